Context: an optimization exercise on an open-source flow, tuned for a short achievable clock period and few clock cycles. The choices shown serve that exercise and are no tape-out recipe.
In this exercise RTL edits were held to simulation tests only and were not proved equivalent to the original.
The runs stand in the order in which they began. Some may have run side by side, so a run need not build on the results above it, and the first need not be the original design.
Some runs may be left out. An edit can pass the tests and still lose a function that they never use.
No activity file was given, so power comes from the tool's default toggle rates.

[constraint.sdc]
create_clock -name core_clock -period 6.5 [get_ports {clk}]
set_input_delay 1.3000 -clock core_clock [delete_from_list [all_inputs] [get_ports {clk}]]
set_output_delay 1.3000 -clock core_clock [all_outputs]
set_load 0.01 [all_outputs]
[run.sh]
#!/bin/bash
# synth_recipe.tcl (not shown) runs the flow's synth.tcl, then flattens the netlist and writes it again
# the make line also repeats each setting of config.mk as NAME=value (left out here)
make -C /OpenROAD-flow-scripts/flow DESIGN_CONFIG=/design/flow/config.mk WORK_HOME=/design/flow/orfs CLKGATE_MAP_FILE= SYNTH_SCRIPT=/design/flow/synth_recipe.tcl finish
[config.mk]
export PLATFORM = sky130hd
export DESIGN_NAME = nibble_core
export DESIGN_NICKNAME = nibble_core
export VERILOG_FILES = /design/flow/design.v
export SDC_FILE = /design/flow/constraint.sdc
export NUM_CORES = 4
export LEC_CHECK = 0
export CAP_MARGIN = 20
export CORE_MARGIN = 2
export CORE_UTILIZATION = 40
export SLEW_MARGIN = 20
[design.v]
module nibble_core #(
    parameter W = 320,
    parameter H = 240
) (
    input  wire         clk,
    input  wire         rst_n,         
    input  wire         cmd_valid,
    output wire         cmd_ready,
    input  wire [127:0] cmd_word,
    output reg          done,
    output reg  [2:0]   result,
    output reg          vram_req,
    output reg          vram_we,
    output reg  [15:0]  vram_addr,
    output reg  [7:0]   vram_wdata,
    input  wire         vram_gnt,
    input  wire [7:0]   vram_rdata,
    output reg          text_req,
    output reg  [15:0]  text_addr,
    input  wire         text_gnt,
    input  wire [7:0]   text_rdata,
    output reg          font_req,
    output reg  [8:0]   font_addr,
    input  wire         font_gnt,
    input  wire [7:0]   font_rdata
);
    localparam RB  = W / 2;
    localparam SBC = RB * H;
    localparam OP_SETADDR    = 8'h01;
    localparam OP_SETSTEP    = 8'h02;
    localparam OP_WRBYTE     = 8'h03;
    localparam OP_RMW        = 8'h04;
    localparam OP_CLEAR      = 8'h10;
    localparam OP_SETPIXEL   = 8'h11;
    localparam OP_DRAWLINE   = 8'h20;
    localparam OP_DRAWGLYPH  = 8'h30;
    localparam OP_DRAWSTRING = 8'h31;
    localparam E_OK    = 3'd0;
    localparam E_ADDR  = 3'd1;
    localparam E_GEOM  = 3'd2;
    localparam E_CHAR  = 3'd3;
    localparam E_COLOR = 3'd4;
    localparam E_STEP  = 3'd5;
    localparam E_ILL   = 3'd6;
    localparam S_IDLE     = 5'd0;
    localparam S_DECODE   = 5'd1;
    localparam S_WRBYTE   = 5'd2;
    localparam S_CLEAR    = 5'd3;
    localparam S_PADDR    = 5'd4;    
    localparam S_PRD      = 5'd5;    
    localparam S_PLAT     = 5'd6;    
    localparam S_PWR      = 5'd7;    
    localparam S_PNEXT    = 5'd8;    
    localparam S_SCAN_RD  = 5'd9;    
    localparam S_SCAN_CHK = 5'd10;   
    localparam S_TXT_RD   = 5'd11;   
    localparam S_TXT_LAT  = 5'd12;
    localparam S_FNT_RD   = 5'd13;   
    localparam S_FNT_LAT  = 5'd14;
    localparam S_FINISH   = 5'd15;
    localparam M_RMW   = 3'd0;       
    localparam M_PIXEL = 3'd1;
    localparam M_VLINE = 3'd2;
    localparam M_HLINE = 3'd3;
    localparam M_GLYPH = 3'd4;
    localparam M_TEXT  = 3'd5;
    reg [4:0]   state;
    reg [2:0]   mode;
    reg [127:0] cw;
    reg [2:0]   code;
    reg [15:0]  ADDR;
    reg         STEP;
    reg [15:0]  px, py;              
    reg [15:0]  xe, ye;              
    reg [7:0]   color;               
    reg [7:0]   rmw_m, rmw_v;        
    reg [7:0]   rbuf;                
    reg [15:0]  gx, gy;              
    reg [2:0]   gr, gc;              
    reg [7:0]   rowbits;             
    reg [15:0]  sp;                  
    reg [15:0]  nchar;               
    reg [15:0]  ichar;               
    reg [17:0]  cursor;              
    reg [7:0]   ch;                  
    assign cmd_ready = (state == S_IDLE);
    wire [7:0]  op      = cw[7:0];
    wire [15:0] f_a     = cw[23:8];
    wire        f_n     = cw[8];
    wire [7:0]  f_v8    = cw[15:8];
    wire [7:0]  f_m     = cw[15:8];
    wire [7:0]  f_rv    = cw[23:16];
    wire [15:0] f_x     = cw[23:8];
    wire [15:0] f_y     = cw[39:24];
    wire [7:0]  f_pcol  = cw[47:40];
    wire [15:0] f_x1    = cw[55:40];
    wire [15:0] f_y1    = cw[71:56];
    wire [7:0]  f_lcol  = cw[79:72];
    wire [7:0]  f_gfg   = cw[47:40];
    wire [7:0]  f_gbg   = cw[55:48];
    wire [15:0] f_sp    = cw[23:8];
    wire [15:0] f_sx    = cw[39:24];
    wire [15:0] f_sy    = cw[55:40];
    wire [7:0]  f_sfg   = cw[63:56];
    wire [7:0]  f_sbg   = cw[71:64];
    reg legal;
    always @(*) begin
        case (op)
            OP_SETADDR:    legal = (cw[127:24] == 0);
            OP_SETSTEP:    legal = (cw[127:9]  == 0);
            OP_WRBYTE:     legal = (cw[127:16] == 0);
            OP_RMW:        legal = (cw[127:24] == 0);
            OP_CLEAR:      legal = (cw[127:16] == 0);
            OP_SETPIXEL:   legal = (cw[127:48] == 0);
            OP_DRAWLINE:   legal = (cw[127:80] == 0);
            OP_DRAWGLYPH:  legal = (cw[127:120] == 0);
            OP_DRAWSTRING: legal = (cw[127:72] == 0);
            default:       legal = 1'b0;
        endcase
    end
    wire px_oor    = (f_x >= W) || (f_y >= H);
    wire line_oor  = (f_x >= W) || (f_x1 >= W) || (f_y >= H) || (f_y1 >= H);
    wire line_vert = (f_x == f_x1) && (f_y <= f_y1);
    wire line_horz = (f_y == f_y1) && (f_x < f_x1);
    wire [16:0] gx7 = {1'b0, f_x} + 17'd7;
    wire [16:0] gy7 = {1'b0, f_y} + 17'd7;
    wire glyph_oor = (gx7 >= W) || (gy7 >= H);
    wire [16:0] sy7 = {1'b0, f_sy} + 17'd7;
    wire [31:0] pix_off = py * RB + (px >> 1);
    reg  [7:0] f_gfg_r, f_gbg_r;     
    wire [7:0] cell_col = rowbits[3'd7 - gc] ? f_gfg_r : f_gbg_r;
    wire [7:0] pix_col = (mode == M_GLYPH || mode == M_TEXT) ? cell_col : color;
    wire [7:0] pmask   = px[0] ? 8'h0F : 8'hF0;
    wire [7:0] pval    = px[0] ? {4'h0, pix_col[3:0]} : {pix_col[3:0], 4'h0};
    wire [7:0] cur_m = (mode == M_RMW) ? rmw_m : pmask;
    wire [7:0] cur_v = (mode == M_RMW) ? rmw_v : pval;
    wire [7:0] fidx = ch - 8'd32;
    wire [17:0] cursor7 = cursor + 18'd7;
    always @(posedge clk) begin
        if (!rst_n) begin
            state      <= S_IDLE;
            mode       <= M_RMW;
            cw         <= 128'd0;
            code       <= E_OK;
            ADDR       <= 16'd0;
            STEP       <= 1'b0;
            done       <= 1'b0;
            result     <= E_OK;
            vram_req   <= 1'b0;
            vram_we    <= 1'b0;
            vram_addr  <= 16'd0;
            vram_wdata <= 8'd0;
            text_req   <= 1'b0;
            text_addr  <= 16'd0;
            font_req   <= 1'b0;
            font_addr  <= 9'd0;
            px <= 0; py <= 0; xe <= 0; ye <= 0; color <= 0;
            rmw_m <= 0; rmw_v <= 0; rbuf <= 0;
            gx <= 0; gy <= 0; gr <= 0; gc <= 0; rowbits <= 0;
            f_gfg_r <= 0; f_gbg_r <= 0;
            sp <= 0; nchar <= 0; ichar <= 0; cursor <= 0; ch <= 0;
        end else begin
            done <= 1'b0;
            case (state)
            S_IDLE: begin
                if (cmd_valid) begin
                    cw    <= cmd_word;
                    state <= S_DECODE;
                end
            end
            S_DECODE: begin
                code  <= E_OK;
                state <= S_FINISH;
                if (!legal) begin
                    code <= E_ILL;
                end else begin
                    case (op)
                    OP_SETADDR: begin
                        if (f_a >= SBC) code <= E_ADDR;
                        else            ADDR <= f_a;
                    end
                    OP_SETSTEP: begin
                        STEP <= f_n;
                    end
                    OP_WRBYTE: begin
                        if (ADDR >= SBC) code <= E_ADDR;
                        else             state <= S_WRBYTE;
                    end
                    OP_RMW: begin
                        if (ADDR >= SBC)   code <= E_ADDR;
                        else if (STEP)     code <= E_STEP;
                        else begin
                            mode  <= M_RMW;
                            rmw_m <= f_m;
                            rmw_v <= f_rv;
                            state <= S_PRD;
                        end
                    end
                    OP_CLEAR: begin
                        if (f_v8 > 15) code <= E_COLOR;
                        else begin
                            ADDR  <= 16'd0;
                            STEP  <= 1'b1;
                            state <= S_CLEAR;
                        end
                    end
                    OP_SETPIXEL: begin
                        if (px_oor)           code <= E_ADDR;
                        else if (f_pcol > 15) code <= E_COLOR;
                        else begin
                            mode  <= M_PIXEL;
                            px    <= f_x;
                            py    <= f_y;
                            color <= f_pcol;
                            state <= S_PADDR;
                        end
                    end
                    OP_DRAWLINE: begin
                        if (line_oor)                     code <= E_ADDR;
                        else if (!line_vert && !line_horz) code <= E_GEOM;
                        else if (f_lcol > 15)             code <= E_COLOR;
                        else begin
                            mode  <= line_vert ? M_VLINE : M_HLINE;
                            px    <= f_x;
                            py    <= f_y;
                            xe    <= f_x1;
                            ye    <= f_y1;
                            color <= f_lcol;
                            state <= S_PADDR;
                        end
                    end
                    OP_DRAWGLYPH: begin
                        if (glyph_oor)                       code <= E_ADDR;
                        else if (f_gfg > 15 || f_gbg > 15)   code <= E_COLOR;
                        else begin
                            mode    <= M_GLYPH;
                            gx      <= f_x;
                            gy      <= f_y;
                            px      <= f_x;
                            py      <= f_y;
                            gr      <= 3'd0;
                            gc      <= 3'd0;
                            rowbits <= cw[63:56];
                            f_gfg_r <= f_gfg;
                            f_gbg_r <= f_gbg;
                            state   <= S_PADDR;
                        end
                    end
                    OP_DRAWSTRING: begin
                        mode    <= M_TEXT;
                        sp      <= f_sp;
                        nchar   <= 16'd0;
                        cursor  <= {2'b00, f_sx};
                        f_gfg_r <= f_sfg;
                        f_gbg_r <= f_sbg;
                        state   <= S_SCAN_RD;
                    end
                    default: code <= E_ILL;
                    endcase
                end
            end
            S_WRBYTE: begin
                vram_req   <= 1'b1;
                vram_we    <= 1'b1;
                vram_addr  <= ADDR;
                vram_wdata <= f_v8;
                if (vram_req && vram_gnt) begin
                    vram_req <= 1'b0;
                    vram_we  <= 1'b0;
                    ADDR     <= ADDR + {15'd0, STEP};
                    state    <= S_FINISH;
                end
            end
            S_CLEAR: begin
                vram_req   <= 1'b1;
                vram_we    <= 1'b1;
                vram_addr  <= ADDR;
                vram_wdata <= {f_v8[3:0], f_v8[3:0]};
                if (vram_req && vram_gnt) begin
                    ADDR      <= ADDR + 16'd1;
                    vram_addr <= ADDR + 16'd1;
                    if (ADDR == SBC - 1) begin
                        vram_req <= 1'b0;
                        vram_we  <= 1'b0;
                        state    <= S_FINISH;
                    end
                end
            end
            S_PADDR: begin
                ADDR  <= pix_off[15:0];
                STEP  <= 1'b0;
                state <= S_PRD;
            end
            S_PRD: begin
                vram_req  <= 1'b1;
                vram_we   <= 1'b0;
                vram_addr <= ADDR;
                if (vram_req && vram_gnt) begin
                    vram_req <= 1'b0;
                    state    <= S_PLAT;
                end
            end
            S_PLAT: begin
                rbuf  <= vram_rdata;
                state <= S_PWR;
            end
            S_PWR: begin
                vram_req   <= 1'b1;
                vram_we    <= 1'b1;
                vram_addr  <= ADDR;
                vram_wdata <= (rbuf & ~cur_m) | cur_v;
                if (vram_req && vram_gnt) begin
                    vram_req <= 1'b0;
                    vram_we  <= 1'b0;
                    state    <= S_PNEXT;
                end
            end
            S_PNEXT: begin
                state <= S_PADDR;
                case (mode)
                M_RMW, M_PIXEL: state <= S_FINISH;
                M_VLINE: begin
                    if (py == ye) state <= S_FINISH;
                    else          py    <= py + 16'd1;
                end
                M_HLINE: begin
                    if (px == xe) state <= S_FINISH;
                    else          px    <= px + 16'd1;
                end
                default: begin   
                    gc <= gc + 3'd1;
                    px <= px + 16'd1;
                    if (gc == 3'd7) begin
                        gr <= gr + 3'd1;
                        px <= gx;
                        py <= py + 16'd1;
                        if (mode == M_GLYPH)
                            rowbits <= cw[56 + 8 * (gr + 3'd1) +: 8];
                        else
                            state <= S_FNT_RD;
                        if (gr == 3'd7) begin
                            if (mode == M_GLYPH) begin
                                state <= S_FINISH;
                            end else if (ichar + 16'd1 == nchar) begin
                                state <= S_FINISH;
                            end else begin
                                ichar <= ichar + 16'd1;
                                gx    <= gx + 16'd8;
                                state <= S_TXT_RD;
                            end
                        end
                    end
                end
                endcase
            end
            S_SCAN_RD: begin
                text_req  <= 1'b1;
                text_addr <= sp + nchar;
                if (text_req && text_gnt) begin
                    text_req <= 1'b0;
                    state    <= S_SCAN_CHK;
                end
            end
            S_SCAN_CHK: begin
                if (text_rdata == 8'd0) begin
                    if (f_sfg > 15 || f_sbg > 15) begin
                        code  <= E_COLOR;
                        state <= S_FINISH;
                    end else if (nchar == 16'd0) begin
                        code  <= E_OK;
                        state <= S_FINISH;
                    end else begin
                        code  <= E_OK;
                        ichar <= 16'd0;
                        gx    <= f_sx;
                        gy    <= f_sy;
                        state <= S_TXT_RD;
                    end
                end else if (cursor7 >= W || sy7 >= H) begin
                    code  <= E_ADDR;
                    state <= S_FINISH;
                end else if (text_rdata < 8'd32 || text_rdata > 8'd95) begin
                    code  <= E_CHAR;
                    state <= S_FINISH;
                end else begin
                    nchar  <= nchar + 16'd1;
                    cursor <= cursor + 18'd8;
                    state  <= S_SCAN_RD;
                end
            end
            S_TXT_RD: begin
                text_req  <= 1'b1;
                text_addr <= sp + ichar;
                if (text_req && text_gnt) begin
                    text_req <= 1'b0;
                    state    <= S_TXT_LAT;
                end
            end
            S_TXT_LAT: begin
                ch    <= text_rdata;
                gr    <= 3'd0;
                gc    <= 3'd0;
                px    <= gx;
                py    <= gy;
                state <= S_FNT_RD;
            end
            S_FNT_RD: begin
                font_req  <= 1'b1;
                font_addr <= {fidx[5:0], gr};
                if (font_req && font_gnt) begin
                    font_req <= 1'b0;
                    state    <= S_FNT_LAT;
                end
            end
            S_FNT_LAT: begin
                rowbits <= font_rdata;
                gc      <= 3'd0;
                state   <= S_PADDR;
            end
            S_FINISH: begin
                done   <= 1'b1;
                result <= code;
                state  <= S_IDLE;
            end
            default: state <= S_IDLE;
            endcase
        end
    end
endmodule
==> results of run 1 <==
[cell type report]
| class | instances | area (um^2) | share of cell area (%) |
|---|---|---|---|
| tap | 782 | 978.4 | 3.399 |
| multi-input combinational | 2439 | 14810 | 51.46 |
| antenna | 2 | 5.005 | 0.01739 |
| clock inverter | 20 | 235.2 | 0.8173 |
| inverter | 69 | 266.5 | 0.9259 |
| clock buffer | 70 | 1406 | 4.886 |
| sequential | 430 | 8610 | 29.91 |
| timing repair buffer | 258 | 2470 | 8.581 |
[layer usage]
| layer | vias up | global-route usage (%) |
|---|---|---|
| li1 | 11520 | - |
| met1 | 11820 | 37.42 |
| met2 | 1100 | 44.39 |
| met3 | 201 | 4.663 |
| met4 | 0 | 10.67 |
| met5 | - | 0 |
[critical path: stages (launching register included)]
cell and delay, ps:
sky130_fd_sc_hd__dfxtp_1 990, sky130_fd_sc_hd__nor2b_1 280, sky130_fd_sc_hd__nand3_1 170, sky130_fd_sc_hd__buf_4 270
sky130_fd_sc_hd__mux2_2 380, sky130_fd_sc_hd__ha_1 210, sky130_fd_sc_hd__fa_1 430, sky130_fd_sc_hd__a211oi_1 240
sky130_fd_sc_hd__o21a_1 180, sky130_fd_sc_hd__o21ai_0 130, sky130_fd_sc_hd__a41oi_1 330, sky130_fd_sc_hd__a21oi_1 150
sky130_fd_sc_hd__a21o_1 200, sky130_fd_sc_hd__a21oi_1 170, sky130_fd_sc_hd__xnor2_1 130, sky130_fd_sc_hd__nand2_1 60
sky130_fd_sc_hd__a21oi_1 130
[synthesized netlist by cell type, types with 12 or more instances]
cell type	instances
sky130_fd_sc_hd__nand2_1	614
sky130_fd_sc_hd__dfxtp_1	430
sky130_fd_sc_hd__a21oi_1	366
sky130_fd_sc_hd__nor2_1	294
sky130_fd_sc_hd__clkbuf_1	192
sky130_fd_sc_hd__o21ai_0	113
sky130_fd_sc_hd__ha_1	87
sky130_fd_sc_hd__nand3_1	87
sky130_fd_sc_hd__xnor2_1	76
sky130_fd_sc_hd__inv_1	68
sky130_fd_sc_hd__nor3_1	62
sky130_fd_sc_hd__nand4_1	52
sky130_fd_sc_hd__xor2_1	48
sky130_fd_sc_hd__a221oi_1	44
sky130_fd_sc_hd__mux2i_1	43
sky130_fd_sc_hd__nor4_1	39
sky130_fd_sc_hd__and3_1	36
sky130_fd_sc_hd__o211ai_1	32
sky130_fd_sc_hd__a211oi_1	29
sky130_fd_sc_hd__o31ai_1	25
sky130_fd_sc_hd__or3_1	22
sky130_fd_sc_hd__nand2b_1	21
sky130_fd_sc_hd__a222oi_1	20
sky130_fd_sc_hd__buf_2	19
sky130_fd_sc_hd__mux4_2	18
sky130_fd_sc_hd__a22oi_1	17
sky130_fd_sc_hd__a31oi_1	16
sky130_fd_sc_hd__nor2b_1	16
sky130_fd_sc_hd__a211oi_2	14
sky130_fd_sc_hd__mux2_2	14
sky130_fd_sc_hd__a311oi_1	13
sky130_fd_sc_hd__a21o_1	12
[registers in the layout, indices dropped and copies added (netlist names), 16 cells and up]
name,count
ADDR,16
text_addr,16
ye,16
vram_addr,16
gx,16
gy,16
nchar,16
sp,16
cursor,18
ichar,16
py,16
cw,128
px,16
xe,16
[report_power, final]
| part | switching (mW) | total [mW] | leakage, nW | internal, mW |
|---|---|---|---|---|
| Clock | 1.21 | 2.84 | 0.803 | 1.64 |
| Sequential | 0.579 | 3.54 | 3.48 | 2.96 |
| Combinational | 2.03 | 3.14 | 5.82 | 1.11 |
[stage by stage]
step	cell area [um^2]	utilization [%]	worst slack [ps]	hold WS, ps
global placement	27130	44.78	1907	422.3
floorplan	24620	-	2763	413.1
CTS	28770	47.49	2029	434.4
detailed placement	27130	44.78	1886	425.7
finish	28780	47.51	1945	438.3
global route	28780	47.50	1556	462.5
[how the worst max path moves through the flow]
stage | endpoint | slack (ps) | depth (start not counted)
global placement | gx[11] | 1910 | 9
CTS | text_addr[14] | 2030 | 16
finish | text_addr[14] | 1940 | 16
detailed placement | gx[5] | 1890 | 9
floorplan | text_addr[14] | 2760 | 17
global route | text_addr[14] | 1560 | 16
[cell usage in the layout, fill, tap and decap left out, types with 44 or more instances in the layout]
cell type	instances
sky130_fd_sc_hd__nand2_1	613
sky130_fd_sc_hd__dfxtp_1	429
sky130_fd_sc_hd__a21oi_1	365
sky130_fd_sc_hd__nor2_1	290
sky130_fd_sc_hd__clkdlybuf4s50_1	214
sky130_fd_sc_hd__o21ai_0	112
sky130_fd_sc_hd__nand3_1	87
sky130_fd_sc_hd__ha_1	87
sky130_fd_sc_hd__xnor2_1	76
sky130_fd_sc_hd__inv_1	68
sky130_fd_sc_hd__nor3_1	60
sky130_fd_sc_hd__nand4_1	52
sky130_fd_sc_hd__clkbuf_16	50
sky130_fd_sc_hd__xor2_1	48
sky130_fd_sc_hd__a221oi_1	44
[kinds of logic (layout without fill, tap and decap cells)]
family,count (synthesis),after routing,synth area share [%]
buffers and inverters,304,417,5.067
xor gates and xnor gates,124,124,4.412
adders and majority gates,90,90,4.666
other,0,2,0
muxes,75,75,4.036
and+or+nand+nor,1324,1324,24.58
DFF,430,430,34.97
AOI/OAI and AO/OA,826,826,22.27
==> summary.md, run 1 <==
| Metric | Value |
|---|---|
| Core area | 60580 um^2 |
| Uppermost routed layer | met4 |
| Critical register-to-register path endpoint | text_addr[14] |
| Finished Layout Cells | 4070 |
| Detailed placer's ending HPWL | 66080 um |
| First-pass GRT wire length | 138200 um |
| Final sum of negative setup slack | 0 ps |
| Clock root cell | sky130_fd_sc_hd__clkbuf_16 |
| Pins Over Slew Limit | 0 |
| Die height | 252.1 um |
| Overall power of the completed layout | 9.524 mW |
| Achievable clock frequency | 219.5 MHz |
| Total of endpoints with negative setup slack in the final report | 0 |
| Post-synth ARST share | 0% |
| Growth of design area from synthesis to finish | 16.92% |
| Setup bufs post-CTS | 0 |
| Number of distinct library cells after synthesis | 102 |
| Crit Path Max Fanout | 29 |
| Pleak | 10.10 nW |
| Worst Setup SP | state[2] |
| Detail Route met2 WL | 41300 um |
| Crit end category | flop |
| Clock-pin transition on the worst setup and hold timing paths | 70 ps |
| RSZ-0062 raised after global routing | false |
| Count of placed standard cells including taps | 3978 |
| Final wirelength | 91350 um |
| Number of buffers inserted for hold repair after clock tree synthesis | 0 |
| IR drop worst, VDD | 0.2488 mV |
| Dominant register cell in the synthesized netlist | sky130_fd_sc_hd__dfxtp_1 |
| Source of the worst register-to-register timing path | state[2] |
| Count of fill cells added during filler insertion | 6005 |
| Total global routing track utilization | 27.77% |
| Cts repair resizes | 0 |
| Maximum number of pins on one net before global-route repair | 112 |
| Number of clock sinks seen by CTS | 430 |
| Kind of start point of the critical path | flop |
| Detail-routed via count per cell | 6.054 |
| Met3 WL post-DR | 7607 um |
| Setup slack of the worst register-to-register path | 1940 ps |
| Sequential share of the synthesized area | 34.97% |
| Number of global-route vias before repair | 22990 |
| Hold Startpoint | ch[5] |
| Number of enable-type register cells in the synthesized netlist | 0 |
| # Max-Cap Violations | 0 |
| DRT Pass-1 Iters | 8 |
| TritonCTS clock tree | built |
| H-Tree Level Count | 2 |
| Yosys Warn Count | 1 |
| Syn_area_per_cell | 7.758 um^2 |
| Critical setup path kind | flop to flop |
| Vias | 24640 |
| Final cycle utilization of the critical path | 70.08% |
| Proportion of layout cells with a drive suffix above 1 | 7.456% |
| Net Count, Synth | 3421 |
| Post-synth top area cell | sky130_fd_sc_hd__dfxtp_1 |
| I/O Pins | 216 |
| Final hold viol count | 0 |
| Number of cells on the worst reg-to-reg path | 16 |
| Number of instances on the worst hold path | 1 |
| DIE AREA | 63540 um^2 |
| Number of buffers on the longest clock path | 3 |
| Required arrival time at the worst endpoint | 7040 ps |
| Path category of the worst min-delay check | flop to flop |
| Total routed wire length on the met1 layer | 38690 um |
| Slew @ Worst Pin | 1104 ps |
| Pwr Density | 330.9 nW/um^2 |
| Final nets | 3496 |
| Shortest period the worst path allows | 4555 ps |
| TritonCTS buffer count | 50 |
| Post-route antenna net violation count | 0 |
| Detail-routed net length per standard cell | 22.44 um |
| Number of storage elements in the synthesis netlist | 430 |
| Most area-consuming cells after synthesis | sky130_fd_sc_hd__dfxtp_1 35%, sky130_fd_sc_hd__nand2_1 9.4%, sky130_fd_sc_hd__a21oi_1 7.4% |
| Data arrival time of the worst path | 5100 ps |
| Final GP Congestion | 0.9681 |
| Count of buffers inserted at the top-level ports | 215 |
| Clock Latency Late Sink | 630 ps |
| Min-Delay Endpoint | font_addr[8] |
| Detailed Route Iter0 Violations | 2452 |
| Outcome | timing/DRC/antenna clean |
| Initial standard-cell utilization of the core | 40.63% |
| Global route overflow | 0 |
| Max-slew headroom at the worst pin | 26.23% |
| Antenna violations before repair | 2 |
| Total DRC errors in the routed layout | 0 |
| Worst clock skew | 32.58 ps |
| Share of the synthesized area in the top cell type | 34.97% |
| Cells after synthesis | 3173 |
| Row count | 90 |
| Post-synthesis instance area | 24620 um^2 |
| Die X | 252.1 um |
Testbench counts, summed over its fixed seeds: cycles 1,175,351.
==> run 2, diff against run 1 <==
==> design.v (replaced) <==
module nibble_core (
    input  wire         clk,
    input  wire         rst_n,         
    input  wire         cmd_valid,
    output wire         cmd_ready,
    input  wire [127:0] cmd_word,
    output reg          done,
    output reg  [2:0]   result,
    output reg          vram_req,
    output reg          vram_we,
    output reg  [15:0]  vram_addr,
    output reg  [7:0]   vram_wdata,
    input  wire         vram_gnt,
    input  wire [7:0]   vram_rdata,
    output reg          text_req,
    output reg  [15:0]  text_addr,
    input  wire         text_gnt,
    input  wire [7:0]   text_rdata,
    output reg          font_req,
    output reg  [8:0]   font_addr,
    input  wire         font_gnt,
    input  wire [7:0]   font_rdata
);
    localparam W   = 320;
    localparam H   = 240;
    localparam RB  = 160;
    localparam SBC = 38400;
    localparam OP_SETADDR    = 8'h01;
    localparam OP_SETSTEP    = 8'h02;
    localparam OP_WRBYTE     = 8'h03;
    localparam OP_RMW        = 8'h04;
    localparam OP_CLEAR      = 8'h10;
    localparam OP_SETPIXEL   = 8'h11;
    localparam OP_DRAWLINE   = 8'h20;
    localparam OP_DRAWGLYPH  = 8'h30;
    localparam OP_DRAWSTRING = 8'h31;
    localparam E_OK    = 3'd0;
    localparam E_ADDR  = 3'd1;
    localparam E_GEOM  = 3'd2;
    localparam E_CHAR  = 3'd3;
    localparam E_COLOR = 3'd4;
    localparam E_STEP  = 3'd5;
    localparam E_ILL   = 3'd6;
    localparam M_FILL = 2'd0;
    localparam M_RMW  = 2'd1;
    localparam M_GLY  = 2'd2;
    reg [15:0]  ADDR;
    reg         STEP;
    reg         busy;                
    assign cmd_ready = !busy;
    wire accept = cmd_valid && !busy;
    reg         run;                 
    reg [1:0]   mode;
    reg         upd_addr;            
    reg [7:0]   fill;                
    reg [7:0]   rmw_m, rmw_v;
    reg         head_p, tail_p;      
    reg         xodd;                
    reg [3:0]   fg, bg;
    reg [63:0]  G0, G1;              
    reg [7:0]   gv0, gv1;            
    reg [7:0]   pcol7;               
    reg         w_active;
    reg [15:0]  w_addr, w_rowaddr, w_charbase;
    reg [7:0]   w_k, w_nk_last;
    reg [7:0]   w_r, w_nr_last;
    reg [5:0]   w_i, w_ni_last;
    reg         w_tail;
    reg [15:0]  r_base;
    reg [7:0]   r_cnt;
    reg         r_col;               
    reg [15:0]  toff;                
    reg         b_ok;                
    reg [7:0]   nr;                  
    reg [15:0]  a0r;                 
    reg [7:0]   fd [0:7];
    reg [2:0]   f_wp, f_rp;
    reg [3:0]   f_cnt;
    reg         rd_cap_q;
    reg         sc_active;
    reg         tcap_q;
    reg [17:0]  sc_cursor;
    reg [5:0]   sc_n;
    reg         sc_ybad;
    reg         sc_colbad;
    reg [5:0]   codes [0:39];
    reg [5:0]   f_char;
    reg [2:0]   f_row;
    reg         fo_buf;  reg [2:0] fo_row;     
    reg         fcap_q;
    reg         fcap_buf; reg [2:0] fcap_row;
    wire [127:0] dw = cmd_word;
    wire [7:0]   d_op  = dw[7:0];
    wire [15:0]  d_a   = dw[23:8];
    wire [7:0]   d_v8  = dw[15:8];
    wire [7:0]   d_rv  = dw[23:16];
    wire [15:0]  d_x   = dw[23:8];
    wire [15:0]  d_y   = dw[39:24];
    wire [7:0]   d_pc  = dw[47:40];
    wire [15:0]  d_x1  = dw[55:40];
    wire [15:0]  d_y1  = dw[71:56];
    wire [7:0]   d_lc  = dw[79:72];
    wire [7:0]   d_gfg = dw[47:40];
    wire [7:0]   d_gbg = dw[55:48];
    wire [15:0]  d_sp  = dw[23:8];
    wire [15:0]  d_sx  = dw[39:24];
    wire [15:0]  d_sy  = dw[55:40];
    wire [7:0]   d_sfg = dw[63:56];
    wire [7:0]   d_sbg = dw[71:64];
    reg d_legal;
    always @(*) begin
        case (d_op)
            OP_SETADDR:    d_legal = (dw[127:24] == 0);
            OP_SETSTEP:    d_legal = (dw[127:9]  == 0);
            OP_WRBYTE:     d_legal = (dw[127:16] == 0);
            OP_RMW:        d_legal = (dw[127:24] == 0);
            OP_CLEAR:      d_legal = (dw[127:16] == 0);
            OP_SETPIXEL:   d_legal = (dw[127:48] == 0);
            OP_DRAWLINE:   d_legal = (dw[127:80] == 0);
            OP_DRAWGLYPH:  d_legal = (dw[127:120] == 0);
            OP_DRAWSTRING: d_legal = (dw[127:72] == 0);
            default:       d_legal = 1'b0;
        endcase
    end
    wire [15:0] d_a0   = {d_y[8:0], 7'd0} + {d_y[10:0], 5'd0} + {1'b0, d_x[15:1]};
    wire        d_xoor = (d_x >= W);
    wire        d_yoor = (d_y >= H);
    wire        d_x1oor = (d_x1 >= W);
    wire        d_y1oor = (d_y1 >= H);
    wire        d_vert = (d_x == d_x1) && (d_y <= d_y1);
    wire        d_horz = (d_y == d_y1) && (d_x < d_x1);
    wire        d_gxoor = (d_x > W - 8);
    wire        d_gyoor = (d_y > H - 8);
    wire [7:0]  d_hnk  = d_x1[8:1] - d_x[8:1];       
    wire [7:0]  d_vnr  = d_y1[7:0] - d_y[7:0];       
    wire [15:0] d_sa0  = {d_sy[8:0], 7'd0} + {d_sy[10:0], 5'd0} + {1'b0, d_sx[15:1]};
    wire        d_shead = d_sx[0] && (d_sx <= W - 8) && (d_sy <= H - 8);
    wire [63:0] gbuf  = w_i[0] ? G1 : G0;
    wire [7:0]  gvb   = w_i[0] ? gv1 : gv0;
    wire [7:0]  grow  = gbuf[{w_r[2:0], 3'd0} +: 8];
    wire        grow_v = gvb[w_r[2:0]];
    wire        pc    = pcol7[w_r[2:0]];
    wire [8:0]  erow  = {pc, grow};
    reg         hb, lb;
    always @(*) begin
        case ({xodd, w_k[1:0]})
            3'b000: begin hb = erow[7]; lb = erow[6]; end
            3'b001: begin hb = erow[5]; lb = erow[4]; end
            3'b010: begin hb = erow[3]; lb = erow[2]; end
            3'b011: begin hb = erow[1]; lb = erow[0]; end
            3'b100: begin hb = erow[8]; lb = erow[7]; end
            3'b101: begin hb = erow[6]; lb = erow[5]; end
            3'b110: begin hb = erow[4]; lb = erow[3]; end
            default: begin hb = erow[2]; lb = erow[1]; end
        endcase
    end
    wire [3:0] hcol = hb ? fg : bg;
    wire [3:0] lcol = lb ? fg : bg;
    wire [3:0] pcol = pc ? fg : bg;
    wire w_first_k = (w_k == 8'd0);
    wire w_last_k  = (w_k == w_nk_last);
    reg        w_part;
    reg [7:0]  w_keep, w_nd;
    reg        w_gate;                
    always @(*) begin
        w_part = 1'b0; w_keep = 8'h00; w_nd = fill; w_gate = 1'b1;
        case (mode)
            M_FILL: begin
                if (w_first_k && head_p) begin
                    w_part = 1'b1; w_keep = 8'hF0; w_nd = {4'h0, fill[3:0]};
                end else if (w_last_k && tail_p) begin
                    w_part = 1'b1; w_keep = 8'h0F; w_nd = {fill[7:4], 4'h0};
                end
            end
            M_RMW: begin
                w_part = 1'b1; w_keep = ~rmw_m; w_nd = rmw_v;
            end
            default: begin
                if (w_tail) begin
                    w_part = 1'b1; w_keep = 8'h0F; w_nd = {pcol, 4'h0};
                end else begin
                    w_gate = grow_v;
                    if (xodd && w_i == 6'd0 && w_first_k) begin
                        w_part = 1'b1; w_keep = 8'hF0; w_nd = {4'h0, lcol};
                    end else begin
                        w_nd = {hcol, lcol};
                    end
                end
            end
        endcase
    end
    wire        fifo_avail = (f_cnt != 4'd0) || rd_cap_q;
    wire [7:0]  fifo_head  = (f_cnt != 4'd0) ? fd[f_rp] : vram_rdata;
    wire [3:0]  rd_occ     = f_cnt + {3'd0, rd_cap_q} + {3'd0, vram_req && !vram_we};
    wire w_ready = w_active && w_gate && (!w_part || fifo_avail);
    wire r_ready = (r_cnt != 8'd0) && (!r_col || b_ok) && (rd_occ < 4'd8);
    wire port_free = !vram_req || vram_gnt;
    wire do_w = port_free && w_ready;
    wire do_r = port_free && !w_ready && r_ready;
    wire pop  = do_w && w_part;
    wire [15:0] r_addr_eff = r_base + (r_col ? toff : 16'd0);
    wire [5:0] f_lead = f_char - w_i;
    wire       f_can  = sc_n_ok && (f_char < sc_n) && (f_lead[5:1] == 5'd0);
    reg        sc_n_ok;    
    wire       font_free = !font_req || font_gnt;
    wire [7:0] tc = text_rdata;
    wire       tc_ok = (tc[7:5] == 3'b001) || (tc[7:5] == 3'b010);
    integer j;
    always @(posedge clk) begin
        if (!rst_n) begin
            busy <= 1'b0; done <= 1'b0; result <= E_OK;
            ADDR <= 16'd0; STEP <= 1'b0;
            run <= 1'b0; w_active <= 1'b0; r_cnt <= 8'd0;
            vram_req <= 1'b0; vram_we <= 1'b0;
            text_req <= 1'b0; font_req <= 1'b0;
            rd_cap_q <= 1'b0; tcap_q <= 1'b0; fcap_q <= 1'b0;
            f_cnt <= 4'd0; f_wp <= 3'd0; f_rp <= 3'd0;
            sc_active <= 1'b0; sc_n_ok <= 1'b0; sc_n <= 6'd0;
            gv0 <= 8'd0; gv1 <= 8'd0;
            upd_addr <= 1'b0;
        end else begin
            done <= 1'b0;
            rd_cap_q <= vram_req && vram_gnt && !vram_we;
            if (rd_cap_q) begin
                fd[f_wp] <= vram_rdata;
                f_wp <= f_wp + 3'd1;
            end
            f_cnt <= f_cnt + {3'd0, rd_cap_q} - {3'd0, pop};
            if (pop) f_rp <= f_rp + 3'd1;
            if (port_free) vram_req <= 1'b0;
            if (do_w) begin
                vram_req   <= 1'b1;
                vram_we    <= 1'b1;
                vram_addr  <= w_addr;
                vram_wdata <= w_part ? ((fifo_head & w_keep) | w_nd) : w_nd;
                if (!w_last_k) begin
                    w_k    <= w_k + 8'd1;
                    w_addr <= w_addr + 16'd1;
                end else if (w_r != w_nr_last) begin
                    w_k       <= 8'd0;
                    w_r       <= w_r + 8'd1;
                    w_rowaddr <= w_rowaddr + RB;
                    w_addr    <= w_rowaddr + RB;
                end else if (mode == M_GLY && !w_tail && (w_i != w_ni_last || xodd)) begin
                    w_k <= 8'd0;
                    w_r <= 8'd0;
                    for (j = 0; j < 8; j = j + 1) pcol7[j] <= gbuf[8*j];
                    if (w_i[0]) gv1 <= 8'd0; else gv0 <= 8'd0;
                    w_charbase <= w_charbase + 16'd4;
                    w_rowaddr  <= w_charbase + 16'd4;
                    w_addr     <= w_charbase + 16'd4;
                    if (w_i != w_ni_last) begin
                        w_i <= w_i + 6'd1;
                    end else begin
                        w_tail    <= 1'b1;
                        w_nk_last <= 8'd0;
                    end
                end else begin
                    w_active <= 1'b0;
                    if (upd_addr) begin
                        ADDR <= w_addr;
                        STEP <= 1'b0;
                    end
                end
            end else if (do_r) begin
                vram_req  <= 1'b1;
                vram_we   <= 1'b0;
                vram_addr <= r_addr_eff;
                if (r_cnt == 8'd1 && !r_col && tail_p) begin
                    r_col  <= 1'b1;
                    r_cnt  <= nr;
                    r_base <= a0r;
                end else begin
                    r_cnt  <= r_cnt - 8'd1;
                    r_base <= r_base + RB;
                end
            end
            if (run && !w_active && port_free) begin
                run      <= 1'b0;
                done     <= 1'b1;
                result   <= E_OK;
                busy     <= 1'b0;
                vram_req <= 1'b0;
                sc_n_ok  <= 1'b0;
            end
            tcap_q <= text_req && text_gnt;
            if (text_req && text_gnt) text_addr <= text_addr + 16'd1;
            if (sc_active && tcap_q) begin
                if (tc == 8'd0) begin
                    sc_active <= 1'b0;
                    text_req  <= 1'b0;
                    if (sc_colbad || sc_n == 6'd0) begin
                        done     <= 1'b1;
                        result   <= sc_colbad ? E_COLOR : E_OK;
                        busy     <= 1'b0;
                        vram_req <= 1'b0;
                        font_req <= 1'b0;
                        sc_n_ok  <= 1'b0;
                        r_cnt    <= 8'd0;
                    end else begin
                        run       <= 1'b1;
                        w_active  <= 1'b1;
                        w_ni_last <= sc_n - 6'd1;
                        toff      <= {8'd0, sc_n, 2'b00};
                        b_ok      <= 1'b1;
                    end
                end else if (sc_cursor >= W - 7 || sc_ybad || !tc_ok) begin
                    sc_active <= 1'b0;
                    text_req  <= 1'b0;
                    done      <= 1'b1;
                    result    <= (sc_cursor >= W - 7 || sc_ybad) ? E_ADDR : E_CHAR;
                    busy      <= 1'b0;
                    vram_req  <= 1'b0;
                    font_req  <= 1'b0;
                    sc_n_ok   <= 1'b0;
                    r_cnt     <= 8'd0;
                end else begin
                    codes[sc_n] <= {~tc[5], tc[4:0]};
                    sc_n      <= sc_n + 6'd1;
                    sc_cursor <= sc_cursor + 18'd8;
                end
            end
            fcap_q <= font_req && font_gnt;
            fcap_buf <= fo_buf;
            fcap_row <= fo_row;
            if (fcap_q) begin
                if (fcap_buf) begin
                    G1[{fcap_row, 3'd0} +: 8] <= font_rdata;
                    gv1[fcap_row] <= 1'b1;
                end else begin
                    G0[{fcap_row, 3'd0} +: 8] <= font_rdata;
                    gv0[fcap_row] <= 1'b1;
                end
            end
            if (font_free) begin
                font_req <= 1'b0;
                if (f_can) begin
                    font_req  <= 1'b1;
                    font_addr <= {codes[f_char], f_row};
                    fo_buf    <= f_char[0];
                    fo_row    <= f_row;
                    f_row     <= f_row + 3'd1;
                    if (f_row == 3'd7) f_char <= f_char + 6'd1;
                end
            end
            if (accept) begin
                w_k <= 8'd0; w_r <= 8'd0; w_i <= 6'd0; w_tail <= 1'b0;
                w_ni_last <= 6'd0;
                f_cnt <= 4'd0; f_wp <= 3'd0; f_rp <= 3'd0;
                b_ok <= 1'b1;
                upd_addr <= 1'b0;
                head_p <= 1'b0; tail_p <= 1'b0;
                r_col <= 1'b0; r_cnt <= 8'd0;
                font_req <= 1'b0; fcap_q <= 1'b0;
                a0r <= (d_op == OP_DRAWSTRING) ? d_sa0 : d_a0;
                result <= E_OK;
                if (!d_legal) begin
                    done <= 1'b1; result <= E_ILL;
                end else begin
                    case (d_op)
                    OP_SETADDR: begin
                        done <= 1'b1;
                        if (d_a >= SBC) result <= E_ADDR;
                        else            ADDR <= d_a;
                    end
                    OP_SETSTEP: begin
                        done <= 1'b1;
                        STEP <= dw[8];
                    end
                    OP_WRBYTE: begin
                        if (ADDR >= SBC) begin
                            done <= 1'b1; result <= E_ADDR;
                        end else begin
                            busy <= 1'b1; run <= 1'b1; w_active <= 1'b1;
                            mode <= M_FILL; fill <= d_v8;
                            w_addr <= ADDR; w_rowaddr <= ADDR; w_charbase <= ADDR;
                            w_nk_last <= 8'd0; w_nr_last <= 8'd0;
                            ADDR <= ADDR + {15'd0, STEP};
                        end
                    end
                    OP_RMW: begin
                        if (ADDR >= SBC) begin
                            done <= 1'b1; result <= E_ADDR;
                        end else if (STEP) begin
                            done <= 1'b1; result <= E_STEP;
                        end else begin
                            busy <= 1'b1; run <= 1'b1; w_active <= 1'b1;
                            mode <= M_RMW; rmw_m <= d_v8; rmw_v <= d_rv;
                            w_addr <= ADDR; w_rowaddr <= ADDR; w_charbase <= ADDR;
                            w_nk_last <= 8'd0; w_nr_last <= 8'd0;
                            r_base <= ADDR; r_cnt <= 8'd1; nr <= 8'd1; toff <= 16'd0;
                        end
                    end
                    OP_CLEAR: begin
                        if (d_v8 > 8'd15) begin
                            done <= 1'b1; result <= E_COLOR;
                        end else begin
                            busy <= 1'b1; run <= 1'b1; w_active <= 1'b1;
                            mode <= M_FILL; fill <= {d_v8[3:0], d_v8[3:0]};
                            w_addr <= 16'd0; w_rowaddr <= 16'd0; w_charbase <= 16'd0;
                            w_nk_last <= RB - 1; w_nr_last <= H - 1;
                            ADDR <= SBC; STEP <= 1'b1;
                        end
                    end
                    OP_SETPIXEL: begin
                        if (d_xoor || d_yoor) begin
                            done <= 1'b1; result <= E_ADDR;
                        end else if (d_pc > 8'd15) begin
                            done <= 1'b1; result <= E_COLOR;
                        end else begin
                            busy <= 1'b1; run <= 1'b1; w_active <= 1'b1; upd_addr <= 1'b1;
                            mode <= M_FILL; fill <= {d_pc[3:0], d_pc[3:0]};
                            w_addr <= d_a0; w_rowaddr <= d_a0; w_charbase <= d_a0;
                            w_nk_last <= 8'd0; w_nr_last <= 8'd0;
                            head_p <= d_x[0]; tail_p <= !d_x[0];
                            r_col <= !d_x[0]; r_base <= d_a0; r_cnt <= 8'd1; nr <= 8'd1;
                            toff <= 16'd0;
                        end
                    end
                    OP_DRAWLINE: begin
                        if (d_xoor || d_x1oor || d_yoor || d_y1oor) begin
                            done <= 1'b1; result <= E_ADDR;
                        end else if (!d_vert && !d_horz) begin
                            done <= 1'b1; result <= E_GEOM;
                        end else if (d_lc > 8'd15) begin
                            done <= 1'b1; result <= E_COLOR;
                        end else begin
                            busy <= 1'b1; run <= 1'b1; w_active <= 1'b1; upd_addr <= 1'b1;
                            mode <= M_FILL; fill <= {d_lc[3:0], d_lc[3:0]};
                            w_addr <= d_a0; w_rowaddr <= d_a0; w_charbase <= d_a0;
                            r_base <= d_a0;
                            if (d_vert) begin
                                w_nk_last <= 8'd0; w_nr_last <= d_vnr;
                                head_p <= d_x[0]; tail_p <= !d_x[0];
                                r_col <= !d_x[0]; r_cnt <= d_vnr + 8'd1; nr <= d_vnr + 8'd1;
                                toff <= 16'd0;
                            end else begin
                                w_nk_last <= d_hnk; w_nr_last <= 8'd0;
                                head_p <= d_x[0]; tail_p <= !d_x1[0];
                                r_col <= !d_x[0];
                                r_cnt <= (d_x[0] || !d_x1[0]) ? 8'd1 : 8'd0;
                                nr <= 8'd1;
                                toff <= {8'd0, d_hnk};
                            end
                        end
                    end
                    OP_DRAWGLYPH: begin
                        if (d_gxoor || d_gyoor) begin
                            done <= 1'b1; result <= E_ADDR;
                        end else if (d_gfg > 8'd15 || d_gbg > 8'd15) begin
                            done <= 1'b1; result <= E_COLOR;
                        end else begin
                            busy <= 1'b1; run <= 1'b1; w_active <= 1'b1; upd_addr <= 1'b1;
                            mode <= M_GLY; xodd <= d_x[0];
                            fg <= d_gfg[3:0]; bg <= d_gbg[3:0];
                            G0 <= dw[119:56]; gv0 <= 8'hFF; gv1 <= 8'h00;
                            w_addr <= d_a0; w_rowaddr <= d_a0; w_charbase <= d_a0;
                            w_nk_last <= 8'd3; w_nr_last <= 8'd7;
                            head_p <= d_x[0]; tail_p <= d_x[0];
                            r_base <= d_a0; r_cnt <= d_x[0] ? 8'd8 : 8'd0; nr <= 8'd8;
                            toff <= 16'd4;
                        end
                    end
                    OP_DRAWSTRING: begin
                        busy <= 1'b1;
                        mode <= M_GLY; xodd <= d_sx[0]; upd_addr <= 1'b1;
                        fg <= d_sfg[3:0]; bg <= d_sbg[3:0];
                        gv0 <= 8'h00; gv1 <= 8'h00;
                        w_addr <= d_sa0; w_rowaddr <= d_sa0; w_charbase <= d_sa0;
                        w_nk_last <= 8'd3; w_nr_last <= 8'd7;
                        head_p <= d_shead; tail_p <= d_shead;
                        r_base <= d_sa0; r_cnt <= d_shead ? 8'd8 : 8'd0; nr <= 8'd8;
                        b_ok <= 1'b0;
                        sc_active <= 1'b1;
                        text_req  <= 1'b1;
                        text_addr <= d_sp;
                        sc_cursor <= {2'b00, d_sx};
                        sc_n      <= 6'd0;
                        sc_ybad   <= (d_sy > H - 8);
                        sc_colbad <= (d_sfg > 8'd15) || (d_sbg > 8'd15);
                        sc_n_ok   <= 1'b1;
                        f_char    <= 6'd0;
                        f_row     <= 3'd0;
                    end
                    default: begin
                        done <= 1'b1; result <= E_ILL;
                    end
                    endcase
                end
            end
        end
    end
endmodule
==> run 2 against run 1 <==
Compared with the run above: highest routed layer is now met5; critical path depth is 5 lower; count of clock-buffer cells in the layout increased by 55; hold slack lost 9.8 ps; first-iteration DRC count is 110% higher; via count grew 46%; wire length increased by 91%; still clean on timing, DRC and antenna; synthesized cell count grew 25%; combinational power down 34%.
==> summary.md, run 2 <==
| Metric | Value |
|---|---|
| Path category of the worst min-delay check | flop to flop |
| Commonest cells after routing, fill and taps aside | 711 x sky130_fd_sc_hd__edfxtp_1, 423 x sky130_fd_sc_hd__nor2_1, 372 x sky130_fd_sc_hd__nand2_1 |
| H-Tree Level Count | 3 |
| Number of buffer and inverter stages on the critical path | 1 |
| Detail-routed via count per cell | 6.273 |
| Number of global-route vias before repair | 33730 |
| Post-synth ARST share | 0% |
| Overall power of the completed layout | 13.15 mW |
| I/O Pins | 216 |
| Growth of design area from synthesis to finish | 16.81% |
| Sequential share of the synthesized area | 52.00% |
| Required arrival time at the worst endpoint | 6940 ps |
| Number of buffers on the longest clock path | 3 |
| Source of the worst register-to-register timing path | w_i[0] |
| Kind of start point of the critical path | input pin |
| First-pass GRT wire length | 247600 um |
| Slew @ Worst Pin | 1132 ps |
| Number of clock sinks seen by CTS | 788 |
| DIE AREA | 112700 um^2 |
| Detailed Route Iter0 Violations | 5197 |
| TritonCTS buffer count | 90 |
| Critical setup path kind | input pin to flop |
| Critical Path Max Stage Delay | 800 ps |
| Slowest cell on the critical path | sky130_fd_sc_hd__o31a_1 |
| Number of storage elements in the synthesis netlist | 788 |
| Setup bufs post-CTS | 0 |
| Library cell appearing most often on the critical path | sky130_fd_sc_hd__o21ai_0 |
| Number of enable-type register cells in the synthesized netlist | 711 |
| Vias | 35920 |
| Final GP Congestion | 1.057 |
| Data arrival time of the worst path | 5760 ps |
| Core area | 109000 um^2 |
| Count of fill cells added during filler insertion | 10080 |
| Number of distinct library cells after synthesis | 93 |
| Setup slack of the worst register-to-register path | 1610 ps |
| Clock root cell | sky130_fd_sc_hd__clkbuf_16 |
| Yosys Warn Count | 1 |
| Final sum of negative setup slack | 0 ps |
| Detail-routed net length per standard cell | 30.52 um |
| Final hold viol count | 0 |
| Total of endpoints with negative setup slack in the final report | 0 |
| Total global routing track utilization | 30.56% |
| TritonCTS clock tree | built |
| Worst Setup SP | cmd_word[34] |
| Most area-consuming cells after synthesis | sky130_fd_sc_hd__edfxtp_1 48%, sky130_fd_sc_hd__mux4_2 6.7%, sky130_fd_sc_hd__ha_1 3.7% |
| Pins Over Slew Limit | 0 |
| Number of instances on the worst hold path | 0 |
| Cts repair resizes | 0 |
| Final wirelength | 174700 um |
| Leading cell type in the layout, fill and taps excluded | sky130_fd_sc_hd__edfxtp_1 |
| Shortest period the worst path allows | 5315 ps |
| Clock Latency Late Sink | 700 ps |
| Final nets | 4543 |
| Area of combinational cells with multiple inputs | 19910 um^2 |
| Post-synth top area cell | sky130_fd_sc_hd__edfxtp_1 |
| Maximum number of pins on one net before global-route repair | 68 |
| Global route overflow | 0 |
| FF/Latch Area | 22890 um^2 |
| Clock-pin transition on the worst setup and hold timing paths | 70 ps |
| Hold Startpoint | fo_buf |
| Number of buffers inserted for hold repair after clock tree synthesis | 0 |
| Pwr Density | 255.7 nW/um^2 |
| RSZ-0062 raised after global routing | false |
| Proportion of layout cells with a drive suffix above 1 | 11.77% |
| Final cycle utilization of the critical path | 81.77% |
| Row count | 121 |
| Count of buffers inserted at the top-level ports | 215 |
| Min-Delay Endpoint | fcap_buf |
| DRT Pass-1 Iters | 6 |
| Cells after synthesis | 3971 |
| Total DRC errors in the routed layout | 0 |
| Initial standard-cell utilization of the core | 40.39% |
| Share of the synthesized area in the top cell type | 48.50% |
| Number of cells on the worst reg-to-reg path | 10 |
| Pleak | 18.02 nW |
| Antenna violations before repair | 21 |
| Die height | 335.8 um |
| Crit end category | flop |
| Max reg flops | 240 |
| Dominant register cell in the synthesized netlist | sky130_fd_sc_hd__edfxtp_1 |
| Detailed placer's ending HPWL | 132200 um |
| Largest Register | codes |
| Crit Path Max Fanout | 12 |
| Cell with the most instances after synthesis | sky130_fd_sc_hd__edfxtp_1 |
| Die X | 335.8 um |
| Syn_area_per_cell | 11.09 um^2 |
| Worst clock skew | 31.97 ps |
| # Max-Cap Violations | 0 |
| Outcome | timing/DRC/antenna clean |
| Cell family with most CP delay | compound AO/OA/AOI/OAI gates |
| IR drop worst, VDD | 0.2360 mV |
| Critical register-to-register path endpoint | w_charbase[12] |
| Post-synthesis instance area | 44020 um^2 |
| Post-route antenna net violation count | 0 |
| Max-slew headroom at the worst pin | 23.98% |
| Net Count, Synth | 4281 |
| Sequence of cells on the critical path | clkdlybuf4s50_1, ha_1, nand3_1, nor4_1, a21bo_2, a21oi_1, o21a_1, o31a_1, o21ai_0, nor3_1, o21ai_0 |
| Top post-synthesis cells by count | 711 x sky130_fd_sc_hd__edfxtp_1, 426 x sky130_fd_sc_hd__nor2_1, 373 x sky130_fd_sc_hd__nand2_1 |
| Achievable clock frequency | 188.1 MHz |
[run 2: changes by cell type in the layout (fill, tap and decap cells not counted), sizes merged, moves of 55 or more]
cell    change
edfxtp    +711
nand2     -240
a21oi      -89
buf       +112
a22oi      +70
o21ai     +113
dfxtp     -353
inv        +79
mux4      +112
clkbuf     +55
nor2      +132
[run 2: cells by family (layout without fill, tap and decap cells)]
logic type	count (synthesis)	in the layout	synth area share, %
and+or+nand+nor	1340	1340	14.40
buffers and inverters	345	680	3.018
other	0	5	0
adders and majority gates	152	152	4.695
xor gates and xnor gates	170	170	3.382
DFF	788	788	52.00
muxes	207	207	8.461
AOI/OAI and AO/OA	969	969	14.04
[run 2: power by group]
part	internal, mW	leakage (nW)	switching, mW
Sequential	5.73	7.16	0.186
Combinational	0.770	9.42	1.30
Clock	2.98	1.44	2.19
[run 2: area by class of cell]
cell class	instances	area share [%]
flip-flops and latches	788	44.51
multi-input cells	2838	38.72
repair buffers	370	6.482
clock buffers	125	5.019
well taps	1414	3.440
inverters	145	1.058
clock inverters	40	0.7372
diodes	5	0.02433
[run 2: stage by stage]
| step | instances | worst slack (ps) | util (%) | instance area, um^2 | hold slack, ps |
|---|---|---|---|---|---|
| finish | 5725 | 1185 | 47.18 | 51430 | 428.5 |
| global route | 5720 | 1119 | 47.17 | 51410 | 464.1 |
| CTS | 5720 | 1429 | 47.15 | 51390 | 437.3 |
| detailed placement | 5555 | 701.2 | 44.43 | 48430 | 424.4 |
| global placement | 5555 | 699.8 | 44.43 | 48430 | 402.2 |
| floorplan | 3971 | 1287 | - | 44020 | 400.3 |
[run 2: worst max path at each step]
stage,depth (start not counted),end,slack [ps]
global route,11,w_addr[15],1120
floorplan,10,fill[0],1290
finish,11,w_addr[15],1180
global placement,12,sc_cursor[6],700
detailed placement,11,w_addr[15],700
CTS,11,w_addr[15],1430
[run 2: layer usage]
metal	up-vias	wire length, um	GRT usage [%]
li1	15600	-	-
met4	28	7085	11.04
met1	17780	71960	42.43
met2	2134	76230	45.82
met3	376	19260	8.374
met5	-	165	0
Testbench counts for the RTL of run 2, summed over its fixed seeds: cycles 105,480.
==> run 3, diff against run 2 <==
--- a/design.v
+++ b/design.v
@@ -4,7 +4,7 @@
     input  wire         cmd_valid,
     output wire         cmd_ready,
     input  wire [127:0] cmd_word,
-    output reg          done,
+    output wire         done,
     output reg  [2:0]   result,
     output reg          vram_req,
     output reg          vram_we,
@@ -47,8 +47,14 @@
     reg [15:0]  ADDR;
     reg         STEP;
     reg         busy;                
-    assign cmd_ready = !busy;
-    wire accept = cmd_valid && !busy;
+    reg         done_q;              
+    wire        done_now;            
+    assign done      = done_q || done_now;
+    assign cmd_ready = !busy || done_now;
+    wire accept = cmd_valid && cmd_ready;
+    reg [127:0] cw;
+    reg         dec;
+    always @(posedge clk) cw <= cmd_word;
     reg         run;                 
     reg [1:0]   mode;
     reg         upd_addr;            
@@ -89,7 +95,7 @@
     reg         fo_buf;  reg [2:0] fo_row;     
     reg         fcap_q;
     reg         fcap_buf; reg [2:0] fcap_row;
-    wire [127:0] dw = cmd_word;
+    wire [127:0] dw = cw;
     wire [7:0]   d_op  = dw[7:0];
     wire [15:0]  d_a   = dw[23:8];
     wire [7:0]   d_v8  = dw[15:8];
@@ -195,8 +201,9 @@
     wire w_ready = w_active && w_gate && (!w_part || fifo_avail);
     wire r_ready = (r_cnt != 8'd0) && (!r_col || b_ok) && (rd_occ < 4'd8);
     wire port_free = !vram_req || vram_gnt;
-    wire do_w = port_free && w_ready;
-    wire do_r = port_free && !w_ready && r_ready;
+    wire do_r = port_free && r_ready;
+    wire do_w = port_free && !r_ready && w_ready;
+    assign done_now = run && !w_active && vram_req && vram_we && vram_gnt;
     wire pop  = do_w && w_part;
     wire [15:0] r_addr_eff = r_base + (r_col ? toff : 16'd0);
     wire [5:0] f_lead = f_char - w_i;
@@ -208,7 +215,7 @@
     integer j;
     always @(posedge clk) begin
         if (!rst_n) begin
-            busy <= 1'b0; done <= 1'b0; result <= E_OK;
+            busy <= 1'b0; done_q <= 1'b0; result <= E_OK; dec <= 1'b0;
             ADDR <= 16'd0; STEP <= 1'b0;
             run <= 1'b0; w_active <= 1'b0; r_cnt <= 8'd0;
             vram_req <= 1'b0; vram_we <= 1'b0;
@@ -219,7 +226,7 @@
             gv0 <= 8'd0; gv1 <= 8'd0;
             upd_addr <= 1'b0;
         end else begin
-            done <= 1'b0;
+            done_q <= 1'b0;
             rd_cap_q <= vram_req && vram_gnt && !vram_we;
             if (rd_cap_q) begin
                 fd[f_wp] <= vram_rdata;
@@ -275,14 +282,35 @@
                     r_base <= r_base + RB;
                 end
             end
-            if (run && !w_active && port_free) begin
+            if (done_now) begin
                 run      <= 1'b0;
-                done     <= 1'b1;
-                result   <= E_OK;
                 busy     <= 1'b0;
                 vram_req <= 1'b0;
                 sc_n_ok  <= 1'b0;
             end
+            fcap_q <= font_req && font_gnt;
+            fcap_buf <= fo_buf;
+            fcap_row <= fo_row;
+            if (fcap_q) begin
+                if (fcap_buf) begin
+                    G1[{fcap_row, 3'd0} +: 8] <= font_rdata;
+                    gv1[fcap_row] <= 1'b1;
+                end else begin
+                    G0[{fcap_row, 3'd0} +: 8] <= font_rdata;
+                    gv0[fcap_row] <= 1'b1;
+                end
+            end
+            if (font_free) begin
+                font_req <= 1'b0;
+                if (f_can) begin
+                    font_req  <= 1'b1;
+                    font_addr <= {codes[f_char], f_row};
+                    fo_buf    <= f_char[0];
+                    fo_row    <= f_row;
+                    f_row     <= f_row + 3'd1;
+                    if (f_row == 3'd7) f_char <= f_char + 6'd1;
+                end
+            end
             tcap_q <= text_req && text_gnt;
             if (text_req && text_gnt) text_addr <= text_addr + 16'd1;
             if (sc_active && tcap_q) begin
@@ -290,7 +318,7 @@
                     sc_active <= 1'b0;
                     text_req  <= 1'b0;
                     if (sc_colbad || sc_n == 6'd0) begin
-                        done     <= 1'b1;
+                        done_q     <= 1'b1;
                         result   <= sc_colbad ? E_COLOR : E_OK;
                         busy     <= 1'b0;
                         vram_req <= 1'b0;
@@ -307,7 +335,7 @@
                 end else if (sc_cursor >= W - 7 || sc_ybad || !tc_ok) begin
                     sc_active <= 1'b0;
                     text_req  <= 1'b0;
-                    done      <= 1'b1;
+                    done_q      <= 1'b1;
                     result    <= (sc_cursor >= W - 7 || sc_ybad) ? E_ADDR : E_CHAR;
                     busy      <= 1'b0;
                     vram_req  <= 1'b0;
@@ -320,30 +348,10 @@
                     sc_cursor <= sc_cursor + 18'd8;
                 end
             end
-            fcap_q <= font_req && font_gnt;
-            fcap_buf <= fo_buf;
-            fcap_row <= fo_row;
-            if (fcap_q) begin
-                if (fcap_buf) begin
-                    G1[{fcap_row, 3'd0} +: 8] <= font_rdata;
-                    gv1[fcap_row] <= 1'b1;
-                end else begin
-                    G0[{fcap_row, 3'd0} +: 8] <= font_rdata;
-                    gv0[fcap_row] <= 1'b1;
-                end
-            end
-            if (font_free) begin
-                font_req <= 1'b0;
-                if (f_can) begin
-                    font_req  <= 1'b1;
-                    font_addr <= {codes[f_char], f_row};
-                    fo_buf    <= f_char[0];
-                    fo_row    <= f_row;
-                    f_row     <= f_row + 3'd1;
-                    if (f_row == 3'd7) f_char <= f_char + 6'd1;
-                end
-            end
-            if (accept) begin
+            dec <= accept;
+            if (accept) busy <= 1'b1;
+            if (dec) begin
+                busy <= 1'b0;
                 w_k <= 8'd0; w_r <= 8'd0; w_i <= 6'd0; w_tail <= 1'b0;
                 w_ni_last <= 6'd0;
                 f_cnt <= 4'd0; f_wp <= 3'd0; f_rp <= 3'd0;
@@ -355,45 +363,49 @@
                 a0r <= (d_op == OP_DRAWSTRING) ? d_sa0 : d_a0;
                 result <= E_OK;
                 if (!d_legal) begin
-                    done <= 1'b1; result <= E_ILL;
+                    done_q <= 1'b1; result <= E_ILL;
                 end else begin
                     case (d_op)
                     OP_SETADDR: begin
-                        done <= 1'b1;
+                        done_q <= 1'b1;
                         if (d_a >= SBC) result <= E_ADDR;
                         else            ADDR <= d_a;
                     end
                     OP_SETSTEP: begin
-                        done <= 1'b1;
+                        done_q <= 1'b1;
                         STEP <= dw[8];
                     end
                     OP_WRBYTE: begin
                         if (ADDR >= SBC) begin
-                            done <= 1'b1; result <= E_ADDR;
+                            done_q <= 1'b1; result <= E_ADDR;
                         end else begin
                             busy <= 1'b1; run <= 1'b1; w_active <= 1'b1;
                             mode <= M_FILL; fill <= d_v8;
                             w_addr <= ADDR; w_rowaddr <= ADDR; w_charbase <= ADDR;
                             w_nk_last <= 8'd0; w_nr_last <= 8'd0;
                             ADDR <= ADDR + {15'd0, STEP};
+                            vram_req <= 1'b1; vram_we <= 1'b1;
+                            vram_addr <= ADDR; vram_wdata <= d_v8;
+                            w_active <= 1'b0;
                         end
                     end
                     OP_RMW: begin
                         if (ADDR >= SBC) begin
-                            done <= 1'b1; result <= E_ADDR;
+                            done_q <= 1'b1; result <= E_ADDR;
                         end else if (STEP) begin
-                            done <= 1'b1; result <= E_STEP;
+                            done_q <= 1'b1; result <= E_STEP;
                         end else begin
                             busy <= 1'b1; run <= 1'b1; w_active <= 1'b1;
                             mode <= M_RMW; rmw_m <= d_v8; rmw_v <= d_rv;
                             w_addr <= ADDR; w_rowaddr <= ADDR; w_charbase <= ADDR;
                             w_nk_last <= 8'd0; w_nr_last <= 8'd0;
-                            r_base <= ADDR; r_cnt <= 8'd1; nr <= 8'd1; toff <= 16'd0;
+                            r_base <= ADDR; r_cnt <= 8'd0; nr <= 8'd1; toff <= 16'd0;
+                            vram_req <= 1'b1; vram_we <= 1'b0; vram_addr <= ADDR;
                         end
                     end
                     OP_CLEAR: begin
                         if (d_v8 > 8'd15) begin
-                            done <= 1'b1; result <= E_COLOR;
+                            done_q <= 1'b1; result <= E_COLOR;
                         end else begin
                             busy <= 1'b1; run <= 1'b1; w_active <= 1'b1;
                             mode <= M_FILL; fill <= {d_v8[3:0], d_v8[3:0]};
@@ -404,26 +416,27 @@
                     end
                     OP_SETPIXEL: begin
                         if (d_xoor || d_yoor) begin
-                            done <= 1'b1; result <= E_ADDR;
+                            done_q <= 1'b1; result <= E_ADDR;
                         end else if (d_pc > 8'd15) begin
-                            done <= 1'b1; result <= E_COLOR;
+                            done_q <= 1'b1; result <= E_COLOR;
                         end else begin
                             busy <= 1'b1; run <= 1'b1; w_active <= 1'b1; upd_addr <= 1'b1;
                             mode <= M_FILL; fill <= {d_pc[3:0], d_pc[3:0]};
                             w_addr <= d_a0; w_rowaddr <= d_a0; w_charbase <= d_a0;
                             w_nk_last <= 8'd0; w_nr_last <= 8'd0;
                             head_p <= d_x[0]; tail_p <= !d_x[0];
-                            r_col <= !d_x[0]; r_base <= d_a0; r_cnt <= 8'd1; nr <= 8'd1;
+                            r_col <= !d_x[0]; r_base <= d_a0; r_cnt <= 8'd0; nr <= 8'd1;
                             toff <= 16'd0;
+                            vram_req <= 1'b1; vram_we <= 1'b0; vram_addr <= d_a0;
                         end
                     end
                     OP_DRAWLINE: begin
                         if (d_xoor || d_x1oor || d_yoor || d_y1oor) begin
-                            done <= 1'b1; result <= E_ADDR;
+                            done_q <= 1'b1; result <= E_ADDR;
                         end else if (!d_vert && !d_horz) begin
-                            done <= 1'b1; result <= E_GEOM;
+                            done_q <= 1'b1; result <= E_GEOM;
                         end else if (d_lc > 8'd15) begin
-                            done <= 1'b1; result <= E_COLOR;
+                            done_q <= 1'b1; result <= E_COLOR;
                         end else begin
                             busy <= 1'b1; run <= 1'b1; w_active <= 1'b1; upd_addr <= 1'b1;
                             mode <= M_FILL; fill <= {d_lc[3:0], d_lc[3:0]};
@@ -432,23 +445,42 @@
                             if (d_vert) begin
                                 w_nk_last <= 8'd0; w_nr_last <= d_vnr;
                                 head_p <= d_x[0]; tail_p <= !d_x[0];
-                                r_col <= !d_x[0]; r_cnt <= d_vnr + 8'd1; nr <= d_vnr + 8'd1;
+                                r_col <= !d_x[0]; r_cnt <= d_vnr; nr <= d_vnr + 8'd1;
+                                r_base <= d_a0 + RB;
                                 toff <= 16'd0;
+                                vram_req <= 1'b1; vram_we <= 1'b0; vram_addr <= d_a0;
                             end else begin
                                 w_nk_last <= d_hnk; w_nr_last <= 8'd0;
                                 head_p <= d_x[0]; tail_p <= !d_x1[0];
-                                r_col <= !d_x[0];
-                                r_cnt <= (d_x[0] || !d_x1[0]) ? 8'd1 : 8'd0;
                                 nr <= 8'd1;
                                 toff <= {8'd0, d_hnk};
+                                if (d_x[0]) begin
+                                    vram_req <= 1'b1; vram_we <= 1'b0; vram_addr <= d_a0;
+                                    r_col <= 1'b1;
+                                    r_cnt <= !d_x1[0] ? 8'd1 : 8'd0;
+                                end else if (d_x1[0]) begin
+                                    vram_req <= 1'b1; vram_we <= 1'b1; vram_addr <= d_a0;
+                                    vram_wdata <= {d_lc[3:0], d_lc[3:0]};
+                                    if (d_hnk == 8'd0) begin
+                                        w_active <= 1'b0;
+                                        ADDR <= d_a0;
+                                        STEP <= 1'b0;
+                                    end else begin
+                                        w_k <= 8'd1;
+                                        w_addr <= d_a0 + 16'd1;
+                                    end
+                                end else begin
+                                    r_col <= 1'b1;
+                                    r_cnt <= 8'd1;
+                                end
                             end
                         end
                     end
                     OP_DRAWGLYPH: begin
                         if (d_gxoor || d_gyoor) begin
-                            done <= 1'b1; result <= E_ADDR;
+                            done_q <= 1'b1; result <= E_ADDR;
                         end else if (d_gfg > 8'd15 || d_gbg > 8'd15) begin
-                            done <= 1'b1; result <= E_COLOR;
+                            done_q <= 1'b1; result <= E_COLOR;
                         end else begin
                             busy <= 1'b1; run <= 1'b1; w_active <= 1'b1; upd_addr <= 1'b1;
                             mode <= M_GLY; xodd <= d_x[0];
@@ -457,8 +489,17 @@
                             w_addr <= d_a0; w_rowaddr <= d_a0; w_charbase <= d_a0;
                             w_nk_last <= 8'd3; w_nr_last <= 8'd7;
                             head_p <= d_x[0]; tail_p <= d_x[0];
-                            r_base <= d_a0; r_cnt <= d_x[0] ? 8'd8 : 8'd0; nr <= 8'd8;
+                            nr <= 8'd8;
                             toff <= 16'd4;
+                            vram_req <= 1'b1; vram_we <= !d_x[0]; vram_addr <= d_a0;
+                            vram_wdata <= {dw[63] ? d_gfg[3:0] : d_gbg[3:0],
+                                           dw[62] ? d_gfg[3:0] : d_gbg[3:0]};
+                            if (d_x[0]) begin
+                                r_base <= d_a0 + RB; r_cnt <= 8'd7;
+                            end else begin
+                                r_cnt <= 8'd0;
+                                w_k <= 8'd1; w_addr <= d_a0 + 16'd1;
+                            end
                         end
                     end
                     OP_DRAWSTRING: begin
@@ -483,7 +524,7 @@
                         f_row     <= 3'd0;
                     end
                     default: begin
-                        done <= 1'b1; result <= E_ILL;
+                        done_q <= 1'b1; result <= E_ILL;
                     end
                     endcase
                 end
--- a/config.mk
+++ b/config.mk
@@ -5,7 +5,9 @@
 export SDC_FILE = /design/flow/constraint.sdc
 export NUM_CORES = 4
 export LEC_CHECK = 0
+export ABC_CLOCK_PERIOD_IN_PS = 3500
 export CAP_MARGIN = 20
 export CORE_MARGIN = 2
 export CORE_UTILIZATION = 40
+export SETUP_SLACK_MARGIN = 2.5
 export SLEW_MARGIN = 20
==> run 3 against run 2 <==
Compared with the run above: maximum frequency is 27% higher; hold slack worse by 4.4 ps; utilization is 1.1 points higher; cell area is 16% higher; clock power is 24% higher; count of clock-buffer cells in the layout is 1 lower; wire length is 23% higher; sequential power is 16% higher; non-clock buffer count is 82 higher.
==> summary.md, run 3 <==
| Metric | Value |
|---|---|
| Detail-routed net length per standard cell | 32.30 um |
| Part of the total power dissipated in combinational logic | 18.1% |
| Max reg flops | 240 |
| Dominant register cell in the synthesized netlist | sky130_fd_sc_hd__edfxtp_1 |
| Slew @ Worst Pin | 1266 ps |
| Total global routing track utilization | 33.01% |
| I/O Pins | 216 |
| Count of buffers inserted at the top-level ports | 215 |
| Critical setup path kind | flop to flop |
| Yosys Warn Count | 1 |
| Count of placed standard cells including taps | 6359 |
| Placed Area | 54010 um^2 |
| DRT Pass-1 Iters | 7 |
| Pwr Density | 272.9 nW/um^2 |
| Max-slew headroom at the worst pin | 14.50% |
| Slowest cell on the critical path | sky130_fd_sc_hd__a222oi_1 |
| Antenna violations before repair | 13 |
| Row count | 129 |
| Final cycle utilization of the critical path | 64.57% |
| Number of distinct library cells after synthesis | 105 |
| Leading cell type in the layout, fill and taps excluded | sky130_fd_sc_hd__edfxtp_1 |
| Sw power | 4.731 mW |
| Total DRC errors in the routed layout | 0 |
| Path category of the worst min-delay check | flop to flop |
| Internal power | 11.53 mW |
| Core area | 123300 um^2 |
| Number of storage elements in the synthesis netlist | 917 |
| Worst setup slack after layout | 2303 ps |
| Clock network power share | 39.6% |
| Global route overflow | 0 |
| Fraction of power spent switching nets | 29.10% |
| Detailed Route Iter0 Violations | 6630 |
| Post-layout instance area | 59570 um^2 |
| Finished Layout Cells | 6639 |
| Initial standard-cell utilization of the core | 40.18% |
| Largest Register | codes |
| Sequential share of the synthesized area | 51.41% |
| Syn_area_per_cell | 10.77 um^2 |
| Final hold viol count | 0 |
| Library cell appearing most often on the critical path | sky130_fd_sc_hd__nand2_1 |
| DIE AREA | 126700 um^2 |
| Maximum number of pins on one net before global-route repair | 89 |
| Clock-pin transition on the worst setup and hold timing paths | 70 ps |
| Worst clock skew | 33.04 ps |
| Hold Startpoint | fo_buf |
| Cells after synthesis | 4599 |
| Kind of start point of the critical path | flop |
| Sequence of cells on the critical path | a21o_1, a211o_1, nand2_1, nand2_1, buf_4, nand2_1, buf_4, a222oi_1, o21ai_0, nor4_1, a21oi_1 |
| Worst slack, placed | 1297 ps |
| Detail-routed via count per cell | 6.464 |
| First-pass GRT wire length | 299500 um |
| Number of buffers inserted for hold repair after clock tree synthesis | 0 |
| Most area-consuming cells after synthesis | sky130_fd_sc_hd__edfxtp_1 43%, sky130_fd_sc_hd__dfxtp_1 8.3%, sky130_fd_sc_hd__mux4_2 5.6% |
| Pins Over Slew Limit | 0 |
| RSZ-0062 raised after global routing | true |
| Commonest cells after routing, fill and taps aside | 711 x sky130_fd_sc_hd__edfxtp_1, 499 x sky130_fd_sc_hd__nor2_1, 411 x sky130_fd_sc_hd__nand2_1 |
| Die height | 356.0 um |
| Hold Worst Slack | 424.0 ps |
| Post-synth ARST share | 0% |
| Pleak | 21.08 nW |
| Crit end category | flop |
| Final wirelength | 214500 um |
| H-Tree Level Count | 3 |
| Clock Latency Late Sink | 730 ps |
| Critical Path Max Stage Delay | 990 ps |
| Proportion of layout cells with a drive suffix above 1 | 16.53% |
| Source of the worst register-to-register timing path | ADDR[10] |
| Registers with the highest flip-flop counts | codes: 240 flops, cw: 128 flops |
| Final nets | 5226 |
| Post-route antenna net violation count | 0 |
| Clock root cell | sky130_fd_sc_hd__clkbuf_16 |
| Detailed placer's ending HPWL | 158300 um |
| Number of global-route vias before repair | 39780 |
| TritonCTS clock tree | built |
| Number of enable-type register cells in the synthesized netlist | 711 |
| Cell with the most instances after synthesis | sky130_fd_sc_hd__edfxtp_1 |
| Data arrival time of the worst path | 4660 ps |
| Vias | 42910 |
| Sequential power share | 42.3% |
| Overall power of the completed layout | 16.26 mW |
| Final sum of negative setup slack | 0 ps |
| Final core utilization | 48.31% |
| Shortest period the worst path allows | 4197 ps |
| Post-synthesis instance area | 49550 um^2 |
| Worst Setup SP | ADDR[10] |
| IR drop worst, VDD | 0.2772 mV |
| Growth of design area from synthesis to finish | 20.23% |
| Total of endpoints with negative setup slack in the final report | 0 |
| Crit Path Max Fanout | 19 |
| TritonCTS buffer count | 100 |
| Number of buffers on the longest clock path | 3 |
| Count of fill cells added during filler insertion | 11330 |
| Final GP Congestion | 1.045 |
| Number of clock sinks seen by CTS | 917 |
| Outcome | timing/DRC/antenna clean |
| # Max-Cap Violations | 0 |
| Achievable clock frequency | 238.2 MHz |
| Required arrival time at the worst endpoint | 6970 ps |
| Share of the synthesized area in the top cell type | 43.09% |
| Net Count, Synth | 4915 |
| Post-synth top area cell | sky130_fd_sc_hd__edfxtp_1 |
| Die X | 356.0 um |
| Top post-synthesis cells by count | 711 x sky130_fd_sc_hd__edfxtp_1, 533 x sky130_fd_sc_hd__nor2_1, 427 x sky130_fd_sc_hd__nand2_1 |
## run 3: changes by cell type after synthesis, moves of 24 or more
cell | before | now
sky130_fd_sc_hd__dfxtp_1 | 77 | 206
sky130_fd_sc_hd__nor2_1 | 426 | 533
sky130_fd_sc_hd__a221oi_1 | 11 | 84
sky130_fd_sc_hd__nand2_1 | 373 | 427
sky130_fd_sc_hd__a22oi_1 | 86 | 41
sky130_fd_sc_hd__nand3_1 | 110 | 153
sky130_fd_sc_hd__inv_1 | 143 | 108
sky130_fd_sc_hd__nor3_1 | 80 | 108
sky130_fd_sc_hd__clkbuf_1 | 154 | 181
sky130_fd_sc_hd__o211ai_1 | 11 | 36
sky130_fd_sc_hd__a21o_1 | 19 | 43
## run 3: path summary, 6_finish.rpt
kind         slack (ps)        end  cells past startpoint
max                2300  w_addr[1]                     11
min                 420   fcap_buf                      0
max reg2reg        2300  w_addr[1]                     11
min reg2reg         420   fcap_buf                      0
## run 3: power by group through the flow
stage               Sequential (mW)  Combinational (mW)  Clock, mW
floorplan                      6.88                1.51          0
global placement               6.98                2.63          0
detailed placement             6.98                2.65          0
CTS                            6.86                2.74       6.48
global route                   6.89                3.10       6.69
finish                         6.88                2.95       6.43
## run 3: cell type report
class / count / area [um^2] / area share [%]
Sequential cell: 917 / 25530 / 42.85
Multi-Input combinational cell: 3326 / 23790 / 39.93
Timing Repair Buffer: 452 / 4065 / 6.824
Clock buffer: 124 / 2756 / 4.627
Tap cell: 1637 / 2048 / 3.438
Clock inverter: 65 / 942.2 / 1.582
Inverter: 113 / 431.7 / 0.7246
Antenna cell: 5 / 12.51 / 0.02100
## run 3: critical path, delay by kind of cell (launching register included)
family	cells	cell delay, ps
AO/OA/AOI/OAI	5	1930
buffers and inverters	2	500
flip-flops	1	660
AND/OR/NAND/NOR	4	850
## run 3: what timing repair did
item / CTS / global route
resized for setup: 152 / 133
endpoints found under the hold margin: 0 / 0
setup buffers: 39 / 45
gates cloned: 1 / 1
endpoints found under the setup margin: 314 / 244
pin swaps: 21 / 32
## run 3: per-layer routing
layer / GRT usage (%) / share of wire, %
met5: 0 / 0.077
met4: 12.86 / 4.7
met3: 10.92 / 13
met2: 44.70 / 40
met1: 48.26 / 42
## run 3: cells by family (layout without fill, tap and decap cells)
group           Yosys count  after routing  synth area share [%]
simple gates           1602           1604                 15.18
compound gates         1150           1150                 15.12
flops                   917            917                 51.41
buf+inv                 358            754                 2.914
mux                     213            213                 7.455
xor+xnor                201            201                 3.591
fa+ha+maj               158            158                 4.323
other cells               0              5                     0
Testbench counts for the RTL of run 3, summed over its fixed seeds: cycles 104,608.
==> run 4, diff against run 3 <==
==> design.v (replaced) <==
module nibble_core (
    input  wire         clk,
    input  wire         rst_n,         
    input  wire         cmd_valid,
    output wire         cmd_ready,
    input  wire [127:0] cmd_word,
    output wire         done,
    output wire [2:0]   result,
    output reg          vram_req,
    output reg          vram_we,
    output reg  [15:0]  vram_addr,
    output reg  [7:0]   vram_wdata,
    input  wire         vram_gnt,
    input  wire [7:0]   vram_rdata,
    output reg          text_req,
    output reg  [15:0]  text_addr,
    input  wire         text_gnt,
    input  wire [7:0]   text_rdata,
    output reg          font_req,
    output reg  [8:0]   font_addr,
    input  wire         font_gnt,
    input  wire [7:0]   font_rdata
);
    localparam W   = 320;
    localparam H   = 240;
    localparam RB  = 160;
    localparam SBC = 38400;
    localparam OP_SETADDR    = 8'h01;
    localparam OP_SETSTEP    = 8'h02;
    localparam OP_WRBYTE     = 8'h03;
    localparam OP_RMW        = 8'h04;
    localparam OP_CLEAR      = 8'h10;
    localparam OP_SETPIXEL   = 8'h11;
    localparam OP_DRAWLINE   = 8'h20;
    localparam OP_DRAWGLYPH  = 8'h30;
    localparam OP_DRAWSTRING = 8'h31;
    localparam E_OK    = 3'd0;
    localparam E_ADDR  = 3'd1;
    localparam E_GEOM  = 3'd2;
    localparam E_CHAR  = 3'd3;
    localparam E_COLOR = 3'd4;
    localparam E_STEP  = 3'd5;
    localparam E_ILL   = 3'd6;
    localparam M_FILL = 2'd0;
    localparam M_RMW  = 2'd1;
    localparam M_GLY  = 2'd2;
    reg [15:0]  ADDR;
    reg         STEP;
    reg         addr_oor;            
    reg         busy;                
    reg         dec;                 
    reg         done_q;              
    reg [2:0]   result_q;
    wire        done_now;            
    wire        dec_fin;             
    wire [2:0]  dec_res;
    wire        dec_done = dec && dec_fin;
    assign done      = done_q || done_now || dec_done;
    assign result    = dec ? dec_res : result_q;
    assign cmd_ready = !busy || done_now || dec_done;
    wire accept = cmd_valid && cmd_ready;
    reg [127:0] cw;
    wire [7:0]  c_op = cmd_word[7:0];
    wire c_z24  = (cmd_word[127:24]  == 0);
    wire c_z9   = (cmd_word[127:9]   == 0);
    wire c_z16  = (cmd_word[127:16]  == 0);
    wire c_z48  = (cmd_word[127:48]  == 0);
    wire c_z80  = (cmd_word[127:80]  == 0);
    wire c_z120 = (cmd_word[127:120] == 0);
    wire c_z72  = (cmd_word[127:72]  == 0);
    wire c_setaddr = (c_op == OP_SETADDR)    && c_z24;
    wire c_setstep = (c_op == OP_SETSTEP)    && c_z9;
    wire c_wrbyte  = (c_op == OP_WRBYTE)     && c_z16;
    wire c_rmw     = (c_op == OP_RMW)        && c_z24;
    wire c_clear   = (c_op == OP_CLEAR)      && c_z16;
    wire c_pixel   = (c_op == OP_SETPIXEL)   && c_z48;
    wire c_line    = (c_op == OP_DRAWLINE)   && c_z80;
    wire c_glyph   = (c_op == OP_DRAWGLYPH)  && c_z120;
    wire c_string  = (c_op == OP_DRAWSTRING) && c_z72;
    wire c_legal   = c_setaddr | c_setstep | c_wrbyte | c_rmw | c_clear |
                     c_pixel | c_line | c_glyph | c_string;
    wire [15:0] c_x   = cmd_word[23:8];
    wire [15:0] c_y   = cmd_word[39:24];
    wire [15:0] c_x1  = cmd_word[55:40];
    wire [15:0] c_y1  = cmd_word[71:56];
    wire        c_xoor  = (c_x >= W);
    wire        c_yoor  = (c_y >= H);
    wire        c_px_col = (cmd_word[47:44] != 4'd0);
    wire        c_ln_oor = c_xoor || c_yoor || (c_x1 >= W) || (c_y1 >= H);
    wire        c_vert  = (c_x == c_x1) && (c_y <= c_y1);
    wire        c_horz  = (c_y == c_y1) && (c_x < c_x1);
    wire        c_ln_col = (cmd_word[79:76] != 4'd0);
    wire        c_gl_oor = (c_x > W - 8) || (c_y > H - 8);
    wire        c_gl_col = (cmd_word[47:44] != 4'd0) || (cmd_word[55:52] != 4'd0);
    wire        c_cl_col = (cmd_word[15:12] != 4'd0);
    wire        c_sa_oor = (c_x >= SBC);
    reg         c_fin;
    reg [2:0]   c_res;
    always @(*) begin
        c_fin = 1'b1; c_res = E_OK;
        if (!c_legal)                  c_res = E_ILL;
        else if (c_setaddr)            c_res = c_sa_oor ? E_ADDR : E_OK;
        else if (c_setstep)            c_res = E_OK;
        else if (c_clear && c_cl_col)  c_res = E_COLOR;
        else if (c_pixel && c_xoor)    c_res = E_ADDR;
        else if (c_pixel && c_yoor)    c_res = E_ADDR;
        else if (c_pixel && c_px_col)  c_res = E_COLOR;
        else if (c_line && c_ln_oor)   c_res = E_ADDR;
        else if (c_line && !c_vert && !c_horz) c_res = E_GEOM;
        else if (c_line && c_ln_col)   c_res = E_COLOR;
        else if (c_glyph && c_gl_oor)  c_res = E_ADDR;
        else if (c_glyph && c_gl_col)  c_res = E_COLOR;
        else                           c_fin = 1'b0;
    end
    reg pd_fin; reg [2:0] pd_res;
    reg pd_setaddr, pd_setstep, pd_wrbyte, pd_rmw, pd_clear, pd_pixel, pd_vline,
        pd_hline, pd_glyph, pd_string;
    reg pd_sxok;    
    always @(posedge clk) begin
        cw         <= cmd_word;
        pd_fin     <= c_fin;
        pd_res     <= c_res;
        pd_setaddr <= c_setaddr && !c_sa_oor;
        pd_setstep <= c_setstep;
        pd_wrbyte  <= c_wrbyte;
        pd_rmw     <= c_rmw;
        pd_clear   <= c_clear;
        pd_pixel   <= c_pixel;
        pd_vline   <= c_line && c_vert;
        pd_hline   <= c_line && !c_vert;
        pd_glyph   <= c_glyph;
        pd_string  <= c_string;
        pd_sxok    <= (cmd_word[39:24] <= W - 8) && (cmd_word[55:40] <= H - 8);
    end
    wire [15:0] d_x   = cw[23:8];
    wire [15:0] d_y   = cw[39:24];
    wire [15:0] d_x1  = cw[55:40];
    wire [15:0] d_y1  = cw[71:56];
    wire [15:0] d_sx  = cw[39:24];
    wire [15:0] d_sy  = cw[55:40];
    wire [15:0] d_a0  = {d_y[8:0], 7'd0} + {d_y[10:0], 5'd0} + {1'b0, d_x[15:1]};
    wire [15:0] d_a0p = {d_y[8:0], 7'd0} + {d_y[10:0], 5'd0} + {1'b0, d_x[15:1]} + 16'd1;
    wire [15:0] d_a1  = {d_y1[8:0], 7'd0} + {d_y1[10:0], 5'd0} + {1'b0, d_x1[15:1]};
    wire [15:0] d_a0r = {d_y[8:0], 7'd0} + {d_y[10:0], 5'd0} + {1'b0, d_x[15:1]} + RB;
    wire [15:0] d_sa0 = {d_sy[8:0], 7'd0} + {d_sy[10:0], 5'd0} + {1'b0, d_sx[15:1]};
    wire [15:0] d_sa0r= {d_sy[8:0], 7'd0} + {d_sy[10:0], 5'd0} + {1'b0, d_sx[15:1]} + RB;
    wire [15:0] d_ga4 = {d_y[8:0], 7'd0} + {d_y[10:0], 5'd0} + {1'b0, d_x[15:1]} + 16'd4;
    wire [7:0]  d_hnk = d_x1[8:1] - d_x[8:1];       
    wire [7:0]  d_vnr = d_y1[7:0] - d_y[7:0];       
    wire [3:0]  d_gfg = cw[43:40];
    wire [3:0]  d_gbg = cw[51:48];
    wire [8:0]  d_sroom9 = 9'd312 - d_sx[8:0];
    wire [5:0]  d_sroom  = pd_sxok ? (d_sroom9[8:3] + 6'd1) : 6'd0;
    assign dec_fin = pd_fin || (pd_wrbyte && addr_oor) || (pd_rmw && (addr_oor || STEP));
    assign dec_res = pd_fin ? pd_res : (addr_oor ? E_ADDR : E_STEP);
    reg         run;                 
    reg [1:0]   mode;
    reg         upd_addr;            
    reg [7:0]   fill;
    reg [7:0]   rmw_m, rmw_v;
    reg         head_p, tail_p;      
    reg         xodd;                
    reg [3:0]   fg, bg;
    reg [63:0]  G0, G1;              
    reg [7:0]   gv0, gv1;            
    reg [1:0]   buf_free;            
    reg [7:0]   pcol7;               
    reg         p_valid;
    reg [15:0]  p_addr, p_rowaddr, p_charbase;
    reg [7:0]   p_k, nk_last;
    reg [7:0]   p_r, nr_last;
    reg [5:0]   p_i, ni_last;
    reg         p_tail;
    reg         w_go;                
    reg         o_valid;
    reg [15:0]  o_addr;
    reg         o_part;
    reg [7:0]   o_keep, o_nd;
    reg [15:0]  r_addr;              
    reg [7:0]   r_cnt;               
    reg         r_col;               
    reg         has_b;               
    reg [7:0]   nr;                  
    reg [15:0]  tb_addr;             
    reg         b_ok;                
    reg [3:0]   occ;                 
    reg [7:0]   fd [0:7];
    reg [2:0]   f_wp, f_rp;
    reg [3:0]   f_cnt;
    reg         rd_cap_q;
    reg         sc_active;
    reg         tcap_q;
    reg [5:0]   sc_n;
    reg [5:0]   sc_room;
    reg         sc_colbad;
    reg [5:0]   codes [0:39];
    reg         sc_n_ok;
    reg [5:0]   f_char;
    reg [2:0]   f_row;
    reg         f_busy;
    reg         fo_buf;  reg [2:0] fo_row;
    reg         fcap_q;
    reg         fcap_buf; reg [2:0] fcap_row;
    wire [63:0] gbuf   = p_i[0] ? G1 : G0;
    wire [7:0]  gvb    = p_i[0] ? gv1 : gv0;
    wire [7:0]  grow   = gbuf[{p_r[2:0], 3'd0} +: 8];
    wire        grow_v = gvb[p_r[2:0]];
    wire        pc     = pcol7[p_r[2:0]];
    wire [8:0]  erow   = {pc, grow};
    reg         hb, lb;
    always @(*) begin
        case ({xodd, p_k[1:0]})
            3'b000: begin hb = erow[7]; lb = erow[6]; end
            3'b001: begin hb = erow[5]; lb = erow[4]; end
            3'b010: begin hb = erow[3]; lb = erow[2]; end
            3'b011: begin hb = erow[1]; lb = erow[0]; end
            3'b100: begin hb = erow[8]; lb = erow[7]; end
            3'b101: begin hb = erow[6]; lb = erow[5]; end
            3'b110: begin hb = erow[4]; lb = erow[3]; end
            default: begin hb = erow[2]; lb = erow[1]; end
        endcase
    end
    wire [3:0] hcol = hb ? fg : bg;
    wire [3:0] lcol = lb ? fg : bg;
    wire [3:0] pcol = pc ? fg : bg;
    wire p_first_k = (p_k == 8'd0);
    wire p_last_k  = (p_k == nk_last);
    wire p_last_r  = (p_r == nr_last);
    wire p_last_i  = (p_i == ni_last);
    reg        p_part;
    reg [7:0]  p_keep, p_nd;
    reg        p_gate;
    always @(*) begin
        p_part = 1'b0; p_keep = 8'h00; p_nd = fill; p_gate = 1'b1;
        case (mode)
            M_FILL: begin
                if (p_first_k && head_p) begin
                    p_part = 1'b1; p_keep = 8'hF0; p_nd = {4'h0, fill[3:0]};
                end else if (p_last_k && tail_p) begin
                    p_part = 1'b1; p_keep = 8'h0F; p_nd = {fill[7:4], 4'h0};
                end
            end
            M_RMW: begin
                p_part = 1'b1; p_keep = ~rmw_m; p_nd = rmw_v;
            end
            default: begin
                if (p_tail) begin
                    p_part = 1'b1; p_keep = 8'h0F; p_nd = {pcol, 4'h0};
                end else begin
                    p_gate = grow_v;
                    if (xodd && p_i == 6'd0 && p_first_k) begin
                        p_part = 1'b1; p_keep = 8'hF0; p_nd = {4'h0, lcol};
                    end else begin
                        p_nd = {hcol, lcol};
                    end
                end
            end
        endcase
    end
    wire        fifo_avail = (f_cnt != 4'd0) || rd_cap_q;
    wire [7:0]  fifo_head  = (f_cnt != 4'd0) ? fd[f_rp] : vram_rdata;
    wire r_ready   = (r_cnt != 8'd0) && (!r_col || b_ok) && !occ[3];
    wire w_ready   = o_valid && w_go && (!o_part || fifo_avail);
    wire port_free = !vram_req || vram_gnt;
    wire do_r = port_free && r_ready;
    wire do_w = port_free && !r_ready && w_ready;
    wire pop  = do_w && o_part;
    wire ld   = p_valid && p_gate && (!o_valid || do_w);
    assign done_now = run && !p_valid && !o_valid && vram_req && vram_we && vram_gnt;
    wire f_can     = sc_n_ok && (f_busy || ((f_char < sc_n) && buf_free[f_char[0]]));
    wire font_free = !font_req || font_gnt;
    wire [7:0] tc = text_rdata;
    wire       tc_zero = (tc == 8'd0);
    wire       tc_ok   = (tc[7:5] == 3'b001) || (tc[7:5] == 3'b010);
    wire       sc_now  = sc_active && tcap_q;
    integer j;
    always @(posedge clk) begin
        if (!rst_n) begin
            busy <= 1'b0; dec <= 1'b0; done_q <= 1'b0; result_q <= E_OK;
            ADDR <= 16'd0; STEP <= 1'b0; addr_oor <= 1'b0;
            run <= 1'b0; p_valid <= 1'b0; o_valid <= 1'b0; w_go <= 1'b0;
            r_cnt <= 8'd0; occ <= 4'd0;
            vram_req <= 1'b0; vram_we <= 1'b0;
            text_req <= 1'b0; font_req <= 1'b0;
            rd_cap_q <= 1'b0; tcap_q <= 1'b0; fcap_q <= 1'b0;
            f_cnt <= 4'd0; f_wp <= 3'd0; f_rp <= 3'd0;
            sc_active <= 1'b0; sc_n_ok <= 1'b0; f_busy <= 1'b0;
            gv0 <= 8'd0; gv1 <= 8'd0; buf_free <= 2'b11;
            upd_addr <= 1'b0;
        end else begin
            done_q <= 1'b0;
            rd_cap_q <= vram_req && vram_gnt && !vram_we;
            if (rd_cap_q) begin
                fd[f_wp] <= vram_rdata;
                f_wp <= f_wp + 3'd1;
            end
            f_cnt <= f_cnt + {3'd0, rd_cap_q} - {3'd0, pop};
            if (pop) f_rp <= f_rp + 3'd1;
            occ <= occ + {3'd0, do_r} - {3'd0, pop};
            if (port_free) vram_req <= 1'b0;
            if (do_r) begin
                vram_req  <= 1'b1;
                vram_we   <= 1'b0;
                vram_addr <= r_addr;
                if (r_cnt == 8'd1 && !r_col && has_b) begin
                    r_col  <= 1'b1;
                    r_cnt  <= nr;
                    r_addr <= tb_addr;
                end else begin
                    r_cnt  <= r_cnt - 8'd1;
                    r_addr <= r_addr + RB;
                end
            end else if (do_w) begin
                vram_req   <= 1'b1;
                vram_we    <= 1'b1;
                vram_addr  <= o_addr;
                vram_wdata <= o_part ? ((fifo_head & o_keep) | o_nd) : o_nd;
            end
            if (do_w) o_valid <= 1'b0;
            if (ld) begin
                o_valid <= 1'b1;
                o_addr  <= p_addr;
                o_part  <= p_part;
                o_keep  <= p_keep;
                o_nd    <= p_nd;
                if (!p_last_k) begin
                    p_k    <= p_k + 8'd1;
                    p_addr <= p_addr + 16'd1;
                end else if (!p_last_r) begin
                    p_k       <= 8'd0;
                    p_r       <= p_r + 8'd1;
                    p_rowaddr <= p_rowaddr + RB;
                    p_addr    <= p_rowaddr + RB;
                end else if (mode == M_GLY && !p_tail && (!p_last_i || xodd)) begin
                    p_k <= 8'd0;
                    p_r <= 8'd0;
                    for (j = 0; j < 8; j = j + 1) pcol7[j] <= gbuf[8*j];
                    if (p_i[0]) begin gv1 <= 8'd0; buf_free[1] <= 1'b1; end
                    else        begin gv0 <= 8'd0; buf_free[0] <= 1'b1; end
                    p_charbase <= p_charbase + 16'd4;
                    p_rowaddr  <= p_charbase + 16'd4;
                    p_addr     <= p_charbase + 16'd4;
                    if (!p_last_i) begin
                        p_i <= p_i + 6'd1;
                    end else begin
                        p_tail  <= 1'b1;
                        nk_last <= 8'd0;
                    end
                end else begin
                    p_valid <= 1'b0;
                    if (upd_addr) begin
                        ADDR     <= p_addr;
                        STEP     <= 1'b0;
                        addr_oor <= 1'b0;
                    end
                end
            end
            if (done_now) begin
                run  <= 1'b0;
                busy <= 1'b0;
                sc_n_ok <= 1'b0;
            end
            fcap_q   <= font_req && font_gnt;
            fcap_buf <= fo_buf;
            fcap_row <= fo_row;
            if (fcap_q) begin
                if (fcap_buf) begin
                    G1[{fcap_row, 3'd0} +: 8] <= font_rdata;
                    gv1[fcap_row] <= 1'b1;
                end else begin
                    G0[{fcap_row, 3'd0} +: 8] <= font_rdata;
                    gv0[fcap_row] <= 1'b1;
                end
            end
            if (font_free) begin
                font_req <= 1'b0;
                if (f_can) begin
                    font_req  <= 1'b1;
                    font_addr <= {codes[f_char], f_row};
                    fo_buf    <= f_char[0];
                    fo_row    <= f_row;
                    f_row     <= f_row + 3'd1;
                    if (f_row == 3'd0) buf_free[f_char[0]] <= 1'b0;
                    f_busy    <= (f_row != 3'd7);
                    if (f_row == 3'd7) f_char <= f_char + 6'd1;
                end
            end
            tcap_q <= text_req && text_gnt;
            if (text_req && text_gnt) text_addr <= text_addr + 16'd1;
            if (sc_now) begin
                if (tc_zero) begin
                    sc_active <= 1'b0;
                    text_req  <= 1'b0;
                    if (sc_colbad || sc_n == 6'd0) begin
                        done_q   <= 1'b1;
                        result_q <= sc_colbad ? E_COLOR : E_OK;
                        busy     <= 1'b0;
                        run      <= 1'b0;
                        p_valid  <= 1'b0;
                        o_valid  <= 1'b0;
                        r_cnt    <= 8'd0;
                        vram_req <= 1'b0;
                        font_req <= 1'b0;
                        sc_n_ok  <= 1'b0;
                    end else begin
                        w_go    <= 1'b1;
                        ni_last <= sc_n - 6'd1;
                        b_ok    <= 1'b1;
                        if (r_col) r_addr <= tb_addr;
                    end
                end else if (sc_room == 6'd0 || !tc_ok) begin
                    sc_active <= 1'b0;
                    text_req  <= 1'b0;
                    done_q    <= 1'b1;
                    result_q  <= (sc_room == 6'd0) ? E_ADDR : E_CHAR;
                    busy      <= 1'b0;
                    run       <= 1'b0;
                    p_valid   <= 1'b0;
                    o_valid   <= 1'b0;
                    r_cnt     <= 8'd0;
                    vram_req  <= 1'b0;
                    font_req  <= 1'b0;
                    sc_n_ok   <= 1'b0;
                end else begin
                    codes[sc_n] <= {~tc[5], tc[4:0]};
                    sc_n    <= sc_n + 6'd1;
                    sc_room <= sc_room - 6'd1;
                    tb_addr <= tb_addr + 16'd4;
                end
            end
            if (dec) begin
                busy     <= 1'b0;
                result_q <= E_OK;
                f_cnt <= 4'd0; f_wp <= 3'd0; f_rp <= 3'd0; occ <= 4'd0;
                p_k <= 8'd0; p_r <= 8'd0; p_i <= 6'd0; p_tail <= 1'b0;
                ni_last <= 6'd0;
                r_col <= 1'b0; r_cnt <= 8'd0; has_b <= 1'b0; b_ok <= 1'b1;
                head_p <= 1'b0; tail_p <= 1'b0;
                upd_addr <= 1'b0;
                w_go <= 1'b1;
                o_valid <= 1'b0;
                p_valid <= 1'b0;
                font_req <= 1'b0; fcap_q <= 1'b0; sc_n_ok <= 1'b0;
                if (!dec_fin) begin
                    busy <= 1'b1;
                    run  <= 1'b1;
                end
                if (pd_setaddr) begin
                    ADDR <= cw[23:8]; addr_oor <= 1'b0;
                end
                if (pd_setstep) STEP <= cw[8];
                if (!dec_fin) begin
                    if (pd_wrbyte) begin
                        vram_req <= 1'b1; vram_we <= 1'b1;
                        vram_addr <= ADDR; vram_wdata <= cw[15:8];
                        ADDR <= ADDR + {15'd0, STEP};
                        addr_oor <= STEP && (ADDR == SBC - 1);
                    end
                    if (pd_rmw) begin
                        mode <= M_RMW; rmw_m <= cw[15:8]; rmw_v <= cw[23:16];
                        p_valid <= 1'b1; p_addr <= ADDR;
                        nk_last <= 8'd0; nr_last <= 8'd0;
                        vram_req <= 1'b1; vram_we <= 1'b0; vram_addr <= ADDR; occ <= 4'd1;
                    end
                    if (pd_clear) begin
                        mode <= M_FILL; fill <= {cw[11:8], cw[11:8]};
                        p_valid <= 1'b1; p_addr <= 16'd0; p_rowaddr <= 16'd0;
                        nk_last <= RB - 1; nr_last <= H - 1;
                        ADDR <= SBC; STEP <= 1'b1; addr_oor <= 1'b1;
                    end
                    if (pd_pixel) begin
                        mode <= M_FILL; fill <= {cw[43:40], cw[43:40]};
                        p_valid <= 1'b1; p_addr <= d_a0; p_rowaddr <= d_a0;
                        nk_last <= 8'd0; nr_last <= 8'd0;
                        head_p <= d_x[0]; tail_p <= !d_x[0];
                        vram_req <= 1'b1; vram_we <= 1'b0; vram_addr <= d_a0; occ <= 4'd1;
                        ADDR <= d_a0; STEP <= 1'b0; addr_oor <= 1'b0;
                    end
                    if (pd_vline) begin
                        mode <= M_FILL; fill <= {cw[75:72], cw[75:72]};
                        p_valid <= 1'b1; p_addr <= d_a0; p_rowaddr <= d_a0;
                        nk_last <= 8'd0; nr_last <= d_vnr;
                        head_p <= d_x[0]; tail_p <= !d_x[0];
                        vram_req <= 1'b1; vram_we <= 1'b0; vram_addr <= d_a0; occ <= 4'd1;
                        r_cnt <= d_vnr; r_addr <= d_a0r;
                        ADDR <= d_a1; STEP <= 1'b0; addr_oor <= 1'b0;
                    end
                    if (pd_hline) begin
                        mode <= M_FILL; fill <= {cw[75:72], cw[75:72]};
                        nk_last <= d_hnk; nr_last <= 8'd0;
                        head_p <= d_x[0]; tail_p <= !d_x1[0];
                        tb_addr <= d_a1;
                        ADDR <= d_a1; STEP <= 1'b0; addr_oor <= 1'b0;
                        if (d_x[0]) begin
                            vram_req <= 1'b1; vram_we <= 1'b0; vram_addr <= d_a0; occ <= 4'd1;
                            p_valid <= 1'b1; p_addr <= d_a0; p_rowaddr <= d_a0;
                            r_col <= 1'b1; r_addr <= d_a1;
                            r_cnt <= !d_x1[0] ? 8'd1 : 8'd0;
                        end else if (d_x1[0]) begin
                            vram_req <= 1'b1; vram_we <= 1'b1; vram_addr <= d_a0;
                            vram_wdata <= {cw[75:72], cw[75:72]};
                            o_valid <= (d_hnk != 8'd0);
                            o_addr  <= d_a0p; o_part <= 1'b0; o_nd <= {cw[75:72], cw[75:72]};
                            p_valid <= (d_hnk[7:1] != 7'd0);
                            p_k <= 8'd2; p_addr <= d_a0p + 16'd1; p_rowaddr <= d_a0;
                        end else begin
                            p_valid <= 1'b1; p_addr <= d_a0; p_rowaddr <= d_a0;
                            r_col <= 1'b1; r_addr <= d_a1; r_cnt <= 8'd1;
                        end
                    end
                    if (pd_glyph) begin
                        mode <= M_GLY; xodd <= d_x[0]; upd_addr <= 1'b1;
                        fg <= d_gfg; bg <= d_gbg;
                        G0 <= cw[119:56]; gv0 <= 8'hFF; gv1 <= 8'h00;
                        p_valid <= 1'b1; p_rowaddr <= d_a0; p_charbase <= d_a0;
                        nk_last <= 8'd3; nr_last <= 8'd7;
                        tb_addr <= d_ga4; nr <= 8'd8;
                        vram_req <= 1'b1; vram_we <= !d_x[0]; vram_addr <= d_a0;
                        vram_wdata <= {cw[63] ? d_gfg : d_gbg, cw[62] ? d_gfg : d_gbg};
                        if (d_x[0]) begin
                            p_addr <= d_a0; occ <= 4'd1;
                            r_cnt <= 8'd7; r_addr <= d_a0r; has_b <= 1'b1;
                        end else begin
                            o_valid <= 1'b1; o_addr <= d_a0p; o_part <= 1'b0;
                            o_nd <= {cw[61] ? d_gfg : d_gbg, cw[60] ? d_gfg : d_gbg};
                            p_k <= 8'd2; p_addr <= d_a0p + 16'd1;
                        end
                    end
                    if (pd_string) begin
                        mode <= M_GLY; xodd <= d_sx[0]; upd_addr <= 1'b1;
                        fg <= cw[59:56]; bg <= cw[67:64];
                        gv0 <= 8'h00; gv1 <= 8'h00; buf_free <= 2'b11;
                        w_go <= 1'b0; b_ok <= 1'b0;
                        p_valid <= 1'b1; p_addr <= d_sa0; p_rowaddr <= d_sa0; p_charbase <= d_sa0;
                        nk_last <= 8'd3; nr_last <= 8'd7;
                        tb_addr <= d_sa0; nr <= 8'd8;
                        if (d_sx[0] && pd_sxok) begin
                            vram_req <= 1'b1; vram_we <= 1'b0; vram_addr <= d_sa0; occ <= 4'd1;
                            r_cnt <= 8'd7; r_addr <= d_sa0r; has_b <= 1'b1;
                        end
                        sc_active <= 1'b1;
                        sc_n      <= 6'd0;
                        sc_room   <= d_sroom;
                        sc_colbad <= (cw[63:60] != 4'd0) || (cw[71:68] != 4'd0);
                        sc_n_ok   <= 1'b1;
                        f_char    <= 6'd0;
                        f_row     <= 3'd0;
                        f_busy    <= 1'b0;
                    end
                end
            end
            if (dec && !pd_string) text_req <= 1'b0;
            dec <= accept;
            if (accept) begin
                busy <= 1'b1;
                if (cmd_word[7:0] == OP_DRAWSTRING) begin
                    text_req  <= 1'b1;
                    text_addr <= cmd_word[23:8];
                end
            end
        end
    end
endmodule
--- a/config.mk
+++ b/config.mk
@@ -5,9 +5,9 @@
 export SDC_FILE = /design/flow/constraint.sdc
 export NUM_CORES = 4
 export LEC_CHECK = 0
-export ABC_CLOCK_PERIOD_IN_PS = 3500
+export ABC_CLOCK_PERIOD_IN_PS = 3000
 export CAP_MARGIN = 20
 export CORE_MARGIN = 2
 export CORE_UTILIZATION = 40
-export SETUP_SLACK_MARGIN = 2.5
+export SETUP_SLACK_MARGIN = 3.0
 export SLEW_MARGIN = 20
==> run 4 against run 3 <==
Compared with the run above: hold slack gained 23 ps; clock skew is 19 ps higher; synthesized area rose by 2.3%; critical path type is now input pin to flop; largest power group unchanged.
==> summary.md, run 4 <==
| Metric | Value |
|---|---|
| Global route overflow | 0 |
| Cell with the most instances after synthesis | sky130_fd_sc_hd__edfxtp_1 |
| Achievable clock frequency | 264.5 MHz |
| Post-synth ARST share | 0% |
| Worst Setup SP | cmd_word[52] |
| Required arrival time at the worst endpoint | 7130 ps |
| Number of buffers on the longest clock path | 3 |
| Post-route antenna net violation count | 0 |
| Proportion of layout cells with a drive suffix above 1 | 17.40% |
| Pins Over Slew Limit | 0 |
| TritonCTS buffer count | 102 |
| Crit end category | flop |
| Final wirelength | 190700 um |
| Sequence of cells on the critical path | clkdlybuf4s50_1, nor4_2, nand4_1, nor2_1, nand4_1, or4_4, or4_4, a21oi_4, a2111oi_4, buf_4, nand4bb_1 |
| Total DRC errors in the routed layout | 0 |
| Placed Area | 54820 um^2 |
| Sw power | 5.064 mW |
| Final GP Congestion | 0.9804 |
| Outcome | timing/DRC/antenna clean |
| Pleak | 21.84 nW |
| Dominant register cell in the synthesized netlist | sky130_fd_sc_hd__edfxtp_1 |
| Growth of design area from synthesis to finish | 21.21% |
| Number of enable-type register cells in the synthesized netlist | 710 |
| Sequential share of the synthesized area | 50.31% |
| Commonest cells after routing, fill and taps aside | 710 x sky130_fd_sc_hd__edfxtp_1, 425 x sky130_fd_sc_hd__nand2_1, 424 x sky130_fd_sc_hd__nor2_1 |
| Number of cells on the worst reg-to-reg path | 16 |
| Clock root cell | sky130_fd_sc_hd__clkbuf_16 |
| Final hold viol count | 0 |
| Count of buffers inserted at the top-level ports | 215 |
| Number of buffer and inverter stages on the critical path | 2 |
| Sequential power share | 41.5% |
| Number of clock sinks seen by CTS | 919 |
| Setup slack of the worst register-to-register path | 2900 ps |
| Die X | 360.0 um |
| RSZ-0062 raised after global routing | true |
| Die height | 360.0 um |
| Number of distinct library cells after synthesis | 92 |
| Number of instances on the worst hold path | 0 |
| Crit Path Max Fanout | 3 |
| Detailed placer's ending HPWL | 134700 um |
| Share of the synthesized area in the top cell type | 42.06% |
| Core area | 125700 um^2 |
| Clock-pin transition on the worst setup and hold timing paths | 60 ps |
| Number of storage elements in the synthesis netlist | 919 |
| Kind of start point of the critical path | input pin |
| H-Tree Level Count | 3 |
| Number of buffers inserted for hold repair after clock tree synthesis | 0 |
| Final cycle utilization of the critical path | 58.16% |
| Antenna violations before repair | 14 |
| Slew @ Worst Pin | 1272 ps |
| Clock Latency Late Sink | 770 ps |
| Detailed Route Iter0 Violations | 5328 |
| End point of the critical path | pd_fin |
| IR drop worst, VDD | 0.2331 mV |
| Post-synth top area cell | sky130_fd_sc_hd__edfxtp_1 |
| DRT Pass-1 Iters | 9 |
| Shortest period the worst path allows | 3781 ps |
| Maximum number of pins on one net before global-route repair | 131 |
| Cells after synthesis | 4709 |
| I/O Pins | 216 |
| DIE AREA | 129600 um^2 |
| Max reg flops | 240 |
| Cell family with most CP delay | simple AND/OR/NAND/NOR gates |
| Detail-routed via count per cell | 6.225 |
| Final sum of negative setup slack | 0 ps |
| Data arrival time of the worst path | 4410 ps |
| Leading cell type in the layout, fill and taps excluded | sky130_fd_sc_hd__edfxtp_1 |
| Row count | 130 |
| Fraction of power spent switching nets | 30.39% |
| Post-layout instance area | 61440 um^2 |
| Final nets | 5363 |
| Critical Path Max Stage Delay | 600 ps |
| # Max-Cap Violations | 0 |
| Largest Register | codes |
| Clock network power share | 36.6% |
| Critical register-to-register path endpoint | r_addr[15] |
| Slowest cell on the critical path | sky130_fd_sc_hd__clkdlybuf4s50_1 |
| Vias | 41990 |
| Internal power | 11.60 mW |
| Source of the worst register-to-register timing path | cw[24] |
| TritonCTS clock tree | built |
| Levels on crit path | 11 |
| Number of global-route vias before repair | 40080 |
| Total of endpoints with negative setup slack in the final report | 0 |
| Path category of the worst min-delay check | flop to flop |
| Worst clock skew | 51.71 ps |
| Initial standard-cell utilization of the core | 40.32% |
| Registers with the highest flip-flop counts | codes: 240 flops, cw: 112 flops |
| Pwr Density | 271.2 nW/um^2 |
| Syn_area_per_cell | 10.76 um^2 |
| Most area-consuming cells after synthesis | sky130_fd_sc_hd__edfxtp_1 42%, sky130_fd_sc_hd__dfxtp_1 8.3%, sky130_fd_sc_hd__mux4_2 5.1% |
| Net Count, Synth | 5067 |
| Top post-synthesis cells by count | 710 x sky130_fd_sc_hd__edfxtp_1, 465 x sky130_fd_sc_hd__nor2_1, 437 x sky130_fd_sc_hd__nand2_1 |
| First-pass GRT wire length | 274100 um |
| Post-synthesis instance area | 50690 um^2 |
| Detail-routed net length per standard cell | 28.27 um |
| Yosys Warn Count | 1 |
| Part of the total power dissipated in combinational logic | 21.9% |
| Total global routing track utilization | 28.31% |
| Critical setup path kind | input pin to flop |
| Max-slew headroom at the worst pin | 14.91% |
run 4: cell types whose count changed in the layout (fill, tap and decap cells not counted), moves of 39 or more:
cell	change
sky130_fd_sc_hd__a21oi_1	+56
sky130_fd_sc_hd__inv_1	+58
sky130_fd_sc_hd__nor2_1	-75
sky130_fd_sc_hd__a22oi_1	+44
sky130_fd_sc_hd__clkdlybuf4s50_1	-39
sky130_fd_sc_hd__a221oi_1	-63
run 4: worst min path at each step:
| stage | startpoint | end |
|---|---|---|
| final | fo_buf | fcap_buf |
| after global routing | fo_buf | fcap_buf |
| after CTS | fo_buf | fcap_buf |
| after detailed placement | fo_buf | fcap_buf |
| after global placement | fo_buf | fcap_buf |
| after floorplan | fo_buf | fcap_buf |
run 4: final cells by class:
| cell class | count | area (um^2) |
|---|---|---|
| Tap cell | 1650 | 2064 |
| Timing Repair Buffer | 471 | 4578 |
| Fill cell | 11300 | 64290 |
| Inverter | 173 | 668.1 |
| Sequential cell | 919 | 25590 |
| Multi-Input combinational cell | 3338 | 25010 |
| Antenna cell | 4 | 10.01 |
| Clock inverter | 62 | 678.2 |
| Clock buffer | 129 | 2843 |
run 4: through the flow:
stage | utilization, % | instances | total power, mW | hold slack [ps] | worst slack (ps)
after detailed placement | 43.60 | 6397 | 10.00 | 408.9 | 916.4
after global routing | 48.86 | 6744 | 17.18 | 454.0 | 2653
after floorplan | - | 4709 | 8.746 | 400.3 | 2757
final | 48.87 | 6746 | 16.66 | 447.5 | 2719
after global placement | 43.58 | 6397 | 9.961 | 404.2 | 984.6
after CTS | 47.70 | 6676 | 16.37 | 449.5 | 2564
run 4: power groups by stage:
stage	clock network, mW	registers, mW	logic [mW]
floorplan	0	6.90	1.85
global placement	0	7.03	2.93
detailed placement	0	7.03	2.98
CTS	6.18	6.90	3.29
global route	6.38	6.93	3.87
finish	6.09	6.92	3.65
run 4: per-layer routing:
layer  global-route usage (%)  vias up  wire, um
met2                    42.08     2445     82650
met3                    8.132      512     22530
met4                    13.26       10      9676
met1                    38.06    20730     75780
met5                        0        -        64
li1                         -    18300         -
run 4: cells by family (layout without fill, tap and decap cells):
| logic type | count (synthesis) | after routing | share of synthesized area, % |
|---|---|---|---|
| flops | 919 | 919 | 50.31 |
| other cells | 0 | 4 | 0 |
| buf+inv | 452 | 835 | 3.451 |
| fa+ha+maj | 201 | 201 | 5.623 |
| xor+xnor | 254 | 254 | 4.389 |
| simple gates | 1421 | 1421 | 12.91 |
| compound gates | 1216 | 1216 | 15.36 |
| mux | 246 | 246 | 7.946 |
run 4: timing repair:
action                                  in CTS  in global routing
pin swaps                                   63                 85
cloned                                       1                  7
gates resized for setup                    298                202
endpoints found under the setup margin     358                337
setup buffers                               87                 59
Testbench counts for the RTL of run 4, summed over its fixed seeds: cycles 104,255.
==> run 5, diff against run 4 <==
--- a/design.v
+++ b/design.v
@@ -41,7 +41,7 @@
     localparam E_COLOR = 3'd4;
     localparam E_STEP  = 3'd5;
     localparam E_ILL   = 3'd6;
-    localparam M_FILL = 2'd0;
+    localparam M_FILL = 2'd0;   
     localparam M_RMW  = 2'd1;
     localparam M_GLY  = 2'd2;
     reg [15:0]  ADDR;
@@ -54,10 +54,10 @@
     wire        done_now;            
     wire        dec_fin;             
     wire [2:0]  dec_res;
-    wire        dec_done = dec && dec_fin;
-    assign done      = done_q || done_now || dec_done;
-    assign result    = dec ? dec_res : result_q;
-    assign cmd_ready = !busy || done_now || dec_done;
+    reg         last_pend;           
+    assign done      = done_q || (last_pend && vram_gnt);
+    assign cmd_ready = !busy  || (last_pend && vram_gnt);
+    assign result    = result_q;
     wire accept = cmd_valid && cmd_ready;
     reg [127:0] cw;
     wire [7:0]  c_op = cmd_word[7:0];
@@ -94,31 +94,26 @@
     wire        c_gl_col = (cmd_word[47:44] != 4'd0) || (cmd_word[55:52] != 4'd0);
     wire        c_cl_col = (cmd_word[15:12] != 4'd0);
     wire        c_sa_oor = (c_x >= SBC);
-    reg         c_fin;
-    reg [2:0]   c_res;
-    always @(*) begin
-        c_fin = 1'b1; c_res = E_OK;
-        if (!c_legal)                  c_res = E_ILL;
-        else if (c_setaddr)            c_res = c_sa_oor ? E_ADDR : E_OK;
-        else if (c_setstep)            c_res = E_OK;
-        else if (c_clear && c_cl_col)  c_res = E_COLOR;
-        else if (c_pixel && c_xoor)    c_res = E_ADDR;
-        else if (c_pixel && c_yoor)    c_res = E_ADDR;
-        else if (c_pixel && c_px_col)  c_res = E_COLOR;
-        else if (c_line && c_ln_oor)   c_res = E_ADDR;
-        else if (c_line && !c_vert && !c_horz) c_res = E_GEOM;
-        else if (c_line && c_ln_col)   c_res = E_COLOR;
-        else if (c_glyph && c_gl_oor)  c_res = E_ADDR;
-        else if (c_glyph && c_gl_col)  c_res = E_COLOR;
-        else                           c_fin = 1'b0;
-    end
+    wire c_bad_px = c_pixel && (c_xoor || c_yoor || c_px_col);
+    wire c_bad_ln = c_line && (c_ln_oor || !(c_vert || c_horz) || c_ln_col);
+    wire c_bad_gl = c_glyph && (c_gl_oor || c_gl_col);
+    wire c_bad    = !c_legal || c_setaddr || c_setstep || (c_clear && c_cl_col) ||
+                    c_bad_px || c_bad_ln || c_bad_gl;
+    wire c_r_addr = (c_setaddr && c_sa_oor) || (c_pixel && (c_xoor || c_yoor)) ||
+                    (c_line && c_ln_oor) || (c_glyph && c_gl_oor);
+    wire c_r_geom = c_line && !c_ln_oor && !(c_vert || c_horz);
+    wire c_r_col  = (c_clear && c_cl_col) || (c_pixel && !(c_xoor || c_yoor) && c_px_col) ||
+                    (c_line && !c_ln_oor && (c_vert || c_horz) && c_ln_col) ||
+                    (c_glyph && !c_gl_oor && c_gl_col);
+    wire [2:0] c_res = {!c_legal || c_r_col, !c_legal || c_r_geom, c_r_addr};
     reg pd_fin; reg [2:0] pd_res;
     reg pd_setaddr, pd_setstep, pd_wrbyte, pd_rmw, pd_clear, pd_pixel, pd_vline,
         pd_hline, pd_glyph, pd_string;
     reg pd_sxok;    
+    reg [15:0] yc, yc1, ysc;        
     always @(posedge clk) begin
         cw         <= cmd_word;
-        pd_fin     <= c_fin;
+        pd_fin     <= c_bad;
         pd_res     <= c_res;
         pd_setaddr <= c_setaddr && !c_sa_oor;
         pd_setstep <= c_setstep;
@@ -131,6 +126,9 @@
         pd_glyph   <= c_glyph;
         pd_string  <= c_string;
         pd_sxok    <= (cmd_word[39:24] <= W - 8) && (cmd_word[55:40] <= H - 8);
+        yc         <= {cmd_word[32:24], 7'd0} + {cmd_word[34:24], 5'd0} + {1'b0, cmd_word[23:9]};
+        yc1        <= {cmd_word[64:56], 7'd0} + {cmd_word[66:56], 5'd0} + {1'b0, cmd_word[55:41]};
+        ysc        <= {cmd_word[48:40], 7'd0} + {cmd_word[50:40], 5'd0} + {1'b0, cmd_word[39:25]};
     end
     wire [15:0] d_x   = cw[23:8];
     wire [15:0] d_y   = cw[39:24];
@@ -138,13 +136,14 @@
     wire [15:0] d_y1  = cw[71:56];
     wire [15:0] d_sx  = cw[39:24];
     wire [15:0] d_sy  = cw[55:40];
-    wire [15:0] d_a0  = {d_y[8:0], 7'd0} + {d_y[10:0], 5'd0} + {1'b0, d_x[15:1]};
-    wire [15:0] d_a0p = {d_y[8:0], 7'd0} + {d_y[10:0], 5'd0} + {1'b0, d_x[15:1]} + 16'd1;
-    wire [15:0] d_a1  = {d_y1[8:0], 7'd0} + {d_y1[10:0], 5'd0} + {1'b0, d_x1[15:1]};
-    wire [15:0] d_a0r = {d_y[8:0], 7'd0} + {d_y[10:0], 5'd0} + {1'b0, d_x[15:1]} + RB;
-    wire [15:0] d_sa0 = {d_sy[8:0], 7'd0} + {d_sy[10:0], 5'd0} + {1'b0, d_sx[15:1]};
-    wire [15:0] d_sa0r= {d_sy[8:0], 7'd0} + {d_sy[10:0], 5'd0} + {1'b0, d_sx[15:1]} + RB;
-    wire [15:0] d_ga4 = {d_y[8:0], 7'd0} + {d_y[10:0], 5'd0} + {1'b0, d_x[15:1]} + 16'd4;
+    wire [15:0] d_a0  = yc;
+    wire [15:0] d_a0p = yc + 16'd1;
+    wire [15:0] d_a0q = yc + 16'd2;
+    wire [15:0] d_a1  = yc1;
+    wire [15:0] d_a0r = yc + RB;
+    wire [15:0] d_sa0 = ysc;
+    wire [15:0] d_sa0r= ysc + RB;
+    wire [15:0] d_ga4 = yc + 16'd4;
     wire [7:0]  d_hnk = d_x1[8:1] - d_x[8:1];       
     wire [7:0]  d_vnr = d_y1[7:0] - d_y[7:0];       
     wire [3:0]  d_gfg = cw[43:40];
@@ -175,7 +174,8 @@
     reg         o_valid;
     reg [15:0]  o_addr;
     reg         o_part;
-    reg [7:0]   o_keep, o_nd;
+    reg [7:0]   o_keep, o_nd;        
+    reg         o_gly, o_hb, o_lb;   
     reg [15:0]  r_addr;              
     reg [7:0]   r_cnt;               
     reg         r_col;               
@@ -202,10 +202,19 @@
     reg         fcap_q;
     reg         fcap_buf; reg [2:0] fcap_row;
     wire [63:0] gbuf   = p_i[0] ? G1 : G0;
-    wire [7:0]  gvb    = p_i[0] ? gv1 : gv0;
-    wire [7:0]  grow   = gbuf[{p_r[2:0], 3'd0} +: 8];
-    wire        grow_v = gvb[p_r[2:0]];
-    wire        pc     = pcol7[p_r[2:0]];
+    reg  [7:0]  p_rsel;              
+    reg  [7:0]  grow0, grow1;
+    integer     jr;
+    always @(*) begin
+        grow0 = 8'd0; grow1 = 8'd0;
+        for (jr = 0; jr < 8; jr = jr + 1) begin
+            grow0 = grow0 | ({8{p_rsel[jr]}} & G0[8*jr +: 8]);
+            grow1 = grow1 | ({8{p_rsel[jr]}} & G1[8*jr +: 8]);
+        end
+    end
+    wire [7:0]  grow   = p_i[0] ? grow1 : grow0;
+    wire        grow_v = p_i[0] ? |(p_rsel & gv1) : |(p_rsel & gv0);
+    wire        pc     = |(p_rsel & pcol7);
     wire [8:0]  erow   = {pc, grow};
     reg         hb, lb;
     always @(*) begin
@@ -257,6 +266,7 @@
             end
         endcase
     end
+    wire [7:0]  o_data = o_gly ? ({o_hb ? fg : bg, o_lb ? fg : bg} & ~o_keep) : o_nd;
     wire        fifo_avail = (f_cnt != 4'd0) || rd_cap_q;
     wire [7:0]  fifo_head  = (f_cnt != 4'd0) ? fd[f_rp] : vram_rdata;
     wire r_ready   = (r_cnt != 8'd0) && (!r_col || b_ok) && !occ[3];
@@ -266,17 +276,20 @@
     wire do_w = port_free && !r_ready && w_ready;
     wire pop  = do_w && o_part;
     wire ld   = p_valid && p_gate && (!o_valid || do_w);
-    assign done_now = run && !p_valid && !o_valid && vram_req && vram_we && vram_gnt;
-    wire f_can     = sc_n_ok && (f_busy || ((f_char < sc_n) && buf_free[f_char[0]]));
+    assign done_now  = last_pend && vram_gnt;
     wire font_free = !font_req || font_gnt;
     wire [7:0] tc = text_rdata;
     wire       tc_zero = (tc == 8'd0);
     wire       tc_ok   = (tc[7:5] == 3'b001) || (tc[7:5] == 3'b010);
     wire       sc_now  = sc_active && tcap_q;
+    reg  [5:0] f_navail;            
+    wire f_can     = sc_n_ok && (f_busy || ((f_navail != 6'd0) && buf_free[f_char[0]]));
+    wire f_inc     = sc_now && !tc_zero;
+    wire f_dec     = font_free && f_can && (f_row == 3'd7);
     integer j;
     always @(posedge clk) begin
         if (!rst_n) begin
-            busy <= 1'b0; dec <= 1'b0; done_q <= 1'b0; result_q <= E_OK;
+            busy <= 1'b0; dec <= 1'b0; done_q <= 1'b0; result_q <= E_OK; last_pend <= 1'b0;
             ADDR <= 16'd0; STEP <= 1'b0; addr_oor <= 1'b0;
             run <= 1'b0; p_valid <= 1'b0; o_valid <= 1'b0; w_go <= 1'b0;
             r_cnt <= 8'd0; occ <= 4'd0;
@@ -298,6 +311,8 @@
             if (pop) f_rp <= f_rp + 3'd1;
             occ <= occ + {3'd0, do_r} - {3'd0, pop};
             if (port_free) vram_req <= 1'b0;
+            if (do_w)          last_pend <= !p_valid;
+            else if (vram_gnt) last_pend <= 1'b0;
             if (do_r) begin
                 vram_req  <= 1'b1;
                 vram_we   <= 1'b0;
@@ -314,7 +329,7 @@
                 vram_req   <= 1'b1;
                 vram_we    <= 1'b1;
                 vram_addr  <= o_addr;
-                vram_wdata <= o_part ? ((fifo_head & o_keep) | o_nd) : o_nd;
+                vram_wdata <= o_part ? ((fifo_head & o_keep) | o_data) : o_data;
             end
             if (do_w) o_valid <= 1'b0;
             if (ld) begin
@@ -323,17 +338,22 @@
                 o_part  <= p_part;
                 o_keep  <= p_keep;
                 o_nd    <= p_nd;
+                o_gly   <= (mode == M_GLY);
+                o_hb    <= p_tail ? pc : hb;
+                o_lb    <= lb;
                 if (!p_last_k) begin
                     p_k    <= p_k + 8'd1;
                     p_addr <= p_addr + 16'd1;
                 end else if (!p_last_r) begin
                     p_k       <= 8'd0;
                     p_r       <= p_r + 8'd1;
+                    p_rsel    <= {p_rsel[6:0], p_rsel[7]};
                     p_rowaddr <= p_rowaddr + RB;
                     p_addr    <= p_rowaddr + RB;
                 end else if (mode == M_GLY && !p_tail && (!p_last_i || xodd)) begin
                     p_k <= 8'd0;
                     p_r <= 8'd0;
+                    p_rsel <= 8'd1;
                     for (j = 0; j < 8; j = j + 1) pcol7[j] <= gbuf[8*j];
                     if (p_i[0]) begin gv1 <= 8'd0; buf_free[1] <= 1'b1; end
                     else        begin gv0 <= 8'd0; buf_free[0] <= 1'b1; end
@@ -348,14 +368,14 @@
                     end
                 end else begin
                     p_valid <= 1'b0;
-                    if (upd_addr) begin
-                        ADDR     <= p_addr;
-                        STEP     <= 1'b0;
-                        addr_oor <= 1'b0;
-                    end
                 end
             end
             if (done_now) begin
+                if (upd_addr) begin
+                    ADDR     <= vram_addr;
+                    STEP     <= 1'b0;
+                    addr_oor <= 1'b0;
+                end
                 run  <= 1'b0;
                 busy <= 1'b0;
                 sc_n_ok <= 1'b0;
@@ -363,13 +383,14 @@
             fcap_q   <= font_req && font_gnt;
             fcap_buf <= fo_buf;
             fcap_row <= fo_row;
-            if (fcap_q) begin
-                if (fcap_buf) begin
-                    G1[{fcap_row, 3'd0} +: 8] <= font_rdata;
-                    gv1[fcap_row] <= 1'b1;
-                end else begin
-                    G0[{fcap_row, 3'd0} +: 8] <= font_rdata;
-                    gv0[fcap_row] <= 1'b1;
+            for (j = 0; j < 8; j = j + 1) begin
+                if (fcap_q && fcap_buf && fcap_row == j) begin
+                    G1[8*j +: 8] <= font_rdata;
+                    gv1[j] <= 1'b1;
+                end
+                if (fcap_q && !fcap_buf && fcap_row == j) begin
+                    G0[8*j +: 8] <= font_rdata;
+                    gv0[j] <= 1'b1;
                 end
             end
             if (font_free) begin
@@ -385,8 +406,10 @@
                     if (f_row == 3'd7) f_char <= f_char + 6'd1;
                 end
             end
+            f_navail <= f_navail + {5'd0, f_inc} - {5'd0, f_dec};
             tcap_q <= text_req && text_gnt;
             if (text_req && text_gnt) text_addr <= text_addr + 16'd1;
+            if (sc_now) codes[sc_n] <= {~tc[5], tc[4:0]};
             if (sc_now) begin
                 if (tc_zero) begin
                     sc_active <= 1'b0;
@@ -422,7 +445,6 @@
                     font_req  <= 1'b0;
                     sc_n_ok   <= 1'b0;
                 end else begin
-                    codes[sc_n] <= {~tc[5], tc[4:0]};
                     sc_n    <= sc_n + 6'd1;
                     sc_room <= sc_room - 6'd1;
                     tb_addr <= tb_addr + 16'd4;
@@ -432,7 +454,7 @@
                 busy     <= 1'b0;
                 result_q <= E_OK;
                 f_cnt <= 4'd0; f_wp <= 3'd0; f_rp <= 3'd0; occ <= 4'd0;
-                p_k <= 8'd0; p_r <= 8'd0; p_i <= 6'd0; p_tail <= 1'b0;
+                p_k <= 8'd0; p_r <= 8'd0; p_i <= 6'd0; p_tail <= 1'b0; p_rsel <= 8'd1;
                 ni_last <= 6'd0;
                 r_col <= 1'b0; r_cnt <= 8'd0; has_b <= 1'b0; b_ok <= 1'b1;
                 head_p <= 1'b0; tail_p <= 1'b0;
@@ -440,10 +462,14 @@
                 w_go <= 1'b1;
                 o_valid <= 1'b0;
                 p_valid <= 1'b0;
+                last_pend <= 1'b0;
                 font_req <= 1'b0; fcap_q <= 1'b0; sc_n_ok <= 1'b0;
                 if (!dec_fin) begin
                     busy <= 1'b1;
                     run  <= 1'b1;
+                end else begin
+                    done_q   <= 1'b1;
+                    result_q <= dec_res;
                 end
                 if (pd_setaddr) begin
                     ADDR <= cw[23:8]; addr_oor <= 1'b0;
@@ -453,6 +479,7 @@
                     if (pd_wrbyte) begin
                         vram_req <= 1'b1; vram_we <= 1'b1;
                         vram_addr <= ADDR; vram_wdata <= cw[15:8];
+                        last_pend <= 1'b1;
                         ADDR <= ADDR + {15'd0, STEP};
                         addr_oor <= STEP && (ADDR == SBC - 1);
                     end
@@ -500,9 +527,11 @@
                             vram_req <= 1'b1; vram_we <= 1'b1; vram_addr <= d_a0;
                             vram_wdata <= {cw[75:72], cw[75:72]};
                             o_valid <= (d_hnk != 8'd0);
+                            last_pend <= (d_hnk == 8'd0);
                             o_addr  <= d_a0p; o_part <= 1'b0; o_nd <= {cw[75:72], cw[75:72]};
+                            o_gly <= 1'b0; o_keep <= 8'h00;
                             p_valid <= (d_hnk[7:1] != 7'd0);
-                            p_k <= 8'd2; p_addr <= d_a0p + 16'd1; p_rowaddr <= d_a0;
+                            p_k <= 8'd2; p_addr <= d_a0q; p_rowaddr <= d_a0;
                         end else begin
                             p_valid <= 1'b1; p_addr <= d_a0; p_rowaddr <= d_a0;
                             r_col <= 1'b1; r_addr <= d_a1; r_cnt <= 8'd1;
@@ -522,8 +551,8 @@
                             r_cnt <= 8'd7; r_addr <= d_a0r; has_b <= 1'b1;
                         end else begin
                             o_valid <= 1'b1; o_addr <= d_a0p; o_part <= 1'b0;
-                            o_nd <= {cw[61] ? d_gfg : d_gbg, cw[60] ? d_gfg : d_gbg};
-                            p_k <= 8'd2; p_addr <= d_a0p + 16'd1;
+                            o_gly <= 1'b1; o_hb <= cw[61]; o_lb <= cw[60]; o_keep <= 8'h00;
+                            p_k <= 8'd2; p_addr <= d_a0q;
                         end
                     end
                     if (pd_string) begin
@@ -546,6 +575,7 @@
                         f_char    <= 6'd0;
                         f_row     <= 3'd0;
                         f_busy    <= 1'b0;
+                        f_navail  <= 6'd0;
                     end
                 end
             end
--- a/config.mk
+++ b/config.mk
@@ -5,9 +5,9 @@
 export SDC_FILE = /design/flow/constraint.sdc
 export NUM_CORES = 4
 export LEC_CHECK = 0
-export ABC_CLOCK_PERIOD_IN_PS = 3000
+export ABC_CLOCK_PERIOD_IN_PS = 2700
 export CAP_MARGIN = 20
 export CORE_MARGIN = 2
 export CORE_UTILIZATION = 40
-export SETUP_SLACK_MARGIN = 3.0
+export SETUP_SLACK_MARGIN = 3.8
 export SLEW_MARGIN = 20
==> run 5 against run 4 <==
Compared with the run above: sequential power up 11%; first-iteration DRC count up 14%; clock skew up 14 ps; highest routed layer unchanged; maximum frequency increased by 19%; synthesized cell count shrank 4.6%; wire length shrank 0.99%; count of clock-buffer cells in the layout increased by 11; combinational power decreased by 16%; register-to-register slack gained 440 ps.
==> summary.md, run 5 <==
| Metric | Value |
|---|---|
| Leading cell type in the layout, fill and taps excluded | sky130_fd_sc_hd__edfxtp_1 |
| Final cycle utilization of the critical path | 48.78% |
| Detailed placer's ending HPWL | 126500 um |
| Kind of start point of the critical path | input pin |
| Die X | 356.0 um |
| Data arrival time of the worst path | 3790 ps |
| Initial standard-cell utilization of the core | 40.19% |
| DRT Pass-1 Iters | 7 |
| Share of the synthesized area in the top cell type | 44.05% |
| Internal power | 11.76 mW |
| Total global routing track utilization | 28.78% |
| Slowest cell on the critical path | sky130_fd_sc_hd__nor4b_1 |
| Pwr Density | 264.9 nW/um^2 |
| Detail-routed via count per cell | 6.146 |
| TritonCTS buffer count | 105 |
| Sw power | 5.023 mW |
| Clock-pin transition on the worst setup and hold timing paths | 70 ps |
| Commonest cells after routing, fill and taps aside | 727 x sky130_fd_sc_hd__edfxtp_1, 401 x sky130_fd_sc_hd__nor2_1, 302 x sky130_fd_sc_hd__nand2_1 |
| Hold Worst Slack | 414.0 ps |
| RSZ-0062 raised after global routing | true |
| Achievable clock frequency | 315.4 MHz |
| Pleak | 22.83 nW |
| Sequence of cells on the critical path | clkdlybuf4s50_1, nor4b_1, nand4bb_4, and2_1, o31a_1, o221ai_2, o31ai_2, a311oi_2, o41ai_2 |
| Crit end category | flop |
| Post-synth ARST share | 0% |
| Sequential share of the synthesized area | 53.38% |
| Row count | 129 |
| TritonCTS clock tree | built |
| Worst clock skew | 65.79 ps |
| Number of buffers on the longest clock path | 3 |
| Path category of the worst min-delay check | flop to flop |
| Clock network power share | 36.2% |
| Antenna violations before repair | 7 |
| Overall power of the completed layout | 16.78 mW |
| Max reg flops | 240 |
| First-pass GRT wire length | 268900 um |
| Outcome | timing/DRC/antenna clean |
| Count of buffers inserted at the top-level ports | 215 |
| Sequential power share | 45.6% |
| Clock Latency Late Sink | 760 ps |
| Dominant register cell in the synthesized netlist | sky130_fd_sc_hd__edfxtp_1 |
| Post-synthesis instance area | 49560 um^2 |
| Syn_area_per_cell | 11.03 um^2 |
| Total DRC errors in the routed layout | 0 |
| Final sum of negative setup slack | 0 ps |
| Pins Over Slew Limit | 0 |
| Slew @ Worst Pin | 1180 ps |
| Critical setup path kind | input pin to flop |
| Part of the total power dissipated in combinational logic | 18.2% |
| Final nets | 5277 |
| Core area | 123300 um^2 |
| Critical Path Max Stage Delay | 570 ps |
| Fraction of power spent switching nets | 29.93% |
| Number of storage elements in the synthesis netlist | 958 |
| Maximum number of pins on one net before global-route repair | 86 |
| Growth of design area from synthesis to finish | 27.83% |
| Largest Register | codes |
| Yosys Warn Count | 1 |
| Post-layout instance area | 63350 um^2 |
| IR drop worst, VDD | 0.2446 mV |
| Post-route antenna net violation count | 0 |
| Required arrival time at the worst endpoint | 7120 ps |
| Clock root cell | sky130_fd_sc_hd__clkbuf_16 |
| # Max-Cap Violations | 0 |
| Crit Path Max Fanout | 4 |
| Global route overflow | 0 |
| Final GP Congestion | 0.9643 |
| Net Count, Synth | 4812 |
| Count of fill cells added during filler insertion | 10760 |
| I/O Pins | 216 |
| Detail-routed net length per standard cell | 28.22 um |
| Die height | 356.0 um |
| Detailed Route Iter0 Violations | 6087 |
| Worst slack, placed | 1784 ps |
| Post-synth top area cell | sky130_fd_sc_hd__edfxtp_1 |
| Placed Area | 54250 um^2 |
| Final hold viol count | 0 |
| Worst setup slack after layout | 3329 ps |
| Number of distinct library cells after synthesis | 94 |
| Registers with the highest flip-flop counts | codes: 240 flops, cw: 86 flops |
| Total of endpoints with negative setup slack in the final report | 0 |
| Max-slew headroom at the worst pin | 21.16% |
| Proportion of layout cells with a drive suffix above 1 | 27.47% |
| Number of global-route vias before repair | 38780 |
| Cells after synthesis | 4493 |
| Top post-synthesis cells by count | 727 x sky130_fd_sc_hd__edfxtp_1, 496 x sky130_fd_sc_hd__nor2_1, 360 x sky130_fd_sc_hd__nand2_1 |
| Vias | 41120 |
| DIE AREA | 126700 um^2 |
| Shortest period the worst path allows | 3171 ps |
| Most area-consuming cells after synthesis | sky130_fd_sc_hd__edfxtp_1 44%, sky130_fd_sc_hd__dfxtp_1 9.3%, sky130_fd_sc_hd__mux4_2 4.0% |
| Number of clock sinks seen by CTS | 958 |
| Final wirelength | 188800 um |
| H-Tree Level Count | 3 |
| Cell with the most instances after synthesis | sky130_fd_sc_hd__edfxtp_1 |
| Number of enable-type register cells in the synthesized netlist | 727 |
==> run 5: changes by cell type after synthesis, moves of 21 or more <==
cell and change:
sky130_fd_sc_hd__ha_1 -26, sky130_fd_sc_hd__o21ai_0 -38, sky130_fd_sc_hd__a22o_1 -28, sky130_fd_sc_hd__a21oi_1 -24
sky130_fd_sc_hd__nand2_1 -77, sky130_fd_sc_hd__dfxtp_1 +22, sky130_fd_sc_hd__nor2_1 +31, sky130_fd_sc_hd__mux2i_1 +53
sky130_fd_sc_hd__inv_1 -30, sky130_fd_sc_hd__a32oi_1 -22, sky130_fd_sc_hd__clkbuf_1 -21, sky130_fd_sc_hd__mux4_2 -26
==> run 5: critical path: cells and delay by family <==
| kind | cells | cell delay (ps) |
|---|---|---|
| buf+inv | 1 | 530 |
| simple gates | 3 | 970 |
| compound gates | 5 | 1000 |
==> run 5: cell families after synthesis <==
kind of cell | share of synthesized area [%]
AO/OA/AOI/OAI | 14.07
XOR/XNOR | 4.559
adder cells (fa/ha/maj) | 4.549
buffers and inverters | 3.181
flip-flops | 53.38
multiplexers | 7.925
AND/OR/NAND/NOR | 12.33
==> run 5: layout make-up <==
class | instances | area [um^2] | share of cell area, %
diodes | 3 | 7.507 | 0.01185
clock buffers | 140 | 2849 | 4.497
clock inverters | 59 | 631.9 | 0.9974
inverters | 142 | 594.3 | 0.9381
multi-input cells | 3135 | 24610 | 38.85
flip-flops and latches | 958 | 26510 | 41.85
well taps | 1637 | 2048 | 3.233
repair buffers | 616 | 6095 | 9.620
==> run 5: final timing paths <==
kind,slack [ps],cells after the start,endpoint,startpoint
setup reg to reg,3340,12,o_nd[5],p_rsel[2]
setup / recovery,3330,9,pd_res[2],cmd_word[1]
hold reg to reg,410,0,fcap_buf,fo_buf
hold / removal,410,0,fcap_buf,fo_buf
==> run 5: repair_timing <==
item / CTS / global route
setup endpoints to repair: 667 / 644
cloned: 20 / 11
pin swaps: 170 / 169
hold buffers: 0 / 0
setup buffers: 200 / 92
resized for setup: 927 / 407
==> run 5: through the flow <==
stage / std cells / utilization, %
after floorplan: 4493 / -
after global routing: 6688 / 51.37
after detailed placement: 6165 / 43.99
after CTS: 6584 / 49.48
after global placement: 6164 / 43.98
final: 6690 / 51.37
==> run 5: routing by layer <==
layer	up-vias	share of wire (%)	track usage, %	wire length (um)
met5	-	0.038	0	72
met2	2649	43	42.77	81650
met4	6	5.6	13.71	10650
li1	17810	-	-	-
met3	588	12	6.412	21720
met1	20070	40	39.83	74740
==> run 5: power by group through the flow <==
stage,sequential [mW],combinational (mW),clock (mW)
CTS,7.59,2.75,6.13
detailed placement,7.78,2.38,0
floorplan,7.32,1.74,0
global placement,7.77,2.34,0
finish,7.66,3.05,6.08
global route,7.65,3.25,6.37
Testbench counts for the RTL of run 5, summed over its fixed seeds: cycles 104,392.
==> run 6, diff against run 5 <==
--- a/design.v
+++ b/design.v
@@ -60,76 +60,89 @@
     assign result    = result_q;
     wire accept = cmd_valid && cmd_ready;
     reg [127:0] cw;
-    wire [7:0]  c_op = cmd_word[7:0];
-    wire c_z24  = (cmd_word[127:24]  == 0);
-    wire c_z9   = (cmd_word[127:9]   == 0);
-    wire c_z16  = (cmd_word[127:16]  == 0);
-    wire c_z48  = (cmd_word[127:48]  == 0);
-    wire c_z80  = (cmd_word[127:80]  == 0);
-    wire c_z120 = (cmd_word[127:120] == 0);
-    wire c_z72  = (cmd_word[127:72]  == 0);
-    wire c_setaddr = (c_op == OP_SETADDR)    && c_z24;
-    wire c_setstep = (c_op == OP_SETSTEP)    && c_z9;
-    wire c_wrbyte  = (c_op == OP_WRBYTE)     && c_z16;
-    wire c_rmw     = (c_op == OP_RMW)        && c_z24;
-    wire c_clear   = (c_op == OP_CLEAR)      && c_z16;
-    wire c_pixel   = (c_op == OP_SETPIXEL)   && c_z48;
-    wire c_line    = (c_op == OP_DRAWLINE)   && c_z80;
-    wire c_glyph   = (c_op == OP_DRAWGLYPH)  && c_z120;
-    wire c_string  = (c_op == OP_DRAWSTRING) && c_z72;
-    wire c_legal   = c_setaddr | c_setstep | c_wrbyte | c_rmw | c_clear |
-                     c_pixel | c_line | c_glyph | c_string;
     wire [15:0] c_x   = cmd_word[23:8];
     wire [15:0] c_y   = cmd_word[39:24];
     wire [15:0] c_x1  = cmd_word[55:40];
     wire [15:0] c_y1  = cmd_word[71:56];
-    wire        c_xoor  = (c_x >= W);
-    wire        c_yoor  = (c_y >= H);
-    wire        c_px_col = (cmd_word[47:44] != 4'd0);
-    wire        c_ln_oor = c_xoor || c_yoor || (c_x1 >= W) || (c_y1 >= H);
-    wire        c_vert  = (c_x == c_x1) && (c_y <= c_y1);
-    wire        c_horz  = (c_y == c_y1) && (c_x < c_x1);
-    wire        c_ln_col = (cmd_word[79:76] != 4'd0);
-    wire        c_gl_oor = (c_x > W - 8) || (c_y > H - 8);
-    wire        c_gl_col = (cmd_word[47:44] != 4'd0) || (cmd_word[55:52] != 4'd0);
-    wire        c_cl_col = (cmd_word[15:12] != 4'd0);
-    wire        c_sa_oor = (c_x >= SBC);
-    wire c_bad_px = c_pixel && (c_xoor || c_yoor || c_px_col);
-    wire c_bad_ln = c_line && (c_ln_oor || !(c_vert || c_horz) || c_ln_col);
-    wire c_bad_gl = c_glyph && (c_gl_oor || c_gl_col);
-    wire c_bad    = !c_legal || c_setaddr || c_setstep || (c_clear && c_cl_col) ||
-                    c_bad_px || c_bad_ln || c_bad_gl;
-    wire c_r_addr = (c_setaddr && c_sa_oor) || (c_pixel && (c_xoor || c_yoor)) ||
-                    (c_line && c_ln_oor) || (c_glyph && c_gl_oor);
-    wire c_r_geom = c_line && !c_ln_oor && !(c_vert || c_horz);
-    wire c_r_col  = (c_clear && c_cl_col) || (c_pixel && !(c_xoor || c_yoor) && c_px_col) ||
-                    (c_line && !c_ln_oor && (c_vert || c_horz) && c_ln_col) ||
-                    (c_glyph && !c_gl_oor && c_gl_col);
-    wire [2:0] c_res = {!c_legal || c_r_col, !c_legal || c_r_geom, c_r_addr};
-    reg pd_fin; reg [2:0] pd_res;
-    reg pd_setaddr, pd_setstep, pd_wrbyte, pd_rmw, pd_clear, pd_pixel, pd_vline,
-        pd_hline, pd_glyph, pd_string;
-    reg pd_sxok;    
-    reg [15:0] yc, yc1, ysc;        
+    reg  [8:0]  q_op;                
+    reg         zA, zB, zC, zD, zE, zF, zG;    
+    reg         q_xoor, q_yoor, q_x1oor, q_y1oor, q_vert, q_horz;
+    reg         q_px_col, q_ln_col, q_gl_oor, q_gl_col, q_cl_col, q_sa_oor;
+    reg         pd_sxok;    
+    reg [15:0]  yc, yc1, ysc;        
     always @(posedge clk) begin
-        cw         <= cmd_word;
-        pd_fin     <= c_bad;
-        pd_res     <= c_res;
-        pd_setaddr <= c_setaddr && !c_sa_oor;
-        pd_setstep <= c_setstep;
-        pd_wrbyte  <= c_wrbyte;
-        pd_rmw     <= c_rmw;
-        pd_clear   <= c_clear;
-        pd_pixel   <= c_pixel;
-        pd_vline   <= c_line && c_vert;
-        pd_hline   <= c_line && !c_vert;
-        pd_glyph   <= c_glyph;
-        pd_string  <= c_string;
-        pd_sxok    <= (cmd_word[39:24] <= W - 8) && (cmd_word[55:40] <= H - 8);
-        yc         <= {cmd_word[32:24], 7'd0} + {cmd_word[34:24], 5'd0} + {1'b0, cmd_word[23:9]};
-        yc1        <= {cmd_word[64:56], 7'd0} + {cmd_word[66:56], 5'd0} + {1'b0, cmd_word[55:41]};
-        ysc        <= {cmd_word[48:40], 7'd0} + {cmd_word[50:40], 5'd0} + {1'b0, cmd_word[39:25]};
+        cw       <= cmd_word;
+        q_op     <= {cmd_word[7:0] == OP_DRAWSTRING, cmd_word[7:0] == OP_DRAWGLYPH,
+                     cmd_word[7:0] == OP_DRAWLINE,   cmd_word[7:0] == OP_SETPIXEL,
+                     cmd_word[7:0] == OP_CLEAR,      cmd_word[7:0] == OP_RMW,
+                     cmd_word[7:0] == OP_WRBYTE,     cmd_word[7:0] == OP_SETSTEP,
+                     cmd_word[7:0] == OP_SETADDR};
+        zA       <= (cmd_word[127:120] == 0);
+        zB       <= (cmd_word[119:80]  == 0);
+        zC       <= (cmd_word[79:72]   == 0);
+        zD       <= (cmd_word[71:48]   == 0);
+        zE       <= (cmd_word[47:24]   == 0);
+        zF       <= (cmd_word[23:16]   == 0);
+        zG       <= (cmd_word[15:9]    == 0);
+        q_xoor   <= (c_x >= W);
+        q_yoor   <= (c_y >= H);
+        q_x1oor  <= (c_x1 >= W);
+        q_y1oor  <= (c_y1 >= H);
+        q_vert   <= (c_x == c_x1) && (c_y <= c_y1);
+        q_horz   <= (c_y == c_y1) && (c_x < c_x1);
+        q_px_col <= (cmd_word[47:44] != 4'd0);
+        q_ln_col <= (cmd_word[79:76] != 4'd0);
+        q_gl_oor <= (c_x > W - 8) || (c_y > H - 8);
+        q_gl_col <= (cmd_word[47:44] != 4'd0) || (cmd_word[55:52] != 4'd0);
+        q_cl_col <= (cmd_word[15:12] != 4'd0);
+        q_sa_oor <= (c_x >= SBC);
+        pd_sxok  <= (cmd_word[39:24] <= W - 8) && (cmd_word[55:40] <= H - 8);
+        yc       <= {cmd_word[32:24], 7'd0} + {cmd_word[34:24], 5'd0} + {1'b0, cmd_word[23:9]};
+        yc1      <= {cmd_word[64:56], 7'd0} + {cmd_word[66:56], 5'd0} + {1'b0, cmd_word[55:41]};
+        ysc      <= {cmd_word[48:40], 7'd0} + {cmd_word[50:40], 5'd0} + {1'b0, cmd_word[39:25]};
     end
+    wire z120 = zA;
+    wire z80  = z120 && zB;
+    wire z72  = z80 && zC;
+    wire z48  = z72 && zD;
+    wire z24  = z48 && zE;
+    wire z16  = z24 && zF;
+    wire z9   = z16 && zG;
+    wire c_setaddr = q_op[0] && z24;
+    wire c_setstep = q_op[1] && z9;
+    wire c_wrbyte  = q_op[2] && z16;
+    wire c_rmw     = q_op[3] && z24;
+    wire c_clear   = q_op[4] && z16;
+    wire c_pixel   = q_op[5] && z48;
+    wire c_line    = q_op[6] && z80;
+    wire c_glyph   = q_op[7] && z120;
+    wire c_string  = q_op[8] && z72;
+    wire c_legal   = c_setaddr | c_setstep | c_wrbyte | c_rmw | c_clear |
+                     c_pixel | c_line | c_glyph | c_string;
+    wire c_pxoor   = q_xoor || q_yoor;
+    wire c_ln_oor  = q_xoor || q_yoor || q_x1oor || q_y1oor;
+    wire c_bad_px  = c_pixel && (c_pxoor || q_px_col);
+    wire c_bad_ln  = c_line && (c_ln_oor || !(q_vert || q_horz) || q_ln_col);
+    wire c_bad_gl  = c_glyph && (q_gl_oor || q_gl_col);
+    wire c_r_addr  = (c_setaddr && q_sa_oor) || (c_pixel && c_pxoor) ||
+                     (c_line && c_ln_oor) || (c_glyph && q_gl_oor);
+    wire c_r_geom  = c_line && !c_ln_oor && !(q_vert || q_horz);
+    wire c_r_col   = (c_clear && q_cl_col) || (c_pixel && !c_pxoor && q_px_col) ||
+                     (c_line && !c_ln_oor && (q_vert || q_horz) && q_ln_col) ||
+                     (c_glyph && !q_gl_oor && q_gl_col);
+    wire       pd_fin = !c_legal || c_setaddr || c_setstep || (c_clear && q_cl_col) ||
+                        c_bad_px || c_bad_ln || c_bad_gl;
+    wire [2:0] pd_res = {!c_legal || c_r_col, !c_legal || c_r_geom, c_r_addr};
+    wire pd_setaddr = c_setaddr && !q_sa_oor;
+    wire pd_setstep = c_setstep;
+    wire pd_wrbyte  = c_wrbyte;
+    wire pd_rmw     = c_rmw;
+    wire pd_clear   = c_clear;
+    wire pd_pixel   = c_pixel;
+    wire pd_vline   = c_line && q_vert;
+    wire pd_hline   = c_line && !q_vert;
+    wire pd_glyph   = c_glyph;
+    wire pd_string  = c_string;
     wire [15:0] d_x   = cw[23:8];
     wire [15:0] d_y   = cw[39:24];
     wire [15:0] d_x1  = cw[55:40];
@@ -183,6 +196,7 @@
     reg [7:0]   nr;                  
     reg [15:0]  tb_addr;             
     reg         b_ok;                
+    reg         b_arm;               
     reg [3:0]   occ;                 
     reg [7:0]   fd [0:7];
     reg [2:0]   f_wp, f_rp;
@@ -229,9 +243,6 @@
             default: begin hb = erow[2]; lb = erow[1]; end
         endcase
     end
-    wire [3:0] hcol = hb ? fg : bg;
-    wire [3:0] lcol = lb ? fg : bg;
-    wire [3:0] pcol = pc ? fg : bg;
     wire p_first_k = (p_k == 8'd0);
     wire p_last_k  = (p_k == nk_last);
     wire p_last_r  = (p_r == nr_last);
@@ -254,13 +265,13 @@
             end
             default: begin
                 if (p_tail) begin
-                    p_part = 1'b1; p_keep = 8'h0F; p_nd = {pcol, 4'h0};
+                    p_part = 1'b1; p_keep = 8'h0F;
                 end else begin
                     p_gate = grow_v;
                     if (xodd && p_i == 6'd0 && p_first_k) begin
-                        p_part = 1'b1; p_keep = 8'hF0; p_nd = {4'h0, lcol};
+                        p_part = 1'b1; p_keep = 8'hF0;
                     end else begin
-                        p_nd = {hcol, lcol};
+                        p_nd = 8'h00;    
                     end
                 end
             end
@@ -284,12 +295,13 @@
     wire       sc_now  = sc_active && tcap_q;
     reg  [5:0] f_navail;            
     wire f_can     = sc_n_ok && (f_busy || ((f_navail != 6'd0) && buf_free[f_char[0]]));
-    wire f_inc     = sc_now && !tc_zero;
+    reg  f_inc;                     
     wire f_dec     = font_free && f_can && (f_row == 3'd7);
     integer j;
     always @(posedge clk) begin
         if (!rst_n) begin
             busy <= 1'b0; dec <= 1'b0; done_q <= 1'b0; result_q <= E_OK; last_pend <= 1'b0;
+            b_arm <= 1'b0; f_inc <= 1'b0;
             ADDR <= 16'd0; STEP <= 1'b0; addr_oor <= 1'b0;
             run <= 1'b0; p_valid <= 1'b0; o_valid <= 1'b0; w_go <= 1'b0;
             r_cnt <= 8'd0; occ <= 4'd0;
@@ -407,6 +419,12 @@
                 end
             end
             f_navail <= f_navail + {5'd0, f_inc} - {5'd0, f_dec};
+            f_inc    <= sc_now && !tc_zero;
+            b_arm    <= 1'b0;
+            if (b_arm) begin
+                b_ok <= 1'b1;
+                if (r_col) r_addr <= tb_addr;
+            end
             tcap_q <= text_req && text_gnt;
             if (text_req && text_gnt) text_addr <= text_addr + 16'd1;
             if (sc_now) codes[sc_n] <= {~tc[5], tc[4:0]};
@@ -428,8 +446,7 @@
                     end else begin
                         w_go    <= 1'b1;
                         ni_last <= sc_n - 6'd1;
-                        b_ok    <= 1'b1;
-                        if (r_col) r_addr <= tb_addr;
+                        b_arm   <= 1'b1;
                     end
                 end else if (sc_room == 6'd0 || !tc_ok) begin
                     sc_active <= 1'b0;
@@ -576,6 +593,7 @@
                         f_row     <= 3'd0;
                         f_busy    <= 1'b0;
                         f_navail  <= 6'd0;
+                        f_inc     <= 1'b0;
                     end
                 end
             end
==> run 6 against run 5 <==
Compared with the run above: highest routed layer unchanged; utilization is 0.91 points higher; flip-flop and latch count is 16 higher; die area is 1.3% higher; wire length increased by 7.4%.
==> summary.md, run 6 <==
| Metric | Value |
|---|---|
| Total DRC errors in the routed layout | 0 |
| Detailed placer's ending HPWL | 132400 um |
| Cell with the most instances after synthesis | sky130_fd_sc_hd__edfxtp_1 |
| Final sum of negative setup slack | 0 ps |
| Net Count, Synth | 4856 |
| Number of storage elements in the synthesis netlist | 974 |
| # Max-Cap Violations | 0 |
| DIE AREA | 128400 um^2 |
| H-Tree Level Count | 3 |
| TritonCTS buffer count | 106 |
| Dominant register cell in the synthesized netlist | sky130_fd_sc_hd__edfxtp_1 |
| Total of endpoints with negative setup slack in the final report | 0 |
| Leading cell type in the layout, fill and taps excluded | sky130_fd_sc_hd__edfxtp_1 |
| Crit Path Max Fanout | 4 |
| Detailed Route Iter0 Violations | 6470 |
| Number of distinct library cells after synthesis | 97 |
| Count of buffers inserted at the top-level ports | 215 |
| Post-synth top area cell | sky130_fd_sc_hd__edfxtp_1 |
| Clock Latency Late Sink | 780 ps |
| Crit end category | output pin |
| TritonCTS clock tree | built |
| Pins Over Slew Limit | 0 |
| Number of clock sinks seen by CTS | 974 |
| Required arrival time at the worst endpoint | 5200 ps |
| Growth of design area from synthesis to finish | 29.26% |
| Clock-pin transition on the worst setup and hold timing paths | 60 ps |
| Number of buffers on the longest clock path | 3 |
| Post-synth ARST share | 0% |
| Path category of the worst min-delay check | flop to flop |
| Post-route antenna net violation count | 0 |
| Most area-consuming cells after synthesis | sky130_fd_sc_hd__edfxtp_1 43%, sky130_fd_sc_hd__dfxtp_1 9.8%, sky130_fd_sc_hd__mux4_2 3.9% |
| Vias | 42960 |
| Commonest cells after routing, fill and taps aside | 727 x sky130_fd_sc_hd__edfxtp_1, 381 x sky130_fd_sc_hd__nor2_1, 313 x sky130_fd_sc_hd__nand2_1 |
| Final GP Congestion | 1.038 |
| Die X | 358.3 um |
| Initial standard-cell utilization of the core | 40.45% |
| Yosys Warn Count | 1 |
| Worst clock skew | 104.0 ps |
| Share of the synthesized area in the top cell type | 43.49% |
| Largest Register | codes |
| Post-synthesis instance area | 50200 um^2 |
| IR drop worst, VDD | 0.2188 mV |
| Data arrival time of the worst path | 1770 ps |
| Cells after synthesis | 4538 |
| Final hold viol count | 0 |
| DRT Pass-1 Iters | 10 |
| I/O Pins | 216 |
| Kind of start point of the critical path | input pin |
| Syn_area_per_cell | 11.06 um^2 |
| Number of global-route vias before repair | 39600 |
| Row count | 129 |
| Antenna violations before repair | 12 |
| Top post-synthesis cells by count | 727 x sky130_fd_sc_hd__edfxtp_1, 468 x sky130_fd_sc_hd__nor2_1, 362 x sky130_fd_sc_hd__nand2_1 |
| RSZ-0062 raised after global routing | true |
| Final nets | 5369 |
| Final wirelength | 202800 um |
| Shortest period the worst path allows | 3074 ps |
| Count of fill cells added during filler insertion | 10640 |
| Die height | 358.3 um |
| Finished Layout Cells | 6784 |
| Clock root cell | sky130_fd_sc_hd__clkbuf_16 |
| Global route overflow | 0 |
| Achievable clock frequency | 325.3 MHz |
| Max-slew headroom at the worst pin | 29.26% |
| Pwr Density | 281.7 nW/um^2 |
| Critical setup path kind | input pin to output pin |
| Core area | 124100 um^2 |
| Max reg flops | 240 |
| Detail-routed via count per cell | 6.333 |
| Worst slack, placed | 1662 ps |
| Worst setup slack after layout | 3426 ps |
| Sequential share of the synthesized area | 53.33% |
| Number of buffers inserted for hold repair after clock tree synthesis | 0 |
| Registers with the highest flip-flop counts | codes: 240 flops, cw: 86 flops |
| Outcome | timing/DRC/antenna clean |
| Number of enable-type register cells in the synthesized netlist | 727 |
| Maximum number of pins on one net before global-route repair | 131 |
| Slew @ Worst Pin | 1060 ps |
| Detail-routed net length per standard cell | 29.90 um |
| Pleak | 23.56 nW |
| Final core utilization | 52.28% |
| Count of placed standard cells including taps | 6211 |
| Total global routing track utilization | 30.03% |
| Proportion of layout cells with a drive suffix above 1 | 27.58% |
| Final cycle utilization of the critical path | 47.30% |
| First-pass GRT wire length | 279800 um |
## run 6: layout make-up
class / instances / area (um^2) / share of cell area (%)
Tap cell: 1637 / 2048 / 3.156
Clock inverter: 51 / 679.4 / 1.047
Timing Repair Buffer: 671 / 6665 / 10.27
Timing Repair inverter: 1 / 8.758 / 0.01350
Multi-Input combinational cell: 3172 / 25050 / 38.61
Inverter: 125 / 523.0 / 0.8059
Sequential cell: 974 / 26860 / 41.39
Antenna cell: 5 / 12.51 / 0.01928
Clock buffer: 148 / 3043 / 4.689
## run 6: path summary, 6_finish.rpt
path	to	from	slack, ps	cells after the start
max	done	vram_gnt	3430	4
min	fcap_buf	fo_buf	420	0
max reg2reg	last_pend	yc1[0]	3530	12
min reg2reg	fcap_buf	fo_buf	420	0
## run 6: kinds of logic (layout without fill, tap and decap cells)
family          count (synthesis)  after routing  synth area share (%)
compound gates               1091           1091                 14.06
xor+xnor                      249            249                 4.344
fa+ha+maj                     160            160                 4.466
buf+inv                       402            996                 3.185
flops                         974            974                 53.33
mux                           271            271                 7.674
other cells                     0              5                     0
simple gates                 1391           1401                 12.93
## run 6: metrics by stage
| stage | hold slack, ps | total power [mW] | instance area (um^2) |
|---|---|---|---|
| finish | 419.6 | 18.28 | 64890 |
| global route | 431.1 | 18.75 | 64880 |
| CTS | 423.6 | 17.35 | 61560 |
| detailed placement | 408.4 | 10.79 | 54940 |
| global placement | 404.4 | 10.75 | 54940 |
| floorplan | 400.3 | 9.404 | 51250 |
## run 6: critical path, stage by stage
cell,delay (ps)
sky130_fd_sc_hd__buf_12,120
sky130_fd_sc_hd__nand2_8,130
sky130_fd_sc_hd__nand2b_4,90
sky130_fd_sc_hd__buf_6,120
## run 6: report_power, final
| group | internal, mW | total, mW | switching [mW] |
|---|---|---|---|
| clock | 3.67 | 6.39 | 2.72 |
| combinational | 1.78 | 4.16 | 2.38 |
| sequential | 7.09 | 7.73 | 0.647 |
## run 6: metal layers
| layer | vias to the layer above | track usage, % | part of all wire (%) |
|---|---|---|---|
| met5 | - | 0 | 0.046 |
| met4 | 14 | 15.67 | 6.7 |
| met3 | 787 | 10.11 | 13 |
| met2 | 2990 | 43.42 | 42 |
| met1 | 20990 | 39.86 | 38 |
| li1 | 18180 | - | - |
## run 6: what timing repair did
| action | 4_1_cts | 5_1_grt |
|---|---|---|
| setup endpoints to repair | 745 | 637 |
| resized for setup | 772 | 503 |
| setup buffers | 195 | 134 |
| pin swaps | 96 | 185 |
| cloned | 19 | 21 |
| hold endpoints to repair | 0 | 0 |
Testbench counts for the RTL of run 6, summed over its fixed seeds: cycles 104,441.
==> run 7, diff against run 6 <==
--- a/design.v
+++ b/design.v
@@ -184,11 +184,16 @@
     reg [5:0]   p_i, ni_last;
     reg         p_tail;
     reg         w_go;                
-    reg         o_valid;
-    reg [15:0]  o_addr;
-    reg         o_part;
-    reg [7:0]   o_keep, o_nd;        
-    reg         o_gly, o_hb, o_lb;   
+    reg         q0v, q1v;
+    reg [35:0]  q0, q1;
+    wire        o_valid = q0v;
+    wire [15:0] o_addr  = q0[35:20];
+    wire        o_part  = q0[19];
+    wire [7:0]  o_keep  = q0[18:11];
+    wire [7:0]  o_nd    = q0[10:3];
+    wire        o_gly   = q0[2];
+    wire        o_hb    = q0[1];
+    wire        o_lb    = q0[0];
     reg [15:0]  r_addr;              
     reg [7:0]   r_cnt;               
     reg         r_col;               
@@ -286,7 +291,8 @@
     wire do_r = port_free && r_ready;
     wire do_w = port_free && !r_ready && w_ready;
     wire pop  = do_w && o_part;
-    wire ld   = p_valid && p_gate && (!o_valid || do_w);
+    wire ld   = p_valid && p_gate && !(q0v && q1v);
+    wire [35:0] p_op = {p_addr, p_part, p_keep, p_nd, mode == M_GLY, p_tail ? pc : hb, lb};
     assign done_now  = last_pend && vram_gnt;
     wire font_free = !font_req || font_gnt;
     wire [7:0] tc = text_rdata;
@@ -303,7 +309,7 @@
             busy <= 1'b0; dec <= 1'b0; done_q <= 1'b0; result_q <= E_OK; last_pend <= 1'b0;
             b_arm <= 1'b0; f_inc <= 1'b0;
             ADDR <= 16'd0; STEP <= 1'b0; addr_oor <= 1'b0;
-            run <= 1'b0; p_valid <= 1'b0; o_valid <= 1'b0; w_go <= 1'b0;
+            run <= 1'b0; p_valid <= 1'b0; q0v <= 1'b0; q1v <= 1'b0; w_go <= 1'b0;
             r_cnt <= 8'd0; occ <= 4'd0;
             vram_req <= 1'b0; vram_we <= 1'b0;
             text_req <= 1'b0; font_req <= 1'b0;
@@ -323,7 +329,7 @@
             if (pop) f_rp <= f_rp + 3'd1;
             occ <= occ + {3'd0, do_r} - {3'd0, pop};
             if (port_free) vram_req <= 1'b0;
-            if (do_w)          last_pend <= !p_valid;
+            if (do_w)          last_pend <= !p_valid && !q1v;
             else if (vram_gnt) last_pend <= 1'b0;
             if (do_r) begin
                 vram_req  <= 1'b1;
@@ -343,16 +349,18 @@
                 vram_addr  <= o_addr;
                 vram_wdata <= o_part ? ((fifo_head & o_keep) | o_data) : o_data;
             end
-            if (do_w) o_valid <= 1'b0;
+            if (do_w) begin
+                q0  <= q1v ? q1 : p_op;
+                q0v <= q1v || ld;
+                q1  <= p_op;
+                q1v <= q1v && ld;
+            end else begin
+                if (!q0v) q0 <= p_op;
+                else if (!q1v) q1 <= p_op;
+                q0v <= q0v || ld;
+                q1v <= q1v || (q0v && ld);
+            end
             if (ld) begin
-                o_valid <= 1'b1;
-                o_addr  <= p_addr;
-                o_part  <= p_part;
-                o_keep  <= p_keep;
-                o_nd    <= p_nd;
-                o_gly   <= (mode == M_GLY);
-                o_hb    <= p_tail ? pc : hb;
-                o_lb    <= lb;
                 if (!p_last_k) begin
                     p_k    <= p_k + 8'd1;
                     p_addr <= p_addr + 16'd1;
@@ -438,7 +446,8 @@
                         busy     <= 1'b0;
                         run      <= 1'b0;
                         p_valid  <= 1'b0;
-                        o_valid  <= 1'b0;
+                        q0v      <= 1'b0;
+                        q1v      <= 1'b0;
                         r_cnt    <= 8'd0;
                         vram_req <= 1'b0;
                         font_req <= 1'b0;
@@ -456,7 +465,8 @@
                     busy      <= 1'b0;
                     run       <= 1'b0;
                     p_valid   <= 1'b0;
-                    o_valid   <= 1'b0;
+                    q0v       <= 1'b0;
+                    q1v       <= 1'b0;
                     r_cnt     <= 8'd0;
                     vram_req  <= 1'b0;
                     font_req  <= 1'b0;
@@ -477,7 +487,8 @@
                 head_p <= 1'b0; tail_p <= 1'b0;
                 upd_addr <= 1'b0;
                 w_go <= 1'b1;
-                o_valid <= 1'b0;
+                q0v <= 1'b0;
+                q1v <= 1'b0;
                 p_valid <= 1'b0;
                 last_pend <= 1'b0;
                 font_req <= 1'b0; fcap_q <= 1'b0; sc_n_ok <= 1'b0;
@@ -543,10 +554,9 @@
                         end else if (d_x1[0]) begin
                             vram_req <= 1'b1; vram_we <= 1'b1; vram_addr <= d_a0;
                             vram_wdata <= {cw[75:72], cw[75:72]};
-                            o_valid <= (d_hnk != 8'd0);
+                            q0v <= (d_hnk != 8'd0);
                             last_pend <= (d_hnk == 8'd0);
-                            o_addr  <= d_a0p; o_part <= 1'b0; o_nd <= {cw[75:72], cw[75:72]};
-                            o_gly <= 1'b0; o_keep <= 8'h00;
+                            q0 <= {d_a0p, 1'b0, 8'h00, cw[75:72], cw[75:72], 3'b000};
                             p_valid <= (d_hnk[7:1] != 7'd0);
                             p_k <= 8'd2; p_addr <= d_a0q; p_rowaddr <= d_a0;
                         end else begin
@@ -567,8 +577,8 @@
                             p_addr <= d_a0; occ <= 4'd1;
                             r_cnt <= 8'd7; r_addr <= d_a0r; has_b <= 1'b1;
                         end else begin
-                            o_valid <= 1'b1; o_addr <= d_a0p; o_part <= 1'b0;
-                            o_gly <= 1'b1; o_hb <= cw[61]; o_lb <= cw[60]; o_keep <= 8'h00;
+                            q0v <= 1'b1;
+                            q0 <= {d_a0p, 1'b0, 8'h00, 8'h00, 1'b1, cw[61], cw[60]};
                             p_k <= 8'd2; p_addr <= d_a0q;
                         end
                     end
==> run 7 against run 6 <==
Compared with the run above: sequential share of layout area up 0.65 points; clock power up 2%; synthesized cell count up 5.9%; cell area up 2.4%; count of clock-buffer cells in the layout down 2; non-clock buffer count down 7; register-to-register slack better by 60 ps; clock skew down 25 ps; highest routed layer unchanged.
==> summary.md, run 7 <==
| Metric | Value |
|---|---|
| Outcome | timing/DRC/antenna clean |
| Post-route antenna net violation count | 0 |
| Most area-consuming cells after synthesis | sky130_fd_sc_hd__edfxtp_1 44%, sky130_fd_sc_hd__dfxtp_1 9.4%, sky130_fd_sc_hd__mux4_2 3.8% |
| DRT Pass-1 Iters | 9 |
| Area share of xor/xnor cells in the synthesized design | 4.165% |
| Global route overflow | 0 |
| Detail-routed via count per cell | 6.307 |
| Number of distinct library cells after synthesis | 110 |
| Crit end category | output pin |
| Pwr Density | 263.4 nW/um^2 |
| Worst clock skew | 78.88 ps |
| Max reg flops | 240 |
| Detail-routed net length per standard cell | 29.77 um |
| Shortest period the worst path allows | 3134 ps |
| Cells after synthesis | 4805 |
| Data arrival time of the worst path | 1830 ps |
| DIE AREA | 134300 um^2 |
| Required arrival time at the worst endpoint | 5200 ps |
| Detailed Route Iter0 Violations | 6936 |
| Leading cell type in the layout, fill and taps excluded | sky130_fd_sc_hd__edfxtp_1 |
| Crit Path Max Fanout | 3 |
| Worst slack, placed | 2048 ps |
| Number of global-route vias before repair | 41510 |
| Antenna violations before repair | 17 |
| Top post-synthesis cells by count | 763 x sky130_fd_sc_hd__edfxtp_1, 464 x sky130_fd_sc_hd__nor2_1, 461 x sky130_fd_sc_hd__nand2_1 |
| Critical setup path kind | input pin to output pin |
| Number of storage elements in the synthesis netlist | 1011 |
| Die X | 366.5 um |
| TritonCTS clock tree | built |
| Post-synthesis instance area | 52570 um^2 |
| Kind of start point of the critical path | input pin |
| Overall power of the completed layout | 17.50 mW |
| Achievable clock frequency | 319.1 MHz |
| First-pass GRT wire length | 293600 um |
| Critical Path Max Stage Delay | 130 ps |
| Vias | 45110 |
| Syn_area_per_cell | 10.94 um^2 |
| Clock root cell | sky130_fd_sc_hd__clkbuf_16 |
| Final core utilization | 50.75% |
| Pleak | 24.01 nW |
| Hold Worst Slack | 432.3 ps |
| Slowest cell on the critical path | sky130_fd_sc_hd__buf_12 |
| Total DRC errors in the routed layout | 0 |
| Detail Route met2 WL | 91080 um |
| Worst setup slack after layout | 3366 ps |
| Final nets | 5611 |
| Library cell appearing most often on the critical path | sky130_fd_sc_hd__buf_6 |
| Post-synth top area cell | sky130_fd_sc_hd__edfxtp_1 |
| Commonest cells after routing, fill and taps aside | 763 x sky130_fd_sc_hd__edfxtp_1, 425 x sky130_fd_sc_hd__nand2_1, 387 x sky130_fd_sc_hd__nor2_1 |
| Maximum number of pins on one net before global-route repair | 110 |
| Final hold viol count | 0 |
| Net Count, Synth | 5123 |
| Clock Latency Late Sink | 780 ps |
| Dominant register cell in the synthesized netlist | sky130_fd_sc_hd__edfxtp_1 |
| Core area | 131000 um^2 |
| Sequential share of the synthesized area | 53.03% |
| Final cycle utilization of the critical path | 48.21% |
| Pins Over Slew Limit | 0 |
| Row count | 133 |
| Final wirelength | 212900 um |
| Growth of design area from synthesis to finish | 26.43% |
| Yosys Warn Count | 1 |
| Share of the synthesized area in the top cell type | 43.58% |
| Number of buffers on the longest clock path | 3 |
| Share of synthesized cell area in and, or, nand and nor gates | 13.65% |
| Fraction of synthesized area in multiplexers | 7.093% |
| Final sum of negative setup slack | 0 ps |
| Total of endpoints with negative setup slack in the final report | 0 |
| Largest Register | codes |
| TritonCTS buffer count | 108 |
| Cell with the most instances after synthesis | sky130_fd_sc_hd__edfxtp_1 |
| Slew @ Worst Pin | 1195 ps |
| Uppermost routed layer | met5 |
| Registers with the highest flip-flop counts | codes: 240 flops, cw: 86 flops |
| IR drop worst, VDD | 0.2487 mV |
| Total global routing track utilization | 29.62% |
| Total routed wire length on the met1 layer | 80980 um |
| Post-synth ARST share | 0% |
| Number of clock sinks seen by CTS | 1011 |
| Arithmetic-cell share of the synthesized area counting full adders, half adders and majority gates | 4.265% |
| Initial standard-cell utilization of the core | 40.14% |
| I/O Pins | 216 |
| Count of buffers inserted at the top-level ports | 215 |
| Path category of the worst min-delay check | flop to flop |
| Proportion of layout cells with a drive suffix above 1 | 24.40% |
| Number of buffers inserted for hold repair after clock tree synthesis | 0 |
| RSZ-0062 raised after global routing | true |
| Clock-pin transition on the worst setup and hold timing paths | 60 ps |
| H-Tree Level Count | 3 |
| Compound-cell area share of the yosys netlist | 14.41% |
| Sequence of cells on the critical path | buf_6, buf_12, nand2_8, nand2_4, buf_6 |
| Die height | 366.5 um |
| Max-slew headroom at the worst pin | 20.36% |
| # Max-Cap Violations | 0 |
| Final GP Congestion | 1.030 |
| Largest family of logic cells by synthesized area | compound AO/OA/AOI/OAI gates |
| Number of enable-type register cells in the synthesized netlist | 763 |
| Met3 WL post-DR | 25920 um |
| Detailed placer's ending HPWL | 136600 um |
[run 7: changes by cell type after synthesis, moves of 21 or more]
cell / previous run / this run
sky130_fd_sc_hd__a21oi_1: 293 / 357
sky130_fd_sc_hd__edfxtp_1: 727 / 763
sky130_fd_sc_hd__nand2_1: 362 / 461
sky130_fd_sc_hd__o21ai_0: 246 / 221
sky130_fd_sc_hd__o22ai_1: 53 / 113
sky130_fd_sc_hd__o31ai_1: 9 / 30
[run 7: power by group]
part | internal [mW] | switching (mW)
clock | 3.68 | 2.83
sequential | 7.31 | 0.557
combinational | 1.32 | 1.81
[run 7: per-stage QoR]
step / instances / cell area [um^2]
3_3_place_gp: 6573 / 56780
5_1_grt: 7145 / 66450
4_1_cts: 6968 / 63310
2_1_floorplan: 4805 / 53020
6_report: 7152 / 66460
3_5_place_dp: 6573 / 56790
[run 7: critical path, delay by kind of cell]
family                 cells  cell delay [ps]
buffers and inverters      3              350
and+or+nand+nor            2              170
[run 7: final cells by class]
cell class / instances / area [um^2]
multi-input cells: 3379 / 25420
clock buffers: 146 / 3112
repair inverters: 1 / 7.507
fillers: 11590 / 64500
diodes: 8 / 20.02
flip-flops and latches: 1011 / 27940
repair buffers: 664 / 6575
clock inverters: 60 / 656.9
well taps: 1755 / 2196
inverters: 128 / 529.3
[run 7: final timing paths]
path	to	startpoint	slack, ps	cells past startpoint
setup reg to reg	p_charbase[3]	p_r[6]	3590	9
hold reg to reg	fcap_buf	fo_buf	430	0
setup / recovery	cmd_ready	vram_gnt	3370	5
hold / removal	fcap_buf	fo_buf	430	0
[run 7: routing by layer]
layer / vias up / global-route usage (%)
met1: 21920 / 39.55
met5: - / 0
met4: 12 / 15.36
met2: 3228 / 43.89
met3: 866 / 8.214
li1: 19080 / -
[run 7: cell families after synthesis]
kind of cell             count (synthesis)
AO/OA/AOI/OAI                         1177
XOR/XNOR                               250
adder cells (fa/ha/maj)                160
buffers and inverters                  429
flip-flops                            1011
multiplexers                           259
AND/OR/NAND/NOR                       1519
[run 7: timing repair]
item,CTS,global route
gates resized for setup,718,401
pin swaps,77,146
setup buffers,165,154
endpoints found under the setup margin,682,609
gates cloned,24,22
Testbench counts for the RTL of run 7, summed over its fixed seeds: cycles 104,441.
==> run 8, diff against run 7 <==
--- a/design.v
+++ b/design.v
@@ -55,8 +55,8 @@
     wire        dec_fin;             
     wire [2:0]  dec_res;
     reg         last_pend;           
-    assign done      = done_q || (last_pend && vram_gnt);
-    assign cmd_ready = !busy  || (last_pend && vram_gnt);
+    assign done      = done_q;
+    assign cmd_ready = !busy;
     assign result    = result_q;
     wire accept = cmd_valid && cmd_ready;
     reg [127:0] cw;
@@ -164,6 +164,15 @@
     wire [8:0]  d_sroom9 = 9'd312 - d_sx[8:0];
     wire [5:0]  d_sroom  = pd_sxok ? (d_sroom9[8:3] + 6'd1) : 6'd0;
     assign dec_fin = pd_fin || (pd_wrbyte && addr_oor) || (pd_rmw && (addr_oor || STEP));
+    wire   dec_go  = !dec_fin;
+    wire k_wrbyte = q_op[2];
+    wire k_rmw    = q_op[3];
+    wire k_clear  = q_op[4];
+    wire k_pixel  = q_op[5];
+    wire k_vline  = q_op[6] && q_vert;
+    wire k_hline  = q_op[6] && !q_vert;
+    wire k_glyph  = q_op[7];
+    wire k_string = q_op[8];
     assign dec_res = pd_fin ? pd_res : (addr_oor ? E_ADDR : E_STEP);
     reg         run;                 
     reg [1:0]   mode;
@@ -391,6 +400,7 @@
                 end
             end
             if (done_now) begin
+                done_q <= 1'b1;
                 if (upd_addr) begin
                     ADDR     <= vram_addr;
                     STEP     <= 1'b0;
@@ -478,136 +488,174 @@
                 end
             end
             if (dec) begin
-                busy     <= 1'b0;
-                result_q <= E_OK;
-                f_cnt <= 4'd0; f_wp <= 3'd0; f_rp <= 3'd0; occ <= 4'd0;
-                p_k <= 8'd0; p_r <= 8'd0; p_i <= 6'd0; p_tail <= 1'b0; p_rsel <= 8'd1;
-                ni_last <= 6'd0;
-                r_col <= 1'b0; r_cnt <= 8'd0; has_b <= 1'b0; b_ok <= 1'b1;
-                head_p <= 1'b0; tail_p <= 1'b0;
-                upd_addr <= 1'b0;
-                w_go <= 1'b1;
-                q0v <= 1'b0;
-                q1v <= 1'b0;
-                p_valid <= 1'b0;
+                busy      <= dec_go;
+                run       <= dec_go;
+                done_q    <= !dec_go;
+                result_q  <= dec_go ? E_OK : dec_res;
+                p_valid   <= 1'b0;
+                q0v       <= 1'b0;
+                q1v       <= 1'b0;
+                r_cnt     <= 8'd0;
+                occ       <= 4'd0;
                 last_pend <= 1'b0;
-                font_req <= 1'b0; fcap_q <= 1'b0; sc_n_ok <= 1'b0;
-                if (!dec_fin) begin
-                    busy <= 1'b1;
-                    run  <= 1'b1;
-                end else begin
-                    done_q   <= 1'b1;
-                    result_q <= dec_res;
-                end
+                font_req  <= 1'b0; fcap_q <= 1'b0; sc_n_ok <= 1'b0;
                 if (pd_setaddr) begin
                     ADDR <= cw[23:8]; addr_oor <= 1'b0;
                 end
                 if (pd_setstep) STEP <= cw[8];
-                if (!dec_fin) begin
-                    if (pd_wrbyte) begin
-                        vram_req <= 1'b1; vram_we <= 1'b1;
-                        vram_addr <= ADDR; vram_wdata <= cw[15:8];
+                if (dec_go) begin
+                    if (k_wrbyte) begin
+                        vram_req  <= 1'b1;
                         last_pend <= 1'b1;
-                        ADDR <= ADDR + {15'd0, STEP};
-                        addr_oor <= STEP && (ADDR == SBC - 1);
+                        ADDR      <= ADDR + {15'd0, STEP};
+                        addr_oor  <= STEP && (ADDR == SBC - 1);
+                    end
+                    if (k_rmw) begin
+                        p_valid <= 1'b1;
+                        vram_req <= 1'b1; occ <= 4'd1;
                     end
-                    if (pd_rmw) begin
-                        mode <= M_RMW; rmw_m <= cw[15:8]; rmw_v <= cw[23:16];
-                        p_valid <= 1'b1; p_addr <= ADDR;
-                        nk_last <= 8'd0; nr_last <= 8'd0;
-                        vram_req <= 1'b1; vram_we <= 1'b0; vram_addr <= ADDR; occ <= 4'd1;
-                    end
-                    if (pd_clear) begin
-                        mode <= M_FILL; fill <= {cw[11:8], cw[11:8]};
-                        p_valid <= 1'b1; p_addr <= 16'd0; p_rowaddr <= 16'd0;
-                        nk_last <= RB - 1; nr_last <= H - 1;
+                    if (k_clear) begin
+                        p_valid <= 1'b1;
                         ADDR <= SBC; STEP <= 1'b1; addr_oor <= 1'b1;
                     end
-                    if (pd_pixel) begin
-                        mode <= M_FILL; fill <= {cw[43:40], cw[43:40]};
-                        p_valid <= 1'b1; p_addr <= d_a0; p_rowaddr <= d_a0;
-                        nk_last <= 8'd0; nr_last <= 8'd0;
-                        head_p <= d_x[0]; tail_p <= !d_x[0];
-                        vram_req <= 1'b1; vram_we <= 1'b0; vram_addr <= d_a0; occ <= 4'd1;
+                    if (k_pixel) begin
+                        p_valid <= 1'b1;
+                        vram_req <= 1'b1; occ <= 4'd1;
                         ADDR <= d_a0; STEP <= 1'b0; addr_oor <= 1'b0;
                     end
-                    if (pd_vline) begin
-                        mode <= M_FILL; fill <= {cw[75:72], cw[75:72]};
-                        p_valid <= 1'b1; p_addr <= d_a0; p_rowaddr <= d_a0;
-                        nk_last <= 8'd0; nr_last <= d_vnr;
-                        head_p <= d_x[0]; tail_p <= !d_x[0];
-                        vram_req <= 1'b1; vram_we <= 1'b0; vram_addr <= d_a0; occ <= 4'd1;
-                        r_cnt <= d_vnr; r_addr <= d_a0r;
+                    if (k_vline) begin
+                        p_valid <= 1'b1;
+                        vram_req <= 1'b1; occ <= 4'd1;
+                        r_cnt <= d_vnr;
                         ADDR <= d_a1; STEP <= 1'b0; addr_oor <= 1'b0;
                     end
-                    if (pd_hline) begin
-                        mode <= M_FILL; fill <= {cw[75:72], cw[75:72]};
-                        nk_last <= d_hnk; nr_last <= 8'd0;
-                        head_p <= d_x[0]; tail_p <= !d_x1[0];
-                        tb_addr <= d_a1;
+                    if (k_hline) begin
                         ADDR <= d_a1; STEP <= 1'b0; addr_oor <= 1'b0;
                         if (d_x[0]) begin
-                            vram_req <= 1'b1; vram_we <= 1'b0; vram_addr <= d_a0; occ <= 4'd1;
-                            p_valid <= 1'b1; p_addr <= d_a0; p_rowaddr <= d_a0;
-                            r_col <= 1'b1; r_addr <= d_a1;
+                            vram_req <= 1'b1; occ <= 4'd1;
+                            p_valid <= 1'b1;
                             r_cnt <= !d_x1[0] ? 8'd1 : 8'd0;
                         end else if (d_x1[0]) begin
-                            vram_req <= 1'b1; vram_we <= 1'b1; vram_addr <= d_a0;
-                            vram_wdata <= {cw[75:72], cw[75:72]};
+                            vram_req <= 1'b1;
                             q0v <= (d_hnk != 8'd0);
                             last_pend <= (d_hnk == 8'd0);
-                            q0 <= {d_a0p, 1'b0, 8'h00, cw[75:72], cw[75:72], 3'b000};
                             p_valid <= (d_hnk[7:1] != 7'd0);
-                            p_k <= 8'd2; p_addr <= d_a0q; p_rowaddr <= d_a0;
                         end else begin
-                            p_valid <= 1'b1; p_addr <= d_a0; p_rowaddr <= d_a0;
-                            r_col <= 1'b1; r_addr <= d_a1; r_cnt <= 8'd1;
+                            p_valid <= 1'b1;
+                            r_cnt <= 8'd1;
                         end
                     end
-                    if (pd_glyph) begin
-                        mode <= M_GLY; xodd <= d_x[0]; upd_addr <= 1'b1;
-                        fg <= d_gfg; bg <= d_gbg;
-                        G0 <= cw[119:56]; gv0 <= 8'hFF; gv1 <= 8'h00;
-                        p_valid <= 1'b1; p_rowaddr <= d_a0; p_charbase <= d_a0;
-                        nk_last <= 8'd3; nr_last <= 8'd7;
-                        tb_addr <= d_ga4; nr <= 8'd8;
-                        vram_req <= 1'b1; vram_we <= !d_x[0]; vram_addr <= d_a0;
-                        vram_wdata <= {cw[63] ? d_gfg : d_gbg, cw[62] ? d_gfg : d_gbg};
+                    if (k_glyph) begin
+                        p_valid <= 1'b1;
+                        vram_req <= 1'b1;
                         if (d_x[0]) begin
-                            p_addr <= d_a0; occ <= 4'd1;
-                            r_cnt <= 8'd7; r_addr <= d_a0r; has_b <= 1'b1;
+                            occ <= 4'd1; r_cnt <= 8'd7;
                         end else begin
                             q0v <= 1'b1;
-                            q0 <= {d_a0p, 1'b0, 8'h00, 8'h00, 1'b1, cw[61], cw[60]};
-                            p_k <= 8'd2; p_addr <= d_a0q;
                         end
                     end
-                    if (pd_string) begin
-                        mode <= M_GLY; xodd <= d_sx[0]; upd_addr <= 1'b1;
-                        fg <= cw[59:56]; bg <= cw[67:64];
-                        gv0 <= 8'h00; gv1 <= 8'h00; buf_free <= 2'b11;
-                        w_go <= 1'b0; b_ok <= 1'b0;
-                        p_valid <= 1'b1; p_addr <= d_sa0; p_rowaddr <= d_sa0; p_charbase <= d_sa0;
-                        nk_last <= 8'd3; nr_last <= 8'd7;
-                        tb_addr <= d_sa0; nr <= 8'd8;
+                    if (k_string) begin
+                        p_valid <= 1'b1;
                         if (d_sx[0] && pd_sxok) begin
-                            vram_req <= 1'b1; vram_we <= 1'b0; vram_addr <= d_sa0; occ <= 4'd1;
-                            r_cnt <= 8'd7; r_addr <= d_sa0r; has_b <= 1'b1;
+                            vram_req <= 1'b1; occ <= 4'd1; r_cnt <= 8'd7;
                         end
                         sc_active <= 1'b1;
-                        sc_n      <= 6'd0;
-                        sc_room   <= d_sroom;
-                        sc_colbad <= (cw[63:60] != 4'd0) || (cw[71:68] != 4'd0);
                         sc_n_ok   <= 1'b1;
-                        f_char    <= 6'd0;
-                        f_row     <= 3'd0;
-                        f_busy    <= 1'b0;
-                        f_navail  <= 6'd0;
-                        f_inc     <= 1'b0;
                     end
                 end
+                f_cnt <= 4'd0; f_wp <= 3'd0; f_rp <= 3'd0;
+                p_k <= 8'd0; p_r <= 8'd0; p_i <= 6'd0; p_tail <= 1'b0; p_rsel <= 8'd1;
+                ni_last <= 6'd0;
+                r_col <= 1'b0; has_b <= 1'b0; b_ok <= 1'b1;
+                head_p <= 1'b0; tail_p <= 1'b0;
+                upd_addr <= 1'b0;
+                w_go <= 1'b1;
+                vram_we <= 1'b0;
+                if (k_wrbyte) begin
+                    vram_we <= 1'b1; vram_addr <= ADDR; vram_wdata <= cw[15:8];
+                end
+                if (k_rmw) begin
+                    mode <= M_RMW; rmw_m <= cw[15:8]; rmw_v <= cw[23:16];
+                    p_addr <= ADDR;
+                    nk_last <= 8'd0; nr_last <= 8'd0;
+                    vram_addr <= ADDR;
+                end
+                if (k_clear) begin
+                    mode <= M_FILL; fill <= {cw[11:8], cw[11:8]};
+                    p_addr <= 16'd0; p_rowaddr <= 16'd0;
+                    nk_last <= RB - 1; nr_last <= H - 1;
+                end
+                if (k_pixel) begin
+                    mode <= M_FILL; fill <= {cw[43:40], cw[43:40]};
+                    p_addr <= d_a0; p_rowaddr <= d_a0;
+                    nk_last <= 8'd0; nr_last <= 8'd0;
+                    head_p <= d_x[0]; tail_p <= !d_x[0];
+                    vram_addr <= d_a0;
+                end
+                if (k_vline) begin
+                    mode <= M_FILL; fill <= {cw[75:72], cw[75:72]};
+                    p_addr <= d_a0; p_rowaddr <= d_a0;
+                    nk_last <= 8'd0; nr_last <= d_vnr;
+                    head_p <= d_x[0]; tail_p <= !d_x[0];
+                    vram_addr <= d_a0;
+                    r_addr <= d_a0r;
+                end
+                if (k_hline) begin
+                    mode <= M_FILL; fill <= {cw[75:72], cw[75:72]};
+                    nk_last <= d_hnk; nr_last <= 8'd0;
+                    head_p <= d_x[0]; tail_p <= !d_x1[0];
+                    tb_addr <= d_a1;
+                    r_col <= 1'b1; r_addr <= d_a1;
+                    vram_addr <= d_a0;
+                    vram_we <= !d_x[0] && d_x1[0];
+                    vram_wdata <= {cw[75:72], cw[75:72]};
+                    q0 <= {d_a0p, 1'b0, 8'h00, cw[75:72], cw[75:72], 3'b000};
+                    if (!d_x[0] && d_x1[0]) begin
+                        p_k <= 8'd2; p_addr <= d_a0q; p_rowaddr <= d_a0;
+                    end else begin
+                        p_addr <= d_a0; p_rowaddr <= d_a0;
+                    end
+                end
+                if (k_glyph) begin
+                    mode <= M_GLY; xodd <= d_x[0]; upd_addr <= 1'b1;
+                    fg <= d_gfg; bg <= d_gbg;
+                    G0 <= cw[119:56]; gv0 <= 8'hFF; gv1 <= 8'h00;
+                    p_rowaddr <= d_a0; p_charbase <= d_a0;
+                    nk_last <= 8'd3; nr_last <= 8'd7;
+                    tb_addr <= d_ga4; nr <= 8'd8;
+                    vram_we <= !d_x[0]; vram_addr <= d_a0;
+                    vram_wdata <= {cw[63] ? d_gfg : d_gbg, cw[62] ? d_gfg : d_gbg};
+                    q0 <= {d_a0p, 1'b0, 8'h00, 8'h00, 1'b1, cw[61], cw[60]};
+                    r_addr <= d_a0r;
+                    has_b <= d_x[0];
+                    if (d_x[0]) begin
+                        p_addr <= d_a0;
+                    end else begin
+                        p_k <= 8'd2; p_addr <= d_a0q;
+                    end
+                end
+                if (k_string) begin
+                    mode <= M_GLY; xodd <= d_sx[0]; upd_addr <= 1'b1;
+                    fg <= cw[59:56]; bg <= cw[67:64];
+                    gv0 <= 8'h00; gv1 <= 8'h00; buf_free <= 2'b11;
+                    w_go <= 1'b0; b_ok <= 1'b0;
+                    p_addr <= d_sa0; p_rowaddr <= d_sa0; p_charbase <= d_sa0;
+                    nk_last <= 8'd3; nr_last <= 8'd7;
+                    tb_addr <= d_sa0; nr <= 8'd8;
+                    vram_addr <= d_sa0;
+                    r_addr <= d_sa0r;
+                    has_b <= d_sx[0] && pd_sxok;
+                    sc_n      <= 6'd0;
+                    sc_room   <= d_sroom;
+                    sc_colbad <= (cw[63:60] != 4'd0) || (cw[71:68] != 4'd0);
+                    f_char    <= 6'd0;
+                    f_row     <= 3'd0;
+                    f_busy    <= 1'b0;
+                    f_navail  <= 6'd0;
+                    f_inc     <= 1'b0;
+                end
             end
-            if (dec && !pd_string) text_req <= 1'b0;
+            if (dec && !(k_string && dec_go)) text_req <= 1'b0;
             dec <= accept;
             if (accept) begin
                 busy <= 1'b1;
--- a/config.mk
+++ b/config.mk
@@ -5,9 +5,9 @@
 export SDC_FILE = /design/flow/constraint.sdc
 export NUM_CORES = 4
 export LEC_CHECK = 0
-export ABC_CLOCK_PERIOD_IN_PS = 2700
+export ABC_CLOCK_PERIOD_IN_PS = 2400
 export CAP_MARGIN = 20
 export CORE_MARGIN = 2
 export CORE_UTILIZATION = 40
-export SETUP_SLACK_MARGIN = 3.8
+export SETUP_SLACK_MARGIN = 4.2
 export SLEW_MARGIN = 20
==> run 8 against run 7 <==
Compared with the run above: clock power increased by 0.6%; wire length increased by 2.6%; power is 9.7% higher; clock skew down 26 ps; synthesized area fell by 1.4%.
==> summary.md, run 8 <==
| Metric | Value |
|---|---|
| Kind of start point of the critical path | flop |
| Die X | 364.0 um |
| Cell with the most instances after synthesis | sky130_fd_sc_hd__edfxtp_1 |
| FF/Latch Area | 28000 um^2 |
| Final hold viol count | 0 |
| Post-synth ARST share | 0% |
| Number of buffers on the longest clock path | 3 |
| Worst slack, placed | 2051 ps |
| Maximum number of pins on one net before global-route repair | 75 |
| Final wirelength | 218500 um |
| Overall power of the completed layout | 19.20 mW |
| Post-route antenna net violation count | 0 |
| Compound-cell area share of the yosys netlist | 13.85% |
| Max-slew headroom at the worst pin | 30.05% |
| Row count | 132 |
| Top post-synthesis cells by count | 763 x sky130_fd_sc_hd__edfxtp_1, 553 x sky130_fd_sc_hd__nand2_1, 400 x sky130_fd_sc_hd__nor2_1 |
| Number of storage elements in the synthesis netlist | 1011 |
| Area of combinational cells with multiple inputs | 27340 um^2 |
| Final sum of negative setup slack | 0 ps |
| Crit end category | flop |
| Clock-pin transition on the worst setup and hold timing paths | 60 ps |
| Worst clock skew | 53.04 ps |
| Clock root cell | sky130_fd_sc_hd__clkbuf_16 |
| Worst setup slack after layout | 3588 ps |
| Path category of the worst min-delay check | flop to flop |
| Pleak | 25.57 nW |
| Final cycle utilization of the critical path | 44.80% |
| Detailed Route Iter0 Violations | 6624 |
| Pins Over Slew Limit | 0 |
| Most area-consuming cells after synthesis | sky130_fd_sc_hd__edfxtp_1 44%, sky130_fd_sc_hd__dfxtp_1 9.6%, sky130_fd_sc_hd__nand2_1 4.0% |
| DRT Pass-1 Iters | 8 |
| Total DRC errors in the routed layout | 0 |
| RSZ-0062 raised after global routing | true |
| Global route overflow | 0 |
| Max reg flops | 240 |
| Dominant register cell in the synthesized netlist | sky130_fd_sc_hd__edfxtp_1 |
| Number of enable-type register cells in the synthesized netlist | 763 |
| Proportion of layout cells with a drive suffix above 1 | 34.21% |
| DIE AREA | 132500 um^2 |
| Required arrival time at the worst endpoint | 6950 ps |
| Final nets | 5765 |
| Vias | 45680 |
| Post-layout instance area | 71170 um^2 |
| Leading cell type in the layout, fill and taps excluded | sky130_fd_sc_hd__edfxtp_1 |
| Share of synthesized cell area in and, or, nand and nor gates | 13.12% |
| Die height | 364.0 um |
| First-pass GRT wire length | 303600 um |
| Slew @ Worst Pin | 1023 ps |
| Total global routing track utilization | 31.56% |
| Crit Path Max Fanout | 7 |
| Commonest cells after routing, fill and taps aside | 763 x sky130_fd_sc_hd__edfxtp_1, 469 x sky130_fd_sc_hd__nand2_1, 397 x sky130_fd_sc_hd__buf_4 |
| Cells after synthesis | 4725 |
| Largest family of logic cells by synthesized area | compound AO/OA/AOI/OAI gates |
| Number of clock sinks seen by CTS | 1011 |
| Clock Latency Late Sink | 760 ps |
| Detailed placer's ending HPWL | 136400 um |
| Placed Area | 57290 um^2 |
| Shortest period the worst path allows | 2912 ps |
| Share of the synthesized area in the top cell type | 44.21% |
| # Max-Cap Violations | 0 |
| TritonCTS buffer count | 109 |
| Count of buffers inserted at the top-level ports | 215 |
| Initial standard-cell utilization of the core | 40.18% |
| Achievable clock frequency | 343.4 MHz |
| Post-synthesis instance area | 51830 um^2 |
| Detail-routed via count per cell | 6.271 |
| Fraction of synthesized area in multiplexers | 7.525% |
| Syn_area_per_cell | 10.97 um^2 |
| Registers with the highest flip-flop counts | codes: 240 flops, cw: 86 flops |
| Net Count, Synth | 5044 |
| TritonCTS clock tree | built |
| Critical setup path kind | flop to flop |
| Hold Worst Slack | 422.9 ps |
| Number of buffers inserted for hold repair after clock tree synthesis | 0 |
| Yosys Warn Count | 1 |
| Arithmetic-cell share of the synthesized area counting full adders, half adders and majority gates | 4.350% |
| Count of fill cells added during filler insertion | 10680 |
| Pwr Density | 269.7 nW/um^2 |
| Number of global-route vias before repair | 43290 |
| Total of endpoints with negative setup slack in the final report | 0 |
| Detail-routed net length per standard cell | 29.99 um |
| Core area | 129000 um^2 |
| IR drop worst, VDD | 0.2713 mV |
| Growth of design area from synthesis to finish | 37.33% |
| Data arrival time of the worst path | 3360 ps |
| Post-synth top area cell | sky130_fd_sc_hd__edfxtp_1 |
| Sequential share of the synthesized area | 53.79% |
| Largest Register | codes |
| Number of distinct library cells after synthesis | 97 |
| Antenna violations before repair | 11 |
| H-Tree Level Count | 3 |
| I/O Pins | 216 |
| Outcome | timing/DRC/antenna clean |
| Final GP Congestion | 1.014 |
| Area share of xor/xnor cells in the synthesized design | 4.275% |
==> run 8: cell count changes after synthesis, moves of 21 or more <==
cell,delta
sky130_fd_sc_hd__xor2_1,-28
sky130_fd_sc_hd__clkbuf_1,+21
sky130_fd_sc_hd__o22ai_1,-48
sky130_fd_sc_hd__nor2_1,-64
sky130_fd_sc_hd__a21oi_1,-78
sky130_fd_sc_hd__xnor2_1,+31
sky130_fd_sc_hd__nand2_1,+92
sky130_fd_sc_hd__buf_2,-38
sky130_fd_sc_hd__o21ai_0,+98
==> run 8: where the power goes <==
group	internal (mW)	switching, mW
combinational	2.17	2.52
clock	3.78	2.77
sequential	7.35	0.609
==> run 8: cells by family (layout without fill, tap and decap cells) <==
group,count (synthesis),count (layout)
AND/OR/NAND/NOR,1489,1501
flip-flops,1011,1011
buffers and inverters,408,1210
AO/OA/AOI/OAI,1129,1129
multiplexers,274,274
adder cells (fa/ha/maj),161,161
XOR/XNOR,253,253
other,0,4
==> run 8: area by class of cell <==
| class | count | share of cell area [%] |
|---|---|---|
| timing repair inverter | 1 | 0.01231 |
| tap | 1742 | 3.062 |
| timing repair buffer | 874 | 13.07 |
| inverter | 131 | 0.8333 |
| clock inverter | 50 | 0.8385 |
| antenna | 4 | 0.01406 |
| clock buffer | 154 | 4.419 |
| sequential | 1011 | 39.34 |
| multi-input combinational | 3318 | 38.41 |
==> run 8: per-layer routing <==
metal | up-vias | track usage [%] | routed length [um]
met5 | - | 0 | 60
met1 | 22450 | 41.75 | 82700
met2 | 3224 | 47.13 | 94090
met3 | 825 | 9.163 | 28020
met4 | 8 | 15.90 | 13580
li1 | 19180 | - | -
==> run 8: worst max-delay path, stage by stage (launching register included) <==
cell and delay [ps]:
sky130_fd_sc_hd__edfxtp_1 460, sky130_fd_sc_hd__buf_4 180, sky130_fd_sc_hd__buf_6 110, sky130_fd_sc_hd__buf_12 130
sky130_fd_sc_hd__buf_16 150, sky130_fd_sc_hd__buf_4 140, sky130_fd_sc_hd__mux4_2 430, sky130_fd_sc_hd__mux4_2 510
sky130_fd_sc_hd__nor2b_1 160, sky130_fd_sc_hd__a211oi_2 250, sky130_fd_sc_hd__a21oi_2 80
==> run 8: worst paths after layout <==
check	startpoint	end	slack, ps	cells after the start
setup / recovery	f_char[0]	font_addr[4]	3590	10
hold / removal	fo_buf	fcap_buf	420	0
setup reg to reg	f_char[0]	font_addr[4]	3590	10
hold reg to reg	fo_buf	fcap_buf	420	0
==> run 8: repair_timing <==
action / 4_1_cts / 5_1_grt
endpoints found under the hold margin: 0 / 0
gates resized for setup: 1381 / 374
pin swaps: 312 / 228
gates cloned: 42 / 5
endpoints found under the setup margin: 741 / 460
setup buffers: 413 / 124
==> run 8: metrics by stage <==
stage	util (%)	instances
after detailed placement	44.41	6493
after CTS	53.18	7152
after global placement	44.41	6493
after floorplan	-	4725
final	55.18	7285
after global routing	55.17	7282
Testbench counts for the RTL of run 8, summed over its fixed seeds: cycles 105,584.
==> run 9, diff against run 8 <==
--- a/design.v
+++ b/design.v
@@ -220,6 +220,7 @@
     reg         tcap_q;
     reg [5:0]   sc_n;
     reg [5:0]   sc_room;
+    reg         sc_first;            
     reg         sc_colbad;
     reg [5:0]   codes [0:39];
     reg         sc_n_ok;
@@ -436,6 +437,16 @@
                     if (f_row == 3'd7) f_char <= f_char + 6'd1;
                 end
             end
+            if (sc_now) sc_first <= 1'b0;
+            if (sc_now && sc_first && !tc_zero && !font_req) begin
+                font_req    <= 1'b1;
+                font_addr   <= {~tc[5], tc[4:0], 3'd0};
+                fo_buf      <= 1'b0;
+                fo_row      <= 3'd0;
+                f_row       <= 3'd1;
+                f_busy      <= 1'b1;
+                buf_free[0] <= 1'b0;
+            end
             f_navail <= f_navail + {5'd0, f_inc} - {5'd0, f_dec};
             f_inc    <= sc_now && !tc_zero;
             b_arm    <= 1'b0;
@@ -646,6 +657,7 @@
                     r_addr <= d_sa0r;
                     has_b <= d_sx[0] && pd_sxok;
                     sc_n      <= 6'd0;
+                    sc_first  <= 1'b1;
                     sc_room   <= d_sroom;
                     sc_colbad <= (cw[63:60] != 4'd0) || (cw[71:68] != 4'd0);
                     f_char    <= 6'd0;
==> run 9 against run 8 <==
Compared with the run above: still clean on timing, DRC and antenna; combinational power fell by 13%; register-to-register slack improved by 60 ps; synthesized area rose by 1.6%; maximum frequency is 0.51% lower; wire length grew 4.0%; synthesized cell count up 1.5%; critical endpoint is now yc1[14]; largest cell class unchanged; largest power group unchanged.
==> summary.md, run 9 <==
| Metric | Value |
|---|---|
| Final wirelength | 227100 um |
| Number of storage elements in the synthesis netlist | 1018 |
| Detail-routed net length per standard cell | 30.81 um |
| Total of endpoints with negative setup slack in the final report | 0 |
| Post-synth top area cell | sky130_fd_sc_hd__edfxtp_1 |
| DRT Pass-1 Iters | 6 |
| Detail-routed via count per cell | 6.324 |
| Fraction of power spent switching nets | 31.02% |
| Count of placed standard cells including taps | 6588 |
| Crit Path Max Fanout | 2 |
| Worst clock skew | 77.77 ps |
| Proportion of layout cells with a drive suffix above 1 | 33.43% |
| Area of combinational cells with multiple inputs | 27920 um^2 |
| Critical register-to-register path endpoint | f_navail[4] |
| Cells after synthesis | 4796 |
| Die X | 366.8 um |
| Max-slew headroom at the worst pin | 36.70% |
| Detailed Route Iter0 Violations | 6276 |
| TritonCTS clock tree | built |
| Final cycle utilization of the critical path | 45.03% |
| Internal power | 12.86 mW |
| # Max-Cap Violations | 0 |
| Die height | 366.8 um |
| Pwr Density | 259.4 nW/um^2 |
| Maximum number of pins on one net before global-route repair | 81 |
| Registers with the highest flip-flop counts | codes: 240 flops, cw: 86 flops |
| Setup slack of the worst register-to-register path | 3650 ps |
| Count of buffers inserted at the top-level ports | 215 |
| Path category of the worst min-delay check | flop to flop |
| Hold Worst Slack | 429.1 ps |
| Number of cells on the worst reg-to-reg path | 15 |
| Share of the synthesized area in the top cell type | 43.57% |
| Hold Startpoint | fo_buf |
| Achievable clock frequency | 341.6 MHz |
| Final nets | 5831 |
| Number of global-route vias before repair | 44140 |
| Critical setup path kind | input pin to flop |
| Number of clock sinks seen by CTS | 1018 |
| Global route overflow | 0 |
| Sw power | 5.781 mW |
| Post-synthesis instance area | 52660 um^2 |
| Post-route antenna net violation count | 0 |
| Post-synth ARST share | 0% |
| Max reg flops | 240 |
| Data arrival time of the worst path | 3560 ps |
| Kind of start point of the critical path | input pin |
| Dominant register cell in the synthesized netlist | sky130_fd_sc_hd__edfxtp_1 |
| Source of the worst register-to-register timing path | f_navail[5] |
| Pins Over Slew Limit | 0 |
| Total global routing track utilization | 32.21% |
| Initial standard-cell utilization of the core | 40.16% |
| Clock Latency Late Sink | 790 ps |
| Top post-synthesis cells by count | 764 x sky130_fd_sc_hd__edfxtp_1, 515 x sky130_fd_sc_hd__nand2_1, 398 x sky130_fd_sc_hd__nor2_1 |
| Count of fill cells added during filler insertion | 11120 |
| Syn_area_per_cell | 10.98 um^2 |
| Number of distinct library cells after synthesis | 96 |
| Number of buffers on the longest clock path | 3 |
| Final GP Congestion | 1.003 |
| TritonCTS buffer count | 113 |
| Vias | 46620 |
| Outcome | timing/DRC/antenna clean |
| Total DRC errors in the routed layout | 0 |
| Commonest cells after routing, fill and taps aside | 764 x sky130_fd_sc_hd__edfxtp_1, 427 x sky130_fd_sc_hd__nand2_1, 403 x sky130_fd_sc_hd__buf_4 |
| Net Count, Synth | 5116 |
| Clock-pin transition on the worst setup and hold timing paths | 60 ps |
| Min-Delay Endpoint | fcap_buf |
| IR drop worst, VDD | 0.2383 mV |
| Detailed placer's ending HPWL | 145300 um |
| Shortest period the worst path allows | 2927 ps |
| Number of buffers inserted for hold repair after clock tree synthesis | 0 |
| Most area-consuming cells after synthesis | sky130_fd_sc_hd__edfxtp_1 44%, sky130_fd_sc_hd__dfxtp_1 9.7%, sky130_fd_sc_hd__mux4_2 3.8% |
| Part of the total power dissipated in combinational logic | 21.8% |
| H-Tree Level Count | 3 |
| Largest Register | codes |
| Sequential power share | 42.7% |
| Final sum of negative setup slack | 0 ps |
| Final hold viol count | 0 |
| Slew @ Worst Pin | 946.7 ps |
| Antenna violations before repair | 10 |
| Required arrival time at the worst endpoint | 7130 ps |
| Clock root cell | sky130_fd_sc_hd__clkbuf_16 |
| Clock network power share | 35.4% |
| Number of instances on the worst hold path | 0 |
| Crit end category | flop |
| Growth of design area from synthesis to finish | 36.47% |
| Cell with the most instances after synthesis | sky130_fd_sc_hd__edfxtp_1 |
| RSZ-0062 raised after global routing | true |
| Sequential share of the synthesized area | 53.22% |
| Row count | 133 |
| Number of enable-type register cells in the synthesized netlist | 764 |
| I/O Pins | 216 |
| FF/Latch Area | 28150 um^2 |
| Leading cell type in the layout, fill and taps excluded | sky130_fd_sc_hd__edfxtp_1 |
| Core area | 131100 um^2 |
| Pleak | 25.95 nW |
| DIE AREA | 134600 um^2 |
| First-pass GRT wire length | 316900 um |
| Finished Layout Cells | 7372 |
| Yosys Warn Count | 1 |
## run 9: cell count changes after synthesis, moves of 13 or more
| cell | previous run | this run |
|---|---|---|
| sky130_fd_sc_hd__nand3_1 | 148 | 134 |
| sky130_fd_sc_hd__a311o_1 | 2 | 15 |
| sky130_fd_sc_hd__o21ai_0 | 319 | 334 |
| sky130_fd_sc_hd__and3_1 | 43 | 57 |
| sky130_fd_sc_hd__nand2_1 | 553 | 515 |
| sky130_fd_sc_hd__xnor2_1 | 156 | 143 |
| sky130_fd_sc_hd__a21oi_1 | 279 | 240 |
| sky130_fd_sc_hd__inv_1 | 125 | 143 |
## run 9: critical path: stages
cell and delay [ps]:
sky130_fd_sc_hd__buf_6 90, sky130_fd_sc_hd__buf_8 130, sky130_fd_sc_hd__fa_1 470, sky130_fd_sc_hd__buf_4 160, sky130_fd_sc_hd__buf_6 100, sky130_fd_sc_hd__fa_2 400
sky130_fd_sc_hd__a21oi_2 160, sky130_fd_sc_hd__nor2_1 50, sky130_fd_sc_hd__nor2_1 170, sky130_fd_sc_hd__o21bai_1 130, sky130_fd_sc_hd__a21oi_2 160, sky130_fd_sc_hd__o21ai_1 80
sky130_fd_sc_hd__xor2_1 140
## run 9: layout make-up
type | instances | area share, %
diodes | 6 | 0.02089
clock buffers | 153 | 4.370
clock inverters | 62 | 0.9507
inverters | 147 | 0.9315
multi-input cells | 3360 | 38.86
flip-flops and latches | 1018 | 39.18
well taps | 1755 | 3.056
repair buffers | 871 | 12.64
## run 9: power by group through the flow
stage          clock network, mW  registers (mW)  logic, mW
2_1_floorplan                  0            7.74       1.93
3_3_place_gp                   0            8.14       2.82
3_5_place_dp                   0            8.13       2.85
4_1_cts                     6.64            7.92       3.54
5_1_grt                     6.90            7.95       4.24
6_report                    6.61            7.96       4.07
## run 9: worst max path at each step
stage	startpoint	end	slack, ps	cells past startpoint
after floorplan	cmd_word[58]	yc1[15]	3170	9
after global placement	vram_gnt	q0[30]	2250	8
after detailed placement	vram_gnt	q0[0]	2210	8
after CTS	cmd_word[48]	yc1[15]	3570	11
after global routing	cmd_word[48]	yc1[15]	3480	11
final	cmd_word[48]	yc1[14]	3570	13
## run 9: metrics by stage
step	util, %	total power, mW	setup slack (ps)	area, um^2
6_report	54.80	18.64	3573	71860
5_1_grt	54.79	19.09	3480	71850
4_1_cts	52.39	18.10	3566	68690
3_5_place_dp	44.25	10.98	2213	58030
3_3_place_gp	44.25	10.96	2253	58020
2_1_floorplan	-	9.678	3171	54310
## run 9: logic make-up after synthesis
logic type	synth area share (%)
AOI/OAI and AO/OA	14.22
xor gates and xnor gates	4.191
adders and majority gates	4.305
buffers and inverters	3.265
DFF	53.22
muxes	7.487
and+or+nand+nor	13.31
## run 9: repair_timing
action,CTS,global route
pin swaps,249,257
setup buffers,374,144
cloned,39,6
setup endpoints to repair,683,623
gates resized for setup,1242,446
## run 9: per-layer routing
| metal | share of wire [%] | track usage [%] | vias to the layer above |
|---|---|---|---|
| li1 | - | - | 19540 |
| met1 | 38 | 42.90 | 22900 |
| met2 | 42 | 46.89 | 3319 |
| met3 | 13 | 9.840 | 848 |
| met4 | 7.1 | 17.34 | 8 |
| met5 | 0.022 | 0 | - |
Testbench counts for the RTL of run 9, summed over its fixed seeds: cycles 105,496.
==> run 10, diff against run 9 <==
--- a/design.v
+++ b/design.v
@@ -70,6 +70,7 @@
     reg         q_px_col, q_ln_col, q_gl_oor, q_gl_col, q_cl_col, q_sa_oor;
     reg         pd_sxok;    
     reg [15:0]  yc, yc1, ysc;        
+    reg [7:0]   q_hnk, q_vnr;
     always @(posedge clk) begin
         cw       <= cmd_word;
         q_op     <= {cmd_word[7:0] == OP_DRAWSTRING, cmd_word[7:0] == OP_DRAWGLYPH,
@@ -97,9 +98,11 @@
         q_cl_col <= (cmd_word[15:12] != 4'd0);
         q_sa_oor <= (c_x >= SBC);
         pd_sxok  <= (cmd_word[39:24] <= W - 8) && (cmd_word[55:40] <= H - 8);
-        yc       <= {cmd_word[32:24], 7'd0} + {cmd_word[34:24], 5'd0} + {1'b0, cmd_word[23:9]};
-        yc1      <= {cmd_word[64:56], 7'd0} + {cmd_word[66:56], 5'd0} + {1'b0, cmd_word[55:41]};
-        ysc      <= {cmd_word[48:40], 7'd0} + {cmd_word[50:40], 5'd0} + {1'b0, cmd_word[39:25]};
+        q_hnk    <= cmd_word[48:41] - cmd_word[16:9];
+        q_vnr    <= cmd_word[63:56] - cmd_word[31:24];
+        yc       <= {1'b0, cmd_word[31:24], 7'd0} + {3'd0, cmd_word[31:24], 5'd0} + {8'd0, cmd_word[16:9]};
+        yc1      <= {1'b0, cmd_word[63:56], 7'd0} + {3'd0, cmd_word[63:56], 5'd0} + {8'd0, cmd_word[48:41]};
+        ysc      <= {1'b0, cmd_word[47:40], 7'd0} + {3'd0, cmd_word[47:40], 5'd0} + {8'd0, cmd_word[32:25]};
     end
     wire z120 = zA;
     wire z80  = z120 && zB;
@@ -157,8 +160,8 @@
     wire [15:0] d_sa0 = ysc;
     wire [15:0] d_sa0r= ysc + RB;
     wire [15:0] d_ga4 = yc + 16'd4;
-    wire [7:0]  d_hnk = d_x1[8:1] - d_x[8:1];       
-    wire [7:0]  d_vnr = d_y1[7:0] - d_y[7:0];       
+    wire [7:0]  d_hnk = q_hnk;       
+    wire [7:0]  d_vnr = q_vnr;       
     wire [3:0]  d_gfg = cw[43:40];
     wire [3:0]  d_gbg = cw[51:48];
     wire [8:0]  d_sroom9 = 9'd312 - d_sx[8:0];
@@ -258,10 +261,15 @@
             default: begin hb = erow[2]; lb = erow[1]; end
         endcase
     end
-    wire p_first_k = (p_k == 8'd0);
-    wire p_last_k  = (p_k == nk_last);
-    wire p_last_r  = (p_r == nr_last);
-    wire p_last_i  = (p_i == ni_last);
+    reg  p_k0;                      
+    reg  p_i0;                      
+    reg  p_li;                      
+    wire p_first_k = p_k0;
+    reg  p_lk;                      
+    reg  p_lr;                      
+    wire p_last_k  = p_lk;
+    wire p_last_r  = p_lr;
+    wire p_last_i  = p_li;
     reg        p_part;
     reg [7:0]  p_keep, p_nd;
     reg        p_gate;
@@ -283,7 +291,7 @@
                     p_part = 1'b1; p_keep = 8'h0F;
                 end else begin
                     p_gate = grow_v;
-                    if (xodd && p_i == 6'd0 && p_first_k) begin
+                    if (xodd && p_i0 && p_first_k) begin
                         p_part = 1'b1; p_keep = 8'hF0;
                     end else begin
                         p_nd = 8'h00;    
@@ -310,7 +318,9 @@
     wire       tc_ok   = (tc[7:5] == 3'b001) || (tc[7:5] == 3'b010);
     wire       sc_now  = sc_active && tcap_q;
     reg  [5:0] f_navail;            
-    wire f_can     = sc_n_ok && (f_busy || ((f_navail != 6'd0) && buf_free[f_char[0]]));
+    reg  [5:0] cur_code;
+    reg        code_ok;
+    wire f_can     = sc_n_ok && (f_busy || ((f_navail != 6'd0) && buf_free[f_char[0]] && code_ok));
     reg  f_inc;                     
     wire f_dec     = font_free && f_can && (f_row == 3'd7);
     integer j;
@@ -335,9 +345,11 @@
                 fd[f_wp] <= vram_rdata;
                 f_wp <= f_wp + 3'd1;
             end
-            f_cnt <= f_cnt + {3'd0, rd_cap_q} - {3'd0, pop};
+            if (rd_cap_q && !pop)      f_cnt <= f_cnt + 4'd1;
+            else if (!rd_cap_q && pop) f_cnt <= f_cnt - 4'd1;
             if (pop) f_rp <= f_rp + 3'd1;
-            occ <= occ + {3'd0, do_r} - {3'd0, pop};
+            if (do_r && !pop)      occ <= occ + 4'd1;
+            else if (!do_r && pop) occ <= occ - 4'd1;
             if (port_free) vram_req <= 1'b0;
             if (do_w)          last_pend <= !p_valid && !q1v;
             else if (vram_gnt) last_pend <= 1'b0;
@@ -373,16 +385,24 @@
             if (ld) begin
                 if (!p_last_k) begin
                     p_k    <= p_k + 8'd1;
+                    p_k0   <= 1'b0;
+                    p_lk   <= (p_k + 8'd1 == nk_last);
                     p_addr <= p_addr + 16'd1;
                 end else if (!p_last_r) begin
                     p_k       <= 8'd0;
+                    p_k0      <= 1'b1;
+                    p_lk      <= (nk_last == 8'd0);
                     p_r       <= p_r + 8'd1;
+                    p_lr      <= (p_r + 8'd1 == nr_last);
                     p_rsel    <= {p_rsel[6:0], p_rsel[7]};
                     p_rowaddr <= p_rowaddr + RB;
                     p_addr    <= p_rowaddr + RB;
                 end else if (mode == M_GLY && !p_tail && (!p_last_i || xodd)) begin
                     p_k <= 8'd0;
+                    p_k0 <= 1'b1;
+                    p_lk <= 1'b0;
                     p_r <= 8'd0;
+                    p_lr <= 1'b0;
                     p_rsel <= 8'd1;
                     for (j = 0; j < 8; j = j + 1) pcol7[j] <= gbuf[8*j];
                     if (p_i[0]) begin gv1 <= 8'd0; buf_free[1] <= 1'b1; end
@@ -392,9 +412,12 @@
                     p_addr     <= p_charbase + 16'd4;
                     if (!p_last_i) begin
                         p_i <= p_i + 6'd1;
+                        p_i0 <= 1'b0;
+                        p_li <= (p_i + 6'd1 == ni_last);
                     end else begin
                         p_tail  <= 1'b1;
                         nk_last <= 8'd0;
+                        p_lk    <= 1'b1;
                     end
                 end else begin
                     p_valid <= 1'b0;
@@ -424,30 +447,35 @@
                     gv0[j] <= 1'b1;
                 end
             end
+            cur_code <= codes[f_char];
+            code_ok  <= 1'b1;
             if (font_free) begin
                 font_req <= 1'b0;
                 if (f_can) begin
                     font_req  <= 1'b1;
-                    font_addr <= {codes[f_char], f_row};
+                    font_addr <= {cur_code, f_row};
                     fo_buf    <= f_char[0];
                     fo_row    <= f_row;
                     f_row     <= f_row + 3'd1;
                     if (f_row == 3'd0) buf_free[f_char[0]] <= 1'b0;
                     f_busy    <= (f_row != 3'd7);
                     if (f_row == 3'd7) f_char <= f_char + 6'd1;
+                    if (f_row == 3'd7) code_ok <= 1'b0;
                 end
             end
             if (sc_now) sc_first <= 1'b0;
             if (sc_now && sc_first && !tc_zero && !font_req) begin
                 font_req    <= 1'b1;
                 font_addr   <= {~tc[5], tc[4:0], 3'd0};
+                cur_code    <= {~tc[5], tc[4:0]};
                 fo_buf      <= 1'b0;
                 fo_row      <= 3'd0;
                 f_row       <= 3'd1;
                 f_busy      <= 1'b1;
                 buf_free[0] <= 1'b0;
             end
-            f_navail <= f_navail + {5'd0, f_inc} - {5'd0, f_dec};
+            if (f_inc && !f_dec)      f_navail <= f_navail + 6'd1;
+            else if (!f_inc && f_dec) f_navail <= f_navail - 6'd1;
             f_inc    <= sc_now && !tc_zero;
             b_arm    <= 1'b0;
             if (b_arm) begin
@@ -476,6 +504,7 @@
                     end else begin
                         w_go    <= 1'b1;
                         ni_last <= sc_n - 6'd1;
+                        p_li    <= (sc_n == 6'd1);
                         b_arm   <= 1'b1;
                     end
                 end else if (sc_room == 6'd0 || !tc_ok) begin
@@ -576,6 +605,8 @@
                 end
                 f_cnt <= 4'd0; f_wp <= 3'd0; f_rp <= 3'd0;
                 p_k <= 8'd0; p_r <= 8'd0; p_i <= 6'd0; p_tail <= 1'b0; p_rsel <= 8'd1;
+                p_k0 <= 1'b1; p_i0 <= 1'b1; p_li <= 1'b1;
+                p_lk <= 1'b1; p_lr <= 1'b1;
                 ni_last <= 6'd0;
                 r_col <= 1'b0; has_b <= 1'b0; b_ok <= 1'b1;
                 head_p <= 1'b0; tail_p <= 1'b0;
@@ -595,6 +626,7 @@
                     mode <= M_FILL; fill <= {cw[11:8], cw[11:8]};
                     p_addr <= 16'd0; p_rowaddr <= 16'd0;
                     nk_last <= RB - 1; nr_last <= H - 1;
+                    p_lk <= 1'b0; p_lr <= 1'b0;
                 end
                 if (k_pixel) begin
                     mode <= M_FILL; fill <= {cw[43:40], cw[43:40]};
@@ -607,6 +639,7 @@
                     mode <= M_FILL; fill <= {cw[75:72], cw[75:72]};
                     p_addr <= d_a0; p_rowaddr <= d_a0;
                     nk_last <= 8'd0; nr_last <= d_vnr;
+                    p_lr <= (d_vnr == 8'd0);
                     head_p <= d_x[0]; tail_p <= !d_x[0];
                     vram_addr <= d_a0;
                     r_addr <= d_a0r;
@@ -614,6 +647,7 @@
                 if (k_hline) begin
                     mode <= M_FILL; fill <= {cw[75:72], cw[75:72]};
                     nk_last <= d_hnk; nr_last <= 8'd0;
+                    p_lk <= (!d_x[0] && d_x1[0]) ? (d_hnk == 8'd2) : (d_hnk == 8'd0);
                     head_p <= d_x[0]; tail_p <= !d_x1[0];
                     tb_addr <= d_a1;
                     r_col <= 1'b1; r_addr <= d_a1;
@@ -622,7 +656,7 @@
                     vram_wdata <= {cw[75:72], cw[75:72]};
                     q0 <= {d_a0p, 1'b0, 8'h00, cw[75:72], cw[75:72], 3'b000};
                     if (!d_x[0] && d_x1[0]) begin
-                        p_k <= 8'd2; p_addr <= d_a0q; p_rowaddr <= d_a0;
+                        p_k <= 8'd2; p_k0 <= 1'b0; p_addr <= d_a0q; p_rowaddr <= d_a0;
                     end else begin
                         p_addr <= d_a0; p_rowaddr <= d_a0;
                     end
@@ -633,6 +667,7 @@
                     G0 <= cw[119:56]; gv0 <= 8'hFF; gv1 <= 8'h00;
                     p_rowaddr <= d_a0; p_charbase <= d_a0;
                     nk_last <= 8'd3; nr_last <= 8'd7;
+                    p_lk <= 1'b0; p_lr <= 1'b0;
                     tb_addr <= d_ga4; nr <= 8'd8;
                     vram_we <= !d_x[0]; vram_addr <= d_a0;
                     vram_wdata <= {cw[63] ? d_gfg : d_gbg, cw[62] ? d_gfg : d_gbg};
@@ -642,7 +677,7 @@
                     if (d_x[0]) begin
                         p_addr <= d_a0;
                     end else begin
-                        p_k <= 8'd2; p_addr <= d_a0q;
+                        p_k <= 8'd2; p_k0 <= 1'b0; p_addr <= d_a0q;
                     end
                 end
                 if (k_string) begin
@@ -652,6 +687,7 @@
                     w_go <= 1'b0; b_ok <= 1'b0;
                     p_addr <= d_sa0; p_rowaddr <= d_sa0; p_charbase <= d_sa0;
                     nk_last <= 8'd3; nr_last <= 8'd7;
+                    p_lk <= 1'b0; p_lr <= 1'b0;
                     tb_addr <= d_sa0; nr <= 8'd8;
                     vram_addr <= d_sa0;
                     r_addr <= d_sa0r;
==> run 10 against run 9 <==
Compared with the run above: largest power group unchanged; cell count is 0.61% lower; setup slack better by 110 ps; maximum frequency is 4.0% higher; first-iteration DRC count is 6.8% higher; flip-flop and latch count is 26 higher; combinational power is 1% lower; cell area is 0.19% lower; synthesized cell count is 0.75% higher; wire length is 5.7% lower; largest cell class unchanged; critical path depth is 1 higher.
==> summary.md, run 10 <==
| Metric | Value |
|---|---|
| Outcome | timing/DRC/antenna clean |
| Fraction of power spent switching nets | 29.53% |
| TritonCTS clock tree | built |
| Maximum number of pins on one net before global-route repair | 126 |
| Clock Latency Late Sink | 770 ps |
| Clock root cell | sky130_fd_sc_hd__clkbuf_16 |
| Shortest period the worst path allows | 2815 ps |
| Slew @ Worst Pin | 1065 ps |
| Dominant register cell in the synthesized netlist | sky130_fd_sc_hd__edfxtp_1 |
| Final hold viol count | 0 |
| Total of endpoints with negative setup slack in the final report | 0 |
| Largest family of logic cells by synthesized area | compound AO/OA/AOI/OAI gates |
| Crit Path Max Fanout | 3 |
| Fraction of synthesized area in multiplexers | 7.560% |
| Final sum of negative setup slack | 0 ps |
| DRT Pass-1 Iters | 8 |
| Crit end category | flop |
| Total DRC errors in the routed layout | 0 |
| Clock network power share | 36.6% |
| Placed Area | 58050 um^2 |
| Count of placed standard cells including taps | 6595 |
| Arithmetic-cell share of the synthesized area counting full adders, half adders and majority gates | 3.510% |
| Area of combinational cells with multiple inputs | 27400 um^2 |
| Data arrival time of the worst path | 3510 ps |
| Net Count, Synth | 5132 |
| Pins Over Slew Limit | 0 |
| # Max-Cap Violations | 0 |
| FF/Latch Area | 28770 um^2 |
| Antenna violations before repair | 20 |
| Vias | 45780 |
| Detailed placer's ending HPWL | 134100 um |
| Global route overflow | 0 |
| IR drop worst, VDD | 0.2491 mV |
| Final nets | 5765 |
| Achievable clock frequency | 355.2 MHz |
| Sequential power share | 42.1% |
| RSZ-0062 raised after global routing | true |
| Commonest cells after routing, fill and taps aside | 776 x sky130_fd_sc_hd__edfxtp_1, 456 x sky130_fd_sc_hd__nand2_1, 334 x sky130_fd_sc_hd__buf_4 |
| Required arrival time at the worst endpoint | 7190 ps |
| Number of enable-type register cells in the synthesized netlist | 776 |
| Registers with the highest flip-flop counts | codes: 240 flops, cw: 84 flops |
| Largest Register | codes |
| Growth of design area from synthesis to finish | 35.95% |
| Share of synthesized cell area in and, or, nand and nor gates | 13.43% |
| Number of clock sinks seen by CTS | 1044 |
| Clock-pin transition on the worst setup and hold timing paths | 60 ps |
| H-Tree Level Count | 3 |
| Detail-routed via count per cell | 6.248 |
| Final GP Congestion | 0.9880 |
| Number of storage elements in the synthesis netlist | 1044 |
| I/O Pins | 216 |
| Die X | 367.2 um |
| Detailed Route Iter0 Violations | 6704 |
| Part of the total power dissipated in combinational logic | 21.3% |
| Top post-synthesis cells by count | 776 x sky130_fd_sc_hd__edfxtp_1, 597 x sky130_fd_sc_hd__nand2_1, 412 x sky130_fd_sc_hd__nor2_1 |
| Count of buffers inserted at the top-level ports | 215 |
| Finished Layout Cells | 7327 |
| Post-route antenna net violation count | 0 |
| Sw power | 5.585 mW |
| Pwr Density | 263.7 nW/um^2 |
| Cell with the most instances after synthesis | sky130_fd_sc_hd__edfxtp_1 |
| Number of global-route vias before repair | 43260 |
| Pleak | 26.14 nW |
| Compound-cell area share of the yosys netlist | 13.86% |
| Leading cell type in the layout, fill and taps excluded | sky130_fd_sc_hd__edfxtp_1 |
| Path category of the worst min-delay check | flop to flop |
| Hold Worst Slack | 475.8 ps |
| Share of the synthesized area in the top cell type | 44.17% |
| Cells after synthesis | 4832 |
| Internal power | 13.33 mW |
| Max reg flops | 240 |
| Final cycle utilization of the critical path | 43.32% |
| Row count | 133 |
| Kind of start point of the critical path | flop |
| Sequential share of the synthesized area | 54.34% |
| Proportion of layout cells with a drive suffix above 1 | 32.98% |
| Syn_area_per_cell | 10.92 um^2 |
| Count of fill cells added during filler insertion | 11040 |
| Post-synth top area cell | sky130_fd_sc_hd__edfxtp_1 |
| Max-slew headroom at the worst pin | 28.81% |
| Area share of xor/xnor cells in the synthesized design | 4.134% |
| Post-synth ARST share | 0% |
| Number of distinct library cells after synthesis | 100 |
| Post-layout instance area | 71730 um^2 |
| Most area-consuming cells after synthesis | sky130_fd_sc_hd__edfxtp_1 44%, sky130_fd_sc_hd__dfxtp_1 10%, sky130_fd_sc_hd__nand2_1 4.2% |
| Critical setup path kind | flop to flop |
| Core area | 131100 um^2 |
| Die height | 367.2 um |
| Final wirelength | 214200 um |
| Worst clock skew | 88.27 ps |
| First-pass GRT wire length | 299800 um |
| DIE AREA | 134800 um^2 |
| Total global routing track utilization | 30.07% |
| Detail-routed net length per standard cell | 29.23 um |
| Initial standard-cell utilization of the core | 40.23% |
| Number of buffers on the longest clock path | 3 |
| Yosys Warn Count | 1 |
| TritonCTS buffer count | 113 |
| Post-synthesis instance area | 52760 um^2 |
run 10: final timing paths:
kind	startpoint	slack (ps)	depth (start not counted)	to
setup / recovery	r_cnt[5]	3680	14	f_cnt[3]
hold / removal	fo_buf	480	0	fcap_buf
setup reg to reg	r_cnt[5]	3680	14	f_cnt[3]
hold reg to reg	fo_buf	480	0	fcap_buf
run 10: cells by family (layout without fill, tap and decap cells):
kind of cell | Yosys count | count (layout)
AOI/OAI and AO/OA | 1138 | 1142
DFF | 1044 | 1044
adders and majority gates | 142 | 142
muxes | 282 | 282
xor gates and xnor gates | 249 | 249
other | 0 | 8
buffers and inverters | 421 | 1136
and+or+nand+nor | 1556 | 1569
run 10: area by class of cell:
type                       instances  share of cell area, %
antenna                            8                0.02791
clock buffer                     154                  4.563
timing repair buffer             797                  12.19
multi-input combinational       3384                  38.20
inverter                         122                 0.7728
clock inverter                    60                  1.033
tap                             1755                  3.061
timing repair inverter             3                0.04710
sequential                      1044                  40.11
run 10: worst max-delay path, cell delays in order (launching register included):
cell                       delay [ps]
sky130_fd_sc_hd__dfxtp_4          350
sky130_fd_sc_hd__nor4_4           380
sky130_fd_sc_hd__a311oi_4         150
sky130_fd_sc_hd__buf_6            170
sky130_fd_sc_hd__nor3_4           190
sky130_fd_sc_hd__buf_8            150
sky130_fd_sc_hd__nand2_8           50
sky130_fd_sc_hd__ha_4             170
sky130_fd_sc_hd__inv_4             50
sky130_fd_sc_hd__ha_1             210
sky130_fd_sc_hd__a21o_1           160
sky130_fd_sc_hd__a21oi_2          170
sky130_fd_sc_hd__xnor2_2           80
sky130_fd_sc_hd__or3_1            320
sky130_fd_sc_hd__a21oi_2          110
run 10: repair_timing:
item,in CTS,in global routing
endpoints found under the setup margin,779,596
gates resized for setup,1221,460
cloned,47,11
setup buffers,320,132
hold buffers,0,0
pin swaps,248,250
run 10: power by group through the flow:
| stage | clock [mW] | sequential (mW) | combinational [mW] |
|---|---|---|---|
| after floorplan | 0 | 7.88 | 1.69 |
| after global placement | 0 | 8.16 | 2.41 |
| after detailed placement | 0 | 8.16 | 2.45 |
| after CTS | 6.95 | 7.92 | 3.42 |
| after global routing | 7.21 | 7.97 | 4.16 |
| final | 6.92 | 7.97 | 4.02 |
run 10: layer usage:
layer	vias up	GRT usage, %	routed length (um)
met1	22280	40.82	81670
met5	-	0	83
li1	19400	-	-
met4	12	15.21	13010
met2	3286	43.87	91000
met3	803	8.423	28400
run 10: through the flow:
step | power, mW | util [%] | setup WS (ps)
floorplan | 9.570 | - | 3388
global placement | 10.57 | 44.24 | 1889
detailed placement | 10.61 | 44.27 | 1810
CTS | 18.29 | 52.24 | 3672
global route | 19.35 | 54.69 | 3606
finish | 18.91 | 54.70 | 3685
Testbench counts for the RTL of run 10, summed over its fixed seeds: cycles 105,496.
==> run 11, diff against run 10 <==
--- a/design.v
+++ b/design.v
@@ -70,7 +70,6 @@
     reg         q_px_col, q_ln_col, q_gl_oor, q_gl_col, q_cl_col, q_sa_oor;
     reg         pd_sxok;    
     reg [15:0]  yc, yc1, ysc;        
-    reg [7:0]   q_hnk, q_vnr;
     always @(posedge clk) begin
         cw       <= cmd_word;
         q_op     <= {cmd_word[7:0] == OP_DRAWSTRING, cmd_word[7:0] == OP_DRAWGLYPH,
@@ -98,8 +97,6 @@
         q_cl_col <= (cmd_word[15:12] != 4'd0);
         q_sa_oor <= (c_x >= SBC);
         pd_sxok  <= (cmd_word[39:24] <= W - 8) && (cmd_word[55:40] <= H - 8);
-        q_hnk    <= cmd_word[48:41] - cmd_word[16:9];
-        q_vnr    <= cmd_word[63:56] - cmd_word[31:24];
         yc       <= {1'b0, cmd_word[31:24], 7'd0} + {3'd0, cmd_word[31:24], 5'd0} + {8'd0, cmd_word[16:9]};
         yc1      <= {1'b0, cmd_word[63:56], 7'd0} + {3'd0, cmd_word[63:56], 5'd0} + {8'd0, cmd_word[48:41]};
         ysc      <= {1'b0, cmd_word[47:40], 7'd0} + {3'd0, cmd_word[47:40], 5'd0} + {8'd0, cmd_word[32:25]};
@@ -160,8 +157,8 @@
     wire [15:0] d_sa0 = ysc;
     wire [15:0] d_sa0r= ysc + RB;
     wire [15:0] d_ga4 = yc + 16'd4;
-    wire [7:0]  d_hnk = q_hnk;       
-    wire [7:0]  d_vnr = q_vnr;       
+    wire [7:0]  d_hnk = d_x1[8:1] - d_x[8:1];       
+    wire [7:0]  d_vnr = d_y1[7:0] - d_y[7:0];       
     wire [3:0]  d_gfg = cw[43:40];
     wire [3:0]  d_gbg = cw[51:48];
     wire [8:0]  d_sroom9 = 9'd312 - d_sx[8:0];
@@ -265,10 +262,8 @@
     reg  p_i0;                      
     reg  p_li;                      
     wire p_first_k = p_k0;
-    reg  p_lk;                      
-    reg  p_lr;                      
-    wire p_last_k  = p_lk;
-    wire p_last_r  = p_lr;
+    wire p_last_k  = (p_k == nk_last);
+    wire p_last_r  = (p_r == nr_last);
     wire p_last_i  = p_li;
     reg        p_part;
     reg [7:0]  p_keep, p_nd;
@@ -386,23 +381,18 @@
                 if (!p_last_k) begin
                     p_k    <= p_k + 8'd1;
                     p_k0   <= 1'b0;
-                    p_lk   <= (p_k + 8'd1 == nk_last);
                     p_addr <= p_addr + 16'd1;
                 end else if (!p_last_r) begin
                     p_k       <= 8'd0;
                     p_k0      <= 1'b1;
-                    p_lk      <= (nk_last == 8'd0);
                     p_r       <= p_r + 8'd1;
-                    p_lr      <= (p_r + 8'd1 == nr_last);
                     p_rsel    <= {p_rsel[6:0], p_rsel[7]};
                     p_rowaddr <= p_rowaddr + RB;
                     p_addr    <= p_rowaddr + RB;
                 end else if (mode == M_GLY && !p_tail && (!p_last_i || xodd)) begin
                     p_k <= 8'd0;
                     p_k0 <= 1'b1;
-                    p_lk <= 1'b0;
                     p_r <= 8'd0;
-                    p_lr <= 1'b0;
                     p_rsel <= 8'd1;
                     for (j = 0; j < 8; j = j + 1) pcol7[j] <= gbuf[8*j];
                     if (p_i[0]) begin gv1 <= 8'd0; buf_free[1] <= 1'b1; end
@@ -417,7 +407,6 @@
                     end else begin
                         p_tail  <= 1'b1;
                         nk_last <= 8'd0;
-                        p_lk    <= 1'b1;
                     end
                 end else begin
                     p_valid <= 1'b0;
@@ -606,7 +595,6 @@
                 f_cnt <= 4'd0; f_wp <= 3'd0; f_rp <= 3'd0;
                 p_k <= 8'd0; p_r <= 8'd0; p_i <= 6'd0; p_tail <= 1'b0; p_rsel <= 8'd1;
                 p_k0 <= 1'b1; p_i0 <= 1'b1; p_li <= 1'b1;
-                p_lk <= 1'b1; p_lr <= 1'b1;
                 ni_last <= 6'd0;
                 r_col <= 1'b0; has_b <= 1'b0; b_ok <= 1'b1;
                 head_p <= 1'b0; tail_p <= 1'b0;
@@ -626,7 +614,6 @@
                     mode <= M_FILL; fill <= {cw[11:8], cw[11:8]};
                     p_addr <= 16'd0; p_rowaddr <= 16'd0;
                     nk_last <= RB - 1; nr_last <= H - 1;
-                    p_lk <= 1'b0; p_lr <= 1'b0;
                 end
                 if (k_pixel) begin
                     mode <= M_FILL; fill <= {cw[43:40], cw[43:40]};
@@ -639,7 +626,6 @@
                     mode <= M_FILL; fill <= {cw[75:72], cw[75:72]};
                     p_addr <= d_a0; p_rowaddr <= d_a0;
                     nk_last <= 8'd0; nr_last <= d_vnr;
-                    p_lr <= (d_vnr == 8'd0);
                     head_p <= d_x[0]; tail_p <= !d_x[0];
                     vram_addr <= d_a0;
                     r_addr <= d_a0r;
@@ -647,7 +633,6 @@
                 if (k_hline) begin
                     mode <= M_FILL; fill <= {cw[75:72], cw[75:72]};
                     nk_last <= d_hnk; nr_last <= 8'd0;
-                    p_lk <= (!d_x[0] && d_x1[0]) ? (d_hnk == 8'd2) : (d_hnk == 8'd0);
                     head_p <= d_x[0]; tail_p <= !d_x1[0];
                     tb_addr <= d_a1;
                     r_col <= 1'b1; r_addr <= d_a1;
@@ -667,7 +652,6 @@
                     G0 <= cw[119:56]; gv0 <= 8'hFF; gv1 <= 8'h00;
                     p_rowaddr <= d_a0; p_charbase <= d_a0;
                     nk_last <= 8'd3; nr_last <= 8'd7;
-                    p_lk <= 1'b0; p_lr <= 1'b0;
                     tb_addr <= d_ga4; nr <= 8'd8;
                     vram_we <= !d_x[0]; vram_addr <= d_a0;
                     vram_wdata <= {cw[63] ? d_gfg : d_gbg, cw[62] ? d_gfg : d_gbg};
@@ -687,7 +671,6 @@
                     w_go <= 1'b0; b_ok <= 1'b0;
                     p_addr <= d_sa0; p_rowaddr <= d_sa0; p_charbase <= d_sa0;
                     nk_last <= 8'd3; nr_last <= 8'd7;
-                    p_lk <= 1'b0; p_lr <= 1'b0;
                     tb_addr <= d_sa0; nr <= 8'd8;
                     vram_addr <= d_sa0;
                     r_addr <= d_sa0r;
==> run 11 against run 10 <==
Compared with the run above: first-iteration DRC count shrank 0.37%; register-to-register slack improved by 60 ps; sequential power decreased by 0.5%; maximum frequency up 0.70%; via count down 0.57%.
==> summary.md, run 11 <==
| Metric | Value |
|---|---|
| Detailed Route Iter0 Violations | 6679 |
| Largest Register | codes |
| Max-slew headroom at the worst pin | 21.28% |
| Crit Path Max Fanout | 2 |
| Post-synth ARST share | 0% |
| Detailed placer's ending HPWL | 134900 um |
| Post-route antenna net violation count | 0 |
| Number of instances on the worst hold path | 0 |
| H-Tree Level Count | 3 |
| Critical register-to-register path endpoint | p_addr[15] |
| Net Count, Synth | 5088 |
| Clock Latency Late Sink | 790 ps |
| Final hold viol count | 0 |
| Final nets | 5730 |
| Critical setup path kind | flop to output pin |
| Data arrival time of the worst path | 1500 ps |
| Shortest period the worst path allows | 2796 ps |
| Hold Startpoint | fo_buf |
| Pins Over Slew Limit | 0 |
| Most area-consuming cells after synthesis | sky130_fd_sc_hd__edfxtp_1 44%, sky130_fd_sc_hd__dfxtp_1 9.7%, sky130_fd_sc_hd__nand2_1 4.2% |
| Die height | 366.5 um |
| Final GP Congestion | 1.012 |
| Top post-synthesis cells by count | 774 x sky130_fd_sc_hd__edfxtp_1, 586 x sky130_fd_sc_hd__nand2_1, 352 x sky130_fd_sc_hd__nor2_1 |
| Clock-pin transition on the worst setup and hold timing paths | 70 ps |
| Dominant register cell in the synthesized netlist | sky130_fd_sc_hd__edfxtp_1 |
| Post-synthesis instance area | 52580 um^2 |
| Syn_area_per_cell | 10.98 um^2 |
| Pwr Density | 258.6 nW/um^2 |
| Slowest cell on the critical path | sky130_fd_sc_hd__edfxtp_1 |
| Global route overflow | 0 |
| Maximum number of pins on one net before global-route repair | 125 |
| Final wirelength | 213300 um |
| TritonCTS buffer count | 112 |
| Number of buffers on the longest clock path | 3 |
| Number of buffer and inverter stages on the critical path | 1 |
| Registers with the highest flip-flop counts | codes: 240 flops, cw: 86 flops |
| Number of global-route vias before repair | 43400 |
| Die X | 366.5 um |
| I/O Pins | 216 |
| # Max-Cap Violations | 0 |
| Hold Worst Slack | 422.6 ps |
| Growth of design area from synthesis to finish | 34.79% |
| Slew @ Worst Pin | 1172 ps |
| First-pass GRT wire length | 301300 um |
| Outcome | timing/DRC/antenna clean |
| Critical Path Max Stage Delay | 540 ps |
| Achievable clock frequency | 357.7 MHz |
| Crit end category | output pin |
| Number of enable-type register cells in the synthesized netlist | 774 |
| Cell with the most instances after synthesis | sky130_fd_sc_hd__edfxtp_1 |
| Path category of the worst min-delay check | flop to flop |
| Proportion of layout cells with a drive suffix above 1 | 32.31% |
| Source of the worst register-to-register timing path | p_addr[2] |
| Required arrival time at the worst endpoint | 5200 ps |
| Levels on crit path | 1 |
| Post-layout instance area | 70870 um^2 |
| Sequence of cells on the critical path | buf_2 |
| Leading cell type in the layout, fill and taps excluded | sky130_fd_sc_hd__edfxtp_1 |
| Kind of start point of the critical path | flop |
| Count of buffers inserted at the top-level ports | 215 |
| Number of distinct library cells after synthesis | 101 |
| Detail-routed via count per cell | 6.249 |
| Yosys Warn Count | 1 |
| Post-synth top area cell | sky130_fd_sc_hd__edfxtp_1 |
| Setup slack of the worst register-to-register path | 3740 ps |
| Sequential share of the synthesized area | 53.88% |
| DRT Pass-1 Iters | 9 |
| Row count | 133 |
| Placed Area | 57880 um^2 |
| Cell family with most CP delay | flip-flops |
| Antenna violations before repair | 5 |
| Worst clock skew | 74.58 ps |
| Total of endpoints with negative setup slack in the final report | 0 |
| Final sum of negative setup slack | 0 ps |
| Core area | 131000 um^2 |
| Number of cells on the worst reg-to-reg path | 7 |
| Final cycle utilization of the critical path | 43.02% |
| Initial standard-cell utilization of the core | 40.14% |
| Max reg flops | 240 |
| Total DRC errors in the routed layout | 0 |
| Cells after synthesis | 4787 |
| Share of the synthesized area in the top cell type | 44.21% |
| Vias | 45520 |
| Total global routing track utilization | 30.29% |
| Commonest cells after routing, fill and taps aside | 774 x sky130_fd_sc_hd__edfxtp_1, 496 x sky130_fd_sc_hd__nand2_1, 369 x sky130_fd_sc_hd__buf_4 |
| Clock root cell | sky130_fd_sc_hd__clkbuf_16 |
| Overall power of the completed layout | 18.33 mW |
| DIE AREA | 134400 um^2 |
| Number of storage elements in the synthesis netlist | 1028 |
| Detail-routed net length per standard cell | 29.27 um |
| Number of clock sinks seen by CTS | 1028 |
| RSZ-0062 raised after global routing | true |
| Min-Delay Endpoint | fcap_buf |
| IR drop worst, VDD | 0.2758 mV |
| TritonCTS clock tree | built |
| Pleak | 25.41 nW |
-- run 11: cell types whose count changed after synthesis, moves of 14 or more --
cell	change
sky130_fd_sc_hd__dfxtp_1	-14
sky130_fd_sc_hd__o21ai_0	-14
sky130_fd_sc_hd__buf_2	-26
sky130_fd_sc_hd__and3_1	+14
sky130_fd_sc_hd__a21oi_1	-16
sky130_fd_sc_hd__clkbuf_1	+23
sky130_fd_sc_hd__nor2_1	-60
-- run 11: how the worst max path moves through the flow --
stage,from,to,slack (ps)
floorplan,cmd_word[26],yc[14],3390
global placement,text_rdata[3],font_addr[3],2420
detailed placement,text_rdata[3],font_addr[7],2350
CTS,vram_addr[1],vram_addr[1],3690
global route,p_addr[2],p_addr[15],3680
finish,vram_addr[0],vram_addr[0],3700
-- run 11: per-stage QoR --
step / utilization, % / worst slack (ps) / std cells
2_1_floorplan: - / 3392 / 4787
3_5_place_dp: 44.20 / 2353 / 6551
5_1_grt: 54.11 / 3681 / 7283
6_report: 54.11 / 3704 / 7285
3_3_place_gp: 44.20 / 2419 / 6551
4_1_cts: 51.92 / 3694 / 7149
-- run 11: report_power, final --
group          switching (mW)  leakage, nW  internal, mW
clock network            2.88         1.94          3.86
logic                    2.01         14.2          1.66
registers               0.519         9.30          7.41
-- run 11: routing by layer --
metal / GRT usage [%] / up-vias / part of all wire (%)
li1: - / 19420 / -
met1: 40.03 / 22370 / 39
met2: 45.09 / 3067 / 43
met3: 9.257 / 661 / 12
met4: 14.89 / 2 / 5.7
met5: 0 / - / 0.0023
-- run 11: layout make-up --
| cell class | instances | area [um^2] |
|---|---|---|
| Fill cell | 11000 | 60100 |
| Sequential cell | 1028 | 28480 |
| Multi-Input combinational cell | 3361 | 27320 |
| Timing Repair Buffer | 791 | 8292 |
| Clock buffer | 165 | 3427 |
| Tap cell | 1755 | 2196 |
| Inverter | 133 | 593.1 |
| Clock inverter | 48 | 514.2 |
| Timing Repair inverter | 2 | 31.28 |
| Antenna cell | 2 | 5.005 |
-- run 11: timing repair --
item | in CTS | in global routing
setup endpoints to repair | 932 | 530
hold buffers | 0 | 0
cloned | 36 | 15
setup buffers | 349 | 119
gates resized for setup | 1101 | 448
pin swaps | 227 | 274
-- run 11: cell families after synthesis --
family | after synthesis | share of synthesized area [%]
muxes | 281 | 7.525
xor gates and xnor gates | 239 | 3.981
DFF | 1028 | 53.88
buffers and inverters | 418 | 3.129
AOI/OAI and AO/OA | 1157 | 14.39
and+or+nand+nor | 1521 | 13.55
adders and majority gates | 143 | 3.546
Testbench counts for the RTL of run 11, summed over its fixed seeds: cycles 105,496.
==> run 12, diff against run 11 <==
==> design.v: back to that of run 10 <==
--- a/config.mk
+++ b/config.mk
@@ -5,9 +5,9 @@
 export SDC_FILE = /design/flow/constraint.sdc
 export NUM_CORES = 4
 export LEC_CHECK = 0
-export ABC_CLOCK_PERIOD_IN_PS = 2400
+export ABC_CLOCK_PERIOD_IN_PS = 2200
 export CAP_MARGIN = 20
 export CORE_MARGIN = 2
 export CORE_UTILIZATION = 40
-export SETUP_SLACK_MARGIN = 4.2
+export SETUP_SLACK_MARGIN = 4.5
 export SLEW_MARGIN = 20
==> run 12 against run 11 <==
Compared with the run above: still clean; largest cell class unchanged; register-to-register slack lost 80 ps; largest power group unchanged; synthesized area grew 0.35%; die area grew 0.35%.
==> summary.md, run 12 <==
| Metric | Value |
|---|---|
| Outcome | timing/DRC/antenna clean |
| Uppermost routed layer | met5 |
| Total DRC errors in the routed layout | 0 |
| Net Count, Synth | 5132 |
| Total of endpoints with negative setup slack in the final report | 0 |
| Global route overflow | 0 |
| DIE AREA | 134800 um^2 |
| Sequential share of the synthesized area | 54.34% |
| Critical setup path kind | flop to output pin |
| Max reg flops | 240 |
| Fraction of power spent switching nets | 29.68% |
| Count of buffers inserted at the top-level ports | 215 |
| Most area-consuming cells after synthesis | sky130_fd_sc_hd__edfxtp_1 44%, sky130_fd_sc_hd__dfxtp_1 10%, sky130_fd_sc_hd__nand2_1 4.2% |
| Detailed Route Iter0 Violations | 6278 |
| Row count | 133 |
| Final wirelength | 218300 um |
| Area share of xor/xnor cells in the synthesized design | 4.134% |
| Largest family of logic cells by synthesized area | compound AO/OA/AOI/OAI gates |
| Part of the total power dissipated in combinational logic | 21.4% |
| Cell family with most CP delay | flip-flops |
| Final hold viol count | 0 |
| Antenna violations before repair | 21 |
| First-pass GRT wire length | 306600 um |
| H-Tree Level Count | 3 |
| Compound-cell area share of the yosys netlist | 13.86% |
| Syn_area_per_cell | 10.92 um^2 |
| Number of distinct library cells after synthesis | 100 |
| Share of the synthesized area in the top cell type | 44.17% |
| Cells after synthesis | 4832 |
| Proportion of layout cells with a drive suffix above 1 | 36.93% |
| Initial standard-cell utilization of the core | 40.23% |
| Post-route antenna net violation count | 0 |
| Number of global-route vias before repair | 44070 |
| RSZ-0062 raised after global routing | true |
| Maximum number of pins on one net before global-route repair | 72 |
| Final core utilization | 56.66% |
| Pwr Density | 256.6 nW/um^2 |
| Kind of start point of the critical path | flop |
| Growth of design area from synthesis to finish | 40.83% |
| TritonCTS clock tree | built |
| Max-slew headroom at the worst pin | 39.19% |
| Data arrival time of the worst path | 1570 ps |
| DRT Pass-1 Iters | 8 |
| Final nets | 5907 |
| IR drop worst, VDD | 0.2274 mV |
| Detail-routed via count per cell | 6.227 |
| Registers with the highest flip-flop counts | codes: 240 flops, cw: 84 flops |
| Number of buffers on the longest clock path | 3 |
| Pleak | 27.27 nW |
| Arithmetic-cell share of the synthesized area counting full adders, half adders and majority gates | 3.510% |
| Leading cell type in the layout, fill and taps excluded | sky130_fd_sc_hd__edfxtp_1 |
| Crit end category | output pin |
| Share of synthesized cell area in and, or, nand and nor gates | 13.43% |
| Clock-pin transition on the worst setup and hold timing paths | 60 ps |
| Commonest cells after routing, fill and taps aside | 776 x sky130_fd_sc_hd__edfxtp_1, 430 x sky130_fd_sc_hd__nand2_1, 390 x sky130_fd_sc_hd__buf_4 |
| Die height | 367.2 um |
| Dominant register cell in the synthesized netlist | sky130_fd_sc_hd__edfxtp_1 |
| Detail-routed net length per standard cell | 29.22 um |
| Number of storage elements in the synthesis netlist | 1044 |
| Cell with the most instances after synthesis | sky130_fd_sc_hd__edfxtp_1 |
| Detail Route met2 WL | 93530 um |
| Clock root cell | sky130_fd_sc_hd__clkbuf_16 |
| Sw power | 5.659 mW |
| Final sum of negative setup slack | 0 ps |
| Yosys Warn Count | 1 |
| Top post-synthesis cells by count | 776 x sky130_fd_sc_hd__edfxtp_1, 597 x sky130_fd_sc_hd__nand2_1, 412 x sky130_fd_sc_hd__nor2_1 |
| Clock Latency Late Sink | 800 ps |
| Slowest cell on the critical path | sky130_fd_sc_hd__edfxtp_1 |
| Clock network power share | 36.7% |
| Crit Path Max Fanout | 2 |
| Number of enable-type register cells in the synthesized netlist | 776 |
| Core area | 131100 um^2 |
| Path category of the worst min-delay check | flop to flop |
| Met3 WL post-DR | 27910 um |
| Sequential power share | 41.9% |
| Critical Path Max Stage Delay | 560 ps |
| Total routed wire length on the met1 layer | 83390 um |
| I/O Pins | 216 |
| Die X | 367.2 um |
| Final GP Congestion | 0.9996 |
| Post-synthesis instance area | 52760 um^2 |
| Worst clock skew | 83.91 ps |
| Total global routing track utilization | 30.73% |
| Slew @ Worst Pin | 912.2 ps |
| Largest Register | codes |
| Post-synth ARST share | 0% |
| Number of clock sinks seen by CTS | 1044 |
| TritonCTS buffer count | 114 |
| Internal power | 13.40 mW |
| Shortest period the worst path allows | 2865 ps |
| Post-synth top area cell | sky130_fd_sc_hd__edfxtp_1 |
| Sequence of cells on the critical path | buf_2 |
| Required arrival time at the worst endpoint | 5200 ps |
| Detailed placer's ending HPWL | 134000 um |
| Fraction of synthesized area in multiplexers | 7.560% |
| Number of buffers inserted for hold repair after clock tree synthesis | 0 |
| Pins Over Slew Limit | 0 |
| Count of fill cells added during filler insertion | 10820 |
| Vias | 46520 |
| Number of buffer and inverter stages on the critical path | 1 |
| # Max-Cap Violations | 0 |
| Final cycle utilization of the critical path | 44.08% |
| Achievable clock frequency | 349.0 MHz |
run 12: cell count changes in the layout (fill, tap and decap cells not counted), sizes merged, moves of 14 or more:
cell	delta
dlygate4sd2	+15
clkdlybuf4s50	-36
clkbuf	-20
nor2	+61
dfxtp	+14
a21oi	+19
buf	+162
and3	-15
run 12: cells by family after synthesis:
group,count (synthesis)
AOI/OAI and AO/OA,1138
xor gates and xnor gates,249
adders and majority gates,142
buffers and inverters,421
DFF,1044
muxes,282
and+or+nand+nor,1556
run 12: final timing paths:
check | slack, ps | endpoint | startpoint | depth (start not counted)
worst max-delay path | 3630 | vram_addr[2] | vram_addr[2] | 1
worst min-delay path | 480 | fcap_buf | fo_buf | 0
worst max register to register | 3660 | vram_addr[15] | r_cnt[4] | 13
worst min register to register | 480 | fcap_buf | fo_buf | 0
run 12: layout make-up:
type                       count  area [um^2]  area share [%]
clock inverter                72        889.6           1.197
multi-input combinational   3383        28150           37.88
inverter                     122        593.1          0.7982
clock buffer                 145         3163           4.257
timing repair inverter         3        33.78         0.04547
tap                         1755         2196           2.955
sequential                  1044        28780           38.73
antenna                        7        17.52         0.02357
timing repair buffer         939        10490           14.11
run 12: per-stage QoR:
step	setup WS, ps	hold slack (ps)	cell area (um^2)	std cells	total power [mW]
detailed placement	1827	450.6	58430	6590	10.62
global route	3621	490.9	74290	7463	19.51
global placement	1833	456.5	58420	6589	10.60
finish	3635	477.2	74300	7470	19.06
floorplan	3388	400.3	55120	4832	9.602
CTS	3629	481.8	70550	7285	18.47
run 12: power groups by stage:
stage / Sequential, mW / Clock, mW / Combinational [mW]
after global routing: 7.99 / 7.29 / 4.23
after detailed placement: 8.15 / 0 / 2.47
after CTS: 7.94 / 7.02 / 3.50
after floorplan: 7.89 / 0 / 1.71
final: 7.99 / 6.99 / 4.08
after global placement: 8.16 / 0 / 2.44
run 12: timing repair:
item                                    4_1_cts  5_1_grt
setup buffers                               417      170
endpoints found under the hold margin         0        0
pin swaps                                   301      298
endpoints found under the setup margin     1183      762
resized for setup                          1377      542
cloned                                       61        8
run 12: metal layers:
| metal | vias up | global-route usage [%] |
|---|---|---|
| met5 | - | 0 |
| met4 | 26 | 14.28 |
| met3 | 786 | 10.00 |
| met2 | 3196 | 45.50 |
| met1 | 22850 | 40.74 |
| li1 | 19660 | - |
Testbench counts for the RTL of run 12, summed over its fixed seeds: cycles 105,496.

what the ideal ports hide:
The flow's constraints put no driver on any port. The routed layouts listed below were extracted and timed again, unchanged, in two steps. Step 1 assumes that a clkbuf_16 drives the clock port and a buf_2 every other input. Step 2 adds t to the input delays and takes it off the output delays; t is the mean of the earliest and latest rising clock arrival at the registers after step 1. Input paths then give back, and output paths get back, about the clock's delay inside the block. Slacks: no drivers / after step 1 / after step 2; pairs: no drivers / after step 1.
run | t, ns | setup WS [ns] | cell pins on the clock port's net
run 1 | 0.673 | 1.945 / 1.945 / 1.802 | 1
run 2 | 0.759 | 1.185 / 1.233 / 0.474 | 1
run 3 | 0.786 | 2.303 / 2.303 / 1.913 | 1
run 4 | 0.820 | 2.719 / 2.758 / 1.946 | 1
run 5 | 0.806 | 3.329 / 3.330 / 2.567 | 1
run 6 | 0.803 | 3.426 / 3.332 / 2.632 | 1
run 7 | 0.822 | 3.366 / 3.332 / 2.694 | 1
run 8 | 0.815 | 3.588 / 3.588 / 3.003 | 1
run 9 | 0.828 | 3.573 / 3.564 / 2.791 | 1
run 10 | 0.821 | 3.685 / 3.612 / 3.077 | 1
run 11 | 0.830 | 3.704 / 3.624 / 3.082 | 1
run 12 | 0.832 | 3.635 / 3.557 / 3.012 | 1
After both steps setup and hold are still met in every run listed. For run 6, which loses most, drivers alone change the setup slack by -0.094 ns; drivers and shift together by -0.794 ns.
